Source: an optimization exercise on an open RTL-to-GDS flow (aim: small area, a short achievable clock period and few clock cycles). Production flows keep margins and buffers that such runs may drop. Function was checked by simulation only, so behaviour that the tests miss may differ from the original. The runs stand in the order in which they began. Some may have run side by side, so a run need not build on the results above it, and the first need not be the original design. The series may have gaps, and a smaller design here may also do less where the tests do not look. Power is estimated from default activity; no workload was simulated.

==> design/flow/run.sh <==
#!/bin/bash
# synth_recipe.tcl (not shown) runs the flow's synth.tcl, then flattens the netlist and writes it again
# the make line also repeats each setting of config.mk as NAME=value (left out here)
make -C /OpenROAD-flow-scripts/flow DESIGN_CONFIG=/design/flow/config.mk WORK_HOME=/design/flow/orfs CLKGATE_MAP_FILE= SYNTH_SCRIPT=/design/flow/synth_recipe.tcl finish
==> design/flow/config.mk <==
export PLATFORM = sky130hd
export DESIGN_NAME = mcb_core
export DESIGN_NICKNAME = mcb_core
export VERILOG_FILES = /design/flow/design.v
export SDC_FILE = /design/flow/constraint.sdc
export NUM_CORES = 8
export LEC_CHECK = 0
export CAP_MARGIN = 20
export CORE_MARGIN = 2
export CORE_UTILIZATION = 40
export SLEW_MARGIN = 20
==> design/flow/constraint.sdc <==
create_clock -name core_clock -period 12.0 [get_ports {clk}]
set_input_delay 2.4000 -clock core_clock [delete_from_list [all_inputs] [get_ports {clk}]]
set_output_delay 2.4000 -clock core_clock [all_outputs]
set_load 0.01 [all_outputs]
==> design/flow/design.v <==
module mcb_core #(
    parameter EDGE_DEPTH = 32,              
    parameter AW         = 5                
) (
    input  wire        clk,
    input  wire        rst,
    input  wire        cmd_valid,
    output wire        cmd_ready,
    input  wire [63:0] cmd_data,
    output wire        evt_valid,
    input  wire        evt_ready,
    output wire [63:0] evt_data,
    output wire        irq
);
    localparam [1:0] LV_LOW = 2'd0, LV_MID = 2'd1, LV_HIGH = 2'd2;
    localparam [1:0] CH_EMPTY = 2'd0, CH_OPEN = 2'd1, CH_CLOSED = 2'd2, CH_FAILED = 2'd3;
    localparam [2:0] AS_IDLE = 3'd0, AS_LEN = 3'd1, AS_DATA = 3'd2, AS_SUM = 3'd3, AS_END = 3'd4;
    localparam [3:0] OP_NOP = 4'h0, OP_SAMPLE = 4'h1, OP_CLOSE = 4'h2, OP_QUERY = 4'h3,
                     OP_DECODE = 4'h4, OP_ASM_BYTE = 4'h5, OP_ASM_CLEAR = 4'h6,
                     OP_EDGE_RD = 4'h7, OP_CSR_RD = 4'h8, OP_CSR_WR = 4'h9, OP_CLEAR = 4'hA;
    localparam [7:0] E_ILLEGAL_OP = 8'h01, E_RSVD_NONZERO = 8'h02, E_BAD_LEVEL = 8'h03,
                     E_CH_NOT_OPEN = 8'h04, E_OUT_OF_ORDER = 8'h05, E_EMPTY_CHANNEL = 8'h06,
                     E_EDGE_OVERFLOW = 8'h07, E_NOT_READY = 8'h08, E_NOT_CONFIGURED = 8'h09,
                     E_BAD_CSR = 8'h0A, E_CSR_READ_ONLY = 8'h0B, E_BAD_CSR_VALUE = 8'h0C,
                     E_INDEX_RANGE = 8'h0D, E_ASM_TIME_ORDER = 8'h0E;
    localparam [3:0] ST_IDLE  = 4'd0,  ST_EXEC  = 4'd1,  ST_LOOK  = 4'd2,  ST_DINIT = 4'd3,
                     ST_DWALK = 4'd4,  ST_DBYTE = 4'd5,  ST_ASTEP = 4'd6,  ST_FHDR  = 4'd7,
                     ST_FDATA = 4'd8,  ST_FEND  = 4'd9,  ST_DDONE = 4'd10;
    localparam [1:0] R_QUERY = 2'd0, R_BIT = 2'd1, R_DIR = 2'd2;
    reg  [2:0]  ctrl;
    reg  [31:0] bit_ticks;
    reg  [3:0]  data_bits;
    reg  [1:0]  stop_short;
    reg  [1:0]  stop_long;
    reg  [15:0] resync_bp;
    reg  [7:0]  end_marker;
    reg  [7:0]  mk_marker [0:7];
    reg  [3:0]  mk_type   [0:7];
    reg  [7:0]  mk_valid;
    reg  [8:0]  isr;
    reg  [8:0]  ier;
    reg  [11:0] last_err;
    reg  [31:0] bytes_scanned, frames_found, frames_dropped, resync_discards;
    reg  [31:0] bytes_decoded, ambig_count, bit0_count;
    reg  [1:0]  ch_state [0:1];
    reg  [AW:0] ch_count [0:1];
    reg  [47:0] ch_last_t [0:1];
    reg  [1:0]  ch_last_l [0:1];
    reg         ch_prev_rec [0:1];
    reg  [49:0] emem0 [0:EDGE_DEPTH-1];
    reg  [49:0] emem1 [0:EDGE_DEPTH-1];
    reg  [2:0]  as_state;
    reg         as_have_prev;
    reg  [47:0] as_prev_t;
    reg         as_prev_dir;
    reg  [7:0]  f_marker;
    reg  [3:0]  f_type;
    reg  [31:0] f_start;
    reg  [7:0]  f_len;
    reg  [7:0]  f_count;
    reg  [7:0]  f_sum;
    reg  [7:0]  f_acc;           
    reg  [31:0] f_end;
    reg  [7:0]  f_data [0:254];
    reg  [3:0]  st;
    reg  [63:0] w;               
    reg         evt_valid_q;
    reg  [63:0] evt_data_q;
    reg  [1:0]  lk_ret;
    reg         lk_ch;
    reg  [49:0] lk_u;            
    reg  [AW:0] lk_j;
    reg  [1:0]  lk_lvl;
    reg  [AW:0] d_k;
    reg  [1:0]  d_prev_lvl;
    reg  [48:0] d_cursor;
    reg  [47:0] d_s;
    reg  [49:0] d_u;
    reg  [3:0]  d_bi;
    reg  [7:0]  d_val;
    reg  [1:0]  d_lp0;
    reg  [1:0]  d_ls;
    reg  [47:0] a_t;
    reg  [7:0]  a_v;
    reg         a_dir;
    reg         a_in_dec;        
    reg  [7:0]  f_pos;
    assign cmd_ready = (st == ST_IDLE) && !rst;
    assign evt_valid = evt_valid_q && !rst;
    assign evt_data  = evt_data_q;
    assign irq       = |(isr & ier);
    wire out_free = !evt_valid_q || evt_ready;
    wire [3:0]  op    = w[63:60];
    wire        w_ch  = w[59];
    wire [1:0]  w_lvl = w[58:57];
    wire [7:0]  w_val = w[55:48];
    wire [47:0] w_t   = w[47:0];
    wire [7:0]  w_csr = w[39:32];
    wire [31:0] w_dat = w[31:0];
    reg [63:0] rsv;
    always @(*) begin
        case (op)
            OP_NOP, OP_DECODE, OP_ASM_CLEAR, OP_CLEAR: rsv = 64'h0FFF_FFFF_FFFF_FFFF;
            OP_CLOSE:    rsv = 64'h07FF_FFFF_FFFF_FFFF;
            OP_SAMPLE:   rsv = 64'h01FF_0000_0000_0000;
            OP_QUERY:    rsv = 64'h07FF_0000_0000_0000;
            OP_ASM_BYTE: rsv = 64'h0700_0000_0000_0000;
            OP_EDGE_RD:  rsv = 64'h07FF_FFFF_0000_0000;
            OP_CSR_RD:   rsv = 64'h0FFF_FF00_FFFF_FFFF;
            OP_CSR_WR:   rsv = 64'h0FFF_FF00_0000_0000;
            default:     rsv = 64'h0;
        endcase
    end
    wire [1:0]  c_state = ch_state[w_ch];
    wire [AW:0] c_count = ch_count[w_ch];
    wire [47:0] c_last_t = ch_last_t[w_ch];
    wire [1:0]  c_last_l = ch_last_l[w_ch];
    wire        c_prev_rec = ch_prev_rec[w_ch];
    reg          rd_ch;
    reg [AW-1:0] rd_idx;
    always @(*) begin
        case (st)
            ST_LOOK:  begin rd_ch = lk_ch; rd_idx = lk_j[AW-1:0]; end
            ST_DINIT: begin rd_ch = 1'b0;  rd_idx = {AW{1'b0}};   end
            ST_DWALK: begin rd_ch = 1'b0;  rd_idx = d_k[AW-1:0];  end
            default:  begin rd_ch = w_ch;  rd_idx = w_dat[AW-1:0]; end
        endcase
    end
    wire [49:0] rd_ent  = rd_ch ? emem1[rd_idx] : emem0[rd_idx];
    wire [47:0] rd_time = rd_ent[47:0];
    wire [1:0]  rd_lvl  = rd_ent[49:48];
    wire csr_mapped = (w_csr <= 8'h04) || (w_csr >= 8'h08 && w_csr <= 8'h1D);
    wire csr_ro     = (w_csr == 8'h00) || (w_csr == 8'h10) || (w_csr >= 8'h13 && w_csr <= 8'h1D);
    wire csr_legal  = !((w_csr == 8'h02) && (w_dat == 32'd0)) &&
                      !((w_csr == 8'h03) && ((w_dat[3:0] == 4'd0) || (w_dat[3:0] > 4'd8)));
    reg [31:0] csr_rdata;
    always @(*) begin
        csr_rdata = 32'd0;
        case (w_csr)
            8'h00: csr_rdata = 32'h4D43_0001;
            8'h01: csr_rdata = {29'd0, ctrl};
            8'h02: csr_rdata = bit_ticks;
            8'h03: csr_rdata = {resync_bp, 8'd0, stop_long, stop_short, data_bits};
            8'h04: csr_rdata = {24'd0, end_marker};
            8'h08, 8'h09, 8'h0A, 8'h0B, 8'h0C, 8'h0D, 8'h0E, 8'h0F:
                   csr_rdata = {mk_valid[w_csr[2:0]], 19'd0, mk_type[w_csr[2:0]], mk_marker[w_csr[2:0]]};
            8'h10: csr_rdata = {24'd0, as_have_prev, as_state, ch_state[1], ch_state[0]};
            8'h11: csr_rdata = {23'd0, isr};
            8'h12: csr_rdata = {23'd0, ier};
            8'h13: csr_rdata = {20'd0, last_err};
            8'h14: csr_rdata = {{(31-AW){1'b0}}, ch_count[0]};
            8'h15: csr_rdata = {{(31-AW){1'b0}}, ch_count[1]};
            8'h16: csr_rdata = bytes_scanned;
            8'h17: csr_rdata = frames_found;
            8'h18: csr_rdata = frames_dropped;
            8'h19: csr_rdata = resync_discards;
            8'h1A: csr_rdata = bytes_decoded;
            8'h1B: csr_rdata = ambig_count;
            8'h1C: csr_rdata = bit0_count;
            8'h1D: csr_rdata = EDGE_DEPTH;
            default: csr_rdata = 32'd0;
        endcase
    end
    wire        smp_trans = (w_lvl != c_last_l);
    wire [AW+1:0] smp_need = c_prev_rec ? 2'd1 : 2'd2;
    reg [7:0] err_code;
    reg       err_fatal;
    always @(*) begin
        err_code  = 8'h00;
        err_fatal = 1'b0;
        if (op >= 4'hB)
            err_code = E_ILLEGAL_OP;
        else if ((w & rsv) != 64'd0)
            err_code = E_RSVD_NONZERO;
        else begin
            case (op)
                OP_SAMPLE: begin
                    if (w_lvl == 2'b11)
                        err_code = E_BAD_LEVEL;
                    else if (c_state == CH_CLOSED || c_state == CH_FAILED)
                        err_code = E_CH_NOT_OPEN;
                    else if (c_state == CH_OPEN && w_t <= c_last_t) begin
                        err_code = E_OUT_OF_ORDER; err_fatal = 1'b1;
                    end else if (c_state == CH_OPEN && smp_trans &&
                                 ({1'b0, c_count} + smp_need > EDGE_DEPTH)) begin
                        err_code = E_EDGE_OVERFLOW; err_fatal = 1'b1;
                    end
                end
                OP_CLOSE: begin
                    if (c_state == CH_CLOSED || c_state == CH_FAILED)
                        err_code = E_CH_NOT_OPEN;
                    else if (c_state == CH_EMPTY) begin
                        err_code = E_EMPTY_CHANNEL; err_fatal = 1'b1;
                    end else if (!c_prev_rec && (c_count + 1'b1 > EDGE_DEPTH)) begin
                        err_code = E_EDGE_OVERFLOW; err_fatal = 1'b1;
                    end
                end
                OP_QUERY: begin
                    if (c_state != CH_CLOSED) err_code = E_NOT_READY;
                end
                OP_EDGE_RD: begin
                    if (c_state != CH_CLOSED)       err_code = E_NOT_READY;
                    else if (w_dat >= c_count)      err_code = E_INDEX_RANGE;
                end
                OP_DECODE: begin
                    if (ch_state[0] != CH_CLOSED || ch_state[1] != CH_CLOSED)
                        err_code = E_NOT_READY;
                    else if (bit_ticks == 32'd0)
                        err_code = E_NOT_CONFIGURED;
                end
                OP_ASM_BYTE: begin
                    if (bit_ticks == 32'd0)
                        err_code = E_NOT_CONFIGURED;
                    else if (as_have_prev && (w_t < as_prev_t))
                        err_code = E_ASM_TIME_ORDER;
                end
                OP_CSR_RD: begin
                    if (!csr_mapped) err_code = E_BAD_CSR;
                end
                OP_CSR_WR: begin
                    if (!csr_mapped)      err_code = E_BAD_CSR;
                    else if (csr_ro)      err_code = E_CSR_READ_ONLY;
                    else if (!csr_legal)  err_code = E_BAD_CSR_VALUE;
                end
                default: ;
            endcase
        end
    end
    wire lk_hit  = (lk_j < ch_count[lk_ch]) && ({1'b0, rd_time, 1'b0} <= lk_u);
    wire [49:0] bt_x2      = {17'd0, bit_ticks, 1'b0};
    wire [49:0] u_first    = {1'b0, rd_time, 1'b0} + 3 * {18'd0, bit_ticks};
    wire [49:0] u_next     = d_u + bt_x2;
    wire        last_bit   = (d_bi + 4'd1 == data_bits);
    wire        dir_b      = (d_ls == LV_MID);
    wire [1:0]  stop_bits  = dir_b ? stop_long : stop_short;
    wire [3:0]  char_bits  = 4'd1 + data_bits + {2'b00, stop_bits};
    wire [48:0] cursor_nxt = {1'b0, d_s} + char_bits * {17'd0, bit_ticks};
    wire [47:0] as_tol    = resync_bp * bit_ticks;
    wire [47:0] as_gap    = a_t - as_prev_t;
    wire        as_resync = as_have_prev && ((as_gap > as_tol) || (a_dir != as_prev_dir));
    wire [2:0]  as_cur    = as_resync ? AS_IDLE : as_state;
    reg         mk_hit;
    reg  [3:0]  mk_hit_type;
    integer     m;
    always @(*) begin
        mk_hit = 1'b0;
        mk_hit_type = 4'd0;
        for (m = 7; m >= 0; m = m - 1) begin
            if (mk_valid[m] && mk_marker[m] == a_v) begin
                mk_hit = 1'b1;
                mk_hit_type = mk_type[m];
            end
        end
    end
    wire frame_ok = (a_v == end_marker) && (f_acc + f_sum == 8'd0);
    integer i;
    always @(posedge clk) begin
        if (rst) begin
            st           <= ST_IDLE;
            evt_valid_q  <= 1'b0;
            ctrl         <= 3'b111;
            bit_ticks    <= 32'd0;
            data_bits    <= 4'd8;
            stop_short   <= 2'd1;
            stop_long    <= 2'd2;
            resync_bp    <= 16'd100;
            end_marker   <= 8'h03;
            for (i = 0; i < 8; i = i + 1) begin
                mk_marker[i] <= 8'h00;
                mk_type[i]   <= 4'h0;
            end
            mk_marker[0] <= 8'h01;
            mk_marker[1] <= 8'h02;
            mk_type[1]   <= 4'h1;
            mk_valid     <= 8'b0000_0011;
            isr          <= 9'd0;
            ier          <= 9'd0;
            last_err     <= 12'd0;
            bytes_scanned   <= 32'd0;
            frames_found    <= 32'd0;
            frames_dropped  <= 32'd0;
            resync_discards <= 32'd0;
            bytes_decoded   <= 32'd0;
            ambig_count     <= 32'd0;
            bit0_count      <= 32'd0;
            ch_state[0]  <= CH_EMPTY;
            ch_state[1]  <= CH_EMPTY;
            ch_count[0]  <= 0;
            ch_count[1]  <= 0;
            as_state     <= AS_IDLE;
            as_have_prev <= 1'b0;
        end else begin
            if (evt_valid_q && evt_ready)
                evt_valid_q <= 1'b0;
            case (st)
            ST_IDLE: begin
                if (cmd_valid) begin
                    w  <= cmd_data;
                    st <= ST_EXEC;
                end
            end
            ST_EXEC: if (out_free) begin
                st <= ST_IDLE;
                if (err_code != 8'h00) begin
                    last_err <= {op, err_code};
                    isr[0]   <= 1'b1;
                    if (err_fatal) begin
                        ch_state[w_ch] <= CH_FAILED;
                        isr[1 + w_ch]  <= 1'b1;
                    end
                    if (ctrl[2]) begin
                        evt_valid_q <= 1'b1;
                        evt_data_q  <= {4'hE, op, err_code, w_t};
                    end
                end else begin
                    case (op)
                        OP_SAMPLE: begin
                            if (c_state == CH_EMPTY) begin
                                if (w_ch) emem1[0] <= {w_lvl, w_t};
                                else      emem0[0] <= {w_lvl, w_t};
                                ch_count[w_ch]    <= 1;
                                ch_prev_rec[w_ch] <= 1'b1;
                                ch_state[w_ch]    <= CH_OPEN;
                            end else if (!smp_trans) begin
                                ch_prev_rec[w_ch] <= 1'b0;
                            end else begin
                                if (c_prev_rec) begin
                                    if (w_ch) emem1[c_count[AW-1:0]] <= {w_lvl, w_t};
                                    else      emem0[c_count[AW-1:0]] <= {w_lvl, w_t};
                                    ch_count[w_ch] <= c_count + 1'b1;
                                end else begin
                                    if (w_ch) begin
                                        emem1[c_count[AW-1:0]]        <= {c_last_l, c_last_t};
                                        emem1[c_count[AW-1:0] + 1'b1] <= {w_lvl, w_t};
                                    end else begin
                                        emem0[c_count[AW-1:0]]        <= {c_last_l, c_last_t};
                                        emem0[c_count[AW-1:0] + 1'b1] <= {w_lvl, w_t};
                                    end
                                    ch_count[w_ch] <= c_count + 2'd2;
                                end
                                ch_prev_rec[w_ch] <= 1'b1;
                            end
                            ch_last_t[w_ch] <= w_t;
                            ch_last_l[w_ch] <= w_lvl;
                        end
                        OP_CLOSE: begin
                            if (!c_prev_rec) begin
                                if (w_ch) emem1[c_count[AW-1:0]] <= {c_last_l, c_last_t};
                                else      emem0[c_count[AW-1:0]] <= {c_last_l, c_last_t};
                                ch_count[w_ch]    <= c_count + 1'b1;
                                ch_prev_rec[w_ch] <= 1'b1;
                            end
                            ch_state[w_ch] <= CH_CLOSED;
                        end
                        OP_QUERY: begin
                            lk_ret <= R_QUERY;
                            lk_ch  <= w_ch;
                            lk_u   <= {1'b0, w_t, 1'b0};
                            lk_j   <= 0;
                            lk_lvl <= LV_HIGH;
                            st     <= ST_LOOK;
                        end
                        OP_DECODE: begin
                            st <= ST_DINIT;
                        end
                        OP_ASM_BYTE: begin
                            a_t      <= w_t;
                            a_v      <= w_val;
                            a_dir    <= w_ch;
                            a_in_dec <= 1'b0;
                            st       <= ST_ASTEP;
                        end
                        OP_ASM_CLEAR: begin
                            as_state        <= AS_IDLE;
                            as_have_prev    <= 1'b0;
                            bytes_scanned   <= 32'd0;
                            frames_found    <= 32'd0;
                            frames_dropped  <= 32'd0;
                            resync_discards <= 32'd0;
                        end
                        OP_EDGE_RD: begin
                            evt_valid_q <= 1'b1;
                            evt_data_q  <= {4'h2, w_ch, 9'd0, rd_lvl, rd_time};
                        end
                        OP_CSR_RD: begin
                            evt_valid_q <= 1'b1;
                            evt_data_q  <= {4'h3, 20'd0, w_csr, csr_rdata};
                        end
                        OP_CSR_WR: begin
                            case (w_csr)
                                8'h01: ctrl <= w_dat[2:0];
                                8'h02: bit_ticks <= w_dat;
                                8'h03: begin
                                    data_bits  <= w_dat[3:0];
                                    stop_short <= w_dat[5:4];
                                    stop_long  <= w_dat[7:6];
                                    resync_bp  <= w_dat[31:16];
                                end
                                8'h04: end_marker <= w_dat[7:0];
                                8'h08, 8'h09, 8'h0A, 8'h0B, 8'h0C, 8'h0D, 8'h0E, 8'h0F: begin
                                    mk_marker[w_csr[2:0]] <= w_dat[7:0];
                                    mk_type[w_csr[2:0]]   <= w_dat[11:8];
                                    mk_valid[w_csr[2:0]]  <= w_dat[31];
                                end
                                8'h11: isr <= isr & ~w_dat[8:0];
                                8'h12: ier <= w_dat[8:0];
                                default: ;
                            endcase
                        end
                        OP_CLEAR: begin
                            ch_state[0]     <= CH_EMPTY;
                            ch_state[1]     <= CH_EMPTY;
                            ch_count[0]     <= 0;
                            ch_count[1]     <= 0;
                            as_state        <= AS_IDLE;
                            as_have_prev    <= 1'b0;
                            bytes_scanned   <= 32'd0;
                            frames_found    <= 32'd0;
                            frames_dropped  <= 32'd0;
                            resync_discards <= 32'd0;
                            bytes_decoded   <= 32'd0;
                            ambig_count     <= 32'd0;
                            bit0_count      <= 32'd0;
                            isr             <= 9'd0;
                            last_err        <= 12'd0;
                        end
                        default: ;   
                    endcase
                end
            end
            ST_LOOK: begin
                if (lk_hit) begin
                    lk_lvl <= rd_lvl;
                    lk_j   <= lk_j + 1'b1;
                end else begin
                    case (lk_ret)
                        R_QUERY: if (out_free) begin
                            evt_valid_q <= 1'b1;
                            evt_data_q  <= {4'h1, w_ch, 9'd0, lk_lvl, w_t};
                            st          <= ST_IDLE;
                        end
                        R_BIT: begin
                            d_val[d_bi[2:0]] <= (lk_lvl == LV_HIGH);
                            if (d_bi == 4'd0) begin
                                d_lp0  <= lk_lvl;
                                lk_ret <= R_DIR;
                                lk_ch  <= 1'b1;
                                lk_u   <= d_u;
                                lk_j   <= 0;
                                lk_lvl <= LV_HIGH;
                            end else if (last_bit) begin
                                st <= ST_DBYTE;
                            end else begin
                                d_bi   <= d_bi + 1'b1;
                                d_u    <= u_next;
                                lk_ret <= R_BIT;
                                lk_ch  <= 1'b0;
                                lk_u   <= u_next;
                                lk_j   <= 0;
                                lk_lvl <= LV_HIGH;
                            end
                        end
                        default: begin   
                            d_ls <= lk_lvl;
                            if (last_bit) begin
                                st <= ST_DBYTE;
                            end else begin
                                d_bi   <= d_bi + 1'b1;
                                d_u    <= u_next;
                                lk_ret <= R_BIT;
                                lk_ch  <= 1'b0;
                                lk_u   <= u_next;
                                lk_j   <= 0;
                                lk_lvl <= LV_HIGH;
                            end
                        end
                    endcase
                end
            end
            ST_DINIT: begin
                as_state        <= AS_IDLE;
                as_have_prev    <= 1'b0;
                bytes_scanned   <= 32'd0;
                frames_found    <= 32'd0;
                frames_dropped  <= 32'd0;
                resync_discards <= 32'd0;
                bytes_decoded   <= 32'd0;
                ambig_count     <= 32'd0;
                bit0_count      <= 32'd0;
                d_cursor        <= 49'd0;
                d_k             <= 1;
                d_prev_lvl      <= rd_lvl;
                st              <= ST_DWALK;
            end
            ST_DWALK: begin
                if (d_k >= ch_count[0]) begin
                    st <= ST_DDONE;
                end else begin
                    d_prev_lvl <= rd_lvl;
                    if (d_prev_lvl == LV_HIGH && rd_lvl != LV_HIGH &&
                        {1'b0, rd_time} >= d_cursor) begin
                        d_s    <= rd_time;
                        d_bi   <= 4'd0;
                        d_val  <= 8'd0;
                        d_u    <= u_first;
                        lk_ret <= R_BIT;
                        lk_ch  <= 1'b0;
                        lk_u   <= u_first;
                        lk_j   <= 0;
                        lk_lvl <= LV_HIGH;
                        st     <= ST_LOOK;
                    end else begin
                        d_k <= d_k + 1'b1;
                    end
                end
            end
            ST_DBYTE: if (out_free) begin
                d_cursor      <= cursor_nxt;
                bytes_decoded <= bytes_decoded + 1'b1;
                if (d_ls == LV_HIGH) begin
                    ambig_count <= ambig_count + 1'b1;
                    isr[3]      <= 1'b1;
                end
                if (d_lp0 == LV_HIGH) begin
                    bit0_count <= bit0_count + 1'b1;
                    isr[4]     <= 1'b1;
                end
                if (ctrl[0]) begin
                    evt_valid_q <= 1'b1;
                    evt_data_q  <= {4'h4, dir_b, (d_ls == LV_HIGH), (d_lp0 == LV_HIGH), 1'b0, d_val, d_s};
                end
                a_t      <= d_s;
                a_v      <= d_val;
                a_dir    <= dir_b;
                a_in_dec <= 1'b1;
                st       <= ST_ASTEP;
            end
            ST_DDONE: if (out_free) begin
                evt_valid_q <= 1'b1;
                evt_data_q  <= {4'h8, 28'd0, bytes_decoded};
                isr[8]      <= 1'b1;
                st          <= ST_IDLE;
            end
            ST_ASTEP: begin
                if (as_resync && as_state != AS_IDLE) begin
                    resync_discards <= resync_discards + 1'b1;
                    isr[7]          <= 1'b1;
                end
                as_have_prev  <= 1'b1;
                as_prev_t     <= a_t;
                as_prev_dir   <= a_dir;
                bytes_scanned <= bytes_scanned + 1'b1;
                if (a_in_dec) begin
                    d_k <= d_k + 1'b1;
                    st  <= ST_DWALK;
                end else begin
                    st  <= ST_IDLE;
                end
                case (as_cur)
                    AS_IDLE: begin
                        as_state <= AS_IDLE;
                        if (mk_hit) begin
                            f_marker <= a_v;
                            f_type   <= mk_hit_type;
                            f_start  <= bytes_scanned;
                            as_state <= AS_LEN;
                        end
                    end
                    AS_LEN: begin
                        f_len    <= a_v;
                        f_acc    <= a_v;
                        f_count  <= 8'd0;
                        as_state <= (a_v != 8'd0) ? AS_DATA : AS_SUM;
                    end
                    AS_DATA: begin
                        f_data[f_count] <= a_v;
                        f_acc           <= f_acc + a_v;
                        f_count         <= f_count + 1'b1;
                        if (f_count + 1'b1 == f_len)
                            as_state <= AS_SUM;
                    end
                    AS_SUM: begin
                        f_sum    <= a_v;
                        as_state <= AS_END;
                    end
                    default: begin   
                        f_end    <= bytes_scanned;
                        as_state <= AS_IDLE;
                        if (frame_ok) begin
                            frames_found <= frames_found + 1'b1;
                            isr[5]       <= 1'b1;
                            if (ctrl[1])
                                st <= ST_FHDR;
                        end else begin
                            frames_dropped <= frames_dropped + 1'b1;
                            isr[6]         <= 1'b1;
                        end
                    end
                endcase
            end
            ST_FHDR: if (out_free) begin
                evt_valid_q <= 1'b1;
                evt_data_q  <= {4'h5, f_type, f_marker, f_len, f_sum, f_start};
                f_pos       <= 8'd0;
                st          <= (f_len == 8'd0) ? ST_FEND : ST_FDATA;
            end
            ST_FDATA: if (out_free) begin
                evt_valid_q <= 1'b1;
                evt_data_q  <= {4'h6, 44'd0, f_pos, f_data[f_pos]};
                f_pos       <= f_pos + 1'b1;
                if (f_pos + 1'b1 == f_len)
                    st <= ST_FEND;
            end
            ST_FEND: if (out_free) begin
                evt_valid_q <= 1'b1;
                evt_data_q  <= {4'h7, 20'd0, a_v, f_end};
                if (a_in_dec) begin
                    d_k <= d_k + 1'b1;
                    st  <= ST_DWALK;
                end else begin
                    st  <= ST_IDLE;
                end
            end
            default: st <= ST_IDLE;
            endcase
        end
    end
endmodule
==> summary.md, run 1 <==
| Metric | Value |
|---|---|
| Status | no timing/DRC/antenna violations |
| Crit-path slowest cell | fa_1 |
| Per-instance average area after synthesis | 11.1 um^2 |
| RSZ-0062 raised after global routing | false |
| Overflow left after global routing | 0 |
| Worst skew pair latency | 1.26 ns |
| Number of ports placed on the die boundary | 135 |
| Category of the worst setup path launch point | flop |
| Wire length of the first global-routing pass | 1900 mm |
| Cell Rows | 333 |
| Total routing resource utilization after global routing | 0.317 |
| Chip width | 911 um |
| Residual DRC count | 0 |
| Post-detail-place hpwl | 862 mm |
| H-tree depth reported by CTS | 6 |
| Clock-pin slew on the worst setup and hold paths | 0.06 ns |
| Fin nets | 30200 |
| Achievable frequency | 0.0878 GHz |
| Synthesized Nets | 30900 |
| Pwr/cell area | 137 nW/um^2 |
| Synth Register Bits | 6391 |
| Syn Inst Count | 29700 |
| Crit. End Element | flop |
| Max-slew violations | 0 |
| Vias in the first global route | 243000 |
| Std-Cell Core Area | 821000 um^2 |
| Final design utilization | 0.452 |
| Number of flops mapped to enable cells by yosys | 6037 |
| Vias per cell | 6.41 |
| Pin count of the biggest net entering global routing | 202 |
| DR pass1 iterations | 9 |
| Full die area | 831000 um^2 |
| Proportion of layout cells with a drive suffix above 1 | 0.119 |
| Initial Utilization | 0.401 |
| CP most frequent cell | buf_4 |
| Biggest cell delay along the critical path | 0.54 ns |
| Minimum setup slack among reg-to-reg paths | 0.62 ns |
| Maximum VDD drop | 171 uV |
| Number of distinct standard cells referenced by the synthesized netlist | 108 |
| Top-area cell type share of the netlist area | 0.550 |
| Path type of the worst setup path | reg -> reg |
| Leakage power figure | 132 nW |
| Async set-reset flop share out of synthesis | 0 |
| Final setup violation count | 0 |
| Post-synthesis sequential area ratio | 0.572 |
| Average routed wire per standard cell | 33.9 um |
| Critical path fanouts, max | 18 |
| GPL Wtd Cong | 0.987 |
| Critical path arrival | 12.33 ns |
| Initial antenna violation count | 119 |
| Min-Delay Path Class | reg -> reg |
| TNS Setup | 0 ns |
| Slew HR | 0.107 |
| Hold violation total from the final report | 0 |
| Total CTS buffers | 687 |
| Top_reg_cell synth | edfxtp_1 |
| Iteration-0 DRC count of the detailed router | 45900 |
| Cell type with the largest total area after synthesis | edfxtp_1 |
| TritonCTS clock tree | built |
| Total power draw | 50.8 mW |
| Highest-count cells in the layout ignoring fill and taps | edfxtp_1, nand2_1, o21ai_0 |
| Dominant cells by area after synthesis | edfxtp_1, nand2_1, o21ai_0 |
| Data required time of the critical path | 12.95 ns |
| Port Buffer Count | 134 |
| Min cycle time layout | 11.38 ns |
| Die height | 911 um |
| Antenna Nets Post-Route | 0 |
| Post-CTS Hold Buffers | 0 |
| Clk buf depth | 4 |
| Total standard cell area after synthesis | 329000 um^2 |
| Yosys synthesis warning count | 1 |
| Synth-to-layout area growth | 12.6% |
| Crit share post-route | 0.949 |
| Transition time at the pin with the least slew margin | 1.34 ns |
| Number of clock sinks | 6391 |
| Number of max-cap violations | 0 |
| Root buf cell | clkbuf_16 |
| Setup skew after layout | 0.126 ns |
| Most common cell after layout, fill and taps aside | edfxtp_1 |
| Vias | 260000 |
| DRT Wirelength | 1370 mm |
[critical path: cells and delay by family (launching register included)]
| kind | cells | cell delay [ns] |
|---|---|---|
| AO/OA/AOI/OAI | 11 | 2.88 |
| adder cells (fa/ha/maj) | 8 | 3.72 |
| XOR/XNOR | 1 | 0.24 |
| AND/OR/NAND/NOR | 11 | 1.58 |
| flip-flops | 1 | 0.47 |
| buffers and inverters | 12 | 2.11 |
[logic make-up (layout without fill, tap and decap cells)]
| group | Yosys count | count (layout) | synth area share |
|---|---|---|---|
| AOI/OAI and AO/OA | 7162 | 7162 | 0.126 |
| xor gates and xnor gates | 505 | 505 | 0.0134 |
| adders and majority gates | 1145 | 1145 | 0.0560 |
| buffers and inverters | 3726 | 3612 | 0.0438 |
| DFF | 6391 | 6391 | 0.572 |
| muxes | 1064 | 1064 | 0.0610 |
| other | 0 | 63 | 0 |
| and+or+nand+nor | 9686 | 9686 | 0.128 |
[routing by layer]
| layer | share of wire | up-vias | GRT usage |
|---|---|---|---|
| met5 | 0.00038 | - | 0.000911 |
| met4 | 0.075 | 58 | 0.191 |
| met3 | 0.15 | 4233 | 0.0997 |
| met2 | 0.42 | 20900 | 0.462 |
| met1 | 0.36 | 128000 | 0.415 |
| li1 | - | 107000 | - |
[Yosys cell counts, types with 63 or more instances]
cell      instances
a22oi_1         121
fa_1            549
a21o_1          165
and2_1          316
ha_1            596
a31oi_1         150
or3_1            63
mux4_2          751
inv_1           863
nand2b_1         83
nor3_1          244
nand4_1         166
a221oi_1         92
o21ai_0        3674
nor4_1          104
nand3_1        1443
mux2i_1         290
a311oi_1        395
dfxtp_1         354
nand2_1        5565
clkbuf_1       2314
buf_1           286
edfxtp_1       6037
a211oi_1        181
and3_1          304
nor2b_1          75
o22ai_1          74
o211ai_1         82
xnor2_1         346
nor2_1         1127
xor2_1          159
a21oi_1        1660
buf_2           225
[path summary, 6_finish.rpt]
check,start,end,cells past startpoint
worst max-delay path,resync_bp[1],f_data[236][6],43
worst min-delay path,a_t[23],as_prev_t[23],0
worst max register to register,resync_bp[1],f_data[236][6],43
worst min register to register,a_t[23],as_prev_t[23],0
[flip-flops by register name (all words and copies together), names as in the netlist, 50 cells and up, named ones only]
register    flops
ch_last_t      96
f_data       2040
d_u            50
emem0        1600
mk_marker      64
lk_u           50
evt_data_q     64
emem1        1600
w              64
[through the flow]
| step | setup slack (ns) | cells | area [um^2] | hold WS, ns |
|---|---|---|---|---|
| floorplan | 0.0974 | 29700 | 329000 | 0.426 |
| global placement | 0.313 | 39200 | 348000 | 0.435 |
| detailed placement | 0.242 | 39200 | 348000 | 0.445 |
| CTS | 0.114 | 40400 | 371000 | 0.429 |
| global route | 0.0184 | 40500 | 371000 | 0.456 |
| finish | 0.616 | 40500 | 371000 | 0.432 |
[timing repair]
action                                  in CTS  in global routing
setup buffers                                0                  3
endpoints found under the setup margin       0               2012
resized for setup                            0                 17
[area by class of cell]
class | count | area (um^2)
diodes | 63 | 158
clock inverters | 427 | 4710
repair buffers | 1476 | 13300
flip-flops and latches | 6391 | 188000
well taps | 10900 | 13600
multi-input cells | 19600 | 130000
clock buffers | 838 | 18000
fillers | 74400 | 450000
inverters | 871 | 3280
[power by group]
| group | leakage [nW] | internal, mW | switching [mW] |
|---|---|---|---|
| clock network | 11.0 | 12.2 | 9.63 |
| logic | 63.8 | 1.16 | 3.32 |
| registers | 57.3 | 24.4 | 0.0876 |
Testbench counts, summed over its fixed seeds: cycles 79,195.
==> run 2, diff against run 1 <==
--- a/design/flow/design.v
+++ b/design/flow/design.v
@@ -24,8 +24,7 @@
                      E_BAD_CSR = 8'h0A, E_CSR_READ_ONLY = 8'h0B, E_BAD_CSR_VALUE = 8'h0C,
                      E_INDEX_RANGE = 8'h0D, E_ASM_TIME_ORDER = 8'h0E;
-    localparam [3:0] ST_IDLE  = 4'd0,  ST_EXEC  = 4'd1,  ST_LOOK  = 4'd2,  ST_DINIT = 4'd3,
-                     ST_DWALK = 4'd4,  ST_DBYTE = 4'd5,  ST_ASTEP = 4'd6,  ST_FHDR  = 4'd7,
+    localparam [3:0] ST_IDLE  = 4'd0,  ST_LOOK  = 4'd2,
+                     ST_DWALK = 4'd4,  ST_DBIT  = 4'd5,  ST_ASTEP = 4'd6,  ST_FHDR  = 4'd7,
                      ST_FDATA = 4'd8,  ST_FEND  = 4'd9,  ST_DDONE = 4'd10;
-    localparam [1:0] R_QUERY = 2'd0, R_BIT = 2'd1, R_DIR = 2'd2;
     reg  [2:0]  ctrl;
     reg  [31:0] bit_ticks;
@@ -56,29 +55,42 @@
     reg  [7:0]  f_marker;
     reg  [3:0]  f_type;
-    reg  [31:0] f_start;
     reg  [7:0]  f_len;
     reg  [7:0]  f_count;
     reg  [7:0]  f_sum;
     reg  [7:0]  f_acc;           
-    reg  [31:0] f_end;
     reg  [7:0]  f_data [0:254];
+    reg  [47:0] tol;             
+    reg  [35:0] cs_short;        
+    reg  [35:0] cs_long;         
+    reg         mul_busy;
+    reg  [1:0]  mul_ph;
+    reg  [3:0]  mul_i;
     reg  [3:0]  st;
     reg  [63:0] w;               
+    reg         w_v;
     reg         evt_valid_q;
     reg  [63:0] evt_data_q;
-    reg  [1:0]  lk_ret;
+    reg         sk_v;            
+    reg  [63:0] sk_d;
     reg         lk_ch;
-    reg  [49:0] lk_u;            
-    reg  [AW:0] lk_j;
+    reg  [47:0] lk_t;
+    reg  [5:0]  lk_n;            
+    reg  [4:0]  lk_m;            
+    reg         lk_last;         
     reg  [1:0]  lk_lvl;
-    reg  [AW:0] d_k;
+    reg  [AW:0] d_k;             
     reg  [1:0]  d_prev_lvl;
     reg  [48:0] d_cursor;
     reg  [47:0] d_s;
-    reg  [49:0] d_u;
+    reg  [49:0] d_u;             
     reg  [3:0]  d_bi;
     reg  [7:0]  d_val;
     reg  [1:0]  d_lp0;
     reg  [1:0]  d_ls;
+    reg  [AW-1:0] p0;            
+    reg  [1:0]  cur0;
+    reg  [AW:0] p1n;             
+    reg  [1:0]  cur1;
+    reg  [1:0]  d_adv;           
     reg  [47:0] a_t;
     reg  [7:0]  a_v;
@@ -86,9 +98,4 @@
     reg         a_in_dec;        
     reg  [7:0]  f_pos;
-    assign cmd_ready = (st == ST_IDLE) && !rst;
-    assign evt_valid = evt_valid_q && !rst;
-    assign evt_data  = evt_data_q;
-    assign irq       = |(isr & ier);
-    wire out_free = !evt_valid_q || evt_ready;
     wire [3:0]  op    = w[63:60];
     wire        w_ch  = w[59];
@@ -98,4 +105,14 @@
     wire [7:0]  w_csr = w[39:32];
     wire [31:0] w_dat = w[31:0];
+    wire needs_mul = (op == OP_DECODE) || (op == OP_ASM_BYTE);
+    wire exec      = w_v && (st == ST_IDLE) && !sk_v && !(needs_mul && mul_busy);
+    assign cmd_ready = !rst && (!w_v || exec);
+    assign evt_valid = evt_valid_q && !rst;
+    assign evt_data  = evt_data_q;
+    assign irq       = |(isr & ier);
+    wire cmd_fire = cmd_valid && cmd_ready;
+    wire ev_room  = !sk_v;
+    reg        ev_push;
+    reg [63:0] ev_data;
     reg [63:0] rsv;
     always @(*) begin
@@ -112,22 +129,27 @@
         endcase
     end
-    wire [1:0]  c_state = ch_state[w_ch];
-    wire [AW:0] c_count = ch_count[w_ch];
-    wire [47:0] c_last_t = ch_last_t[w_ch];
-    wire [1:0]  c_last_l = ch_last_l[w_ch];
+    wire [1:0]  c_state    = ch_state[w_ch];
+    wire [AW:0] c_count    = ch_count[w_ch];
+    wire [47:0] c_last_t   = ch_last_t[w_ch];
+    wire [1:0]  c_last_l   = ch_last_l[w_ch];
     wire        c_prev_rec = ch_prev_rec[w_ch];
-    reg          rd_ch;
-    reg [AW-1:0] rd_idx;
+    wire [AW-1:0] lk_idx = lk_n[AW-1:0] | lk_m;
+    wire [AW:0]   p0n    = {1'b0, p0} + 1'b1;
+    reg [AW-1:0] ra0, ra1;
     always @(*) begin
         case (st)
-            ST_LOOK:  begin rd_ch = lk_ch; rd_idx = lk_j[AW-1:0]; end
-            ST_DINIT: begin rd_ch = 1'b0;  rd_idx = {AW{1'b0}};   end
-            ST_DWALK: begin rd_ch = 1'b0;  rd_idx = d_k[AW-1:0];  end
-            default:  begin rd_ch = w_ch;  rd_idx = w_dat[AW-1:0]; end
+            ST_LOOK:  ra0 = lk_idx;
+            ST_DWALK: ra0 = d_k[AW-1:0];
+            ST_DBIT:  ra0 = p0n[AW-1:0];
+            default:  ra0 = w_dat[AW-1:0];
+        endcase
+        case (st)
+            ST_LOOK:  ra1 = lk_idx;
+            ST_DBIT:  ra1 = p1n[AW-1:0];
+            default:  ra1 = w_dat[AW-1:0];
         endcase
     end
-    wire [49:0] rd_ent  = rd_ch ? emem1[rd_idx] : emem0[rd_idx];
-    wire [47:0] rd_time = rd_ent[47:0];
-    wire [1:0]  rd_lvl  = rd_ent[49:48];
+    wire [49:0] rd0 = emem0[ra0];
+    wire [49:0] rd1 = emem1[ra1];
     wire csr_mapped = (w_csr <= 8'h04) || (w_csr >= 8'h08 && w_csr <= 8'h1D);
     wire csr_ro     = (w_csr == 8'h00) || (w_csr == 8'h10) || (w_csr >= 8'h13 && w_csr <= 8'h1D);
@@ -162,6 +184,6 @@
         endcase
     end
-    wire        smp_trans = (w_lvl != c_last_l);
-    wire [AW+1:0] smp_need = c_prev_rec ? 2'd1 : 2'd2;
+    wire          smp_trans = (w_lvl != c_last_l);
+    wire [AW+1:0] smp_need  = c_prev_rec ? 2'd1 : 2'd2;
     reg [7:0] err_code;
     reg       err_fatal;
@@ -227,16 +249,32 @@
         end
     end
-    wire lk_hit  = (lk_j < ch_count[lk_ch]) && ({1'b0, rd_time, 1'b0} <= lk_u);
-    wire [49:0] bt_x2      = {17'd0, bit_ticks, 1'b0};
-    wire [49:0] u_first    = {1'b0, rd_time, 1'b0} + 3 * {18'd0, bit_ticks};
-    wire [49:0] u_next     = d_u + bt_x2;
+    wire ok = (err_code == 8'h00);
+    wire            smp_ok  = exec && ok && (op == OP_SAMPLE);
+    wire [AW-1:0]   smp_idx = (c_state == CH_EMPTY) ? {AW{1'b0}} : c_count[AW-1:0];
+    wire            smp_two = (c_state != CH_EMPTY) && smp_trans && !c_prev_rec;
+    wire            mem_we  = smp_ok && ((c_state == CH_EMPTY) || smp_trans || !c_count[AW]);
+    wire [AW-1:0]   mem_idx = smp_idx + smp_two;
+    wire [49:0] lk_ent = lk_ch ? rd1 : rd0;
+    wire [AW:0] lk_cnt = ch_count[lk_ch];
+    wire        lk_hit = !lk_n[AW] && ({1'b0, lk_idx} < lk_cnt) && (lk_ent[47:0] <= lk_t);
+    wire [48:0] u_half     = d_u[49:1];
+    wire        a0         = (p0n < ch_count[0]) && ({1'b0, rd0[47:0]} <= u_half);
+    wire        a1         = (d_bi == 4'd0) && (p1n < ch_count[1]) && ({1'b0, rd1[47:0]} <= u_half);
+    wire [49:0] u_first    = {1'b0, rd0[47:0], 1'b0} + {16'd0, bit_ticks, 1'b0} + {18'd0, bit_ticks};
+    wire [49:0] u_next     = d_u + {17'd0, bit_ticks, 1'b0};
     wire        last_bit   = (d_bi + 4'd1 == data_bits);
-    wire        dir_b      = (d_ls == LV_MID);
-    wire [1:0]  stop_bits  = dir_b ? stop_long : stop_short;
-    wire [3:0]  char_bits  = 4'd1 + data_bits + {2'b00, stop_bits};
-    wire [48:0] cursor_nxt = {1'b0, d_s} + char_bits * {17'd0, bit_ticks};
-    wire [47:0] as_tol    = resync_bp * bit_ticks;
+    wire [1:0] lp0_f   = (d_bi == 4'd0) ? cur0 : d_lp0;
+    wire [1:0] ls_f    = (d_bi == 4'd0) ? cur1 : d_ls;
+    wire       dir_b_f = (ls_f == LV_MID);
+    reg  [7:0] val_f;
+    always @(*) begin
+        val_f = d_val;
+        val_f[d_bi[2:0]] = (cur0 == LV_HIGH);
+    end
+    wire [48:0] cursor_f = {1'b0, d_s} + {13'd0, (dir_b_f ? cs_long : cs_short)};
+    wire [3:0] cb_short = 4'd1 + data_bits + {2'b00, stop_short};
+    wire [3:0] cb_long  = 4'd1 + data_bits + {2'b00, stop_long};
     wire [47:0] as_gap    = a_t - as_prev_t;
-    wire        as_resync = as_have_prev && ((as_gap > as_tol) || (a_dir != as_prev_dir));
+    wire        as_resync = as_have_prev && ((as_gap > tol) || (a_dir != as_prev_dir));
     wire [2:0]  as_cur    = as_resync ? AS_IDLE : as_state;
     reg         mk_hit;
@@ -253,10 +291,57 @@
         end
     end
-    wire frame_ok = (a_v == end_marker) && (f_acc + f_sum == 8'd0);
+    wire frame_ok = (a_v == end_marker) && (f_acc == 8'd0);
+    wire [31:0] f_start = bytes_scanned - {24'd0, f_len} - 32'd3;
+    always @(*) begin
+        ev_push = 1'b0;
+        ev_data = 64'd0;
+        case (st)
+            ST_IDLE: if (exec) begin
+                if (!ok) begin
+                    ev_push = ctrl[2];
+                    ev_data = {4'hE, op, err_code, w_t};
+                end else if (op == OP_EDGE_RD) begin
+                    ev_push = 1'b1;
+                    ev_data = {4'h2, w_ch, 9'd0, (w_ch ? rd1[49:48] : rd0[49:48]),
+                               (w_ch ? rd1[47:0] : rd0[47:0])};
+                end else if (op == OP_CSR_RD) begin
+                    ev_push = 1'b1;
+                    ev_data = {4'h3, 20'd0, w_csr, csr_rdata};
+                end
+            end
+            ST_LOOK: if (lk_last && ev_room) begin
+                ev_push = 1'b1;
+                ev_data = {4'h1, lk_ch, 9'd0, (lk_hit ? lk_ent[49:48] : lk_lvl), lk_t};
+            end
+            ST_DBIT: if (!a0 && !a1 && last_bit && ev_room) begin
+                ev_push = ctrl[0];
+                ev_data = {4'h4, dir_b_f, (ls_f == LV_HIGH), (lp0_f == LV_HIGH), 1'b0, val_f, d_s};
+            end
+            ST_FHDR: if (ev_room) begin
+                ev_push = 1'b1;
+                ev_data = {4'h5, f_type, f_marker, f_len, f_sum, f_start};
+            end
+            ST_FDATA: if (ev_room) begin
+                ev_push = 1'b1;
+                ev_data = {4'h6, 44'd0, f_pos, f_data[f_pos]};
+            end
+            ST_FEND: if (ev_room) begin
+                ev_push = 1'b1;
+                ev_data = {4'h7, 20'd0, a_v, bytes_scanned};
+            end
+            ST_DDONE: if (ev_room) begin
+                ev_push = 1'b1;
+                ev_data = {4'h8, 28'd0, bytes_decoded};
+            end
+            default: ;
+        endcase
+    end
     integer i;
     always @(posedge clk) begin
         if (rst) begin
             st           <= ST_IDLE;
+            w_v          <= 1'b0;
             evt_valid_q  <= 1'b0;
+            sk_v         <= 1'b0;
             ctrl         <= 3'b111;
             bit_ticks    <= 32'd0;
@@ -290,17 +375,51 @@
             as_state     <= AS_IDLE;
             as_have_prev <= 1'b0;
+            tol          <= 48'd0;
+            cs_short     <= 36'd0;
+            cs_long      <= 36'd0;
+            mul_busy     <= 1'b0;
         end else begin
-            if (evt_valid_q && evt_ready)
-                evt_valid_q <= 1'b0;
-            case (st)
-            ST_IDLE: begin
-                if (cmd_valid) begin
-                    w  <= cmd_data;
-                    st <= ST_EXEC;
+            if (!evt_valid_q || evt_ready) begin
+                if (sk_v) begin
+                    evt_valid_q <= 1'b1;
+                    evt_data_q  <= sk_d;
+                    sk_v        <= 1'b0;
+                end else begin
+                    evt_valid_q <= ev_push;
+                    if (ev_push) evt_data_q <= ev_data;
                 end
+            end else if (ev_push) begin
+                sk_v <= 1'b1;
+                sk_d <= ev_data;
+            end
+            if (cmd_fire) begin
+                w   <= cmd_data;
+                w_v <= 1'b1;
+            end else if (exec) begin
+                w_v <= 1'b0;
+            end
+            if (mul_busy) begin
+                case (mul_ph)
+                    2'd0: tol      <= {tol[46:0], 1'b0} + (resync_bp[mul_i] ? {16'd0, bit_ticks} : 48'd0);
+                    2'd1: cs_short <= {cs_short[34:0], 1'b0} +
+                                      (cb_short[mul_i[1:0]] ? {4'd0, bit_ticks} : 36'd0);
+                    default: cs_long <= {cs_long[34:0], 1'b0} +
+                                      (cb_long[mul_i[1:0]] ? {4'd0, bit_ticks} : 36'd0);
+                endcase
+                if (mul_i == 4'd0) begin
+                    mul_ph <= mul_ph + 1'b1;
+                    mul_i  <= 4'd3;
+                    if (mul_ph == 2'd2) mul_busy <= 1'b0;
+                end else begin
+                    mul_i <= mul_i - 1'b1;
+                end
+            end
+            if (mem_we) begin
+                if (w_ch) emem1[mem_idx] <= {w_lvl, w_t};
+                else      emem0[mem_idx] <= {w_lvl, w_t};
             end
-            ST_EXEC: if (out_free) begin
-                st <= ST_IDLE;
-                if (err_code != 8'h00) begin
+            case (st)
+            ST_IDLE: if (exec) begin
+                if (!ok) begin
                     last_err <= {op, err_code};
                     isr[0]   <= 1'b1;
@@ -309,14 +428,8 @@
                         isr[1 + w_ch]  <= 1'b1;
                     end
-                    if (ctrl[2]) begin
-                        evt_valid_q <= 1'b1;
-                        evt_data_q  <= {4'hE, op, err_code, w_t};
-                    end
                 end else begin
                     case (op)
                         OP_SAMPLE: begin
                             if (c_state == CH_EMPTY) begin
-                                if (w_ch) emem1[0] <= {w_lvl, w_t};
-                                else      emem0[0] <= {w_lvl, w_t};
                                 ch_count[w_ch]    <= 1;
                                 ch_prev_rec[w_ch] <= 1'b1;
@@ -325,18 +438,5 @@
                                 ch_prev_rec[w_ch] <= 1'b0;
                             end else begin
-                                if (c_prev_rec) begin
-                                    if (w_ch) emem1[c_count[AW-1:0]] <= {w_lvl, w_t};
-                                    else      emem0[c_count[AW-1:0]] <= {w_lvl, w_t};
-                                    ch_count[w_ch] <= c_count + 1'b1;
-                                end else begin
-                                    if (w_ch) begin
-                                        emem1[c_count[AW-1:0]]        <= {c_last_l, c_last_t};
-                                        emem1[c_count[AW-1:0] + 1'b1] <= {w_lvl, w_t};
-                                    end else begin
-                                        emem0[c_count[AW-1:0]]        <= {c_last_l, c_last_t};
-                                        emem0[c_count[AW-1:0] + 1'b1] <= {w_lvl, w_t};
-                                    end
-                                    ch_count[w_ch] <= c_count + 2'd2;
-                                end
+                                ch_count[w_ch]    <= c_count + (c_prev_rec ? 2'd1 : 2'd2);
                                 ch_prev_rec[w_ch] <= 1'b1;
                             end
@@ -346,6 +446,4 @@
                         OP_CLOSE: begin
                             if (!c_prev_rec) begin
-                                if (w_ch) emem1[c_count[AW-1:0]] <= {c_last_l, c_last_t};
-                                else      emem0[c_count[AW-1:0]] <= {c_last_l, c_last_t};
                                 ch_count[w_ch]    <= c_count + 1'b1;
                                 ch_prev_rec[w_ch] <= 1'b1;
@@ -354,13 +452,28 @@
                         end
                         OP_QUERY: begin
-                            lk_ret <= R_QUERY;
-                            lk_ch  <= w_ch;
-                            lk_u   <= {1'b0, w_t, 1'b0};
-                            lk_j   <= 0;
-                            lk_lvl <= LV_HIGH;
-                            st     <= ST_LOOK;
+                            lk_ch   <= w_ch;
+                            lk_t    <= w_t;
+                            lk_n    <= 6'd0;
+                            lk_m    <= 5'b11111;
+                            lk_last <= 1'b0;
+                            lk_lvl  <= LV_HIGH;
+                            st      <= ST_LOOK;
                         end
                         OP_DECODE: begin
-                            st <= ST_DINIT;
+                            as_state        <= AS_IDLE;
+                            as_have_prev    <= 1'b0;
+                            bytes_scanned   <= 32'd0;
+                            frames_found    <= 32'd0;
+                            frames_dropped  <= 32'd0;
+                            resync_discards <= 32'd0;
+                            bytes_decoded   <= 32'd0;
+                            ambig_count     <= 32'd0;
+                            bit0_count      <= 32'd0;
+                            d_cursor        <= 49'd0;
+                            d_k             <= 1;
+                            d_prev_lvl      <= emem0[0][49:48];
+                            p1n             <= 0;
+                            cur1            <= LV_HIGH;
+                            st              <= ST_DWALK;
                         end
                         OP_ASM_BYTE: begin
@@ -379,12 +492,4 @@
                             resync_discards <= 32'd0;
                         end
-                        OP_EDGE_RD: begin
-                            evt_valid_q <= 1'b1;
-                            evt_data_q  <= {4'h2, w_ch, 9'd0, rd_lvl, rd_time};
-                        end
-                        OP_CSR_RD: begin
-                            evt_valid_q <= 1'b1;
-                            evt_data_q  <= {4'h3, 20'd0, w_csr, csr_rdata};
-                        end
                         OP_CSR_WR: begin
                             case (w_csr)
@@ -407,4 +512,12 @@
                                 default: ;
                             endcase
+                            if (w_csr == 8'h02 || w_csr == 8'h03) begin
+                                mul_busy <= 1'b1;
+                                mul_ph   <= 2'd0;
+                                mul_i    <= 4'd15;
+                                tol      <= 48'd0;
+                                cs_short <= 36'd0;
+                                cs_long  <= 36'd0;
+                            end
                         end
                         OP_CLEAR: begin
@@ -429,67 +542,12 @@
                 end
             end
-            ST_LOOK: begin
+            ST_LOOK: if (!lk_last || ev_room) begin
                 if (lk_hit) begin
-                    lk_lvl <= rd_lvl;
-                    lk_j   <= lk_j + 1'b1;
-                end else begin
-                    case (lk_ret)
-                        R_QUERY: if (out_free) begin
-                            evt_valid_q <= 1'b1;
-                            evt_data_q  <= {4'h1, w_ch, 9'd0, lk_lvl, w_t};
-                            st          <= ST_IDLE;
-                        end
-                        R_BIT: begin
-                            d_val[d_bi[2:0]] <= (lk_lvl == LV_HIGH);
-                            if (d_bi == 4'd0) begin
-                                d_lp0  <= lk_lvl;
-                                lk_ret <= R_DIR;
-                                lk_ch  <= 1'b1;
-                                lk_u   <= d_u;
-                                lk_j   <= 0;
-                                lk_lvl <= LV_HIGH;
-                            end else if (last_bit) begin
-                                st <= ST_DBYTE;
-                            end else begin
-                                d_bi   <= d_bi + 1'b1;
-                                d_u    <= u_next;
-                                lk_ret <= R_BIT;
-                                lk_ch  <= 1'b0;
-                                lk_u   <= u_next;
-                                lk_j   <= 0;
-                                lk_lvl <= LV_HIGH;
-                            end
-                        end
-                        default: begin   
-                            d_ls <= lk_lvl;
-                            if (last_bit) begin
-                                st <= ST_DBYTE;
-                            end else begin
-                                d_bi   <= d_bi + 1'b1;
-                                d_u    <= u_next;
-                                lk_ret <= R_BIT;
-                                lk_ch  <= 1'b0;
-                                lk_u   <= u_next;
-                                lk_j   <= 0;
-                                lk_lvl <= LV_HIGH;
-                            end
-                        end
-                    endcase
+                    lk_lvl <= lk_ent[49:48];
+                    lk_n   <= lk_n | ({1'b0, lk_m} + 1'b1);
                 end
-            end
-            ST_DINIT: begin
-                as_state        <= AS_IDLE;
-                as_have_prev    <= 1'b0;
-                bytes_scanned   <= 32'd0;
-                frames_found    <= 32'd0;
-                frames_dropped  <= 32'd0;
-                resync_discards <= 32'd0;
-                bytes_decoded   <= 32'd0;
-                ambig_count     <= 32'd0;
-                bit0_count      <= 32'd0;
-                d_cursor        <= 49'd0;
-                d_k             <= 1;
-                d_prev_lvl      <= rd_lvl;
-                st              <= ST_DWALK;
+                lk_m    <= lk_m >> 1;
+                lk_last <= (lk_m == 5'b00001);
+                if (lk_last) st <= ST_IDLE;
             end
             ST_DWALK: begin
@@ -497,17 +555,15 @@
                     st <= ST_DDONE;
                 end else begin
-                    d_prev_lvl <= rd_lvl;
-                    if (d_prev_lvl == LV_HIGH && rd_lvl != LV_HIGH &&
-                        {1'b0, rd_time} >= d_cursor) begin
-                        d_s    <= rd_time;
-                        d_bi   <= 4'd0;
-                        d_val  <= 8'd0;
-                        d_u    <= u_first;
-                        lk_ret <= R_BIT;
-                        lk_ch  <= 1'b0;
-                        lk_u   <= u_first;
-                        lk_j   <= 0;
-                        lk_lvl <= LV_HIGH;
-                        st     <= ST_LOOK;
+                    d_prev_lvl <= rd0[49:48];
+                    if (d_prev_lvl == LV_HIGH && rd0[49:48] != LV_HIGH &&
+                        {1'b0, rd0[47:0]} >= d_cursor) begin
+                        d_s   <= rd0[47:0];
+                        d_bi  <= 4'd0;
+                        d_val <= 8'd0;
+                        d_u   <= u_first;
+                        p0    <= d_k[AW-1:0];
+                        cur0  <= rd0[49:48];
+                        d_adv <= 2'd0;
+                        st    <= ST_DBIT;
                     end else begin
                         d_k <= d_k + 1'b1;
@@ -515,30 +571,45 @@
                 end
             end
-            ST_DBYTE: if (out_free) begin
-                d_cursor      <= cursor_nxt;
-                bytes_decoded <= bytes_decoded + 1'b1;
-                if (d_ls == LV_HIGH) begin
-                    ambig_count <= ambig_count + 1'b1;
-                    isr[3]      <= 1'b1;
-                end
-                if (d_lp0 == LV_HIGH) begin
-                    bit0_count <= bit0_count + 1'b1;
-                    isr[4]     <= 1'b1;
-                end
-                if (ctrl[0]) begin
-                    evt_valid_q <= 1'b1;
-                    evt_data_q  <= {4'h4, dir_b, (d_ls == LV_HIGH), (d_lp0 == LV_HIGH), 1'b0, d_val, d_s};
+            ST_DBIT: begin
+                if (a0) begin
+                    p0    <= p0n[AW-1:0];
+                    cur0  <= rd0[49:48];
+                    if (!d_adv[1]) d_adv <= d_adv + 1'b1;
+                end
+                if (a1) begin
+                    p1n  <= p1n + 1'b1;
+                    cur1 <= rd1[49:48];
+                end
+                if (!a0 && !a1 && (!last_bit || ev_room)) begin
+                    d_val <= val_f;
+                    d_lp0 <= lp0_f;
+                    d_ls  <= ls_f;
+                    if (last_bit) begin
+                        d_cursor      <= cursor_f;
+                        bytes_decoded <= bytes_decoded + 1'b1;
+                        if (ls_f == LV_HIGH) begin
+                            ambig_count <= ambig_count + 1'b1;
+                            isr[3]      <= 1'b1;
+                        end
+                        if (lp0_f == LV_HIGH) begin
+                            bit0_count <= bit0_count + 1'b1;
+                            isr[4]     <= 1'b1;
+                        end
+                        a_t      <= d_s;
+                        a_v      <= val_f;
+                        a_dir    <= dir_b_f;
+                        a_in_dec <= 1'b1;
+                        d_k        <= p0n;
+                        d_prev_lvl <= cur0;
+                        st         <= ST_ASTEP;
+                    end else begin
+                        d_bi <= d_bi + 1'b1;
+                        d_u  <= u_next;
+                    end
                 end
-                a_t      <= d_s;
-                a_v      <= d_val;
-                a_dir    <= dir_b;
-                a_in_dec <= 1'b1;
-                st       <= ST_ASTEP;
-            end
-            ST_DDONE: if (out_free) begin
-                evt_valid_q <= 1'b1;
-                evt_data_q  <= {4'h8, 28'd0, bytes_decoded};
-                isr[8]      <= 1'b1;
-                st          <= ST_IDLE;
+            end
+            ST_DDONE: if (ev_room) begin
+                isr[8] <= 1'b1;
+                st     <= ST_IDLE;
             end
             ST_ASTEP: begin
@@ -551,10 +622,5 @@
                 as_prev_dir   <= a_dir;
                 bytes_scanned <= bytes_scanned + 1'b1;
-                if (a_in_dec) begin
-                    d_k <= d_k + 1'b1;
-                    st  <= ST_DWALK;
-                end else begin
-                    st  <= ST_IDLE;
-                end
+                st <= a_in_dec ? ST_DWALK : ST_IDLE;
                 case (as_cur)
                     AS_IDLE: begin
@@ -563,5 +629,4 @@
                             f_marker <= a_v;
                             f_type   <= mk_hit_type;
-                            f_start  <= bytes_scanned;
                             as_state <= AS_LEN;
                         end
@@ -582,14 +647,16 @@
                     AS_SUM: begin
                         f_sum    <= a_v;
+                        f_acc    <= f_acc + a_v;
                         as_state <= AS_END;
                     end
                     default: begin   
-                        f_end    <= bytes_scanned;
                         as_state <= AS_IDLE;
                         if (frame_ok) begin
                             frames_found <= frames_found + 1'b1;
                             isr[5]       <= 1'b1;
-                            if (ctrl[1])
+                            if (ctrl[1]) begin
+                                bytes_scanned <= bytes_scanned;
                                 st <= ST_FHDR;
+                            end
                         end else begin
                             frames_dropped <= frames_dropped + 1'b1;
@@ -599,26 +666,18 @@
                 endcase
             end
-            ST_FHDR: if (out_free) begin
-                evt_valid_q <= 1'b1;
-                evt_data_q  <= {4'h5, f_type, f_marker, f_len, f_sum, f_start};
-                f_pos       <= 8'd0;
-                st          <= (f_len == 8'd0) ? ST_FEND : ST_FDATA;
-            end
-            ST_FDATA: if (out_free) begin
-                evt_valid_q <= 1'b1;
-                evt_data_q  <= {4'h6, 44'd0, f_pos, f_data[f_pos]};
-                f_pos       <= f_pos + 1'b1;
+            ST_FHDR: if (ev_room) begin
+                f_pos <= 8'd0;
+                st    <= (f_len == 8'd0) ? ST_FEND : ST_FDATA;
+            end
+            ST_FDATA: if (ev_room) begin
+                f_pos <= f_pos + 1'b1;
                 if (f_pos + 1'b1 == f_len)
                     st <= ST_FEND;
             end
-            ST_FEND: if (out_free) begin
-                evt_valid_q <= 1'b1;
-                evt_data_q  <= {4'h7, 20'd0, a_v, f_end};
-                if (a_in_dec) begin
-                    d_k <= d_k + 1'b1;
-                    st  <= ST_DWALK;
-                end else begin
-                    st  <= ST_IDLE;
-                end
+            ST_FEND: if (ev_room) begin
+                bytes_scanned <= bytes_scanned + 1'b1;
+                st <= a_in_dec ? ST_DWALK : ST_IDLE;
+                if (d_adv == 2'd0) d_k <= d_k + 1'b1;
+                if (!d_adv[1])     d_prev_lvl <= LV_LOW;
             end
             default: st <= ST_IDLE;
==> run 2 against run 1 <==
  * Global-route usage down 5.4 points
  * Final area shrank 12%
  * Sequential power is essentially flat
  * Setup slack gained 1.0 ns
  * Hold slack better by 0.019 ns
  * Sequential share of layout area increased by 7.7 points
  * Core utilization grew 0.24 points
  * Register-to-register slack gained 1.0 ns
  * Count of clock-buffer cells in the layout increased by 31
  * Non-clock buffer count shrank 601
  * Clock power fell by 3%
==> summary.md, run 2 <==
| Metric | Value |
|---|---|
| Critical path arrival | 11.19 ns (was 12.33 ns) |
| Async set-reset flop share out of synthesis | 0 (unchanged) |
| Leakage power figure | 113 nW (was 132 nW) |
| Dominant cells by area after synthesis | edfxtp_1, mux4_2, nand2_1 (was edfxtp_1, nand2_1, o21ai_0) |
| Largest registers | f_data: 2040 flops, emem0: 1600 flops, emem1: 1600 flops (unchanged) |
| TritonCTS clock tree | built (unchanged) |
| Hold Path Stages | 0 (unchanged) |
| Achievable frequency | 0.0963 GHz (was 0.0878 GHz) |
| Total standard cell area after synthesis | 289000 um^2 (was 329000 um^2) |
| Die height | 854 um (was 911 um) |
| DRT Wirelength | 992 mm (was 1370 mm) |
| Biggest register | f_data (unchanged) |
| Post-synthesis sequential area ratio | 0.662 (was 0.572) |
| Synthesized Nets | 22200 (was 30900) |
| Clock-pin slew on the worst setup and hold paths | 0.07 ns (was 0.06 ns) |
| Total of fill cells in the finished design | 63400 (was 74400) |
| Most numerous cell in the Yosys netlist | edfxtp_1 (unchanged) |
| Clk buf depth | 4 (unchanged) |
| Setup slack at placement | 2.06 ns (was 0.242 ns) |
| Worst hold start | a_t[2] (was a_t[23]) |
| Critical register-to-register path endpoint | sk_d[45] (was f_data[236][6]) |
| Proportion of layout cells with a drive suffix above 1 | 0.125 (was 0.119) |
| Area taken by flip-flops and latches | 192000 um^2 (was 188000 um^2) |
| Category of the worst setup path launch point | flop (unchanged) |
| Multi-input logic area | 91200 um^2 (was 130000 um^2) |
| Maximum VDD drop | 178 uV (was 171 uV) |
| Status | no timing/DRC/antenna violations (unchanged) |
| Std-Cell Core Area | 721000 um^2 (was 821000 um^2) |
| Full die area | 730000 um^2 (was 831000 um^2) |
| Final worst slack | 1.62 ns (was 0.616 ns) |
| Initial Utilization | 0.401 (about the same) |
| Most common cell after layout, fill and taps aside | edfxtp_1 (unchanged) |
| Pwr/cell area | 147 nW/um^2 (was 137 nW/um^2) |
| Vias | 192000 (was 260000) |
| Number of max-cap violations | 0 (unchanged) |
| Pin count of the biggest net entering global routing | 238 (was 202) |
| Crit share post-route | 0.865 (was 0.949) |
| Number of flip-flops in the largest register | 2040 (unchanged) |
| Data required time of the critical path | 12.81 ns (was 12.95 ns) |
| Number of cell instances on the worst register-to-register path | 23 (was 43) |
| Number of flops mapped to enable cells by yosys | 6061 (was 6037) |
| Transition time at the pin with the least slew margin | 1.27 ns (was 1.34 ns) |
| Crit. End Element | flop (unchanged) |
| Post-CTS Hold Buffers | 0 (unchanged) |
| Port Buffer Count | 134 (unchanged) |
| Average routed wire per standard cell | 31.1 um (was 33.9 um) |
| Synth cell count leaders | edfxtp_1, nand2_1, nor2_1 (was edfxtp_1, nand2_1, o21ai_0) |
| Cell type with the largest total area after synthesis | edfxtp_1 (unchanged) |
| Cell Rows | 312 (was 333) |
| Worst skew pair latency | 1.23 ns (was 1.26 ns) |
| Root buf cell | clkbuf_16 (unchanged) |
| TNS Setup | 0 ns (unchanged) |
| Syn Inst Count | 21400 (was 29700) |
| Path type of the worst setup path | reg -> reg (unchanged) |
| GPL Wtd Cong | 1.02 (was 0.987) |
| Hold violation total from the final report | 0 (unchanged) |
| H-tree depth reported by CTS | 6 (unchanged) |
| Synth-to-layout area growth | 13.2% (was 12.6%) |
| Vias in the first global route | 179000 (was 243000) |
| Number of ports placed on the die boundary | 135 (unchanged) |
| Vias per cell | 6.02 (was 6.41) |
| Overflow left after global routing | 0 (unchanged) |
| Chip width | 854 um (was 911 um) |
| Max-slew violations | 0 (unchanged) |
| Final setup violation count | 0 (unchanged) |
| Iteration-0 DRC count of the detailed router | 29000 (was 45900) |
| Min cycle time layout | 10.38 ns (was 11.38 ns) |
| RSZ-0062 raised after global routing | false (unchanged) |
| DR pass1 iterations | 7 (was 9) |
| Number of distinct standard cells referenced by the synthesized netlist | 110 (was 108) |
| Top_reg_cell synth | edfxtp_1 (unchanged) |
| Launching point of the worst reg2reg path | st[3] (was resync_bp[1]) |
| Fin nets | 22500 (was 30200) |
| Worst hold path endpoint | as_prev_t[2] (was as_prev_t[23]) |
| Yosys synthesis warning count | 1 (unchanged) |
| Critical path fanouts, max | 61 (was 18) |
| Setup skew after layout | 0.124 ns (was 0.126 ns) |
| Total routing resource utilization after global routing | 0.263 (was 0.317) |
| Total CTS buffers | 685 (was 687) |
| Antenna Nets Post-Route | 0 (unchanged) |
| Number of clock sinks | 6538 (was 6391) |
| Cell area after layout | 327000 um^2 (was 371000 um^2) |
| Residual DRC count | 0 (unchanged) |
| Post-cts repair resize count | 0 (unchanged) |
| Min-Delay Path Class | reg -> reg (unchanged) |
| Per-instance average area after synthesis | 13.5 um^2 (was 11.1 um^2) |
| Initial antenna violation count | 95 (was 119) |
| Wire length of the first global-routing pass | 1380 mm (was 1900 mm) |
| Synth Register Bits | 6538 (was 6391) |
| Top-area cell type share of the netlist area | 0.629 (was 0.550) |
| Minimum setup slack among reg-to-reg paths | 1.62 ns (was 0.62 ns) |
| Cell area after placement | 305000 um^2 (was 348000 um^2) |
| Post-detail-place hpwl | 636 mm (was 862 mm) |
| Total power draw | 48.0 mW (was 50.8 mW) |
| Highest-count cells in the layout ignoring fill and taps | edfxtp_1, nand2_1, nand3_1 (was edfxtp_1, nand2_1, o21ai_0) |
| Slew HR | 0.152 (was 0.107) |
| # Post-CTS Setup Buffers | 0 (unchanged) |
## run 2: cell types whose count changed in the layout (fill, tap and decap cells not counted), sizes merged, moves of 123 or more
| cell | change |
|---|---|
| and2 | -152 |
| a21oi | -983 |
| a21o | +131 |
| dfxtp | +123 |
| a311oi | +230 |
| nand3 | -356 |
| inv | -299 |
| fa | -506 |
| buf | -600 |
| nand2 | -1662 |
| o21ai | -3314 |
| and3 | +154 |
## run 2: per-layer routing
metal | global-route usage | vias to the layer above | share of wire | wire length [um]
li1 | - | 81800 | - | -
met1 | 0.369 | 97500 | 0.40 | 398000
met2 | 0.392 | 10900 | 0.44 | 436000
met3 | 0.0543 | 1936 | 0.11 | 105000
met4 | 0.127 | 26 | 0.054 | 53900
met5 | 0 | - | 0.00018 | 183
## run 2: where the power goes
group          internal, mW  switching (mW)  total, mW
clock                  11.9            9.26       21.2
sequential             24.7          0.0662       24.8
combinational         0.576            1.48       2.05
total                  37.2            10.8       48.0
## run 2: through the flow
step,hold slack [ns],util,cells
after detailed placement,0.443,0.423,30600
after global placement,0.440,0.423,30600
final,0.451,0.454,31900
after global routing,0.470,0.454,31800
after floorplan,0.426,-,21400
after CTS,0.455,0.454,31800
## run 2: worst max-delay path: stages (launching register included)
cell and delay [ns]:
dfxtp_1 0.73, nor4b_4 0.19, inv_2 0.33, nand3_1 0.69, buf_4 0.49, nand2_4 0.34, buf_4 0.67, a311oi_1 0.22
o311ai_0 0.81, o31ai_1 0.36, buf_4 0.25, ha_1 0.27, nand3_1 0.10, nor3_1 0.46, nand2_1 0.25, a21oi_1 0.19
o21ai_0 0.14, nand3_1 0.14, a21oi_1 0.24, nor4_2 0.79, o2bb2ai_1 0.21, a221oi_1 0.12, nor3_2 0.85, buf_4 0.88
## run 2: how the worst max path moves through the flow
stage	slack [ns]	cells past startpoint	start	end
5_1_grt	1.28	27	st[3]	d_u[45]
2_1_floorplan	1.29	24	w[0]	sk_d[0]
6_report	1.62	23	st[3]	sk_d[45]
4_1_cts	1.99	23	st[3]	sk_d[62]
3_5_place_dp	2.06	22	st[3]	sk_d[5]
3_3_place_gp	1.96	19	w[37]	emem1[11][31]
## run 2: layout make-up
| type | count | area share |
|---|---|---|
| sequential | 6538 | 0.585 |
| multi-input combinational | 13000 | 0.279 |
| clock buffer | 869 | 0.0552 |
| tap | 9577 | 0.0366 |
| timing repair buffer | 875 | 0.0248 |
| clock inverter | 371 | 0.0123 |
| inverter | 579 | 0.00667 |
| antenna | 83 | 0.000634 |
## run 2: cell families (layout without fill, tap and decap cells)
| family | count (synthesis) | in the layout | share of synthesized area |
|---|---|---|---|
| other | 0 | 83 | 0 |
| adders and majority gates | 724 | 724 | 0.0324 |
| AOI/OAI and AO/OA | 3055 | 3055 | 0.0753 |
| muxes | 1069 | 1069 | 0.0689 |
| DFF | 6538 | 6538 | 0.662 |
| xor gates and xnor gates | 531 | 531 | 0.0161 |
| buffers and inverters | 1837 | 2694 | 0.0269 |
| and+or+nand+nor | 7653 | 7653 | 0.118 |
Testbench counts for the RTL of run 2, summed over its fixed seeds: cycles 13,334.
==> run 3, diff against run 2 <==
--- a/design/flow/design.v
+++ b/design/flow/design.v
@@ -24,7 +24,6 @@
                      E_BAD_CSR = 8'h0A, E_CSR_READ_ONLY = 8'h0B, E_BAD_CSR_VALUE = 8'h0C,
                      E_INDEX_RANGE = 8'h0D, E_ASM_TIME_ORDER = 8'h0E;
-    localparam [3:0] ST_IDLE  = 4'd0,  ST_LOOK  = 4'd2,
-                     ST_DWALK = 4'd4,  ST_DBIT  = 4'd5,  ST_ASTEP = 4'd6,  ST_FHDR  = 4'd7,
-                     ST_FDATA = 4'd8,  ST_FEND  = 4'd9,  ST_DDONE = 4'd10;
+    localparam [1:0] ST_IDLE = 2'd0, ST_DEC = 2'd2;
+    localparam [1:0] EM_NONE = 2'd0, EM_HDR = 2'd1, EM_DATA = 2'd2, EM_END = 2'd3;
     reg  [2:0]  ctrl;
     reg  [31:0] bit_ticks;
@@ -56,15 +55,18 @@
     reg  [3:0]  f_type;
     reg  [7:0]  f_len;
-    reg  [7:0]  f_count;
+    reg  [7:0]  f_ptr;           
     reg  [7:0]  f_sum;
     reg  [7:0]  f_acc;           
-    reg  [7:0]  f_data [0:254];
+    reg  [8*255-1:0] f_data;     
     reg  [47:0] tol;             
     reg  [35:0] cs_short;        
     reg  [35:0] cs_long;         
+    reg  [33:0] bt3;             
+    reg  [34:0] bt5;             
     reg         mul_busy;
     reg  [1:0]  mul_ph;
     reg  [3:0]  mul_i;
-    reg  [3:0]  st;
+    reg  [1:0]  st;
+    reg  [1:0]  em;              
     reg  [63:0] w;               
     reg         w_v;
@@ -73,29 +75,98 @@
     reg         sk_v;            
     reg  [63:0] sk_d;
-    reg         lk_ch;
-    reg  [47:0] lk_t;
-    reg  [5:0]  lk_n;            
-    reg  [4:0]  lk_m;            
-    reg         lk_last;         
-    reg  [1:0]  lk_lvl;
-    reg  [AW:0] d_k;             
-    reg  [1:0]  d_prev_lvl;
+    reg  [7:0]  qc;
+    reg         d_bit;           
+    reg  [AW:0] q;               
+    reg  [AW:0] qa;              
+    reg  [47:0] nx_t;            
+    reg  [1:0]  nx_l;
+    reg  [47:0] n1_t;            
+    reg  [1:0]  n1_l;
+    reg  [47:0] n2_t;            
+    reg  [1:0]  n2_l;
+    reg         prev_hi;         
+    reg         d_hold;          
+    reg  [1:0]  d_quirk;         
     reg  [48:0] d_cursor;
     reg  [47:0] d_s;
-    reg  [49:0] d_u;             
+    reg  [49:0] du1;             
+    reg  [49:0] du2;             
+    reg  [49:0] d_u0;            
+    reg         c1_pend;         
     reg  [3:0]  d_bi;
     reg  [7:0]  d_val;
     reg  [1:0]  d_lp0;
     reg  [1:0]  d_ls;
-    reg  [AW-1:0] p0;            
-    reg  [1:0]  cur0;
+    reg  [1:0]  cur0;            
     reg  [AW:0] p1n;             
     reg  [1:0]  cur1;
+    reg  [47:0] c1e_t;           
+    reg  [1:0]  c1e_l;
+    reg         c1e_ok;          
     reg  [1:0]  d_adv;           
     reg  [47:0] a_t;
     reg  [7:0]  a_v;
     reg         a_dir;
-    reg         a_in_dec;        
-    reg  [7:0]  f_pos;
+    reg         a_pend;          
+    reg         a_big;           
+    function [49:0] add50;
+        input [49:0] a;
+        input [49:0] b;
+        input        cin;
+        reg   [49:0] p, gg, pp, c;
+        integer      k, n, j;
+        begin
+            p  = a ^ b;
+            gg = a & b;
+            pp = p;
+            for (k = 0; k < 6; k = k + 1)
+                for (n = 0; n < 50; n = n + 1)
+                    if ((n >> k) & 1) begin
+                        j     = ((n >> k) << k) - 1;
+                        gg[n] = gg[n] | (pp[n] & gg[j]);
+                        pp[n] = pp[n] & pp[j];
+                    end
+            c[0] = cin;
+            for (n = 1; n < 50; n = n + 1)
+                c[n] = gg[n-1] | (pp[n-1] & cin);
+            add50 = p ^ c;
+        end
+    endfunction
+    function le50;
+        input [49:0] a;
+        input [49:0] b;
+        reg   [49:0] gg, pp;
+        integer      k, n, j;
+        begin
+            gg = b & ~a;
+            pp = b | ~a;
+            for (k = 0; k < 6; k = k + 1)
+                for (n = 0; n < 50; n = n + 1)
+                    if ((n >> k) & 1) begin
+                        j     = ((n >> k) << k) - 1;
+                        gg[n] = gg[n] | (pp[n] & gg[j]);
+                        pp[n] = pp[n] & pp[j];
+                    end
+            le50 = gg[49] | pp[49];
+        end
+    endfunction
+    function [31:0] inc32;
+        input [31:0] x;
+        reg   [31:0] pp, c;
+        integer      k, n, j;
+        begin
+            pp = x;
+            for (k = 0; k < 5; k = k + 1)
+                for (n = 0; n < 32; n = n + 1)
+                    if ((n >> k) & 1) begin
+                        j     = ((n >> k) << k) - 1;
+                        pp[n] = pp[n] & pp[j];
+                    end
+            c[0] = 1'b1;
+            for (n = 1; n < 32; n = n + 1)
+                c[n] = pp[n-1];
+            inc32 = x ^ c;
+        end
+    endfunction
     wire [3:0]  op    = w[63:60];
     wire        w_ch  = w[59];
@@ -106,5 +177,6 @@
     wire [31:0] w_dat = w[31:0];
     wire needs_mul = (op == OP_DECODE) || (op == OP_ASM_BYTE);
-    wire exec      = w_v && (st == ST_IDLE) && !sk_v && !(needs_mul && mul_busy);
+    wire exec      = w_v && (st == ST_IDLE) && (em == EM_NONE) && !a_pend && !sk_v &&
+                     !(needs_mul && mul_busy);
     assign cmd_ready = !rst && (!w_v || exec);
     assign evt_valid = evt_valid_q && !rst;
@@ -134,22 +206,59 @@
     wire [1:0]  c_last_l   = ch_last_l[w_ch];
     wire        c_prev_rec = ch_prev_rec[w_ch];
-    wire [AW-1:0] lk_idx = lk_n[AW-1:0] | lk_m;
-    wire [AW:0]   p0n    = {1'b0, p0} + 1'b1;
+    wire [AW:0]   q1     = q + 1'b1;
+    wire [AW:0]   q2     = q + 2'd2;
+    wire [AW:0]   qa1    = qa + 1'b1;
+    wire [AW:0]   qa2    = qa + 2'd2;
+    wire [7:0]  q_ok;
+    genvar gk;
+    generate
+        for (gk = 0; gk < 8; gk = gk + 1) begin : g_qok
+            assign q_ok[gk] = qc[gk] && (c_count > 4 * gk + 3);
+        end
+    endgenerate
+    wire [3:0]  q_r = q_ok[7] ? 4'd8 : q_ok[6] ? 4'd7 : q_ok[5] ? 4'd6 : q_ok[4] ? 4'd5 :
+                      q_ok[3] ? 4'd4 : q_ok[2] ? 4'd3 : q_ok[1] ? 4'd2 : q_ok[0] ? 4'd1 : 4'd0;
     reg [AW-1:0] ra0, ra1;
     always @(*) begin
         case (st)
-            ST_LOOK:  ra0 = lk_idx;
-            ST_DWALK: ra0 = d_k[AW-1:0];
-            ST_DBIT:  ra0 = p0n[AW-1:0];
-            default:  ra0 = w_dat[AW-1:0];
+            ST_DEC:  ra0 = qa[AW-1:0];
+            default: ra0 = (op == OP_QUERY) ? {q_r[2:0], 2'b00} : w_dat[AW-1:0];
         endcase
         case (st)
-            ST_LOOK:  ra1 = lk_idx;
-            ST_DBIT:  ra1 = p1n[AW-1:0];
-            default:  ra1 = w_dat[AW-1:0];
+            ST_DEC:  ra1 = p1n[AW-1:0];
+            default: ra1 = (op == OP_QUERY) ? {q_r[2:0], 2'b00} : w_dat[AW-1:0];
+        endcase
+    end
+    wire [2:0]  r0_0 = ra0[4:2];
+    wire [2:0]  r0_1 = ra0[4:2] + (ra0[1:0] > 2'd1);
+    wire [2:0]  r0_2 = ra0[4:2] + (ra0[1:0] > 2'd2);
+    wire [2:0]  r0_3 = ra0[4:2];
+    wire [2:0]  r1_0 = ra1[4:2] + (ra1[1:0] > 2'd0);
+    wire [2:0]  r1_1 = ra1[4:2] + (ra1[1:0] > 2'd1);
+    wire [2:0]  r1_2 = ra1[4:2] + (ra1[1:0] > 2'd2);
+    wire [2:0]  r1_3 = ra1[4:2];
+    wire [49:0] b0_0 = emem0[{r0_0 + (ra0[1:0] > 2'd0), 2'd0}];
+    wire [49:0] b0_1 = emem0[{r0_1, 2'd1}];
+    wire [49:0] b0_2 = emem0[{r0_2, 2'd2}];
+    wire [49:0] b0_3 = emem0[{r0_3, 2'd3}];
+    wire [49:0] b1_0 = emem1[{r1_0, 2'd0}];
+    wire [49:0] b1_1 = emem1[{r1_1, 2'd1}];
+    wire [49:0] b1_2 = emem1[{r1_2, 2'd2}];
+    wire [49:0] b1_3 = emem1[{r1_3, 2'd3}];
+    reg  [49:0] rd0, rd0b, rd1;
+    always @(*) begin
+        case (ra0[1:0])
+            2'd0: begin rd0 = b0_0; rd0b = b0_1; end
+            2'd1: begin rd0 = b0_1; rd0b = b0_2; end
+            2'd2: begin rd0 = b0_2; rd0b = b0_3; end
+            default: begin rd0 = b0_3; rd0b = b0_0; end
+        endcase
+        case (ra1[1:0])
+            2'd0: rd1 = b1_0;
+            2'd1: rd1 = b1_1;
+            2'd2: rd1 = b1_2;
+            default: rd1 = b1_3;
         endcase
     end
-    wire [49:0] rd0 = emem0[ra0];
-    wire [49:0] rd1 = emem1[ra1];
     wire csr_mapped = (w_csr <= 8'h04) || (w_csr >= 8'h08 && w_csr <= 8'h1D);
     wire csr_ro     = (w_csr == 8'h00) || (w_csr == 8'h10) || (w_csr >= 8'h13 && w_csr <= 8'h1D);
@@ -202,5 +311,5 @@
                     else if (c_state == CH_CLOSED || c_state == CH_FAILED)
                         err_code = E_CH_NOT_OPEN;
-                    else if (c_state == CH_OPEN && w_t <= c_last_t) begin
+                    else if (c_state == CH_OPEN && le50({2'b00, w_t}, {2'b00, c_last_t})) begin
                         err_code = E_OUT_OF_ORDER; err_fatal = 1'b1;
                     end else if (c_state == CH_OPEN && smp_trans &&
@@ -223,5 +332,5 @@
                 OP_EDGE_RD: begin
                     if (c_state != CH_CLOSED)       err_code = E_NOT_READY;
-                    else if (w_dat >= c_count)      err_code = E_INDEX_RANGE;
+                    else if ((|w_dat[31:AW+1]) || (w_dat[AW:0] >= c_count)) err_code = E_INDEX_RANGE;
                 end
                 OP_DECODE: begin
@@ -234,5 +343,5 @@
                     if (bit_ticks == 32'd0)
                         err_code = E_NOT_CONFIGURED;
-                    else if (as_have_prev && (w_t < as_prev_t))
+                    else if (as_have_prev && !le50({2'b00, as_prev_t}, {2'b00, w_t}))
                         err_code = E_ASM_TIME_ORDER;
                 end
@@ -255,26 +364,98 @@
     wire            mem_we  = smp_ok && ((c_state == CH_EMPTY) || smp_trans || !c_count[AW]);
     wire [AW-1:0]   mem_idx = smp_idx + smp_two;
-    wire [49:0] lk_ent = lk_ch ? rd1 : rd0;
-    wire [AW:0] lk_cnt = ch_count[lk_ch];
-    wire        lk_hit = !lk_n[AW] && ({1'b0, lk_idx} < lk_cnt) && (lk_ent[47:0] <= lk_t);
-    wire [48:0] u_half     = d_u[49:1];
-    wire        a0         = (p0n < ch_count[0]) && ({1'b0, rd0[47:0]} <= u_half);
-    wire        a1         = (d_bi == 4'd0) && (p1n < ch_count[1]) && ({1'b0, rd1[47:0]} <= u_half);
-    wire [49:0] u_first    = {1'b0, rd0[47:0], 1'b0} + {16'd0, bit_ticks, 1'b0} + {18'd0, bit_ticks};
-    wire [49:0] u_next     = d_u + {17'd0, bit_ticks, 1'b0};
-    wire        last_bit   = (d_bi + 4'd1 == data_bits);
-    wire [1:0] lp0_f   = (d_bi == 4'd0) ? cur0 : d_lp0;
-    wire [1:0] ls_f    = (d_bi == 4'd0) ? cur1 : d_ls;
+    wire [49:0] qe0 = w_ch ? b1_0 : b0_0;
+    wire [49:0] qe1 = w_ch ? b1_1 : b0_1;
+    wire [49:0] qe2 = w_ch ? b1_2 : b0_2;
+    wire [4:0]  q_b = {q_r[2:0], 2'b00};
+    wire        qh0 = ({1'b0, q_b}        < c_count) && le50({2'b00, qe0[47:0]}, {2'b00, w_t});
+    wire        qh1 = ({1'b0, q_b} + 6'd1 < c_count) && le50({2'b00, qe1[47:0]}, {2'b00, w_t});
+    wire        qh2 = ({1'b0, q_b} + 6'd2 < c_count) && le50({2'b00, qe2[47:0]}, {2'b00, w_t});
+    reg  [1:0]  q_lp;
+    always @(*) begin
+        case (q_r)
+            4'd0:    q_lp = LV_HIGH;
+            4'd1:    q_lp = w_ch ? emem1[3][49:48]  : emem0[3][49:48];
+            4'd2:    q_lp = w_ch ? emem1[7][49:48]  : emem0[7][49:48];
+            4'd3:    q_lp = w_ch ? emem1[11][49:48] : emem0[11][49:48];
+            4'd4:    q_lp = w_ch ? emem1[15][49:48] : emem0[15][49:48];
+            4'd5:    q_lp = w_ch ? emem1[19][49:48] : emem0[19][49:48];
+            4'd6:    q_lp = w_ch ? emem1[23][49:48] : emem0[23][49:48];
+            4'd7:    q_lp = w_ch ? emem1[27][49:48] : emem0[27][49:48];
+            default: q_lp = w_ch ? emem1[31][49:48] : emem0[31][49:48];
+        endcase
+    end
+    wire [1:0]  q_lvl = q_r[3] ? q_lp : qh2 ? qe2[49:48] : qh1 ? qe1[49:48] : qh0 ? qe0[49:48] : q_lp;
+    wire [7:0]  qc_nxt;
+    generate
+        for (gk = 0; gk < 8; gk = gk + 1) begin : g_qc
+            wire [47:0] et = cmd_data[59] ? emem1[4 * gk + 3][47:0] : emem0[4 * gk + 3][47:0];
+            assign qc_nxt[gk] = le50({2'b00, et}, {2'b00, cmd_data[47:0]});
+        end
+    endgenerate
+    wire [48:0] uh1  = du1[49:1];
+    wire [48:0] uh2  = du2[49:1];           
+    wire        v0   = (q  < ch_count[0]);
+    wire        v1   = (q1 < ch_count[0]);
+    wire        v2   = (q2 < ch_count[0]);
+    wire        b01  = v0 && le50({2'b00, nx_t}, {1'b0, uh1});
+    wire        b11  = v1 && le50({2'b00, n1_t}, {1'b0, uh1});
+    wire        b21  = v2 && le50({2'b00, n2_t}, {1'b0, uh1});
+    wire        b02  = v0 && le50({2'b00, nx_t}, {1'b0, uh2});
+    wire        b12  = v1 && le50({2'b00, n1_t}, {1'b0, uh2});
+    wire        b22  = v2 && le50({2'b00, n2_t}, {1'b0, uh2});
+    wire [1:0]  lv1  = !b01 ? cur0 : !b11 ? nx_l : n1_l;
+    wire [1:0]  lv2  = !b02 ? cur0 : !b12 ? nx_l : n1_l;
+    wire [1:0]  n1   = !b01 ? 2'd0 : !b11 ? 2'd1 : 2'd2;
+    wire [1:0]  n2   = !b02 ? 2'd0 : !b12 ? 2'd1 : 2'd2;
+    wire [3:0]  bi1      = d_bi + 4'd1;
+    wire        one_left = (bi1 == data_bits);           
+    wire        two_last = (bi1 + 4'd1 == data_bits);    
+    wire        out_free = !a_pend && (em == EM_NONE) && ev_room;
+    wire        fin_ok   = out_free && !c1_pend;
+    wire        r_two    = d_bit && !one_left && !b21 && !b22 && (!two_last || fin_ok);
+    wire        r_one    = d_bit && !b21 && (one_left ? fin_ok : !r_two);
+    wire        r_fin    = (r_two && two_last) || (r_one && one_left);
+    wire [1:0]  adv      = one_left ? (b21 ? 2'd2 : n1) : (b22 ? 2'd2 : n2);
+    wire [2:0]  adv_sum  = {1'b0, d_adv} + {1'b0, adv};
+    wire [1:0]  adv_nxt  = (adv_sum >= 3'd2) ? 2'd2 : adv_sum[1:0];
+    wire [1:0]  lv_fin   = r_two ? lv2 : lv1;
+    wire [1:0] lp0_f   = (d_bi == 4'd0) ? lv1 : d_lp0;
+    wire [1:0] ls_f    = cur1;
     wire       dir_b_f = (ls_f == LV_MID);
     reg  [7:0] val_f;
     always @(*) begin
         val_f = d_val;
-        val_f[d_bi[2:0]] = (cur0 == LV_HIGH);
+        val_f[d_bi[2:0]] = (lv1 == LV_HIGH);
+        if (r_two) val_f[bi1[2:0]] = (lv2 == LV_HIGH);
     end
-    wire [48:0] cursor_f = {1'b0, d_s} + {13'd0, (dir_b_f ? cs_long : cs_short)};
-    wire [3:0] cb_short = 4'd1 + data_bits + {2'b00, stop_short};
-    wire [3:0] cb_long  = 4'd1 + data_bits + {2'b00, stop_long};
-    wire [47:0] as_gap    = a_t - as_prev_t;
-    wire        as_resync = as_have_prev && ((as_gap > tol) || (a_dir != as_prev_dir));
+    wire [3:0]  cb_short = 4'd1 + data_bits + {2'b00, stop_short};
+    wire [3:0]  cb_long  = 4'd1 + data_bits + {2'b00, stop_long};
+    wire [47:0] mul_acc  = (mul_ph == 2'd0) ? tol : (mul_ph == 2'd1) ? {12'd0, cs_short} : {12'd0, cs_long};
+    wire        mul_bit  = (mul_ph == 2'd0) ? resync_bp[mul_i] :
+                           (mul_ph == 2'd1) ? cb_short[mul_i[1:0]] : cb_long[mul_i[1:0]];
+    wire [49:0] mul_sum  = add50({1'b0, mul_acc, 1'b0}, mul_bit ? {18'd0, bit_ticks} : 50'd0, 1'b0);
+    wire [49:0] cursor_x = add50({2'b00, d_s}, {14'd0, (dir_b_f ? cs_long : cs_short)}, 1'b0);
+    wire [48:0] cursor_f = cursor_x[48:0];
+    wire        a1 = c1_pend && c1e_ok && (p1n < ch_count[1]) && le50({2'b00, c1e_t}, {1'b0, d_u0[49:1]});
+    wire [49:0] du_a = add50(du2, bt2, 1'b0);
+    wire [49:0] du_b = add50(du2, bt4, 1'b0);
+    wire        w_go     = !d_bit && !d_hold && v0;
+    wire        w_st0    = (d_quirk == 2'd0) && prev_hi && (nx_l != LV_HIGH) &&
+                           le50({1'b0, d_cursor}, {2'b00, nx_t});
+    wire        w_st1    = (d_quirk != 2'd2) && v1 && (nx_l == LV_HIGH) && (n1_l != LV_HIGH) &&
+                           le50({1'b0, d_cursor}, {2'b00, n1_t});
+    wire        w_done   = !d_bit && !d_hold && !v0;
+    wire [47:0] w_s      = w_st0 ? nx_t : n1_t;
+    wire [49:0] bt3_x    = add50({17'd0, w_dat, 1'b0}, {18'd0, w_dat}, 1'b0);
+    wire [49:0] bt5_x    = add50({16'd0, w_dat, 2'b00}, {18'd0, w_dat}, 1'b0);
+    wire [49:0] u_first  = add50({1'b0, w_s, 1'b0}, {16'd0, bt3}, 1'b0);
+    wire [49:0] u_second = add50({1'b0, w_s, 1'b0}, {15'd0, bt5}, 1'b0);
+    wire [49:0] bt2      = {17'd0, bit_ticks, 1'b0};
+    wire [49:0] bt4      = {16'd0, bit_ticks, 2'b0};
+    wire [47:0] big_t     = (st == ST_DEC) ? d_s : w_t;
+    wire [49:0] big_gx    = add50({2'b00, big_t}, {2'b11, ~as_prev_t}, 1'b1);
+    wire [47:0] big_gap   = big_gx[47:0];
+    wire        big_now   = !le50({2'b00, big_gap}, {2'b00, tol});
+    wire        as_resync = as_have_prev && (a_big || (a_dir != as_prev_dir));
     wire [2:0]  as_cur    = as_resync ? AS_IDLE : as_state;
     reg         mk_hit;
@@ -291,49 +472,65 @@
         end
     end
-    wire frame_ok = (a_v == end_marker) && (f_acc == 8'd0);
-    wire [31:0] f_start = bytes_scanned - {24'd0, f_len} - 32'd3;
+    wire        frame_ok = (a_v == end_marker) && (f_acc == 8'd0);
+    wire        as_emit  = (as_cur == AS_END) && frame_ok && ctrl[1];
+    wire [31:0] f_back   = {23'd0, {1'b0, f_len} + 9'd3};
+    wire [49:0] f_startx = add50({18'd0, bytes_scanned}, {18'd0, ~f_back}, 1'b1);
+    wire [31:0] f_start  = f_startx[31:0];
+    reg  [254:0] f_sel;
+    integer      fj;
+    always @(*) begin
+        for (fj = 0; fj < 255; fj = fj + 1)
+            f_sel[fj] = (f_ptr == fj);
+    end
+    reg  [7:0]   fd;
+    always @(*) begin
+        fd = 8'd0;
+        for (fj = 0; fj < 255; fj = fj + 1)
+            fd = fd | (f_data[8*fj +: 8] & {8{f_sel[fj]}});
+    end
+    wire         f_we = a_pend && (as_cur == AS_DATA);
     always @(*) begin
         ev_push = 1'b0;
         ev_data = 64'd0;
-        case (st)
-            ST_IDLE: if (exec) begin
-                if (!ok) begin
-                    ev_push = ctrl[2];
-                    ev_data = {4'hE, op, err_code, w_t};
-                end else if (op == OP_EDGE_RD) begin
-                    ev_push = 1'b1;
-                    ev_data = {4'h2, w_ch, 9'd0, (w_ch ? rd1[49:48] : rd0[49:48]),
-                               (w_ch ? rd1[47:0] : rd0[47:0])};
-                end else if (op == OP_CSR_RD) begin
-                    ev_push = 1'b1;
-                    ev_data = {4'h3, 20'd0, w_csr, csr_rdata};
-                end
-            end
-            ST_LOOK: if (lk_last && ev_room) begin
-                ev_push = 1'b1;
-                ev_data = {4'h1, lk_ch, 9'd0, (lk_hit ? lk_ent[49:48] : lk_lvl), lk_t};
-            end
-            ST_DBIT: if (!a0 && !a1 && last_bit && ev_room) begin
-                ev_push = ctrl[0];
-                ev_data = {4'h4, dir_b_f, (ls_f == LV_HIGH), (lp0_f == LV_HIGH), 1'b0, val_f, d_s};
-            end
-            ST_FHDR: if (ev_room) begin
-                ev_push = 1'b1;
-                ev_data = {4'h5, f_type, f_marker, f_len, f_sum, f_start};
-            end
-            ST_FDATA: if (ev_room) begin
-                ev_push = 1'b1;
-                ev_data = {4'h6, 44'd0, f_pos, f_data[f_pos]};
-            end
-            ST_FEND: if (ev_room) begin
-                ev_push = 1'b1;
-                ev_data = {4'h7, 20'd0, a_v, bytes_scanned};
-            end
-            ST_DDONE: if (ev_room) begin
+        if (em != EM_NONE) begin
+            if (ev_room) begin
                 ev_push = 1'b1;
-                ev_data = {4'h8, 28'd0, bytes_decoded};
+                case (em)
+                    EM_HDR:  ev_data = {4'h5, f_type, f_marker, f_len, f_sum, f_start};
+                    EM_DATA: ev_data = {4'h6, 44'd0, f_ptr, fd};
+                    default: ev_data = {4'h7, 20'd0, a_v, bytes_scanned};
+                endcase
             end
-            default: ;
-        endcase
+        end else begin
+            case (st)
+                ST_IDLE: if (exec) begin
+                    if (!ok) begin
+                        ev_push = ctrl[2];
+                        ev_data = {4'hE, op, err_code, w_t};
+                    end else if (op == OP_EDGE_RD) begin
+                        ev_push = 1'b1;
+                        ev_data = {4'h2, w_ch, 9'd0, (w_ch ? rd1[49:48] : rd0[49:48]),
+                                   (w_ch ? rd1[47:0] : rd0[47:0])};
+                    end else if (op == OP_CSR_RD) begin
+                        ev_push = 1'b1;
+                        ev_data = {4'h3, 20'd0, w_csr, csr_rdata};
+                    end else if (op == OP_QUERY) begin
+                        ev_push = 1'b1;
+                        ev_data = {4'h1, w_ch, 9'd0, q_lvl, w_t};
+                    end
+                end
+                ST_DEC: begin
+                    if (r_fin) begin
+                        ev_push = ctrl[0];
+                        ev_data = {4'h4, dir_b_f, (ls_f == LV_HIGH), (lp0_f == LV_HIGH), 1'b0,
+                                   val_f, d_s};
+                    end else if (w_done && out_free) begin
+                        ev_push = 1'b1;
+                        ev_data = {4'h8, 28'd0, bytes_decoded};
+                    end
+                end
+                default: ;
+            endcase
+        end
     end
     integer i;
@@ -341,4 +538,6 @@
         if (rst) begin
             st           <= ST_IDLE;
+            em           <= EM_NONE;
+            a_pend       <= 1'b0;
             w_v          <= 1'b0;
             evt_valid_q  <= 1'b0;
@@ -346,4 +545,6 @@
             ctrl         <= 3'b111;
             bit_ticks    <= 32'd0;
+            bt3          <= 34'd0;
+            bt5          <= 35'd0;
             data_bits    <= 4'd8;
             stop_short   <= 2'd1;
@@ -381,18 +582,14 @@
         end else begin
             if (!evt_valid_q || evt_ready) begin
-                if (sk_v) begin
-                    evt_valid_q <= 1'b1;
-                    evt_data_q  <= sk_d;
-                    sk_v        <= 1'b0;
-                end else begin
-                    evt_valid_q <= ev_push;
-                    if (ev_push) evt_data_q <= ev_data;
-                end
-            end else if (ev_push) begin
-                sk_v <= 1'b1;
-                sk_d <= ev_data;
+                evt_valid_q <= sk_v || ev_push;
+                evt_data_q  <= sk_v ? sk_d : ev_data;
+                sk_v        <= 1'b0;
+            end else begin
+                if (!sk_v) sk_d <= ev_data;
+                if (ev_push) sk_v <= 1'b1;
             end
             if (cmd_fire) begin
                 w   <= cmd_data;
+                qc  <= qc_nxt;
                 w_v <= 1'b1;
             end else if (exec) begin
@@ -401,9 +598,7 @@
             if (mul_busy) begin
                 case (mul_ph)
-                    2'd0: tol      <= {tol[46:0], 1'b0} + (resync_bp[mul_i] ? {16'd0, bit_ticks} : 48'd0);
-                    2'd1: cs_short <= {cs_short[34:0], 1'b0} +
-                                      (cb_short[mul_i[1:0]] ? {4'd0, bit_ticks} : 36'd0);
-                    default: cs_long <= {cs_long[34:0], 1'b0} +
-                                      (cb_long[mul_i[1:0]] ? {4'd0, bit_ticks} : 36'd0);
+                    2'd0: tol      <= mul_sum[47:0];
+                    2'd1: cs_short <= mul_sum[35:0];
+                    default: cs_long <= mul_sum[35:0];
                 endcase
                 if (mul_i == 4'd0) begin
@@ -419,6 +614,5 @@
                 else      emem0[mem_idx] <= {w_lvl, w_t};
             end
-            case (st)
-            ST_IDLE: if (exec) begin
+            if (exec) begin
                 if (!ok) begin
                     last_err <= {op, err_code};
@@ -451,13 +645,4 @@
                             ch_state[w_ch] <= CH_CLOSED;
                         end
-                        OP_QUERY: begin
-                            lk_ch   <= w_ch;
-                            lk_t    <= w_t;
-                            lk_n    <= 6'd0;
-                            lk_m    <= 5'b11111;
-                            lk_last <= 1'b0;
-                            lk_lvl  <= LV_HIGH;
-                            st      <= ST_LOOK;
-                        end
                         OP_DECODE: begin
                             as_state        <= AS_IDLE;
@@ -471,16 +656,28 @@
                             bit0_count      <= 32'd0;
                             d_cursor        <= 49'd0;
-                            d_k             <= 1;
-                            d_prev_lvl      <= emem0[0][49:48];
+                            d_bit           <= 1'b0;
+                            d_hold          <= 1'b0;
+                            d_quirk         <= 2'd0;
+                            q               <= 1;
+                            qa              <= 4;
+                            nx_t            <= emem0[1][47:0];
+                            nx_l            <= emem0[1][49:48];
+                            n1_t            <= emem0[2][47:0];
+                            n1_l            <= emem0[2][49:48];
+                            n2_t            <= emem0[3][47:0];
+                            n2_l            <= emem0[3][49:48];
+                            prev_hi         <= (emem0[0][49:48] == LV_HIGH);
                             p1n             <= 0;
                             cur1            <= LV_HIGH;
-                            st              <= ST_DWALK;
+                            c1_pend         <= 1'b0;
+                            c1e_ok          <= 1'b0;
+                            st              <= ST_DEC;
                         end
                         OP_ASM_BYTE: begin
-                            a_t      <= w_t;
-                            a_v      <= w_val;
-                            a_dir    <= w_ch;
-                            a_in_dec <= 1'b0;
-                            st       <= ST_ASTEP;
+                            a_t    <= w_t;
+                            a_big  <= big_now;
+                            a_v    <= w_val;
+                            a_dir  <= w_ch;
+                            a_pend <= 1'b1;
                         end
                         OP_ASM_CLEAR: begin
@@ -495,5 +692,9 @@
                             case (w_csr)
                                 8'h01: ctrl <= w_dat[2:0];
-                                8'h02: bit_ticks <= w_dat;
+                                8'h02: begin
+                                    bit_ticks <= w_dat;
+                                    bt3       <= bt3_x[33:0];
+                                    bt5       <= bt5_x[34:0];
+                                end
                                 8'h03: begin
                                     data_bits  <= w_dat[3:0];
@@ -542,78 +743,121 @@
                 end
             end
-            ST_LOOK: if (!lk_last || ev_room) begin
-                if (lk_hit) begin
-                    lk_lvl <= lk_ent[49:48];
-                    lk_n   <= lk_n | ({1'b0, lk_m} + 1'b1);
-                end
-                lk_m    <= lk_m >> 1;
-                lk_last <= (lk_m == 5'b00001);
-                if (lk_last) st <= ST_IDLE;
-            end
-            ST_DWALK: begin
-                if (d_k >= ch_count[0]) begin
-                    st <= ST_DDONE;
-                end else begin
-                    d_prev_lvl <= rd0[49:48];
-                    if (d_prev_lvl == LV_HIGH && rd0[49:48] != LV_HIGH &&
-                        {1'b0, rd0[47:0]} >= d_cursor) begin
-                        d_s   <= rd0[47:0];
-                        d_bi  <= 4'd0;
-                        d_val <= 8'd0;
-                        d_u   <= u_first;
-                        p0    <= d_k[AW-1:0];
-                        cur0  <= rd0[49:48];
-                        d_adv <= 2'd0;
-                        st    <= ST_DBIT;
-                    end else begin
-                        d_k <= d_k + 1'b1;
-                    end
-                end
-            end
-            ST_DBIT: begin
-                if (a0) begin
-                    p0    <= p0n[AW-1:0];
-                    cur0  <= rd0[49:48];
-                    if (!d_adv[1]) d_adv <= d_adv + 1'b1;
-                end
+            if (st == ST_DEC) begin
+                c1e_t  <= rd1[47:0];
+                c1e_l  <= rd1[49:48];
+                c1e_ok <= !a1;
                 if (a1) begin
                     p1n  <= p1n + 1'b1;
-                    cur1 <= rd1[49:48];
+                    cur1 <= c1e_l;
+                end else begin
+                    if (c1e_ok) c1_pend <= 1'b0;
                 end
-                if (!a0 && !a1 && (!last_bit || ev_room)) begin
-                    d_val <= val_f;
-                    d_lp0 <= lp0_f;
-                    d_ls  <= ls_f;
-                    if (last_bit) begin
+                if (d_bit) begin
+                    case (adv)
+                        2'd1: begin
+                            q    <= q1;
+                            qa   <= qa1;
+                            nx_t <= n1_t;
+                            nx_l <= n1_l;
+                            n1_t <= n2_t;
+                            n1_l <= n2_l;
+                            n2_t <= rd0[47:0];
+                            n2_l <= rd0[49:48];
+                            cur0 <= nx_l;
+                        end
+                        2'd2: begin
+                            q    <= q2;
+                            qa   <= qa2;
+                            nx_t <= n2_t;
+                            nx_l <= n2_l;
+                            n1_t <= rd0[47:0];
+                            n1_l <= rd0[49:48];
+                            n2_t <= rd0b[47:0];
+                            n2_l <= rd0b[49:48];
+                            cur0 <= n1_l;
+                        end
+                        default: ;
+                    endcase
+                    d_adv <= adv_nxt;
+                    if (r_one || r_two) begin
+                        d_val <= val_f;
+                        d_lp0 <= lp0_f;
+                        d_ls  <= ls_f;
+                    end
+                    if (r_fin) begin
                         d_cursor      <= cursor_f;
-                        bytes_decoded <= bytes_decoded + 1'b1;
+                        bytes_decoded <= inc32(bytes_decoded);
                         if (ls_f == LV_HIGH) begin
-                            ambig_count <= ambig_count + 1'b1;
+                            ambig_count <= inc32(ambig_count);
                             isr[3]      <= 1'b1;
                         end
                         if (lp0_f == LV_HIGH) begin
-                            bit0_count <= bit0_count + 1'b1;
+                            bit0_count <= inc32(bit0_count);
                             isr[4]     <= 1'b1;
                         end
-                        a_t      <= d_s;
-                        a_v      <= val_f;
-                        a_dir    <= dir_b_f;
-                        a_in_dec <= 1'b1;
-                        d_k        <= p0n;
-                        d_prev_lvl <= cur0;
-                        st         <= ST_ASTEP;
+                        a_t    <= d_s;
+                        a_big  <= big_now;
+                        a_v    <= val_f;
+                        a_dir  <= dir_b_f;
+                        a_pend <= 1'b1;
+                        prev_hi <= (lv_fin == LV_HIGH);
+                        d_bit   <= 1'b0;
+                        d_hold  <= !adv_nxt[1];
+                    end else if (r_two) begin
+                        d_bi <= d_bi + 4'd2;
+                        du1  <= du_a;
+                        du2  <= du_b;
+                    end else if (r_one) begin
+                        d_bi <= bi1;
+                        du1  <= du2;
+                        du2  <= du_a;
+                    end
+                end else if (d_hold) begin
+                    d_hold  <= 1'b0;
+                    d_quirk <= !as_emit ? 2'd0 : (d_adv == 2'd0) ? 2'd2 : 2'd1;
+                end else if (v0) begin
+                    d_quirk <= 2'd0;
+                    if (w_st0) begin
+                        q    <= q1;
+                        qa   <= qa1;
+                        nx_t <= n1_t;
+                        nx_l <= n1_l;
+                        n1_t <= n2_t;
+                        n1_l <= n2_l;
+                        n2_t <= rd0[47:0];
+                        n2_l <= rd0[49:48];
+                        cur0 <= nx_l;
                     end else begin
-                        d_bi <= d_bi + 1'b1;
-                        d_u  <= u_next;
+                        q       <= q2;
+                        qa      <= qa2;
+                        nx_t    <= n2_t;
+                        nx_l    <= n2_l;
+                        n1_t    <= rd0[47:0];
+                        n1_l    <= rd0[49:48];
+                        n2_t    <= rd0b[47:0];
+                        n2_l    <= rd0b[49:48];
+                        cur0    <= n1_l;
+                        prev_hi <= (n1_l == LV_HIGH);
                     end
+                    if (w_st0 || w_st1) begin
+                        d_s     <= w_s;
+                        d_bi    <= 4'd0;
+                        d_val   <= 8'd0;
+                        du1     <= u_first;
+                        du2     <= u_second;
+                        d_u0    <= u_first;
+                        c1_pend <= 1'b1;
+                        d_adv   <= 2'd0;
+                        d_bit   <= 1'b1;
+                    end
+                end else if (out_free) begin
+                    isr[8] <= 1'b1;
+                    st     <= ST_IDLE;
                 end
             end
-            ST_DDONE: if (ev_room) begin
-                isr[8] <= 1'b1;
-                st     <= ST_IDLE;
-            end
-            ST_ASTEP: begin
+            if (a_pend) begin
+                a_pend <= 1'b0;
                 if (as_resync && as_state != AS_IDLE) begin
-                    resync_discards <= resync_discards + 1'b1;
+                    resync_discards <= inc32(resync_discards);
                     isr[7]          <= 1'b1;
                 end
@@ -621,6 +865,5 @@
                 as_prev_t     <= a_t;
                 as_prev_dir   <= a_dir;
-                bytes_scanned <= bytes_scanned + 1'b1;
-                st <= a_in_dec ? ST_DWALK : ST_IDLE;
+                bytes_scanned <= inc32(bytes_scanned);
                 case (as_cur)
                     AS_IDLE: begin
@@ -635,12 +878,11 @@
                         f_len    <= a_v;
                         f_acc    <= a_v;
-                        f_count  <= 8'd0;
+                        f_ptr    <= 8'd0;
                         as_state <= (a_v != 8'd0) ? AS_DATA : AS_SUM;
                     end
                     AS_DATA: begin
-                        f_data[f_count] <= a_v;
                         f_acc           <= f_acc + a_v;
-                        f_count         <= f_count + 1'b1;
-                        if (f_count + 1'b1 == f_len)
+                        f_ptr           <= f_ptr + 1'b1;
+                        if (f_ptr + 1'b1 == f_len)
                             as_state <= AS_SUM;
                     end
@@ -653,12 +895,13 @@
                         as_state <= AS_IDLE;
                         if (frame_ok) begin
-                            frames_found <= frames_found + 1'b1;
+                            frames_found <= inc32(frames_found);
                             isr[5]       <= 1'b1;
                             if (ctrl[1]) begin
                                 bytes_scanned <= bytes_scanned;
-                                st <= ST_FHDR;
+                                f_ptr         <= 8'd0;
+                                em            <= EM_HDR;
                             end
                         end else begin
-                            frames_dropped <= frames_dropped + 1'b1;
+                            frames_dropped <= inc32(frames_dropped);
                             isr[6]         <= 1'b1;
                         end
@@ -666,21 +909,19 @@
                 endcase
             end
-            ST_FHDR: if (ev_room) begin
-                f_pos <= 8'd0;
-                st    <= (f_len == 8'd0) ? ST_FEND : ST_FDATA;
-            end
-            ST_FDATA: if (ev_room) begin
-                f_pos <= f_pos + 1'b1;
-                if (f_pos + 1'b1 == f_len)
-                    st <= ST_FEND;
-            end
-            ST_FEND: if (ev_room) begin
-                bytes_scanned <= bytes_scanned + 1'b1;
-                st <= a_in_dec ? ST_DWALK : ST_IDLE;
-                if (d_adv == 2'd0) d_k <= d_k + 1'b1;
-                if (!d_adv[1])     d_prev_lvl <= LV_LOW;
+            for (fj = 0; fj < 255; fj = fj + 1)
+                if (f_we && f_sel[fj]) f_data[8*fj +: 8] <= a_v;
+            if (em != EM_NONE && ev_room) begin
+                case (em)
+                    EM_HDR:  em <= (f_len == 8'd0) ? EM_END : EM_DATA;
+                    EM_DATA: begin
+                        f_ptr <= f_ptr + 1'b1;
+                        if (f_ptr + 1'b1 == f_len) em <= EM_END;
+                    end
+                    default: begin
+                        bytes_scanned <= inc32(bytes_scanned);
+                        em <= EM_NONE;
+                    end
+                endcase
             end
-            default: st <= ST_IDLE;
-            endcase
         end
     end
--- a/design/flow/config.mk
+++ b/design/flow/config.mk
@@ -6,6 +6,7 @@
 export NUM_CORES = 8
 export LEC_CHECK = 0
-export CAP_MARGIN = 20
+export CAP_MARGIN = 30
 export CORE_MARGIN = 2
 export CORE_UTILIZATION = 40
-export SLEW_MARGIN = 20
+export SETUP_SLACK_MARGIN = 4
+export SLEW_MARGIN = 30
==> run 3 against run 2 <==
  * Critical path depth is 8 lower
  * Fmax is 21% higher
  * Count of clock-buffer cells in the layout is 43 higher
  * Critical endpoint is now evt_data_q[1]
  * Still clean on timing, DRC and antenna
  * Final cell count is 17% higher
==> summary.md, run 3 <==
| Metric | Value |
|---|---|
| Status | no timing/DRC/antenna violations (unchanged) |
| Fin nets | 26300 (was 22500) |
| Top-area cell type share of the netlist area | 0.592 (was 0.629) |
| Cell type with the largest total area after synthesis | edfxtp_1 (unchanged) |
| Number of distinct standard cells referenced by the synthesized netlist | 106 (was 110) |
| Synth Register Bits | 6834 (was 6538) |
| Setup skew after layout | 0.133 ns (was 0.124 ns) |
| Leakage power figure | 127 nW (was 113 nW) |
| Vias | 264000 (was 192000) |
| Vias in the first global route | 229000 (was 179000) |
| Switching share of power | 0.273 (was 0.225) |
| Switching power summed over all nets | 15.4 mW (was 10.8 mW) |
| Data required time of the critical path | 12.90 ns (was 12.81 ns) |
| Number of max-cap violations | 0 (unchanged) |
| Chip width | 898 um (was 854 um) |
| Met2 WL post-DR | 666 mm (was 436 mm) |
| Crit-path slowest cell | nor4_2 (was buf_4) |
| Dominant cells by area after synthesis | edfxtp_1, mux4_2, dfxtp_1 (was edfxtp_1, mux4_2, nand2_1) |
| Crit share post-route | 0.715 (was 0.865) |
| Largest registers | f_data: 2040 flops, emem0: 1600 flops, emem1: 1600 flops (unchanged) |
| Routed metal-1 wirelength | 631 mm (was 398 mm) |
| Cell Rows | 328 (was 312) |
| Highest-count cells in the layout ignoring fill and taps | edfxtp_1, nand2_1, buf_4 (was edfxtp_1, nand2_1, nand3_1) |
| Slew HR | 0.130 (was 0.152) |
| Average routed wire per standard cell | 47.5 um (was 31.1 um) |
| Iteration-0 DRC count of the detailed router | 56700 (was 29000) |
| Final setup violation count | 0 (unchanged) |
| Number of flip-flops in the largest register | 2040 (unchanged) |
| Top_reg_cell synth | edfxtp_1 (unchanged) |
| Total CTS buffers | 752 (was 685) |
| Cell family with most CP delay | simple AND/OR/NAND/NOR gates (unchanged) |
| Critical path arrival | 9.48 ns (was 11.19 ns) |
| Critical path fanouts, max | 11 (was 61) |
| Most common cell after layout, fill and taps aside | edfxtp_1 (unchanged) |
| Biggest cell delay along the critical path | 0.91 ns (was 0.88 ns) |
| Routed wire length on met3 | 320 mm (was 105 mm) |
| Max-slew violations | 0 (unchanged) |
| Synth cell count leaders | edfxtp_1, nand2_1, nor2_1 (unchanged) |
| Port Buffer Count | 134 (unchanged) |
| Cell-by-cell trace of the critical path | and2_1, nand2_1, buf_4, nor2_1, buf_4, a22oi_1, nand4_1, or4_1, nor4_2, nand4_1, o41ai_1, a31oi_1, a221oi_1, o21ai_0, a221o_1 (was nor4b_4, inv_2, nand3_1, buf_4, nand2_4, buf_4, a311oi_1, o311ai_0, o31ai_1, buf_4, ha_1, nand3_1, nor3_1, nand2_1, a21oi_1, o21ai_0, nand3_1, a21oi_1, nor4_2, o2bb2ai_1, a221oi_1, nor3_2, buf_4) |
| Initial Utilization | 0.401 (about the same) |
| Worst skew pair latency | 1.27 ns (was 1.23 ns) |
| Category of the worst setup path launch point | flop (unchanged) |
| Number of clock sinks | 6834 (was 6538) |
| Relative contribution of sequential cells to total power | 0.465 (was 0.516) |
| Hold violation total from the final report | 0 (unchanged) |
| Beginning of the critical path | f_ptr[4] (was st[3]) |
| Root buf cell | clkbuf_16 (unchanged) |
| Initial antenna violation count | 321 (was 95) |
| Post-synthesis sequential area ratio | 0.626 (was 0.662) |
| TNS Setup | 0 ns (unchanged) |
| Std-Cell Core Area | 797000 um^2 (was 721000 um^2) |
| Min cycle time layout | 8.58 ns (was 10.38 ns) |
| Post-detail-place hpwl | 1280 mm (was 636 mm) |
| H-tree depth reported by CTS | 6 (unchanged) |
| Clk network pwr share | 0.422 (was 0.441) |
| Path type of the worst setup path | reg -> reg (unchanged) |
| Residual DRC count | 0 (unchanged) |
| Full die area | 806000 um^2 (was 730000 um^2) |
| Synth-to-layout area growth | 16.4% (was 13.2%) |
| TritonCTS clock tree | built (unchanged) |
| Wire length of the first global-routing pass | 2260 mm (was 1380 mm) |
| Maximum VDD drop | 171 uV (was 178 uV) |
| Proportion of layout cells with a drive suffix above 1 | 0.163 (was 0.125) |
| Synthesized Nets | 25300 (was 22200) |
| P_int | 41.2 mW (was 37.2 mW) |
| Clk buf depth | 4 (unchanged) |
| Syn Inst Count | 24700 (was 21400) |
| Post-CTS Hold Buffers | 0 (unchanged) |
| Launching point of the worst reg2reg path | f_ptr[4] (was st[3]) |
| Most numerous cell in the Yosys netlist | edfxtp_1 (unchanged) |
| Yosys synthesis warning count | 1 (unchanged) |
| Async set-reset flop share out of synthesis | 0 (unchanged) |
| Biggest register | f_data (unchanged) |
| Per-instance average area after synthesis | 12.9 um^2 (was 13.5 um^2) |
| Clock-pin slew on the worst setup and hold paths | 0.07 ns (about the same) |
| Die height | 898 um (was 854 um) |
| Number of flops mapped to enable cells by yosys | 6299 (was 6061) |
| Achievable frequency | 0.117 GHz (was 0.0963 GHz) |
| Transition time at the pin with the least slew margin | 1.31 ns (was 1.27 ns) |
| Crit. End Element | flop (unchanged) |
| Number of ports placed on the die boundary | 135 (unchanged) |
| Worst hold start | a_t[26] (was a_t[2]) |
| Crit path buf inv count | 2 (was 5) |
| Top layer used by detailed routing | met5 (unchanged) |
| Pin count of the biggest net entering global routing | 147 (was 238) |
| GPL Wtd Cong | 1.15 (was 1.02) |
| DRT Wirelength | 1770 mm (was 992 mm) |
| Overflow left after global routing | 0 (unchanged) |
| Vias per cell | 7.08 (was 6.02) |
| RSZ-0062 raised after global routing | true (was false) |
| Min-Delay Path Class | reg -> reg (unchanged) |
| DR pass1 iterations | 12 (was 7) |
| Combinational Power Share | 0.114 (was 0.043) |
| Pwr/cell area | 152 nW/um^2 (was 147 nW/um^2) |
| Antenna Nets Post-Route | 0 (unchanged) |
| Total routing resource utilization after global routing | 0.419 (was 0.263) |
| Total standard cell area after synthesis | 319000 um^2 (was 289000 um^2) |
| Total power draw | 56.6 mW (was 48.0 mW) |
run 3: cell types whose count changed after synthesis, sizes merged, moves of 413 or more:
cell	change
nand2	-1367
mux2i	+773
a22oi	+739
nand3	-718
a21oi	+712
a311oi	-494
o21ai	+494
nor2	+486
clkbuf	+461
nor3	+413
run 3: through the flow:
step	hold slack [ns]	instances	setup WS [ns]	utilization	cell area, um^2
2_1_floorplan	0.426	24700	1.04	-	320000
3_3_place_gp	0.431	35300	1.72	0.430	342000
3_5_place_dp	0.436	35400	2.25	0.431	344000
4_1_cts	0.435	36800	3.99	0.464	369000
5_1_grt	0.454	37000	3.94	0.466	371000
6_report	0.440	37300	3.42	0.467	372000
run 3: power by group through the flow:
| stage | sequential, mW | clock [mW] | combinational, mW |
|---|---|---|---|
| floorplan | 26.8 | 0 | 2.85 |
| global placement | 26.8 | 0 | 5.78 |
| CTS | 26.3 | 23.7 | 5.94 |
| detailed placement | 26.8 | 0 | 5.83 |
| finish | 26.3 | 23.9 | 6.43 |
| global route | 26.3 | 24.6 | 6.34 |
run 3: layout make-up:
type,instances,area (um^2)
fillers,70400,425000
repair inverters,2,17.5
clock buffers,912,19700
well taps,10600,13200
clock inverters,481,5010
inverters,626,2450
multi-input cells,15700,115000
flip-flops and latches,6834,200000
repair buffers,1741,15500
diodes,390,976
run 3: worst paths after layout:
path	endpoint	slack, ns	cells past startpoint
setup / recovery	evt_data_q[1]	3.42	15
hold / removal	as_prev_t[26]	0.44	0
setup reg to reg	evt_data_q[1]	3.42	15
hold reg to reg	as_prev_t[26]	0.44	0
run 3: cells by family (layout without fill, tap and decap cells):
| group | Yosys count | in the layout | synth area share |
|---|---|---|---|
| other cells | 0 | 390 | 0 |
| xor+xnor | 419 | 419 | 0.0117 |
| compound gates | 6034 | 6034 | 0.129 |
| flops | 6834 | 6834 | 0.626 |
| buf+inv | 2127 | 3762 | 0.0264 |
| mux | 1810 | 1810 | 0.0821 |
| simple gates | 6652 | 6653 | 0.0952 |
| fa+ha+maj | 805 | 805 | 0.0302 |
run 3: per-layer routing:
metal,up-vias,track usage
li1,99200,-
met1,134000,0.531
met2,25800,0.534
met3,4889,0.238
met4,174,0.276
met5,-,0.0488
run 3: what timing repair did:
action | 4_1_cts | 5_1_grt
pin swaps | 24 | 17
gates resized for setup | 78 | 68
endpoints found under the setup margin | 2935 | 822
cloned | 3 | 3
setup buffers | 48 | 36
Testbench counts for the RTL of run 3, summed over its fixed seeds: cycles 7,185.
==> run 4, diff against run 3 <==
--- a/design/flow/design.v
+++ b/design/flow/design.v
@@ -105,7 +105,6 @@
     reg         c1e_ok;          
     reg  [1:0]  d_adv;           
-    reg  [47:0] a_t;
     reg  [7:0]  a_v;
-    reg         a_dir;
+    reg         a_ddir;          
     reg         a_pend;          
     reg         a_big;           
@@ -364,4 +363,8 @@
     wire            mem_we  = smp_ok && ((c_state == CH_EMPTY) || smp_trans || !c_count[AW]);
     wire [AW-1:0]   mem_idx = smp_idx + smp_two;
+    reg             wb_v;
+    reg             wb_ch;
+    reg  [AW-1:0]   wb_idx;
+    wire [49:0]     wb_d    = {ch_last_l[wb_ch], ch_last_t[wb_ch]};
     wire [49:0] qe0 = w_ch ? b1_0 : b0_0;
     wire [49:0] qe1 = w_ch ? b1_1 : b0_1;
@@ -387,8 +390,10 @@
     wire [1:0]  q_lvl = q_r[3] ? q_lp : qh2 ? qe2[49:48] : qh1 ? qe1[49:48] : qh0 ? qe0[49:48] : q_lp;
     wire [7:0]  qc_nxt;
+    wire        qc_fwd = le50({2'b00, wb_d[47:0]}, {2'b00, cmd_data[47:0]});
     generate
         for (gk = 0; gk < 8; gk = gk + 1) begin : g_qc
             wire [47:0] et = cmd_data[59] ? emem1[4 * gk + 3][47:0] : emem0[4 * gk + 3][47:0];
-            assign qc_nxt[gk] = le50({2'b00, et}, {2'b00, cmd_data[47:0]});
+            wire        fw = wb_v && (wb_ch == cmd_data[59]) && (wb_idx == 4 * gk + 3);
+            assign qc_nxt[gk] = fw ? qc_fwd : le50({2'b00, et}, {2'b00, cmd_data[47:0]});
         end
     endgenerate
@@ -457,5 +462,5 @@
     wire [47:0] big_gap   = big_gx[47:0];
     wire        big_now   = !le50({2'b00, big_gap}, {2'b00, tol});
-    wire        as_resync = as_have_prev && (a_big || (a_dir != as_prev_dir));
+    wire        as_resync = as_have_prev && (a_big || a_ddir);
     wire [2:0]  as_cur    = as_resync ? AS_IDLE : as_state;
     reg         mk_hit;
@@ -541,4 +546,5 @@
             a_pend       <= 1'b0;
             w_v          <= 1'b0;
+            wb_v         <= 1'b0;
             evt_valid_q  <= 1'b0;
             sk_v         <= 1'b0;
@@ -610,7 +616,10 @@
                 end
             end
-            if (mem_we) begin
-                if (w_ch) emem1[mem_idx] <= {w_lvl, w_t};
-                else      emem0[mem_idx] <= {w_lvl, w_t};
+            wb_v   <= mem_we;
+            wb_ch  <= w_ch;
+            wb_idx <= mem_idx;
+            if (wb_v) begin
+                if (wb_ch) emem1[wb_idx] <= wb_d;
+                else       emem0[wb_idx] <= wb_d;
             end
             if (exec) begin
@@ -675,8 +684,9 @@
                         end
                         OP_ASM_BYTE: begin
-                            a_t    <= w_t;
+                            as_prev_t   <= w_t;
+                            as_prev_dir <= w_ch;
+                            a_ddir <= (w_ch != as_prev_dir);
                             a_big  <= big_now;
                             a_v    <= w_val;
-                            a_dir  <= w_ch;
                             a_pend <= 1'b1;
                         end
@@ -796,8 +806,9 @@
                             isr[4]     <= 1'b1;
                         end
-                        a_t    <= d_s;
+                        as_prev_t   <= d_s;
+                        as_prev_dir <= dir_b_f;
+                        a_ddir <= (dir_b_f != as_prev_dir);
                         a_big  <= big_now;
                         a_v    <= val_f;
-                        a_dir  <= dir_b_f;
                         a_pend <= 1'b1;
                         prev_hi <= (lv_fin == LV_HIGH);
@@ -863,6 +874,4 @@
                 end
                 as_have_prev  <= 1'b1;
-                as_prev_t     <= a_t;
-                as_prev_dir   <= a_dir;
                 bytes_scanned <= inc32(bytes_scanned);
                 case (as_cur)
--- a/design/flow/config.mk
+++ b/design/flow/config.mk
@@ -6,7 +6,10 @@
 export NUM_CORES = 8
 export LEC_CHECK = 0
+export ABC_AREA = 1
 export CAP_MARGIN = 30
 export CORE_MARGIN = 2
-export CORE_UTILIZATION = 40
-export SETUP_SLACK_MARGIN = 4
+export CORE_UTILIZATION = 45
+export CTS_CLUSTER_DIAMETER = 60
+export CTS_CLUSTER_SIZE = 30
+export SETUP_SLACK_MARGIN = 5
 export SLEW_MARGIN = 30
==> run 4 against run 3 <==
  * Setup slack gained 1.3 ns
  * Largest cell class unchanged
  * Sequential power is essentially flat
  * Clock power shrank 13%
  * Die area shrank 9.2%
  * Non-clock buffer count shrank 391
  * Still clean on timing, DRC and antenna
  * Fmax grew 18%
  * First-iteration DRC count shrank 11%
  * Register-to-register slack gained 1.3 ns
  * Synthesized area grew 2.0%
  * Critical path depth grew 5
  * Final cell count grew 15%
==> summary.md, run 4 <==
| Metric | Value |
|---|---|
| Proportion of layout cells with a drive suffix above 1 | 0.0990 (was 0.163) |
| RSZ-0062 raised after global routing | true (unchanged) |
| Pwr/cell area | 147 nW/um^2 (was 152 nW/um^2) |
| Synth-to-layout area growth | 13.4% (was 16.4%) |
| Number of distinct standard cells referenced by the synthesized netlist | 98 (was 106) |
| Min cycle time layout | 7.29 ns (was 8.58 ns) |
| Max-slew violations | 0 (unchanged) |
| Dominant cells by area after synthesis | edfxtp_1, nand2_1, o21ai_0 (was edfxtp_1, mux4_2, dfxtp_1) |
| Number of flops mapped to enable cells by yosys | 6257 (was 6299) |
| Most common cell after layout, fill and taps aside | nand2_1 (was edfxtp_1) |
| Iteration-0 DRC count of the detailed router | 50200 (was 56700) |
| Initial antenna violation count | 259 (was 321) |
| Category of the worst setup path launch point | flop (unchanged) |
| Total power draw | 54.5 mW (was 56.6 mW) |
| Final hold slack | 0.436 ns (was 0.440 ns) |
| Pin count of the biggest net entering global routing | 189 (was 147) |
| Top-area cell type share of the netlist area | 0.577 (was 0.592) |
| Largest registers | f_data: 2040 flops, emem0: 1600 flops, emem1: 1600 flops (unchanged) |
| Top_reg_cell synth | edfxtp_1 (unchanged) |
| Switching power summed over all nets | 16.4 mW (was 15.4 mW) |
| Root buf cell | clkbuf_16 (unchanged) |
| Yosys synthesis warning count | 1 (unchanged) |
| H-tree depth reported by CTS | 6 (unchanged) |
| Min-Delay Path Class | reg -> reg (unchanged) |
| Port Buffer Count | 134 (unchanged) |
| TNS Setup | 0 ns (unchanged) |
| Status | no timing/DRC/antenna violations (unchanged) |
| GPL Wtd Cong | 1.15 (about the same) |
| Cell area after layout | 370000 um^2 (was 372000 um^2) |
| Clk buf depth | 4 (unchanged) |
| Most numerous cell in the Yosys netlist | nand2_1 (was edfxtp_1) |
| Worst skew pair latency | 1.23 ns (was 1.27 ns) |
| Transition time at the pin with the least slew margin | 1.26 ns (was 1.31 ns) |
| Wire length of the first global-routing pass | 2160 mm (was 2260 mm) |
| Achievable frequency | 0.137 GHz (was 0.117 GHz) |
| Fin nets | 33100 (was 26300) |
| Initial Utilization | 0.452 (was 0.401) |
| Hold violation total from the final report | 0 (unchanged) |
| Chip width | 855 um (was 898 um) |
| Cell type with the largest total area after synthesis | edfxtp_1 (unchanged) |
| DR pass1 iterations | 8 (was 12) |
| Setup skew after layout | 0.0754 ns (was 0.133 ns) |
| Slew HR | 0.163 (was 0.130) |
| Final setup violation count | 0 (unchanged) |
| Number of max-cap violations | 0 (unchanged) |
| Async set-reset flop share out of synthesis | 0 (unchanged) |
| Post-detail-place hpwl | 1150 mm (was 1280 mm) |
| Vias in the first global route | 250000 (was 229000) |
| Minimum setup slack among reg-to-reg paths | 4.71 ns (was 3.42 ns) |
| Full die area | 731000 um^2 (was 806000 um^2) |
| Die height | 855 um (was 898 um) |
| Critical path fanouts, max | 27 (was 11) |
| TritonCTS clock tree | built (unchanged) |
| Per-instance average area after synthesis | 10.1 um^2 (was 12.9 um^2) |
| Number of ports placed on the die boundary | 135 (unchanged) |
| Data required time of the critical path | 13.05 ns (was 12.90 ns) |
| Cell Rows | 312 (was 328) |
| Vias per cell | 6.60 (was 7.08) |
| Total standard cell area after synthesis | 326000 um^2 (was 319000 um^2) |
| Post-CTS Hold Buffers | 0 (unchanged) |
| Final design utilization | 0.512 (was 0.467) |
| Path type of the worst setup path | reg -> reg (unchanged) |
| Vias | 282000 (was 264000) |
| Synth Register Bits | 6794 (was 6834) |
| Overflow left after global routing | 0 (unchanged) |
| Synthesized Nets | 32800 (was 25300) |
| Crit share post-route | 0.607 (was 0.715) |
| Relative contribution of sequential cells to total power | 0.480 (was 0.465) |
| Biggest register | f_data (unchanged) |
| Maximum VDD drop | 168 uV (was 171 uV) |
| Total routing resource utilization after global routing | 0.429 (was 0.419) |
| Leakage power figure | 133 nW (was 127 nW) |
| Total CTS buffers | 579 (was 752) |
| Clock-pin slew on the worst setup and hold paths | 0.08 ns (was 0.07 ns) |
| P_int | 38.1 mW (was 41.2 mW) |
| Cell area after placement | 343000 um^2 (was 344000 um^2) |
| Residual DRC count | 0 (unchanged) |
| Clk network pwr share | 0.381 (was 0.422) |
| Average routed wire per standard cell | 38.1 um (was 47.5 um) |
| Number of flip-flops in the largest register | 2040 (unchanged) |
| Number of clock sinks | 6794 (was 6834) |
| Synth cell count leaders | nand2_1, edfxtp_1, o21ai_0 (was edfxtp_1, nand2_1, nor2_1) |
| DRT Wirelength | 1630 mm (was 1770 mm) |
| Switching share of power | 0.302 (was 0.273) |
| Antenna Nets Post-Route | 0 (unchanged) |
| Post-synthesis sequential area ratio | 0.610 (was 0.626) |
| Syn Inst Count | 32200 (was 24700) |
| Combinational Power Share | 0.140 (was 0.114) |
| Crit. End Element | flop (unchanged) |
| Std-Cell Core Area | 722000 um^2 (was 797000 um^2) |
| Highest-count cells in the layout ignoring fill and taps | nand2_1, edfxtp_1, o21ai_0 (was edfxtp_1, nand2_1, buf_4) |
| Critical path arrival | 8.34 ns (was 9.48 ns) |
| Total of fill cells in the finished design | 64900 (was 70400) |
[run 4: per-layer routing]
metal	GRT usage	vias to the layer above	share of wire
li1	-	117000	-
met1	0.550	139000	0.36
met2	0.593	21700	0.40
met3	0.154	4552	0.14
met4	0.319	104	0.092
met5	0	-	0.00041
[run 4: power by group through the flow]
stage               Clock [mW]  Sequential, mW  Combinational (mW)
global placement             0            26.7                6.55
CTS                       20.7            26.1                6.92
global route              21.5            26.1                7.64
finish                    20.7            26.1                7.61
detailed placement           0            26.7                6.60
floorplan                    0            26.7                3.18
[run 4: logic make-up (layout without fill, tap and decap cells)]
| logic type | count (synthesis) | count (layout) | synth area share |
|---|---|---|---|
| simple gates | 12000 | 12000 | 0.151 |
| compound gates | 8312 | 8312 | 0.157 |
| flops | 6794 | 6794 | 0.610 |
| buf+inv | 4215 | 5005 | 0.0509 |
| fa+ha+maj | 506 | 506 | 0.0204 |
| xor+xnor | 336 | 336 | 0.00903 |
| mux | 71 | 71 | 0.00220 |
| other cells | 0 | 168 | 0 |
[run 4: what timing repair did]
item                                     CTS  global route
endpoints found under the hold margin      0             0
setup buffers                             91            63
resized for setup                        430           313
endpoints found under the setup margin  1151           594
cloned                                    30            21
pin swaps                                 45            58
[run 4: stage by stage]
| stage | cells | setup slack (ns) |
|---|---|---|
| after floorplan | 32200 | 5.13 |
| after global placement | 41300 | 2.31 |
| after detailed placement | 41300 | 2.71 |
| after CTS | 42500 | 4.99 |
| after global routing | 42600 | 4.90 |
| final | 42800 | 4.71 |
[run 4: layout make-up]
type / instances / area (um^2) / share of cell area
Multi-Input combinational cell: 21200 / 115000 / 0.311
Antenna cell: 168 / 420 / 0.00114
Clock buffer: 638 / 15200 / 0.0412
Sequential cell: 6794 / 199000 / 0.537
Timing Repair inverter: 19 / 194 / 0.000525
Timing Repair Buffer: 1350 / 13000 / 0.0351
Clock inverter: 433 / 5140 / 0.0139
Tap cell: 9577 / 12000 / 0.0324
Inverter: 2565 / 10100 / 0.0274
[run 4: worst max-delay path, stage by stage, from the launching register on]
cell       delay, ns
edfxtp_1        0.76
buf_4           0.47
inv_2           0.44
buf_4           0.47
o22ai_1         0.14
nor3b_1         0.18
a2111oi_1       0.45
buf_4           0.25
nand4_1         0.37
nor3_2          0.43
nor2_1          0.11
nand3_1         0.10
nand2_1         0.22
nand3_1         0.21
nor2_4          0.07
buf_4           0.25
nor2_2          0.16
clkinv_2        0.67
o211ai_1        0.89
nand2_1         0.26
nand2_1         0.16
[run 4: final timing paths]
| check | start | end | cells after the start |
|---|---|---|---|
| max | w[45] | evt_data_q[3] | 20 |
| min | frames_dropped[19] | frames_dropped[19] | 1 |
| max reg2reg | w[45] | evt_data_q[3] | 20 |
| min reg2reg | frames_dropped[19] | frames_dropped[19] | 1 |
Testbench counts for the RTL of run 4, summed over its fixed seeds: cycles 7,185.
==> run 5, diff against run 4 <==
--- a/design/flow/design.v
+++ b/design/flow/design.v
@@ -218,24 +218,44 @@
     wire [3:0]  q_r = q_ok[7] ? 4'd8 : q_ok[6] ? 4'd7 : q_ok[5] ? 4'd6 : q_ok[4] ? 4'd5 :
                       q_ok[3] ? 4'd4 : q_ok[2] ? 4'd3 : q_ok[1] ? 4'd2 : q_ok[0] ? 4'd1 : 4'd0;
-    reg [AW-1:0] ra0, ra1;
+    function [11:0] rows;
+        input [AW-1:0] a;
+        begin
+            rows[2:0]  = a[4:2] + (a[1:0] > 2'd0);
+            rows[5:3]  = a[4:2] + (a[1:0] > 2'd1);
+            rows[8:6]  = a[4:2] + (a[1:0] > 2'd2);
+            rows[11:9] = a[4:2];
+        end
+    endfunction
+    reg  [11:0] w_rows;          
+    reg         w_isq;           
+    reg  [11:0] qa_rows;         
+    reg  [11:0] p1_rows;         
+    reg [1:0]  rot0, rot1;
+    reg [11:0] rw0, rw1;
     always @(*) begin
         case (st)
-            ST_DEC:  ra0 = qa[AW-1:0];
-            default: ra0 = (op == OP_QUERY) ? {q_r[2:0], 2'b00} : w_dat[AW-1:0];
+            ST_DEC:  begin rot0 = qa[1:0]; rw0 = qa_rows; end
+            default: begin
+                rot0 = w_isq ? 2'd0 : w_dat[1:0];
+                rw0  = w_isq ? {4{q_r[2:0]}} : w_rows;
+            end
         endcase
         case (st)
-            ST_DEC:  ra1 = p1n[AW-1:0];
-            default: ra1 = (op == OP_QUERY) ? {q_r[2:0], 2'b00} : w_dat[AW-1:0];
+            ST_DEC:  begin rot1 = p1n[1:0]; rw1 = p1_rows; end
+            default: begin
+                rot1 = w_isq ? 2'd0 : w_dat[1:0];
+                rw1  = w_isq ? {4{q_r[2:0]}} : w_rows;
+            end
         endcase
     end
-    wire [2:0]  r0_0 = ra0[4:2];
-    wire [2:0]  r0_1 = ra0[4:2] + (ra0[1:0] > 2'd1);
-    wire [2:0]  r0_2 = ra0[4:2] + (ra0[1:0] > 2'd2);
-    wire [2:0]  r0_3 = ra0[4:2];
-    wire [2:0]  r1_0 = ra1[4:2] + (ra1[1:0] > 2'd0);
-    wire [2:0]  r1_1 = ra1[4:2] + (ra1[1:0] > 2'd1);
-    wire [2:0]  r1_2 = ra1[4:2] + (ra1[1:0] > 2'd2);
-    wire [2:0]  r1_3 = ra1[4:2];
-    wire [49:0] b0_0 = emem0[{r0_0 + (ra0[1:0] > 2'd0), 2'd0}];
+    wire [2:0]  r0_0 = rw0[2:0];
+    wire [2:0]  r0_1 = rw0[5:3];
+    wire [2:0]  r0_2 = rw0[8:6];
+    wire [2:0]  r0_3 = rw0[11:9];
+    wire [2:0]  r1_0 = rw1[2:0];
+    wire [2:0]  r1_1 = rw1[5:3];
+    wire [2:0]  r1_2 = rw1[8:6];
+    wire [2:0]  r1_3 = rw1[11:9];
+    wire [49:0] b0_0 = emem0[{r0_0, 2'd0}];
     wire [49:0] b0_1 = emem0[{r0_1, 2'd1}];
     wire [49:0] b0_2 = emem0[{r0_2, 2'd2}];
@@ -247,5 +267,5 @@
     reg  [49:0] rd0, rd0b, rd1;
     always @(*) begin
-        case (ra0[1:0])
+        case (rot0)
             2'd0: begin rd0 = b0_0; rd0b = b0_1; end
             2'd1: begin rd0 = b0_1; rd0b = b0_2; end
@@ -253,5 +273,5 @@
             default: begin rd0 = b0_3; rd0b = b0_0; end
         endcase
-        case (ra1[1:0])
+        case (rot1)
             2'd0: rd1 = b1_0;
             2'd1: rd1 = b1_1;
@@ -597,4 +617,6 @@
             if (cmd_fire) begin
                 w   <= cmd_data;
+                w_rows <= rows(cmd_data[AW-1:0]);
+                w_isq  <= (cmd_data[63:60] == OP_QUERY);
                 qc  <= qc_nxt;
                 w_v <= 1'b1;
@@ -670,4 +692,6 @@
                             q               <= 1;
                             qa              <= 4;
+                            qa_rows         <= rows(5'd4);
+                            p1_rows         <= rows(5'd0);
                             nx_t            <= emem0[1][47:0];
                             nx_l            <= emem0[1][49:48];
@@ -759,4 +783,5 @@
                 if (a1) begin
                     p1n  <= p1n + 1'b1;
+                    p1_rows <= rows(p1n[AW-1:0] + 1'b1);
                     cur1 <= c1e_l;
                 end else begin
@@ -768,4 +793,5 @@
                             q    <= q1;
                             qa   <= qa1;
+                            qa_rows <= rows(qa1[AW-1:0]);
                             nx_t <= n1_t;
                             nx_l <= n1_l;
@@ -779,4 +805,5 @@
                             q    <= q2;
                             qa   <= qa2;
+                            qa_rows <= rows(qa2[AW-1:0]);
                             nx_t <= n2_t;
                             nx_l <= n2_l;
@@ -832,4 +859,5 @@
                         q    <= q1;
                         qa   <= qa1;
+                            qa_rows <= rows(qa1[AW-1:0]);
                         nx_t <= n1_t;
                         nx_l <= n1_l;
@@ -842,4 +870,5 @@
                         q       <= q2;
                         qa      <= qa2;
+                        qa_rows <= rows(qa2[AW-1:0]);
                         nx_t    <= n2_t;
                         nx_l    <= n2_l;
==> design/flow/flow/run.sh (new file) <==
#!/bin/bash
set -euo pipefail
bash standard.sh SETUP_SLACK_MARGIN=7 finish > layout.log 2>&1
==> design/flow/standard.sh (new file) <==
#!/bin/bash
# synth_recipe.tcl (not shown) runs the flow's synth.tcl, then flattens the netlist and writes it again
# the make line also repeats each setting of config.mk as NAME=value (left out here)
make -C /OpenROAD-flow-scripts/flow DESIGN_CONFIG=/design/flow/config.mk WORK_HOME=/design/flow/orfs CLKGATE_MAP_FILE= SYNTH_SCRIPT=/design/flow/synth_recipe.tcl "${@:-finish}"
--- a/design/flow/config.mk
+++ b/design/flow/config.mk
@@ -12,4 +12,3 @@
 export CTS_CLUSTER_DIAMETER = 60
 export CTS_CLUSTER_SIZE = 30
-export SETUP_SLACK_MARGIN = 5
 export SLEW_MARGIN = 30
removed: design/flow/run.sh
==> run 5 against run 4 <==
  * Now fails the layout checks on max-capacitance violations, max-slew violations
  * Global-route usage increased by 4.0 points
  * Critical path depth grew 19
  * Combinational power increased by 51%
  * Register-to-register slack better by 0.72 ns
  * Critical path type unchanged
  * Fmax increased by 11%
  * Largest cell class unchanged
  * Sequential share of layout area is 6.4 points lower
  * Highest routed layer unchanged
  * Clock skew rose by 0.019 ns
  * Final area increased by 14%
  * Synthesized cell count rose by 0.58%
  * Count of clock-buffer cells in the layout is 18 lower
==> summary.md, run 5 <==
| Metric | Value |
|---|---|
| Status | failed layout checks (was no timing/DRC/antenna violations) |
| Violated Checks | max-capacitance violations, max-slew violations |
| Cell area after layout | 422000 um^2 (was 370000 um^2) |
| Average routed wire per standard cell | 40.8 um (was 38.1 um) |
| Achievable frequency | 0.152 GHz (was 0.137 GHz) |
| TritonCTS clock tree | built (unchanged) |
| Synth cell count leaders | nand2_1, edfxtp_1, inv_1 (was nand2_1, edfxtp_1, o21ai_0) |
| Async set-reset flop share out of synthesis | 0 (unchanged) |
| Vias in the first global route | 267000 (was 250000) |
| Setup skew after layout | 0.0948 ns (was 0.0754 ns) |
| Number of clock sinks | 6828 (was 6794) |
| TNS Setup | 0 ns (unchanged) |
| Data required time of the critical path | 12.94 ns (was 13.05 ns) |
| Worst hold start | frames_found[31] (was frames_dropped[19]) |
| Most numerous cell in the Yosys netlist | nand2_1 (unchanged) |
| Post-CTS Hold Buffers | 0 (unchanged) |
| Final design utilization | 0.578 (was 0.512) |
| Leakage power figure | 154 nW (was 133 nW) |
| Minimum setup slack among reg-to-reg paths | 5.43 ns (was 4.71 ns) |
| Chip width | 859 um (was 855 um) |
| RSZ-0062 raised after global routing | true (unchanged) |
| Proportion of layout cells with a drive suffix above 1 | 0.232 (was 0.0990) |
| Min cycle time layout | 6.57 ns (was 7.29 ns) |
| Setup slack at placement | 2.70 ns (was 2.71 ns) |
| Transition time at the pin with the least slew margin | 1.53 ns (was 1.26 ns) |
| Worst hold path endpoint | frames_found[31] (was frames_dropped[19]) |
| DR pass1 iterations | 14 (was 8) |
| H-tree depth reported by CTS | 6 (unchanged) |
| Die height | 859 um (was 855 um) |
| Compound-gate portion of the synthesized area | 0.145 (was 0.157) |
| Full die area | 738000 um^2 (was 731000 um^2) |
| Largest registers | f_data: 2040 flops, emem0: 1600 flops, emem1: 1600 flops (unchanged) |
| Syn Inst Count | 32400 (was 32200) |
| Critical register-to-register path endpoint | du1[30] (was evt_data_q[3]) |
| Fraction of the mapped netlist area in adder cells | 0.0209 (was 0.0204) |
| Std-Cell Core Area | 730000 um^2 (was 722000 um^2) |
| Min-Delay Path Class | reg -> reg (unchanged) |
| Dominant cells by area after synthesis | edfxtp_1, nand2_1, o21ai_0 (unchanged) |
| Pwr/cell area | 140 nW/um^2 (was 147 nW/um^2) |
| Clk buf depth | 4 (unchanged) |
| Top-area cell type share of the netlist area | 0.574 (was 0.577) |
| Synth Register Bits | 6828 (was 6794) |
| Pin count of the biggest net entering global routing | 169 (was 189) |
| Number of cell instances on the worst register-to-register path | 39 (was 20) |
| Maximum VDD drop | 176 uV (was 168 uV) |
| Port Buffer Count | 134 (unchanged) |
| CP most frequent cell | nand2_2 (was buf_4) |
| Number of ports placed on the die boundary | 135 (unchanged) |
| Initial antenna violation count | 195 (was 259) |
| Critical path arrival | 7.51 ns (was 8.34 ns) |
| Top_reg_cell synth | edfxtp_1 (unchanged) |
| Total standard cell area after synthesis | 329000 um^2 (was 326000 um^2) |
| Cell type with the largest total area after synthesis | edfxtp_1 (unchanged) |
| Number of distinct standard cells referenced by the synthesized netlist | 92 (was 98) |
| Crit path buf inv count | 9 (was 6) |
| Biggest cell delay along the critical path | 0.55 ns (was 0.89 ns) |
| Post-detail-place hpwl | 1150 mm (about the same) |
| Final setup violation count | 0 (unchanged) |
| Category of the worst setup path launch point | flop (unchanged) |
| Post-synthesis sequential area ratio | 0.607 (was 0.610) |
| Total power draw | 59.1 mW (was 54.5 mW) |
| Final Non-Filler Cells | 44800 (was 42800) |
| Hold violation total from the final report | 0 (unchanged) |
| Path type of the worst setup path | reg -> reg (unchanged) |
| Highest-count cells in the layout ignoring fill and taps | edfxtp_1, nand2_1, inv_1 (was nand2_1, edfxtp_1, o21ai_0) |
| Fin nets | 35100 (was 33100) |
| DRT Wirelength | 1830 mm (was 1630 mm) |
| Residual DRC count | 0 (unchanged) |
| Final worst slack | 5.43 ns (was 4.71 ns) |
| Slew HR | -0.0201 (was 0.163) |
| Iteration-0 DRC count of the detailed router | 52300 (was 50200) |
| Cell Rows | 314 (was 312) |
| Launching point of the worst reg2reg path | nx_t[27] (was w[45]) |
| GPL Wtd Cong | 1.07 (was 1.15) |
| Cell family with most CP delay | compound AO/OA/AOI/OAI gates (was buffers and inverters) |
| Yosys synthesis warning count | 1 (unchanged) |
| Critical path fanouts, max | 33 (was 27) |
| Largest family of logic cells by synthesized area | simple AND/OR/NAND/NOR gates (was compound AO/OA/AOI/OAI gates) |
| Hold Path Stages | 1 (unchanged) |
| Crit share post-route | 0.547 (was 0.607) |
| Mux share of post-synthesis cell area | 0.00399 (was 0.00220) |
| Final hold slack | 0.464 ns (was 0.436 ns) |
| Most common cell after layout, fill and taps aside | edfxtp_1 (was nand2_1) |
| Biggest register | f_data (unchanged) |
| Synthesized Nets | 33000 (was 32800) |
| Vias | 301000 (was 282000) |
| Share of the synthesized netlist area taken by xor and xnor gates | 0.00903 (about the same) |
| Wire length of the first global-routing pass | 2360 mm (was 2160 mm) |
| Number of flops mapped to enable cells by yosys | 6291 (was 6257) |
| Total routing resource utilization after global routing | 0.468 (was 0.429) |
| Crit. End Element | flop (unchanged) |
| Per-instance average area after synthesis | 10.1 um^2 (about the same) |
| Initial Utilization | 0.451 (was 0.452) |
| Number of flip-flops in the largest register | 2040 (unchanged) |
| Antenna Nets Post-Route | 0 (unchanged) |
| Number of max-cap violations | 1 (was 0) |
| Cell area after placement | 346000 um^2 (was 343000 um^2) |
| Crit-path slowest cell | o21ai_0 (was o211ai_1) |
| Clock-pin slew on the worst setup and hold paths | 0.08 ns (about the same) |
| Cell Count Post-Placement | 41400 (was 41300) |
| Worst skew pair latency | 1.25 ns (was 1.23 ns) |
| Total CTS buffers | 582 (was 579) |
| Vias per cell | 6.72 (was 6.60) |
| Synthesized-area fraction occupied by and/or/nand/nor cells | 0.157 (was 0.151) |
| Overflow left after global routing | 0 (unchanged) |
| Root buf cell | clkbuf_16 (unchanged) |
| Synth-to-layout area growth | 28.2% (was 13.4%) |
| Max-slew violations | 11 (was 0) |
-- run 5: worst max path at each step --
stage          cells after the start  slack (ns)      from             end
5_1_grt                           47        5.29  nx_t[29]         du2[47]
3_3_place_gp                      37        2.72      flop  evt_data_q[49]
3_5_place_dp                      37        2.70      flop        sk_d[49]
2_1_floorplan                      6        5.48       rst         d_bi[0]
6_report                          39        5.43  nx_t[27]         du1[30]
4_1_cts                           42        5.53  nx_t[29]         du1[48]
-- run 5: logic make-up after synthesis --
family | count (synthesis)
and+or+nand+nor | 12200
AOI/OAI and AO/OA | 7674
DFF | 6828
buffers and inverters | 4682
adders and majority gates | 524
xor gates and xnor gates | 339
muxes | 131
-- run 5: final cells by class --
cell class	instances	area (um^2)
sequential	6828	200000
tap	9638	12100
multi-input combinational	20900	134000
timing repair inverter	41	450
fill	60500	308000
clock buffer	620	15000
clock inverter	462	5820
timing repair buffer	3181	42100
antenna	177	443
inverter	2959	12300
-- run 5: routing by layer --
layer	global-route usage	wire length, um	vias to the layer above
met2	0.661	740000	25100
li1	-	-	122000
met4	0.459	237000	92
met3	0.163	258000	7328
met5	0	749	-
met1	0.548	596000	147000
-- run 5: power by group --
part	switching [mW]	internal (mW)	leakage [nW]
Sequential	0.218	26.1	61.5
Clock	10.8	10.4	10.0
Combinational	8.21	3.28	82.4
-- run 5: what timing repair did --
| item | in CTS | in global routing |
|---|---|---|
| gates resized for setup | 4200 | 2582 |
| endpoints found under the setup margin | 3851 | 2650 |
| setup buffers | 1199 | 507 |
| pin swaps | 900 | 990 |
| gates cloned | 327 | 115 |
Testbench counts for the RTL of run 5, summed over its fixed seeds: cycles 7,185.
==> run 6, diff against run 5 <==
==> design/flow/run.sh (new file) <==
#!/bin/bash
# synth_recipe.tcl (not shown) runs the flow's synth.tcl, then flattens the netlist and writes it again
# the make line also repeats each setting of config.mk as NAME=value (left out here)
make -C /OpenROAD-flow-scripts/flow DESIGN_CONFIG=/design/flow/config.mk WORK_HOME=/design/flow/orfs CLKGATE_MAP_FILE= SYNTH_SCRIPT=/design/flow/synth_recipe.tcl finish
--- a/design/flow/config.mk
+++ b/design/flow/config.mk
@@ -12,3 +12,4 @@
 export CTS_CLUSTER_DIAMETER = 60
 export CTS_CLUSTER_SIZE = 30
+export SETUP_SLACK_MARGIN = 5
 export SLEW_MARGIN = 30
removed: design/flow/flow/run.sh
removed: design/flow/standard.sh
==> run 6 against run 5 <==
  * Now clean on timing, DRC and antenna
  * Non-clock buffer count is 1989 lower
  * Fmax is 9.6% lower
  * Sequential share of layout area is 6.6 points higher
  * Total power is 5.0% lower
  * Clock power hardly changed
  * Register-to-register slack worse by 0.70 ns
  * Sequential power hardly changed
  * Synthesized cell count stayed put
  * Global-route usage is 4.3 points lower
  * Setup slack worse by 0.70 ns
  * Critical path type unchanged
  * Critical endpoint is now ch_state[0][0]
  * Largest power group unchanged
==> summary.md, run 6 <==
| Metric | Value |
|---|---|
| Average routed wire per standard cell | 38.1 um (was 40.8 um) |
| Category of the worst setup path launch point | flop (unchanged) |
| Critical path fanouts, max | 16 (was 33) |
| Final setup violation count | 0 (unchanged) |
| Fin nets | 33100 (was 35100) |
| Total power draw | 56.1 mW (was 59.1 mW) |
| Beginning of the critical path | w[25] (was nx_t[27]) |
| Critical path arrival | 8.14 ns (was 7.51 ns) |
| Full die area | 738000 um^2 (unchanged) |
| Data required time of the critical path | 12.87 ns (was 12.94 ns) |
| Clk buf depth | 4 (unchanged) |
| Final worst slack | 4.73 ns (was 5.43 ns) |
| Transition time at the pin with the least slew margin | 1.31 ns (was 1.53 ns) |
| Crit path buf inv count | 6 (was 9) |
| DR pass1 iterations | 19 (was 14) |
| Cell family with most CP delay | simple AND/OR/NAND/NOR gates (was compound AO/OA/AOI/OAI gates) |
| Path type of the worst setup path | reg -> reg (unchanged) |
| TritonCTS clock tree | built (unchanged) |
| Vias in the first global route | 249000 (was 267000) |
| Root buf cell | clkbuf_16 (unchanged) |
| Highest-count cells in the layout ignoring fill and taps | nand2_1, edfxtp_1, inv_1 (was edfxtp_1, nand2_1, inv_1) |
| Port Buffer Count | 134 (unchanged) |
| Crit. End Element | flop (unchanged) |
| Worst skew pair latency | 1.22 ns (was 1.25 ns) |
| Synth Register Bits | 6828 (unchanged) |
| Pin count of the biggest net entering global routing | 202 (was 169) |
| Most numerous cell in the Yosys netlist | nand2_1 (unchanged) |
| Dominant cells by area after synthesis | edfxtp_1, nand2_1, o21ai_0 (unchanged) |
| Syn Inst Count | 32400 (unchanged) |
| Slew HR | 0.118 (was -0.0201) |
| Cell-by-cell trace of the critical path | buf_4, inv_1, buf_4, ha_1, nand4_1, nor3_4, nand4_1, a211oi_1, a22oi_1, nand4_1, nand2_1, nand4_1, buf_4, nand2_1, clkinv_2, buf_6, nand3_1, o21ai_0, or2_2, nand2_1, nand2_1 |
| Post-detail-place hpwl | 1160 mm (was 1150 mm) |
| Number of flip-flops in the largest register | 2040 (unchanged) |
| Wire length of the first global-routing pass | 2160 mm (was 2360 mm) |
| Setup crit end | ch_state[0][0] (was du1[30]) |
| Hold violation total from the final report | 0 (unchanged) |
| Yosys synthesis warning count | 1 (unchanged) |
| Leakage power figure | 133 nW (was 154 nW) |
| Synthesized Nets | 33000 (unchanged) |
| Cell Rows | 314 (unchanged) |
| Std-Cell Core Area | 730000 um^2 (unchanged) |
| Number of distinct standard cells referenced by the synthesized netlist | 92 (unchanged) |
| Proportion of layout cells with a drive suffix above 1 | 0.0950 (was 0.232) |
| RSZ-0062 raised after global routing | true (unchanged) |
| Async set-reset flop share out of synthesis | 0 (unchanged) |
| Total standard cell area after synthesis | 329000 um^2 (unchanged) |
| Number of cell instances on the worst register-to-register path | 21 (was 39) |
| Post-synthesis sequential area ratio | 0.607 (unchanged) |
| Residual DRC count | 0 (unchanged) |
| Logic depth of the worst path, buffers included | 21 (was 39) |
| Initial antenna violation count | 224 (was 195) |
| Most common cell after layout, fill and taps aside | nand2_1 (was edfxtp_1) |
| Per-instance average area after synthesis | 10.1 um^2 (unchanged) |
| Vias | 281000 (was 301000) |
| Min-Delay Path Class | reg -> reg (unchanged) |
| Crit-path slowest cell | inv_1 (was o21ai_0) |
| TNS Setup | 0 ns (unchanged) |
| Synth-to-layout area growth | 12.5% (was 28.2%) |
| Number of max-cap violations | 0 (was 1) |
| Crit share post-route | 0.606 (was 0.547) |
| Antenna Nets Post-Route | 0 (unchanged) |
| Maximum VDD drop | 171 uV (was 176 uV) |
| Setup slack at placement | 3.31 ns (was 2.70 ns) |
| Achievable frequency | 0.138 GHz (was 0.152 GHz) |
| Total CTS buffers | 588 (was 582) |
| Number of flops mapped to enable cells by yosys | 6291 (unchanged) |
| Biggest register | f_data (unchanged) |
| Number of clock sinks | 6828 (unchanged) |
| Vias per cell | 6.56 (was 6.72) |
| Overflow left after global routing | 0 (unchanged) |
| Setup skew after layout | 0.0844 ns (was 0.0948 ns) |
| Largest registers | f_data: 2040 flops, emem0: 1600 flops, emem1: 1600 flops (unchanged) |
| Top-area cell type share of the netlist area | 0.574 (unchanged) |
| Cell type with the largest total area after synthesis | edfxtp_1 (unchanged) |
| Synth cell count leaders | nand2_1, edfxtp_1, inv_1 (unchanged) |
| Minimum setup slack among reg-to-reg paths | 4.73 ns (was 5.43 ns) |
| Top_reg_cell synth | edfxtp_1 (unchanged) |
| Initial Utilization | 0.451 (unchanged) |
| Critical register-to-register path endpoint | ch_state[0][0] (was du1[30]) |
| H-tree depth reported by CTS | 6 (unchanged) |
| Status | no timing/DRC/antenna violations (was failed layout checks) |
| Total routing resource utilization after global routing | 0.425 (was 0.468) |
| Chip width | 859 um (unchanged) |
| Min cycle time layout | 7.27 ns (was 6.57 ns) |
| Cell area after layout | 370000 um^2 (was 422000 um^2) |
| GPL Wtd Cong | 1.11 (was 1.07) |
| Launching point of the worst reg2reg path | w[25] (was nx_t[27]) |
| Iteration-0 DRC count of the detailed router | 48700 (was 52300) |
| Pwr/cell area | 152 nW/um^2 (was 140 nW/um^2) |
| DRT Wirelength | 1630 mm (was 1830 mm) |
| Max-slew violations | 0 (was 11) |
| Cell area after placement | 346000 um^2 (about the same) |
| Post-CTS Hold Buffers | 0 (unchanged) |
| Clock-pin slew on the worst setup and hold paths | 0.07 ns (was 0.08 ns) |
| Biggest cell delay along the critical path | 0.72 ns (was 0.55 ns) |
| Die height | 859 um (unchanged) |
| Number of ports placed on the die boundary | 135 (unchanged) |
run 6: cell count changes in the layout (fill, tap and decap cells not counted), sizes merged, moves of 5 or more:
cell           before   now
nand3            2349  2342
clkdlybuf4s50     118   128
inv              3081  3076
buf              2905  1051
diode             177   232
bufinv             36    41
clkinvlp          103    50
nand2            6494  6474
clkbuf            707   655
clkinv            242   233
bufbuf             65     2
run 6: area by class of cell:
cell class,instances,area (um^2)
Fill cell,65800,359000
Sequential cell,6828,200000
Multi-Input combinational cell,20900,115000
Clock buffer,646,15500
Tap cell,9638,12100
Inverter,2959,11300
Timing Repair Buffer,1192,10700
Clock inverter,441,5540
Antenna cell,232,581
run 6: per-layer routing:
metal / vias up / global-route usage / share of wire
met5: - / 0.00748 / 0.00053
met2: 21100 / 0.584 / 0.40
met4: 77 / 0.314 / 0.092
met3: 4220 / 0.153 / 0.14
met1: 138000 / 0.550 / 0.37
li1: 117000 / - / -
run 6: repair_timing:
item                                    CTS  global route
setup buffers                            29            39
resized for setup                       175           265
gates cloned                              4             8
hold endpoints to repair                  0             0
endpoints found under the setup margin  809           683
pin swaps                                15            41
run 6: worst min path at each step:
stage,start,to,slack (ns),cells past startpoint
6_report,frames_found[31],frames_found[31],0.45,1
5_1_grt,last_err[9],last_err[9],0.48,2
4_1_cts,frames_found[31],frames_found[31],0.45,1
3_5_place_dp,frames_found[31],frames_found[31],0.44,1
3_3_place_gp,frames_found[31],frames_found[31],0.44,1
2_1_floorplan,st[0],st[0],0.42,2
run 6: power breakdown:
group / internal (mW) / switching [mW] / leakage [nW]
combinational: 1.76 / 6.83 / 61.5
clock: 10.7 / 10.5 / 10.1
sequential: 26.1 / 0.201 / 61.5
run 6: worst reg2reg max path, stage by stage, from the launching register on:
cell	delay, ns
edfxtp_1	0.36
buf_4	0.27
inv_1	0.76
buf_4	0.49
ha_1	0.26
nand4_1	0.23
nor3_4	0.67
nand4_1	0.17
a211oi_1	0.57
a22oi_1	0.18
nand4_1	0.14
nand2_1	0.25
nand4_1	0.23
buf_4	0.27
nand2_1	0.29
clkinv_2	0.34
buf_6	0.40
nand3_1	0.31
o21ai_0	0.37
or2_2	0.18
nand2_1	0.06
nand2_1	0.13
run 6: kinds of logic (layout without fill, tap and decap cells):
| logic type | after synthesis | count (layout) | share of synthesized area |
|---|---|---|---|
| other | 0 | 232 | 0 |
| adder cells (fa/ha/maj) | 524 | 524 | 0.0209 |
| flip-flops | 6828 | 6828 | 0.607 |
| multiplexers | 131 | 131 | 0.00399 |
| buffers and inverters | 4682 | 5238 | 0.0568 |
| XOR/XNOR | 339 | 339 | 0.00903 |
| AND/OR/NAND/NOR | 12200 | 12200 | 0.157 |
| AO/OA/AOI/OAI | 7674 | 7674 | 0.145 |
run 6: metrics by stage:
step	utilization	instances	hold slack, ns
after global placement	0.472	41400	0.435
after detailed placement	0.474	41400	0.435
after global routing	0.507	42600	0.477
final	0.507	42800	0.447
after CTS	0.504	42600	0.448
after floorplan	-	32400	0.417
==> run 7, diff against run 6 <==
--- a/design/flow/design.v
+++ b/design/flow/design.v
@@ -466,10 +466,16 @@
     wire [49:0] du_b = add50(du2, bt4, 1'b0);
     wire        w_go     = !d_bit && !d_hold && v0;
-    wire        w_st0    = (d_quirk == 2'd0) && prev_hi && (nx_l != LV_HIGH) &&
-                           le50({1'b0, d_cursor}, {2'b00, nx_t});
-    wire        w_st1    = (d_quirk != 2'd2) && v1 && (nx_l == LV_HIGH) && (n1_l != LV_HIGH) &&
-                           le50({1'b0, d_cursor}, {2'b00, n1_t});
+    wire        ge0      = le50({1'b0, d_cursor}, {2'b00, nx_t});
+    wire        ge1      = le50({1'b0, d_cursor}, {2'b00, n1_t});
+    wire        w_st0    = (d_quirk == 2'd0) && prev_hi && (nx_l != LV_HIGH) && ge0;
+    wire        w_st1    = (d_quirk != 2'd2) && v1 && (nx_l == LV_HIGH) && (n1_l != LV_HIGH) && ge1;
     wire        w_done   = !d_bit && !d_hold && !v0;
-    wire [47:0] w_s      = w_st0 ? nx_t : n1_t;
+    wire        f0       = (adv == 2'd0) && v0 && (lv_fin == LV_HIGH) && (nx_l != LV_HIGH) && ge0;
+    wire        f1       = (adv == 2'd0) && v1 && (nx_l == LV_HIGH) && (n1_l != LV_HIGH) && ge1;
+    wire        f2       = (adv == 2'd1) && v1 && (lv_fin == LV_HIGH) && (n1_l != LV_HIGH) && ge1;
+    wire        fold     = r_fin && adv_nxt[1] && (f0 || f1 || f2);
+    wire        fold_j1  = !f0;
+    wire [1:0]  sh_bit   = fold ? (fold_j1 ? 2'd2 : 2'd1) : adv;
+    wire [47:0] w_s      = d_bit ? (fold_j1 ? n1_t : nx_t) : (w_st0 ? nx_t : n1_t);
     wire [49:0] bt3_x    = add50({17'd0, w_dat, 1'b0}, {18'd0, w_dat}, 1'b0);
     wire [49:0] bt5_x    = add50({16'd0, w_dat, 2'b00}, {18'd0, w_dat}, 1'b0);
@@ -642,6 +648,6 @@
             wb_idx <= mem_idx;
             if (wb_v) begin
-                if (wb_ch) emem1[wb_idx] <= wb_d;
-                else       emem0[wb_idx] <= wb_d;
+                if (wb_ch) emem1[wb_idx] <= {ch_last_l[1], ch_last_t[1]};
+                else       emem0[wb_idx] <= {ch_last_l[0], ch_last_t[0]};
             end
             if (exec) begin
@@ -786,8 +792,11 @@
                     cur1 <= c1e_l;
                 end else begin
-                    if (c1e_ok) c1_pend <= 1'b0;
+                    if (c1e_ok && c1_pend) begin
+                        c1_pend  <= 1'b0;
+                        d_cursor <= cursor_f;
+                    end
                 end
                 if (d_bit) begin
-                    case (adv)
+                    case (sh_bit)
                         2'd1: begin
                             q    <= q1;
@@ -823,5 +832,4 @@
                     end
                     if (r_fin) begin
-                        d_cursor      <= cursor_f;
                         bytes_decoded <= inc32(bytes_decoded);
                         if (ls_f == LV_HIGH) begin
@@ -842,4 +850,16 @@
                         d_bit   <= 1'b0;
                         d_hold  <= !adv_nxt[1];
+                        if (fold) begin
+                            d_s     <= w_s;
+                            d_bi    <= 4'd0;
+                            d_val   <= 8'd0;
+                            du1     <= u_first;
+                            du2     <= u_second;
+                            d_u0    <= u_first;
+                            c1_pend <= 1'b1;
+                            d_adv   <= 2'd0;
+                            d_bit   <= 1'b1;
+                            d_hold  <= 1'b0;
+                        end
                     end else if (r_two) begin
                         d_bi <= d_bi + 4'd2;
--- a/design/flow/config.mk
+++ b/design/flow/config.mk
@@ -9,5 +9,5 @@
 export CAP_MARGIN = 30
 export CORE_MARGIN = 2
-export CORE_UTILIZATION = 45
+export CORE_UTILIZATION = 50
 export CTS_CLUSTER_DIAMETER = 60
 export CTS_CLUSTER_SIZE = 30
==> run 7 against run 6 <==
  * Critical path depth rose by 29
  * Count of clock-buffer cells in the layout decreased by 26
  * Critical path type unchanged
  * Hold slack improved by 0.015 ns
  * Core utilization up 6.0 points
  * Clock skew rose by 0.0042 ns
  * Total power shrank 3.7%
  * Setup slack worse by 0.23 ns
  * Synthesized cell count rose by 0.82%
==> summary.md, run 7 <==
| Metric | Value |
|---|---|
| TNS Setup | 0 ns (unchanged) |
| Average routed wire per standard cell | 35.4 um (was 38.1 um) |
| Pin count of the biggest net entering global routing | 180 (was 202) |
| Category of the worst setup path launch point | flop (unchanged) |
| Biggest register | f_data (unchanged) |
| Min-Delay Path Class | reg -> reg (unchanged) |
| Number of max-cap violations | 0 (unchanged) |
| Leakage power figure | 134 nW (was 133 nW) |
| Overflow left after global routing | 0 (unchanged) |
| Cell type with the largest total area after synthesis | edfxtp_1 (unchanged) |
| Clock-pin slew on the worst setup and hold paths | 0.08 ns (was 0.07 ns) |
| Biggest cell delay along the critical path | 0.52 ns (was 0.72 ns) |
| Chip width | 817 um (was 859 um) |
| Multi-input logic area | 118000 um^2 (was 115000 um^2) |
| Final setup violation count | 0 (unchanged) |
| Syn Inst Count | 32700 (was 32400) |
| Final hold slack | 0.462 ns (was 0.447 ns) |
| DR pass1 iterations | 10 (was 19) |
| RSZ-0062 raised after global routing | true (unchanged) |
| Critical path arrival | 8.39 ns (was 8.14 ns) |
| Clk buf depth | 4 (unchanged) |
| Synth-to-layout area growth | 13.0% (was 12.5%) |
| Port Buffer Count | 134 (unchanged) |
| Area taken by flip-flops and latches | 200000 um^2 (about the same) |
| Total CTS buffers | 565 (was 588) |
| Yosys synthesis warning count | 1 (unchanged) |
| Data required time of the critical path | 12.90 ns (was 12.87 ns) |
| Critical path fanouts, max | 6 (was 16) |
| Min cycle time layout | 7.49 ns (was 7.27 ns) |
| Highest-count cells in the layout ignoring fill and taps | nand2_1, edfxtp_1, inv_1 (unchanged) |
| Transition time at the pin with the least slew margin | 1.17 ns (was 1.31 ns) |
| Fraction of the mapped netlist area in adder cells | 0.0207 (was 0.0209) |
| Largest family of logic cells by synthesized area | simple AND/OR/NAND/NOR gates (unchanged) |
| Fin nets | 33600 (was 33100) |
| Cell Rows | 298 (was 314) |
| Slew HR | 0.221 (was 0.118) |
| Per-instance average area after synthesis | 10.1 um^2 (about the same) |
| Post-synthesis sequential area ratio | 0.604 (was 0.607) |
| Most numerous cell in the Yosys netlist | nand2_1 (unchanged) |
| Top_reg_cell synth | edfxtp_1 (unchanged) |
| Pwr/cell area | 145 nW/um^2 (was 152 nW/um^2) |
| Post-detail-place hpwl | 1060 mm (was 1160 mm) |
| Number of distinct standard cells referenced by the synthesized netlist | 95 (was 92) |
| Antenna Nets Post-Route | 0 (unchanged) |
| Largest registers | f_data: 2040 flops, emem0: 1600 flops, emem1: 1600 flops (unchanged) |
| Worst skew pair latency | 1.18 ns (was 1.22 ns) |
| GPL Wtd Cong | 1.05 (was 1.11) |
| Total routing resource utilization after global routing | 0.430 (was 0.425) |
| DRT Wirelength | 1500 mm (was 1630 mm) |
| Maximum VDD drop | 170 uV (was 171 uV) |
| Setup slack at placement | 1.18 ns (was 3.31 ns) |
| Synthesized Nets | 33300 (was 33000) |
| Vias per cell | 6.60 (was 6.56) |
| Std-Cell Core Area | 658000 um^2 (was 730000 um^2) |
| Synthesized-area fraction occupied by and/or/nand/nor cells | 0.156 (was 0.157) |
| Path type of the worst setup path | reg -> reg (unchanged) |
| Async set-reset flop share out of synthesis | 0 (unchanged) |
| Synth cell count leaders | nand2_1, edfxtp_1, inv_1 (unchanged) |
| Number of ports placed on the die boundary | 135 (unchanged) |
| Proportion of layout cells with a drive suffix above 1 | 0.107 (was 0.0950) |
| Iteration-0 DRC count of the detailed router | 47600 (was 48700) |
| TritonCTS clock tree | built (unchanged) |
| Compound-gate portion of the synthesized area | 0.149 (was 0.145) |
| Top-area cell type share of the netlist area | 0.572 (was 0.574) |
| Hold violation total from the final report | 0 (unchanged) |
| Vias in the first global route | 251000 (was 249000) |
| Initial Utilization | 0.502 (was 0.451) |
| Max-slew violations | 0 (unchanged) |
| Number of clock sinks | 6828 (unchanged) |
| Crit. End Element | flop (unchanged) |
| Vias | 279000 (was 281000) |
| Setup skew after layout | 0.0885 ns (was 0.0844 ns) |
| Total of fill cells in the finished design | 56700 (was 65800) |
| Wire length of the first global-routing pass | 2020 mm (was 2160 mm) |
| Full die area | 667000 um^2 (was 738000 um^2) |
| Dominant cells by area after synthesis | edfxtp_1, nand2_1, o21ai_0 (unchanged) |
| Status | no timing/DRC/antenna violations (unchanged) |
| Crit share post-route | 0.624 (was 0.606) |
| Achievable frequency | 0.133 GHz (was 0.138 GHz) |
| Share of the synthesized netlist area taken by xor and xnor gates | 0.00965 (was 0.00903) |
| Most common cell after layout, fill and taps aside | nand2_1 (unchanged) |
| Root buf cell | clkbuf_16 (unchanged) |
| Crit-path slowest cell | edfxtp_1 (was inv_1) |
| Mux share of post-synthesis cell area | 0.00386 (was 0.00399) |
| Synth Register Bits | 6828 (unchanged) |
| Residual DRC count | 0 (unchanged) |
| Die height | 817 um (was 859 um) |
| Number of flops mapped to enable cells by yosys | 6291 (unchanged) |
| H-tree depth reported by CTS | 6 (unchanged) |
| Total standard cell area after synthesis | 330000 um^2 (was 329000 um^2) |
| Number of flip-flops in the largest register | 2040 (unchanged) |
| Initial antenna violation count | 160 (was 224) |
| Final worst slack | 4.51 ns (was 4.73 ns) |
-- run 7: cell types whose count changed in the layout (fill, tap and decap cells not counted), moves of 58 or more --
cell,previous run,this run
diode_2,232,120
a22o_1,191,249
a21oi_1,1889,1989
o22ai_1,489,392
nand2_1,6369,6305
o21ai_1,207,326
buf_4,899,1097
inv_1,2778,2680
o211ai_1,443,530
a221oi_1,457,348
-- run 7: critical path, delay by kind of cell, from the launching register on --
| family | cells | cell delay [ns] |
|---|---|---|
| AO/OA/AOI/OAI | 15 | 2.38 |
| XOR/XNOR | 1 | 0.15 |
| adder cells (fa/ha/maj) | 1 | 0.28 |
| buffers and inverters | 11 | 1.19 |
| flip-flops | 1 | 0.52 |
| AND/OR/NAND/NOR | 22 | 2.71 |
-- run 7: through the flow --
step                      cells   util  total power, mW  instance area (um^2)
after floorplan           32700      -             30.1                330000
after global placement    40700  0.523             33.3                344000
after detailed placement  40800  0.526             33.4                346000
after CTS                 42000  0.562             53.5                370000
after global routing      42200  0.567             55.1                373000
final                     42300  0.567             54.1                373000
-- run 7: worst paths after layout --
| kind | startpoint | end | slack (ns) | depth (start not counted) |
|---|---|---|---|---|
| hold / removal | frames_found[31] | frames_found[31] | 0.46 | 1 |
| setup / recovery | nx_t[45] | du2[43] | 4.51 | 50 |
| hold reg to reg | frames_found[31] | frames_found[31] | 0.46 | 1 |
| setup reg to reg | nx_t[45] | du2[43] | 4.51 | 50 |
-- run 7: cells by family (layout without fill, tap and decap cells) --
group                    count (synthesis)  after routing
XOR/XNOR                               364            364
flip-flops                            6828           6828
buffers and inverters                 4648           5407
AND/OR/NAND/NOR                      12200          12200
other                                    0            120
adder cells (fa/ha/maj)                522            522
multiplexers                           127            127
AO/OA/AOI/OAI                         7973           7973
-- run 7: final cells by class --
class                      instances  area share
timing repair buffer            1466      0.0369
inverter                        2899      0.0300
tap                             8700      0.0292
clock inverter                   422      0.0138
multi-input combinational      21200       0.315
antenna                          120    0.000804
clock buffer                     620      0.0397
sequential                      6828       0.535
-- run 7: repair_timing --
| action | in CTS | in global routing |
|---|---|---|
| gates resized for setup | 557 | 362 |
| setup buffers | 169 | 139 |
| setup endpoints to repair | 1391 | 791 |
| hold buffers | 0 | 0 |
| gates cloned | 12 | 14 |
| pin swaps | 138 | 130 |
-- run 7: layer usage --
layer  wire, um  track usage  vias to the layer above
li1           -            -                   119000
met1     559000        0.580                   137000
met2     613000        0.608                    19900
met3     214000        0.143                     3626
met4     109000        0.249                       66
met5        473            0                        -
-- run 7: power breakdown --
group | switching (mW) | total [mW] | leakage (nW) | internal [mW]
combinational | 5.77 | 7.56 | 62.9 | 1.79
sequential | 0.167 | 26.1 | 61.4 | 25.9
clock | 10.3 | 20.4 | 9.60 | 10.2
total | 16.2 | 54.1 | 134 | 37.9
Testbench counts for the RTL of run 7, summed over its fixed seeds: cycles 6,997.
==> run 8, diff against run 7 <==
--- a/design/flow/design.v
+++ b/design/flow/design.v
@@ -64,4 +64,5 @@
     reg  [33:0] bt3;             
     reg  [34:0] bt5;             
+    reg  [34:0] bt7;             
     reg         mul_busy;
     reg  [1:0]  mul_ph;
@@ -85,4 +86,6 @@
     reg  [47:0] n2_t;            
     reg  [1:0]  n2_l;
+    reg  [47:0] n3_t;            
+    reg  [1:0]  n3_l;
     reg         prev_hi;         
     reg         d_hold;          
@@ -92,4 +95,5 @@
     reg  [49:0] du1;             
     reg  [49:0] du2;             
+    reg  [49:0] du3;             
     reg  [49:0] d_u0;            
     reg         c1_pend;         
@@ -209,4 +213,6 @@
     wire [AW:0]   qa1    = qa + 1'b1;
     wire [AW:0]   qa2    = qa + 2'd2;
+    wire [AW:0]   qa3    = qa + 2'd3;
+    wire [AW:0]   q3     = q + 2'd3;
     wire [7:0]  q_ok;
     genvar gk;
@@ -265,11 +271,11 @@
     wire [49:0] b1_2 = emem1[{r1_2, 2'd2}];
     wire [49:0] b1_3 = emem1[{r1_3, 2'd3}];
-    reg  [49:0] rd0, rd0b, rd1;
+    reg  [49:0] rd0, rd0b, rd0c, rd1;
     always @(*) begin
         case (rot0)
-            2'd0: begin rd0 = b0_0; rd0b = b0_1; end
-            2'd1: begin rd0 = b0_1; rd0b = b0_2; end
-            2'd2: begin rd0 = b0_2; rd0b = b0_3; end
-            default: begin rd0 = b0_3; rd0b = b0_0; end
+            2'd0: begin rd0 = b0_0; rd0b = b0_1; rd0c = b0_2; end
+            2'd1: begin rd0 = b0_1; rd0b = b0_2; rd0c = b0_3; end
+            2'd2: begin rd0 = b0_2; rd0b = b0_3; rd0c = b0_0; end
+            default: begin rd0 = b0_3; rd0b = b0_0; rd0c = b0_1; end
         endcase
         case (rot1)
@@ -419,30 +425,58 @@
     endgenerate
     wire [48:0] uh1  = du1[49:1];
-    wire [48:0] uh2  = du2[49:1];           
+    wire [48:0] uh2  = du2[49:1];
+    wire [48:0] uh3  = du3[49:1];
     wire        v0   = (q  < ch_count[0]);
     wire        v1   = (q1 < ch_count[0]);
     wire        v2   = (q2 < ch_count[0]);
+    wire        v3   = (q3 < ch_count[0]);
     wire        b01  = v0 && le50({2'b00, nx_t}, {1'b0, uh1});
     wire        b11  = v1 && le50({2'b00, n1_t}, {1'b0, uh1});
     wire        b21  = v2 && le50({2'b00, n2_t}, {1'b0, uh1});
+    wire        b31  = v3 && le50({2'b00, n3_t}, {1'b0, uh1});
     wire        b02  = v0 && le50({2'b00, nx_t}, {1'b0, uh2});
     wire        b12  = v1 && le50({2'b00, n1_t}, {1'b0, uh2});
     wire        b22  = v2 && le50({2'b00, n2_t}, {1'b0, uh2});
-    wire [1:0]  lv1  = !b01 ? cur0 : !b11 ? nx_l : n1_l;
-    wire [1:0]  lv2  = !b02 ? cur0 : !b12 ? nx_l : n1_l;
-    wire [1:0]  n1   = !b01 ? 2'd0 : !b11 ? 2'd1 : 2'd2;
-    wire [1:0]  n2   = !b02 ? 2'd0 : !b12 ? 2'd1 : 2'd2;
-    wire [3:0]  bi1      = d_bi + 4'd1;
-    wire        one_left = (bi1 == data_bits);           
-    wire        two_last = (bi1 + 4'd1 == data_bits);    
+    wire        b32  = v3 && le50({2'b00, n3_t}, {1'b0, uh2});
+    wire        b03  = v0 && le50({2'b00, nx_t}, {1'b0, uh3});
+    wire        b13  = v1 && le50({2'b00, n1_t}, {1'b0, uh3});
+    wire        b23  = v2 && le50({2'b00, n2_t}, {1'b0, uh3});
+    wire        b33  = v3 && le50({2'b00, n3_t}, {1'b0, uh3});
+    wire [2:0]  n1   = !b01 ? 3'd0 : !b11 ? 3'd1 : !b21 ? 3'd2 : !b31 ? 3'd3 : 3'd4;
+    wire [2:0]  n2   = !b02 ? 3'd0 : !b12 ? 3'd1 : !b22 ? 3'd2 : !b32 ? 3'd3 : 3'd4;
+    wire [2:0]  n3   = !b03 ? 3'd0 : !b13 ? 3'd1 : !b23 ? 3'd2 : !b33 ? 3'd3 : 3'd4;
+    wire [1:0]  lv1  = !b01 ? cur0 : !b11 ? nx_l : !b21 ? n1_l : n2_l;
+    wire [1:0]  lv2  = !b02 ? cur0 : !b12 ? nx_l : !b22 ? n1_l : n2_l;
+    wire [1:0]  lv3  = !b03 ? cur0 : !b13 ? nx_l : !b23 ? n1_l : n2_l;
+    wire        kn1  = !b31;
+    wire        kn2  = !b32;
+    wire        kn3  = !b33;
+    wire [3:0]  rem      = data_bits - d_bi;                  
+    wire [1:0]  nb       = (rem >= 4'd3) ? 2'd3 : rem[1:0];
+    wire [1:0]  r_raw    = !kn1 ? 2'd0 : (nb == 2'd1 || !kn2) ? 2'd1 : (nb == 2'd2 || !kn3) ? 2'd2 : 2'd3;
     wire        out_free = !a_pend && (em == EM_NONE) && ev_room;
     wire        fin_ok   = out_free && !c1_pend;
-    wire        r_two    = d_bit && !one_left && !b21 && !b22 && (!two_last || fin_ok);
-    wire        r_one    = d_bit && !b21 && (one_left ? fin_ok : !r_two);
-    wire        r_fin    = (r_two && two_last) || (r_one && one_left);
-    wire [1:0]  adv      = one_left ? (b21 ? 2'd2 : n1) : (b22 ? 2'd2 : n2);
+    wire        fin_would = ({2'b00, r_raw} == rem);
+    wire [1:0]  r_n      = !d_bit ? 2'd0 : (fin_would && !fin_ok) ? r_raw - 2'd1 : r_raw;
+    wire        r_fin    = d_bit && fin_would && fin_ok;
+    reg  [1:0]  adv;
+    reg  [1:0]  lv_fin;
+    always @(*) begin
+        case (r_n)
+            2'd0: adv = kn1 ? n1[1:0] : 2'd3;
+            2'd1: adv = r_fin ? n1[1:0] : (kn2 ? n2[1:0] : 2'd3);
+            2'd2: adv = r_fin ? n2[1:0] : (kn3 ? n3[1:0] : 2'd3);
+            default: adv = n3[1:0];
+        endcase
+        case (r_n)
+            2'd2:    lv_fin = lv2;
+            2'd3:    lv_fin = lv3;
+            default: lv_fin = lv1;
+        endcase
+    end
     wire [2:0]  adv_sum  = {1'b0, d_adv} + {1'b0, adv};
     wire [1:0]  adv_nxt  = (adv_sum >= 3'd2) ? 2'd2 : adv_sum[1:0];
-    wire [1:0]  lv_fin   = r_two ? lv2 : lv1;
+    wire [3:0]  bi1      = d_bi + 4'd1;
+    wire [3:0]  bi2      = d_bi + 4'd2;
     wire [1:0] lp0_f   = (d_bi == 4'd0) ? lv1 : d_lp0;
     wire [1:0] ls_f    = cur1;
@@ -451,6 +485,7 @@
     always @(*) begin
         val_f = d_val;
-        val_f[d_bi[2:0]] = (lv1 == LV_HIGH);
-        if (r_two) val_f[bi1[2:0]] = (lv2 == LV_HIGH);
+        if (r_n != 2'd0) val_f[d_bi[2:0]] = (lv1 == LV_HIGH);
+        if (r_n[1])      val_f[bi1[2:0]]  = (lv2 == LV_HIGH);
+        if (r_n == 2'd3) val_f[bi2[2:0]]  = (lv3 == LV_HIGH);
     end
     wire [3:0]  cb_short = 4'd1 + data_bits + {2'b00, stop_short};
@@ -463,23 +498,35 @@
     wire [48:0] cursor_f = cursor_x[48:0];
     wire        a1 = c1_pend && c1e_ok && (p1n < ch_count[1]) && le50({2'b00, c1e_t}, {1'b0, d_u0[49:1]});
-    wire [49:0] du_a = add50(du2, bt2, 1'b0);
-    wire [49:0] du_b = add50(du2, bt4, 1'b0);
+    wire [49:0] du_a = add50(du3, bt2, 1'b0);
+    wire [49:0] du_b = add50(du3, bt4, 1'b0);
+    wire [49:0] du_c = add50(du3, {15'd0, bt3, 1'b0}, 1'b0);
     wire        w_go     = !d_bit && !d_hold && v0;
     wire        ge0      = le50({1'b0, d_cursor}, {2'b00, nx_t});
     wire        ge1      = le50({1'b0, d_cursor}, {2'b00, n1_t});
+    wire        ge2      = le50({1'b0, d_cursor}, {2'b00, n2_t});
     wire        w_st0    = (d_quirk == 2'd0) && prev_hi && (nx_l != LV_HIGH) && ge0;
     wire        w_st1    = (d_quirk != 2'd2) && v1 && (nx_l == LV_HIGH) && (n1_l != LV_HIGH) && ge1;
+    wire        w_st2    = v2 && (n1_l == LV_HIGH) && (n2_l != LV_HIGH) && ge2;
     wire        w_done   = !d_bit && !d_hold && !v0;
     wire        f0       = (adv == 2'd0) && v0 && (lv_fin == LV_HIGH) && (nx_l != LV_HIGH) && ge0;
     wire        f1       = (adv == 2'd0) && v1 && (nx_l == LV_HIGH) && (n1_l != LV_HIGH) && ge1;
     wire        f2       = (adv == 2'd1) && v1 && (lv_fin == LV_HIGH) && (n1_l != LV_HIGH) && ge1;
-    wire        fold     = r_fin && adv_nxt[1] && (f0 || f1 || f2);
-    wire        fold_j1  = !f0;
-    wire [1:0]  sh_bit   = fold ? (fold_j1 ? 2'd2 : 2'd1) : adv;
-    wire [47:0] w_s      = d_bit ? (fold_j1 ? n1_t : nx_t) : (w_st0 ? nx_t : n1_t);
+    wire        f3       = (adv == 2'd2) && v2 && (lv_fin == LV_HIGH) && (n2_l != LV_HIGH) && ge2;
+    wire        f4       = (adv != 2'd3) && v2 && (n1_l == LV_HIGH) && (n2_l != LV_HIGH) && ge2;
+    wire        fa       = f0 || f1 || f2 || f3 || f4;
+    wire        fold     = r_fin && adv_nxt[1] && fa;
+    wire [1:0]  fold_j   = f0 ? 2'd0 : (f1 || f2) ? 2'd1 : 2'd2;
+    wire [1:0]  w_j      = w_st0 ? 2'd0 : w_st1 ? 2'd1 : 2'd2;
+    wire        w_start  = w_st0 || w_st1 || w_st2;
+    wire [1:0]  st_j     = d_bit ? fold_j : w_j;
+    wire [1:0]  sh_bit   = !d_bit ? (w_start ? w_j + 2'd1 : 2'd3) :
+                           fold ? fold_j + 2'd1 : adv;
+    wire [47:0] w_s      = (st_j == 2'd0) ? nx_t : (st_j == 2'd1) ? n1_t : n2_t;
     wire [49:0] bt3_x    = add50({17'd0, w_dat, 1'b0}, {18'd0, w_dat}, 1'b0);
     wire [49:0] bt5_x    = add50({16'd0, w_dat, 2'b00}, {18'd0, w_dat}, 1'b0);
     wire [49:0] u_first  = add50({1'b0, w_s, 1'b0}, {16'd0, bt3}, 1'b0);
     wire [49:0] u_second = add50({1'b0, w_s, 1'b0}, {15'd0, bt5}, 1'b0);
+    wire [49:0] u_third  = add50({1'b0, w_s, 1'b0}, {15'd0, bt7}, 1'b0);
+    wire [49:0] bt7_x    = add50({15'd0, w_dat, 3'b000}, {18'h3ffff, ~w_dat}, 1'b1);
     wire [49:0] bt2      = {17'd0, bit_ticks, 1'b0};
     wire [49:0] bt4      = {16'd0, bit_ticks, 2'b0};
@@ -533,4 +580,7 @@
                 endcase
             end
+        end else if (a_pend && as_emit) begin
+            ev_push = ev_room;
+            ev_data = {4'h5, f_type, f_marker, f_len, f_sum, f_start};
         end else begin
             case (st)
@@ -579,4 +629,5 @@
             bt3          <= 34'd0;
             bt5          <= 35'd0;
+            bt7          <= 35'd0;
             data_bits    <= 4'd8;
             stop_short   <= 2'd1;
@@ -697,6 +748,6 @@
                             d_quirk         <= 2'd0;
                             q               <= 1;
-                            qa              <= 4;
-                            qa_rows         <= rows(5'd4);
+                            qa              <= 5;
+                            qa_rows         <= rows(5'd5);
                             p1_rows         <= rows(5'd0);
                             nx_t            <= emem0[1][47:0];
@@ -706,4 +757,6 @@
                             n2_t            <= emem0[3][47:0];
                             n2_l            <= emem0[3][49:48];
+                            n3_t            <= emem0[4][47:0];
+                            n3_l            <= emem0[4][49:48];
                             prev_hi         <= (emem0[0][49:48] == LV_HIGH);
                             p1n             <= 0;
@@ -736,4 +789,5 @@
                                     bt3       <= bt3_x[33:0];
                                     bt5       <= bt5_x[34:0];
+                                    bt7       <= bt7_x[34:0];
                                 end
                                 8'h03: begin
@@ -797,5 +851,5 @@
                     end
                 end
-                if (d_bit) begin
+                if (d_bit || (!d_hold && v0)) begin
                     case (sh_bit)
                         2'd1: begin
@@ -803,10 +857,8 @@
                             qa   <= qa1;
                             qa_rows <= rows(qa1[AW-1:0]);
-                            nx_t <= n1_t;
-                            nx_l <= n1_l;
-                            n1_t <= n2_t;
-                            n1_l <= n2_l;
-                            n2_t <= rd0[47:0];
-                            n2_l <= rd0[49:48];
+                            nx_t <= n1_t;  nx_l <= n1_l;
+                            n1_t <= n2_t;  n1_l <= n2_l;
+                            n2_t <= n3_t;  n2_l <= n3_l;
+                            n3_t <= rd0[47:0];  n3_l <= rd0[49:48];
                             cur0 <= nx_l;
                         end
@@ -815,19 +867,28 @@
                             qa   <= qa2;
                             qa_rows <= rows(qa2[AW-1:0]);
-                            nx_t <= n2_t;
-                            nx_l <= n2_l;
-                            n1_t <= rd0[47:0];
-                            n1_l <= rd0[49:48];
-                            n2_t <= rd0b[47:0];
-                            n2_l <= rd0b[49:48];
+                            nx_t <= n2_t;  nx_l <= n2_l;
+                            n1_t <= n3_t;  n1_l <= n3_l;
+                            n2_t <= rd0[47:0];   n2_l <= rd0[49:48];
+                            n3_t <= rd0b[47:0];  n3_l <= rd0b[49:48];
                             cur0 <= n1_l;
                         end
+                        2'd3: begin
+                            q    <= q3;
+                            qa   <= qa3;
+                            qa_rows <= rows(qa3[AW-1:0]);
+                            nx_t <= n3_t;  nx_l <= n3_l;
+                            n1_t <= rd0[47:0];   n1_l <= rd0[49:48];
+                            n2_t <= rd0b[47:0];  n2_l <= rd0b[49:48];
+                            n3_t <= rd0c[47:0];  n3_l <= rd0c[49:48];
+                            cur0 <= n2_l;
+                        end
                         default: ;
                     endcase
+                end
+                if (d_bit) begin
                     d_adv <= adv_nxt;
-                    if (r_one || r_two) begin
+                    if (r_n != 2'd0) begin
                         d_val <= val_f;
                         d_lp0 <= lp0_f;
-                        d_ls  <= ls_f;
                     end
                     if (r_fin) begin
@@ -856,4 +917,5 @@
                             du1     <= u_first;
                             du2     <= u_second;
+                            du3     <= u_third;
                             d_u0    <= u_first;
                             c1_pend <= 1'b1;
@@ -862,12 +924,26 @@
                             d_hold  <= 1'b0;
                         end
-                    end else if (r_two) begin
-                        d_bi <= d_bi + 4'd2;
-                        du1  <= du_a;
-                        du2  <= du_b;
-                    end else if (r_one) begin
-                        d_bi <= bi1;
-                        du1  <= du2;
-                        du2  <= du_a;
+                    end else begin
+                        case (r_n)
+                            2'd1: begin
+                                d_bi <= bi1;
+                                du1  <= du2;
+                                du2  <= du3;
+                                du3  <= du_a;
+                            end
+                            2'd2: begin
+                                d_bi <= bi2;
+                                du1  <= du3;
+                                du2  <= du_a;
+                                du3  <= du_b;
+                            end
+                            2'd3: begin
+                                d_bi <= d_bi + 4'd3;
+                                du1  <= du_a;
+                                du2  <= du_b;
+                                du3  <= du_c;
+                            end
+                            default: ;
+                        endcase
                     end
                 end else if (d_hold) begin
@@ -876,29 +952,6 @@
                 end else if (v0) begin
                     d_quirk <= 2'd0;
-                    if (w_st0) begin
-                        q    <= q1;
-                        qa   <= qa1;
-                            qa_rows <= rows(qa1[AW-1:0]);
-                        nx_t <= n1_t;
-                        nx_l <= n1_l;
-                        n1_t <= n2_t;
-                        n1_l <= n2_l;
-                        n2_t <= rd0[47:0];
-                        n2_l <= rd0[49:48];
-                        cur0 <= nx_l;
-                    end else begin
-                        q       <= q2;
-                        qa      <= qa2;
-                        qa_rows <= rows(qa2[AW-1:0]);
-                        nx_t    <= n2_t;
-                        nx_l    <= n2_l;
-                        n1_t    <= rd0[47:0];
-                        n1_l    <= rd0[49:48];
-                        n2_t    <= rd0b[47:0];
-                        n2_l    <= rd0b[49:48];
-                        cur0    <= n1_l;
-                        prev_hi <= (n1_l == LV_HIGH);
-                    end
-                    if (w_st0 || w_st1) begin
+                    prev_hi <= (n2_l == LV_HIGH);
+                    if (w_start) begin
                         d_s     <= w_s;
                         d_bi    <= 4'd0;
@@ -906,4 +959,5 @@
                         du1     <= u_first;
                         du2     <= u_second;
+                        du3     <= u_third;
                         d_u0    <= u_first;
                         c1_pend <= 1'b1;
@@ -958,5 +1012,6 @@
                                 bytes_scanned <= bytes_scanned;
                                 f_ptr         <= 8'd0;
-                                em            <= EM_HDR;
+                                em            <= !ev_room ? EM_HDR :
+                                                 (f_len == 8'd0) ? EM_END : EM_DATA;
                             end
                         end else begin
--- a/design/flow/config.mk
+++ b/design/flow/config.mk
@@ -9,5 +9,5 @@
 export CAP_MARGIN = 30
 export CORE_MARGIN = 2
-export CORE_UTILIZATION = 50
+export CORE_UTILIZATION = 45
 export CTS_CLUSTER_DIAMETER = 60
 export CTS_CLUSTER_SIZE = 30
==> run 8 against run 7 <==
  * Still clean on timing, DRC and antenna
  * First-iteration DRC count up 8.7%
  * Clock power is 5% higher
  * Setup slack got worse by 1.2 ns
  * Sequential cell count grew 132
  * Wire length is 15% higher
  * Critical endpoint is now d_u0[46]
  * Largest cell class unchanged
==> summary.md, run 8 <==
| Metric | Value |
|---|---|
| Status | no timing/DRC/antenna violations (unchanged) |
| Leakage power figure | 146 nW (was 134 nW) |
| Port Buffer Count | 134 (unchanged) |
| Critical register-to-register path endpoint | d_u0[46] (was du2[43]) |
| Async set-reset flop share out of synthesis | 0 (unchanged) |
| Highest-count cells in the layout ignoring fill and taps | nand2_1, edfxtp_1, nand3_1 (was nand2_1, edfxtp_1, inv_1) |
| Most numerous cell in the Yosys netlist | nand2_1 (unchanged) |
| Number of ports placed on the die boundary | 135 (unchanged) |
| Pwr/cell area | 142 nW/um^2 (was 145 nW/um^2) |
| Fin nets | 37200 (was 33600) |
| Maximum VDD drop | 194 uV (was 170 uV) |
| Crit-path slowest cell | edfxtp_1 (unchanged) |
| DR pass1 iterations | 9 (was 10) |
| Number of cell instances on the worst register-to-register path | 47 (was 50) |
| Die height | 884 um (was 817 um) |
| Total CTS buffers | 588 (was 565) |
| Chip width | 884 um (was 817 um) |
| Vias | 307000 (was 279000) |
| Full die area | 781000 um^2 (was 667000 um^2) |
| GPL Wtd Cong | 1.04 (was 1.05) |
| Total routing resource utilization after global routing | 0.421 (was 0.430) |
| Post-CTS Hold Buffers | 0 (unchanged) |
| Largest registers | f_data: 2040 flops, emem0: 1600 flops, emem1: 1600 flops (unchanged) |
| Hold Path Stages | 2 (was 1) |
| Iteration-0 DRC count of the detailed router | 51700 (was 47600) |
| Syn Inst Count | 36000 (was 32700) |
| Final setup violation count | 0 (unchanged) |
| Max-slew violations | 0 (unchanged) |
| Clock-pin slew on the worst setup and hold paths | 0.08 ns (about the same) |
| Minimum setup slack among reg-to-reg paths | 3.33 ns (was 4.51 ns) |
| Cell family with most CP delay | compound AO/OA/AOI/OAI gates (was simple AND/OR/NAND/NOR gates) |
| Worst hold path endpoint | frames_dropped[10] (was frames_found[31]) |
| Antenna Nets Post-Route | 0 (unchanged) |
| Synth-to-layout area growth | 14.7% (was 13.0%) |
| Top-area cell type share of the netlist area | 0.551 (was 0.572) |
| Min cycle time layout | 8.67 ns (was 7.49 ns) |
| Path type of the worst setup path | reg -> reg (unchanged) |
| Cell area after layout | 399000 um^2 (was 373000 um^2) |
| Crit path buf inv count | 7 (was 11) |
| Clk buf depth | 4 (unchanged) |
| Critical path arrival | 9.63 ns (was 8.39 ns) |
| Launching point of the worst reg2reg path | nx_t[13] (was nx_t[45]) |
| Overflow left after global routing | 0 (unchanged) |
| Number of clock sinks | 6960 (was 6828) |
| Residual DRC count | 0 (unchanged) |
| Top_reg_cell synth | edfxtp_1 (unchanged) |
| Initial Utilization | 0.451 (was 0.502) |
| H-tree depth reported by CTS | 6 (unchanged) |
| Proportion of layout cells with a drive suffix above 1 | 0.118 (was 0.107) |
| Std-Cell Core Area | 772000 um^2 (was 658000 um^2) |
| Pin count of the biggest net entering global routing | 191 (was 180) |
| Hold violation total from the final report | 0 (unchanged) |
| Slew HR | 0.193 (was 0.221) |
| TritonCTS clock tree | built (unchanged) |
| Biggest register | f_data (unchanged) |
| Setup skew after layout | 0.116 ns (was 0.0885 ns) |
| Wire length of the first global-routing pass | 2300 mm (was 2020 mm) |
| Cell type with the largest total area after synthesis | edfxtp_1 (unchanged) |
| Transition time at the pin with the least slew margin | 1.21 ns (was 1.17 ns) |
| Crit share post-route | 0.722 (was 0.624) |
| Synth Register Bits | 6960 (was 6828) |
| TNS Setup | 0 ns (unchanged) |
| CP most frequent cell | nand2_1 |
| Achievable frequency | 0.115 GHz (was 0.133 GHz) |
| Data required time of the critical path | 12.96 ns (was 12.90 ns) |
| RSZ-0062 raised after global routing | true (unchanged) |
| Most common cell after layout, fill and taps aside | nand2_1 (unchanged) |
| Post-detail-place hpwl | 1230 mm (was 1060 mm) |
| Cell area after placement | 367000 um^2 (was 346000 um^2) |
| Number of flops mapped to enable cells by yosys | 6390 (was 6291) |
| Number of max-cap violations | 0 (unchanged) |
| Per-instance average area after synthesis | 9.67 um^2 (was 10.1 um^2) |
| Min-Delay Path Class | reg -> reg (unchanged) |
| Total standard cell area after synthesis | 348000 um^2 (was 330000 um^2) |
| Number of distinct standard cells referenced by the synthesized netlist | 96 (was 95) |
| Dominant cells by area after synthesis | edfxtp_1, nand2_1, o21ai_0 (unchanged) |
| Critical path fanouts, max | 7 (was 6) |
| Biggest cell delay along the critical path | 0.55 ns (was 0.52 ns) |
| Worst skew pair latency | 1.25 ns (was 1.18 ns) |
| Vias in the first global route | 276000 (was 251000) |
| DRT Wirelength | 1720 mm (was 1500 mm) |
| Initial antenna violation count | 227 (was 160) |
| Post-synthesis sequential area ratio | 0.584 (was 0.604) |
| Synthesized Nets | 36700 (was 33300) |
| Average routed wire per standard cell | 36.3 um (was 35.4 um) |
| Synth cell count leaders | nand2_1, edfxtp_1, nor2_1 (was nand2_1, edfxtp_1, inv_1) |
| Root buf cell | clkbuf_16 (unchanged) |
| Cell Rows | 323 (was 298) |
| Category of the worst setup path launch point | flop (unchanged) |
| Logic depth of the worst path, buffers included | 47 (was 50) |
| Worst hold start | frames_dropped[10] (was frames_found[31]) |
| Yosys synthesis warning count | 1 (unchanged) |
| Vias per cell | 6.47 (was 6.60) |
| Number of flip-flops in the largest register | 2040 (unchanged) |
| Crit. End Element | flop (unchanged) |
==> run 8: cell count changes after synthesis, moves of 99 or more <==
cell | before | now
clkbuf_1 | 1140 | 1275
a21oi_1 | 2057 | 2377
o22ai_1 | 398 | 586
nand2_1 | 6413 | 7138
ha_1 | 478 | 593
nor2_1 | 2164 | 2979
o211ai_1 | 530 | 387
edfxtp_1 | 6291 | 6390
inv_1 | 2767 | 2940
o21ai_1 | 298 | 103
o21ai_0 | 2448 | 2918
nand3_1 | 2354 | 2898
==> run 8: timing repair <==
item | 4_1_cts | 5_1_grt
gates resized for setup | 931 | 487
pin swaps | 202 | 214
setup buffers | 305 | 206
setup endpoints to repair | 1842 | 1251
cloned | 27 | 17
==> run 8: routing by layer <==
metal / GRT usage / wire length, um / up-vias
met3: 0.128 / 236000 / 4223
met1: 0.557 / 638000 / 151000
met2: 0.597 / 703000 / 22100
met4: 0.281 / 146000 / 110
met5: 0.000485 / 806 / -
li1: - / - / 130000
==> run 8: worst reg2reg max path, delay by kind of cell, from the launching register on <==
family / cells / cell delay (ns)
compound gates: 16 / 3.57
fa+ha+maj: 1 / 0.25
buf+inv: 7 / 1.05
flops: 1 / 0.55
simple gates: 23 / 3.03
==> run 8: cells by family after synthesis <==
group	share of synthesized area
AOI/OAI and AO/OA	0.146
xor gates and xnor gates	0.0115
adders and majority gates	0.0244
buffers and inverters	0.0563
DFF	0.584
muxes	0.00337
and+or+nand+nor	0.175
==> run 8: worst max-delay path by stage <==
stage,slack [ns],startpoint,to
finish,3.33,nx_t[13],d_u0[46]
global route,3.13,n3_t[15],du2[31]
CTS,3.59,n3_t[15],du1[43]
detailed placement,1.53,du3[16],d_u0[46]
global placement,0.23,n2_t[47],d_u0[46]
floorplan,4.50,q[2],du2[28]
==> run 8: final cells by class <==
class	count	area, um^2
tap	10200	12800
timing repair inverter	4	35.0
clock buffer	643	15400
multi-input combinational	24100	133000
inverter	3110	12100
fill	69500	373000
sequential	6960	203000
clock inverter	451	5720
antenna	130	325
timing repair buffer	1808	17100
==> run 8: stage by stage <==
step | power (mW) | utilization | cells | hold WS, ns | worst slack [ns]
6_report | 56.6 | 0.517 | 47400 | 0.464 | 3.33
5_1_grt | 57.6 | 0.517 | 47300 | 0.477 | 3.13
4_1_cts | 55.9 | 0.511 | 47000 | 0.462 | 3.59
3_5_place_dp | 34.5 | 0.475 | 45600 | 0.452 | 1.53
3_3_place_gp | 34.5 | 0.473 | 45600 | 0.447 | 0.226
2_1_floorplan | 31.0 | - | 36000 | 0.424 | 4.50
==> run 8: power breakdown <==
part / leakage, nW / switching (mW) / internal (mW)
clock: 10.2 / 10.8 / 10.7
sequential: 62.6 / 0.200 / 26.4
combinational: 73.5 / 6.35 / 2.11
total: 146 / 17.4 / 39.2
Testbench counts for the RTL of run 8, summed over its fixed seeds: cycles 6,482.
==> run 9, diff against run 8 <==
--- a/design/flow/design.v
+++ b/design/flow/design.v
@@ -64,5 +64,4 @@
     reg  [33:0] bt3;             
     reg  [34:0] bt5;             
-    reg  [34:0] bt7;             
     reg         mul_busy;
     reg  [1:0]  mul_ph;
@@ -86,6 +85,4 @@
     reg  [47:0] n2_t;            
     reg  [1:0]  n2_l;
-    reg  [47:0] n3_t;            
-    reg  [1:0]  n3_l;
     reg         prev_hi;         
     reg         d_hold;          
@@ -95,5 +92,4 @@
     reg  [49:0] du1;             
     reg  [49:0] du2;             
-    reg  [49:0] du3;             
     reg  [49:0] d_u0;            
     reg         c1_pend;         
@@ -213,6 +209,4 @@
     wire [AW:0]   qa1    = qa + 1'b1;
     wire [AW:0]   qa2    = qa + 2'd2;
-    wire [AW:0]   qa3    = qa + 2'd3;
-    wire [AW:0]   q3     = q + 2'd3;
     wire [7:0]  q_ok;
     genvar gk;
@@ -271,11 +265,11 @@
     wire [49:0] b1_2 = emem1[{r1_2, 2'd2}];
     wire [49:0] b1_3 = emem1[{r1_3, 2'd3}];
-    reg  [49:0] rd0, rd0b, rd0c, rd1;
+    reg  [49:0] rd0, rd0b, rd1;
     always @(*) begin
         case (rot0)
-            2'd0: begin rd0 = b0_0; rd0b = b0_1; rd0c = b0_2; end
-            2'd1: begin rd0 = b0_1; rd0b = b0_2; rd0c = b0_3; end
-            2'd2: begin rd0 = b0_2; rd0b = b0_3; rd0c = b0_0; end
-            default: begin rd0 = b0_3; rd0b = b0_0; rd0c = b0_1; end
+            2'd0: begin rd0 = b0_0; rd0b = b0_1; end
+            2'd1: begin rd0 = b0_1; rd0b = b0_2; end
+            2'd2: begin rd0 = b0_2; rd0b = b0_3; end
+            default: begin rd0 = b0_3; rd0b = b0_0; end
         endcase
         case (rot1)
@@ -425,58 +419,30 @@
     endgenerate
     wire [48:0] uh1  = du1[49:1];
-    wire [48:0] uh2  = du2[49:1];
-    wire [48:0] uh3  = du3[49:1];
+    wire [48:0] uh2  = du2[49:1];           
     wire        v0   = (q  < ch_count[0]);
     wire        v1   = (q1 < ch_count[0]);
     wire        v2   = (q2 < ch_count[0]);
-    wire        v3   = (q3 < ch_count[0]);
     wire        b01  = v0 && le50({2'b00, nx_t}, {1'b0, uh1});
     wire        b11  = v1 && le50({2'b00, n1_t}, {1'b0, uh1});
     wire        b21  = v2 && le50({2'b00, n2_t}, {1'b0, uh1});
-    wire        b31  = v3 && le50({2'b00, n3_t}, {1'b0, uh1});
     wire        b02  = v0 && le50({2'b00, nx_t}, {1'b0, uh2});
     wire        b12  = v1 && le50({2'b00, n1_t}, {1'b0, uh2});
     wire        b22  = v2 && le50({2'b00, n2_t}, {1'b0, uh2});
-    wire        b32  = v3 && le50({2'b00, n3_t}, {1'b0, uh2});
-    wire        b03  = v0 && le50({2'b00, nx_t}, {1'b0, uh3});
-    wire        b13  = v1 && le50({2'b00, n1_t}, {1'b0, uh3});
-    wire        b23  = v2 && le50({2'b00, n2_t}, {1'b0, uh3});
-    wire        b33  = v3 && le50({2'b00, n3_t}, {1'b0, uh3});
-    wire [2:0]  n1   = !b01 ? 3'd0 : !b11 ? 3'd1 : !b21 ? 3'd2 : !b31 ? 3'd3 : 3'd4;
-    wire [2:0]  n2   = !b02 ? 3'd0 : !b12 ? 3'd1 : !b22 ? 3'd2 : !b32 ? 3'd3 : 3'd4;
-    wire [2:0]  n3   = !b03 ? 3'd0 : !b13 ? 3'd1 : !b23 ? 3'd2 : !b33 ? 3'd3 : 3'd4;
-    wire [1:0]  lv1  = !b01 ? cur0 : !b11 ? nx_l : !b21 ? n1_l : n2_l;
-    wire [1:0]  lv2  = !b02 ? cur0 : !b12 ? nx_l : !b22 ? n1_l : n2_l;
-    wire [1:0]  lv3  = !b03 ? cur0 : !b13 ? nx_l : !b23 ? n1_l : n2_l;
-    wire        kn1  = !b31;
-    wire        kn2  = !b32;
-    wire        kn3  = !b33;
-    wire [3:0]  rem      = data_bits - d_bi;                  
-    wire [1:0]  nb       = (rem >= 4'd3) ? 2'd3 : rem[1:0];
-    wire [1:0]  r_raw    = !kn1 ? 2'd0 : (nb == 2'd1 || !kn2) ? 2'd1 : (nb == 2'd2 || !kn3) ? 2'd2 : 2'd3;
+    wire [1:0]  lv1  = !b01 ? cur0 : !b11 ? nx_l : n1_l;
+    wire [1:0]  lv2  = !b02 ? cur0 : !b12 ? nx_l : n1_l;
+    wire [1:0]  n1   = !b01 ? 2'd0 : !b11 ? 2'd1 : 2'd2;
+    wire [1:0]  n2   = !b02 ? 2'd0 : !b12 ? 2'd1 : 2'd2;
+    wire [3:0]  bi1      = d_bi + 4'd1;
+    wire        one_left = (bi1 == data_bits);           
+    wire        two_last = (bi1 + 4'd1 == data_bits);    
     wire        out_free = !a_pend && (em == EM_NONE) && ev_room;
     wire        fin_ok   = out_free && !c1_pend;
-    wire        fin_would = ({2'b00, r_raw} == rem);
-    wire [1:0]  r_n      = !d_bit ? 2'd0 : (fin_would && !fin_ok) ? r_raw - 2'd1 : r_raw;
-    wire        r_fin    = d_bit && fin_would && fin_ok;
-    reg  [1:0]  adv;
-    reg  [1:0]  lv_fin;
-    always @(*) begin
-        case (r_n)
-            2'd0: adv = kn1 ? n1[1:0] : 2'd3;
-            2'd1: adv = r_fin ? n1[1:0] : (kn2 ? n2[1:0] : 2'd3);
-            2'd2: adv = r_fin ? n2[1:0] : (kn3 ? n3[1:0] : 2'd3);
-            default: adv = n3[1:0];
-        endcase
-        case (r_n)
-            2'd2:    lv_fin = lv2;
-            2'd3:    lv_fin = lv3;
-            default: lv_fin = lv1;
-        endcase
-    end
+    wire        r_two    = d_bit && !one_left && !b21 && !b22 && (!two_last || fin_ok);
+    wire        r_one    = d_bit && !b21 && (one_left ? fin_ok : !r_two);
+    wire        r_fin    = (r_two && two_last) || (r_one && one_left);
+    wire [1:0]  adv      = one_left ? (b21 ? 2'd2 : n1) : (b22 ? 2'd2 : n2);
     wire [2:0]  adv_sum  = {1'b0, d_adv} + {1'b0, adv};
     wire [1:0]  adv_nxt  = (adv_sum >= 3'd2) ? 2'd2 : adv_sum[1:0];
-    wire [3:0]  bi1      = d_bi + 4'd1;
-    wire [3:0]  bi2      = d_bi + 4'd2;
+    wire [1:0]  lv_fin   = r_two ? lv2 : lv1;
     wire [1:0] lp0_f   = (d_bi == 4'd0) ? lv1 : d_lp0;
     wire [1:0] ls_f    = cur1;
@@ -485,7 +451,6 @@
     always @(*) begin
         val_f = d_val;
-        if (r_n != 2'd0) val_f[d_bi[2:0]] = (lv1 == LV_HIGH);
-        if (r_n[1])      val_f[bi1[2:0]]  = (lv2 == LV_HIGH);
-        if (r_n == 2'd3) val_f[bi2[2:0]]  = (lv3 == LV_HIGH);
+        val_f[d_bi[2:0]] = (lv1 == LV_HIGH);
+        if (r_two) val_f[bi1[2:0]] = (lv2 == LV_HIGH);
     end
     wire [3:0]  cb_short = 4'd1 + data_bits + {2'b00, stop_short};
@@ -498,35 +463,23 @@
     wire [48:0] cursor_f = cursor_x[48:0];
     wire        a1 = c1_pend && c1e_ok && (p1n < ch_count[1]) && le50({2'b00, c1e_t}, {1'b0, d_u0[49:1]});
-    wire [49:0] du_a = add50(du3, bt2, 1'b0);
-    wire [49:0] du_b = add50(du3, bt4, 1'b0);
-    wire [49:0] du_c = add50(du3, {15'd0, bt3, 1'b0}, 1'b0);
+    wire [49:0] du_a = add50(du2, bt2, 1'b0);
+    wire [49:0] du_b = add50(du2, bt4, 1'b0);
     wire        w_go     = !d_bit && !d_hold && v0;
     wire        ge0      = le50({1'b0, d_cursor}, {2'b00, nx_t});
     wire        ge1      = le50({1'b0, d_cursor}, {2'b00, n1_t});
-    wire        ge2      = le50({1'b0, d_cursor}, {2'b00, n2_t});
     wire        w_st0    = (d_quirk == 2'd0) && prev_hi && (nx_l != LV_HIGH) && ge0;
     wire        w_st1    = (d_quirk != 2'd2) && v1 && (nx_l == LV_HIGH) && (n1_l != LV_HIGH) && ge1;
-    wire        w_st2    = v2 && (n1_l == LV_HIGH) && (n2_l != LV_HIGH) && ge2;
     wire        w_done   = !d_bit && !d_hold && !v0;
     wire        f0       = (adv == 2'd0) && v0 && (lv_fin == LV_HIGH) && (nx_l != LV_HIGH) && ge0;
     wire        f1       = (adv == 2'd0) && v1 && (nx_l == LV_HIGH) && (n1_l != LV_HIGH) && ge1;
     wire        f2       = (adv == 2'd1) && v1 && (lv_fin == LV_HIGH) && (n1_l != LV_HIGH) && ge1;
-    wire        f3       = (adv == 2'd2) && v2 && (lv_fin == LV_HIGH) && (n2_l != LV_HIGH) && ge2;
-    wire        f4       = (adv != 2'd3) && v2 && (n1_l == LV_HIGH) && (n2_l != LV_HIGH) && ge2;
-    wire        fa       = f0 || f1 || f2 || f3 || f4;
-    wire        fold     = r_fin && adv_nxt[1] && fa;
-    wire [1:0]  fold_j   = f0 ? 2'd0 : (f1 || f2) ? 2'd1 : 2'd2;
-    wire [1:0]  w_j      = w_st0 ? 2'd0 : w_st1 ? 2'd1 : 2'd2;
-    wire        w_start  = w_st0 || w_st1 || w_st2;
-    wire [1:0]  st_j     = d_bit ? fold_j : w_j;
-    wire [1:0]  sh_bit   = !d_bit ? (w_start ? w_j + 2'd1 : 2'd3) :
-                           fold ? fold_j + 2'd1 : adv;
-    wire [47:0] w_s      = (st_j == 2'd0) ? nx_t : (st_j == 2'd1) ? n1_t : n2_t;
+    wire        fold     = r_fin && adv_nxt[1] && (f0 || f1 || f2);
+    wire        fold_j1  = !f0;
+    wire [1:0]  sh_bit   = fold ? (fold_j1 ? 2'd2 : 2'd1) : adv;
+    wire [47:0] w_s      = d_bit ? (fold_j1 ? n1_t : nx_t) : (w_st0 ? nx_t : n1_t);
     wire [49:0] bt3_x    = add50({17'd0, w_dat, 1'b0}, {18'd0, w_dat}, 1'b0);
     wire [49:0] bt5_x    = add50({16'd0, w_dat, 2'b00}, {18'd0, w_dat}, 1'b0);
     wire [49:0] u_first  = add50({1'b0, w_s, 1'b0}, {16'd0, bt3}, 1'b0);
     wire [49:0] u_second = add50({1'b0, w_s, 1'b0}, {15'd0, bt5}, 1'b0);
-    wire [49:0] u_third  = add50({1'b0, w_s, 1'b0}, {15'd0, bt7}, 1'b0);
-    wire [49:0] bt7_x    = add50({15'd0, w_dat, 3'b000}, {18'h3ffff, ~w_dat}, 1'b1);
     wire [49:0] bt2      = {17'd0, bit_ticks, 1'b0};
     wire [49:0] bt4      = {16'd0, bit_ticks, 2'b0};
@@ -629,5 +582,4 @@
             bt3          <= 34'd0;
             bt5          <= 35'd0;
-            bt7          <= 35'd0;
             data_bits    <= 4'd8;
             stop_short   <= 2'd1;
@@ -748,6 +700,6 @@
                             d_quirk         <= 2'd0;
                             q               <= 1;
-                            qa              <= 5;
-                            qa_rows         <= rows(5'd5);
+                            qa              <= 4;
+                            qa_rows         <= rows(5'd4);
                             p1_rows         <= rows(5'd0);
                             nx_t            <= emem0[1][47:0];
@@ -757,6 +709,4 @@
                             n2_t            <= emem0[3][47:0];
                             n2_l            <= emem0[3][49:48];
-                            n3_t            <= emem0[4][47:0];
-                            n3_l            <= emem0[4][49:48];
                             prev_hi         <= (emem0[0][49:48] == LV_HIGH);
                             p1n             <= 0;
@@ -789,5 +739,4 @@
                                     bt3       <= bt3_x[33:0];
                                     bt5       <= bt5_x[34:0];
-                                    bt7       <= bt7_x[34:0];
                                 end
                                 8'h03: begin
@@ -851,5 +800,5 @@
                     end
                 end
-                if (d_bit || (!d_hold && v0)) begin
+                if (d_bit) begin
                     case (sh_bit)
                         2'd1: begin
@@ -857,8 +806,10 @@
                             qa   <= qa1;
                             qa_rows <= rows(qa1[AW-1:0]);
-                            nx_t <= n1_t;  nx_l <= n1_l;
-                            n1_t <= n2_t;  n1_l <= n2_l;
-                            n2_t <= n3_t;  n2_l <= n3_l;
-                            n3_t <= rd0[47:0];  n3_l <= rd0[49:48];
+                            nx_t <= n1_t;
+                            nx_l <= n1_l;
+                            n1_t <= n2_t;
+                            n1_l <= n2_l;
+                            n2_t <= rd0[47:0];
+                            n2_l <= rd0[49:48];
                             cur0 <= nx_l;
                         end
@@ -867,28 +818,19 @@
                             qa   <= qa2;
                             qa_rows <= rows(qa2[AW-1:0]);
-                            nx_t <= n2_t;  nx_l <= n2_l;
-                            n1_t <= n3_t;  n1_l <= n3_l;
-                            n2_t <= rd0[47:0];   n2_l <= rd0[49:48];
-                            n3_t <= rd0b[47:0];  n3_l <= rd0b[49:48];
+                            nx_t <= n2_t;
+                            nx_l <= n2_l;
+                            n1_t <= rd0[47:0];
+                            n1_l <= rd0[49:48];
+                            n2_t <= rd0b[47:0];
+                            n2_l <= rd0b[49:48];
                             cur0 <= n1_l;
                         end
-                        2'd3: begin
-                            q    <= q3;
-                            qa   <= qa3;
-                            qa_rows <= rows(qa3[AW-1:0]);
-                            nx_t <= n3_t;  nx_l <= n3_l;
-                            n1_t <= rd0[47:0];   n1_l <= rd0[49:48];
-                            n2_t <= rd0b[47:0];  n2_l <= rd0b[49:48];
-                            n3_t <= rd0c[47:0];  n3_l <= rd0c[49:48];
-                            cur0 <= n2_l;
-                        end
                         default: ;
                     endcase
-                end
-                if (d_bit) begin
                     d_adv <= adv_nxt;
-                    if (r_n != 2'd0) begin
+                    if (r_one || r_two) begin
                         d_val <= val_f;
                         d_lp0 <= lp0_f;
+                        d_ls  <= ls_f;
                     end
                     if (r_fin) begin
@@ -917,5 +859,4 @@
                             du1     <= u_first;
                             du2     <= u_second;
-                            du3     <= u_third;
                             d_u0    <= u_first;
                             c1_pend <= 1'b1;
@@ -924,26 +865,12 @@
                             d_hold  <= 1'b0;
                         end
-                    end else begin
-                        case (r_n)
-                            2'd1: begin
-                                d_bi <= bi1;
-                                du1  <= du2;
-                                du2  <= du3;
-                                du3  <= du_a;
-                            end
-                            2'd2: begin
-                                d_bi <= bi2;
-                                du1  <= du3;
-                                du2  <= du_a;
-                                du3  <= du_b;
-                            end
-                            2'd3: begin
-                                d_bi <= d_bi + 4'd3;
-                                du1  <= du_a;
-                                du2  <= du_b;
-                                du3  <= du_c;
-                            end
-                            default: ;
-                        endcase
+                    end else if (r_two) begin
+                        d_bi <= d_bi + 4'd2;
+                        du1  <= du_a;
+                        du2  <= du_b;
+                    end else if (r_one) begin
+                        d_bi <= bi1;
+                        du1  <= du2;
+                        du2  <= du_a;
                     end
                 end else if (d_hold) begin
@@ -952,6 +879,29 @@
                 end else if (v0) begin
                     d_quirk <= 2'd0;
-                    prev_hi <= (n2_l == LV_HIGH);
-                    if (w_start) begin
+                    if (w_st0) begin
+                        q    <= q1;
+                        qa   <= qa1;
+                            qa_rows <= rows(qa1[AW-1:0]);
+                        nx_t <= n1_t;
+                        nx_l <= n1_l;
+                        n1_t <= n2_t;
+                        n1_l <= n2_l;
+                        n2_t <= rd0[47:0];
+                        n2_l <= rd0[49:48];
+                        cur0 <= nx_l;
+                    end else begin
+                        q       <= q2;
+                        qa      <= qa2;
+                        qa_rows <= rows(qa2[AW-1:0]);
+                        nx_t    <= n2_t;
+                        nx_l    <= n2_l;
+                        n1_t    <= rd0[47:0];
+                        n1_l    <= rd0[49:48];
+                        n2_t    <= rd0b[47:0];
+                        n2_l    <= rd0b[49:48];
+                        cur0    <= n1_l;
+                        prev_hi <= (n1_l == LV_HIGH);
+                    end
+                    if (w_st0 || w_st1) begin
                         d_s     <= w_s;
                         d_bi    <= 4'd0;
@@ -959,5 +909,4 @@
                         du1     <= u_first;
                         du2     <= u_second;
-                        du3     <= u_third;
                         d_u0    <= u_first;
                         c1_pend <= 1'b1;
==> run 9 against run 8 <==
  * Sequential share of layout area up 2.1 points
  * Final area down 5.7%
  * Still clean
  * Largest power group unchanged
  * Critical path depth down 2
  * Non-clock buffer count down 240
  * Clock skew down 0.0037 ns
  * Core utilization down 0.17 points
  * Setup slack better by 1.3 ns
==> summary.md, run 9 <==
| Metric | Value |
|---|---|
| Slew HR | 0.159 (was 0.193) |
| Synthesized Nets | 33200 (was 36700) |
| Cell family with most CP delay | simple AND/OR/NAND/NOR gates (was compound AO/OA/AOI/OAI gates) |
| Total power draw | 53.9 mW (was 56.6 mW) |
| Cell type with the largest total area after synthesis | edfxtp_1 (unchanged) |
| Full die area | 740000 um^2 (was 781000 um^2) |
| Overflow left after global routing | 0 (unchanged) |
| Iteration-0 DRC count of the detailed router | 47000 (was 51700) |
| Per-instance average area after synthesis | 10.1 um^2 (was 9.67 um^2) |
| Synth Register Bits | 6828 (was 6960) |
| Number of flops mapped to enable cells by yosys | 6291 (was 6390) |
| Cell Count Post-Placement | 41700 (was 45600) |
| Category of the worst setup path launch point | flop (unchanged) |
| DR pass1 iterations | 9 (unchanged) |
| Largest registers | f_data: 2040 flops, emem0: 1600 flops, emem1: 1600 flops (unchanged) |
| H-tree depth reported by CTS | 6 (unchanged) |
| Residual DRC count | 0 (unchanged) |
| Die height | 860 um (was 884 um) |
| Root buf cell | clkbuf_16 (unchanged) |
| RSZ-0062 raised after global routing | true (unchanged) |
| Clock-pin slew on the worst setup and hold paths | 0.07 ns (was 0.08 ns) |
| Total routing resource utilization after global routing | 0.413 (was 0.421) |
| Post-detail-place hpwl | 1130 mm (was 1230 mm) |
| Post-synthesis sequential area ratio | 0.605 (was 0.584) |
| Async set-reset flop share out of synthesis | 0 (unchanged) |
| Critical path arrival | 8.28 ns (was 9.63 ns) |
| Worst skew pair latency | 1.21 ns (was 1.25 ns) |
| Path type of the worst setup path | reg -> reg (unchanged) |
| Pwr/cell area | 143 nW/um^2 (was 142 nW/um^2) |
| Final design utilization | 0.515 (was 0.517) |
| Antenna Nets Post-Route | 0 (unchanged) |
| TNS Setup | 0 ns (unchanged) |
| Synth-to-layout area growth | 14.2% (was 14.7%) |
| Crit path buf inv count | 9 (was 7) |
| Port Buffer Count | 134 (unchanged) |
| Chip width | 860 um (was 884 um) |
| Min-Delay Path Class | reg -> reg (unchanged) |
| Number of max-cap violations | 0 (unchanged) |
| Leakage power figure | 135 nW (was 146 nW) |
| TritonCTS clock tree | built (unchanged) |
| Average routed wire per standard cell | 37.0 um (was 36.3 um) |
| Crit-path slowest cell | a21oi_1 (was edfxtp_1) |
| Achievable frequency | 0.135 GHz (was 0.115 GHz) |
| Data required time of the critical path | 12.87 ns (was 12.96 ns) |
| Final setup violation count | 0 (unchanged) |
| DRT Wirelength | 1600 mm (was 1720 mm) |
| Vias in the first global route | 253000 (was 276000) |
| Fin nets | 33600 (was 37200) |
| Cell Rows | 314 (was 323) |
| Most common cell after layout, fill and taps aside | edfxtp_1 (was nand2_1) |
| Setup skew after layout | 0.113 ns (was 0.116 ns) |
| Proportion of layout cells with a drive suffix above 1 | 0.115 (was 0.118) |
| Biggest cell delay along the critical path | 0.56 ns (was 0.55 ns) |
| Number of distinct standard cells referenced by the synthesized netlist | 96 (unchanged) |
| Min cycle time layout | 7.41 ns (was 8.67 ns) |
| Maximum VDD drop | 195 uV (was 194 uV) |
| Highest-count cells in the layout ignoring fill and taps | edfxtp_1, nand2_1, inv_1 (was nand2_1, edfxtp_1, nand3_1) |
| Initial antenna violation count | 164 (was 227) |
| Pin count of the biggest net entering global routing | 159 (was 191) |
| Hold violation total from the final report | 0 (unchanged) |
| Number of clock sinks | 6828 (was 6960) |
| Wire length of the first global-routing pass | 2130 mm (was 2300 mm) |
| Crit share post-route | 0.617 (was 0.722) |
| Critical path fanouts, max | 21 (was 7) |
| Syn Inst Count | 32600 (was 36000) |
| Total standard cell area after synthesis | 330000 um^2 (was 348000 um^2) |
| Top-area cell type share of the netlist area | 0.573 (was 0.551) |
| GPL Wtd Cong | 1.05 (was 1.04) |
| Top_reg_cell synth | edfxtp_1 (unchanged) |
| Total CTS buffers | 573 (was 588) |
| Yosys synthesis warning count | 1 (unchanged) |
| Std-Cell Core Area | 731000 um^2 (was 772000 um^2) |
| Biggest register | f_data (unchanged) |
| Final Non-Filler Cells | 43300 (was 47400) |
| Initial Utilization | 0.451 (about the same) |
| Synth cell count leaders | nand2_1, edfxtp_1, inv_1 (was nand2_1, edfxtp_1, nor2_1) |
| Clk buf depth | 4 (unchanged) |
| Vias per cell | 6.55 (was 6.47) |
| Vias | 283000 (was 307000) |
| Crit. End Element | flop (unchanged) |
| Status | no timing/DRC/antenna violations (unchanged) |
| Transition time at the pin with the least slew margin | 1.26 ns (was 1.21 ns) |
| Final hold slack | 0.433 ns (was 0.464 ns) |
| Max-slew violations | 0 (unchanged) |
| Number of ports placed on the die boundary | 135 (unchanged) |
| Dominant cells by area after synthesis | edfxtp_1, nand2_1, o21ai_0 (unchanged) |
| Number of flip-flops in the largest register | 2040 (unchanged) |
| Most numerous cell in the Yosys netlist | nand2_1 (unchanged) |
-- run 9: worst paths after layout --
path / cells past startpoint / end / slack (ns) / from
worst min-delay path: 1 / frames_found[19] / 0.43 / frames_found[19]
worst max-delay path: 45 / du2[41] / 4.59 / nx_t[1]
worst min register to register: 1 / frames_found[19] / 0.43 / frames_found[19]
worst max register to register: 45 / du2[41] / 4.59 / nx_t[1]
-- run 9: cells by family (layout without fill, tap and decap cells) --
group	Yosys count	count (layout)	synth area share
AO/OA/AOI/OAI	8003	8003	0.150
XOR/XNOR	380	380	0.0101
adder cells (fa/ha/maj)	521	521	0.0207
buffers and inverters	4653	5537	0.0555
flip-flops	6828	6828	0.605
multiplexers	107	107	0.00327
other	0	126	0
AND/OR/NAND/NOR	12100	12100	0.155
-- run 9: layout make-up --
class                      instances  area [um^2]
fill                           65700       354000
sequential                      6828       200000
multi-input combinational      21100       118000
clock buffer                     624        14900
timing repair buffer            1568        14800
tap                             9638        12100
inverter                        2901        11300
clock inverter                   441         5560
antenna                          126          315
timing repair inverter             3         23.8
-- run 9: report_power, final --
group | switching, mW | internal [mW] | leakage, nW
registers | 0.154 | 25.9 | 61.4
clock network | 10.6 | 10.2 | 9.88
logic | 5.39 | 1.67 | 63.9
total | 16.1 | 37.8 | 135
-- run 9: layer usage --
layer  track usage  share of wire
met5       0.00647        0.00087
met4         0.275          0.084
met3         0.144           0.14
met2         0.582           0.41
met1         0.536           0.37
-- run 9: repair_timing --
| item | CTS | global route |
|---|---|---|
| gates cloned | 13 | 28 |
| hold buffers | 0 | 0 |
| setup buffers | 190 | 137 |
| pin swaps | 113 | 153 |
| endpoints found under the setup margin | 1495 | 766 |
| gates resized for setup | 590 | 551 |
| endpoints found under the hold margin | 0 | 0 |
-- run 9: through the flow --
step / instance area, um^2 / setup WS (ns)
after global routing: 376000 / 4.32
after floorplan: 330000 / 5.02
final: 377000 / 4.59
after global placement: 346000 / 1.22
after CTS: 372000 / 4.38
after detailed placement: 347000 / 2.29
Testbench counts for the RTL of run 9, summed over its fixed seeds: cycles 6,978.
==> run 10, diff against run 9 <==
--- a/design/flow/config.mk
+++ b/design/flow/config.mk
@@ -14,2 +14,3 @@
 export SETUP_SLACK_MARGIN = 5
 export SLEW_MARGIN = 30
+export TNS_END_PERCENT = 10
==> run 10 against run 9 <==
  * Still clean on timing, DRC and antenna
  * Sequential cell count did not move
  * Total power fell by 0.22%
  * Clock power barely moved
  * Sequential share of layout area rose by 0.37 points
  * Synthesized area did not move
  * Register-to-register slack got worse by 0.53 ns
  * Global-route usage fell by 0.57 points
  * Core utilization fell by 0.36 points
  * Highest routed layer unchanged
==> summary.md, run 10 <==
| Metric | Value |
|---|---|
| Status | no timing/DRC/antenna violations (unchanged) |
| Total standard cell area after synthesis | 330000 um^2 (unchanged) |
| Most common cell after layout, fill and taps aside | edfxtp_1 (unchanged) |
| Cell Rows | 314 (unchanged) |
| Wire length of the first global-routing pass | 2110 mm (was 2130 mm) |
| Largest registers | f_data: 2040 flops, emem0: 1600 flops, emem1: 1600 flops (unchanged) |
| Largest family of logic cells by synthesized area | simple AND/OR/NAND/NOR gates (unchanged) |
| Number of max-cap violations | 0 (unchanged) |
| Max-slew violations | 0 (unchanged) |
| Initial Utilization | 0.451 (unchanged) |
| Final hold slack | 0.449 ns (was 0.433 ns) |
| Vias per cell | 6.51 (was 6.55) |
| Vias | 281000 (was 283000) |
| Residual DRC count | 0 (unchanged) |
| Synthesized-area fraction occupied by and/or/nand/nor cells | 0.155 (unchanged) |
| Total routing resource utilization after global routing | 0.407 (was 0.413) |
| Pwr/cell area | 144 nW/um^2 (was 143 nW/um^2) |
| Syn Inst Count | 32600 (unchanged) |
| Min cycle time layout | 7.94 ns (was 7.41 ns) |
| Root buf cell | clkbuf_16 (unchanged) |
| Maximum VDD drop | 159 uV (was 195 uV) |
| Initial antenna violation count | 214 (was 164) |
| Biggest cell delay along the critical path | 0.84 ns (was 0.56 ns) |
| Number of flip-flops in the largest register | 2040 (unchanged) |
| Average routed wire per standard cell | 36.2 um (was 37.0 um) |
| Fraction of the mapped netlist area in adder cells | 0.0207 (unchanged) |
| Post-synthesis sequential area ratio | 0.605 (unchanged) |
| Proportion of layout cells with a drive suffix above 1 | 0.107 (was 0.115) |
| Slew HR | 0.121 (was 0.159) |
| Clock-pin slew on the worst setup and hold paths | 0.08 ns (was 0.07 ns) |
| Highest-count cells in the layout ignoring fill and taps | edfxtp_1, nand2_1, inv_1 (unchanged) |
| Port Buffer Count | 134 (unchanged) |
| Final setup violation count | 0 (unchanged) |
| H-tree depth reported by CTS | 6 (unchanged) |
| GPL Wtd Cong | 1.04 (was 1.05) |
| Vias in the first global route | 253000 (about the same) |
| Compound-gate portion of the synthesized area | 0.150 (unchanged) |
| Min-Delay Path Class | reg -> reg (unchanged) |
| Cell type with the largest total area after synthesis | edfxtp_1 (unchanged) |
| Synth cell count leaders | nand2_1, edfxtp_1, inv_1 (unchanged) |
| Most numerous cell in the Yosys netlist | nand2_1 (unchanged) |
| Synth-to-layout area growth | 13.4% (was 14.2%) |
| Achievable frequency | 0.126 GHz (was 0.135 GHz) |
| Share of the synthesized netlist area taken by xor and xnor gates | 0.0101 (unchanged) |
| Top-area cell type share of the netlist area | 0.573 (unchanged) |
| Fin nets | 33500 (was 33600) |
| Synthesized Nets | 33200 (unchanged) |
| Cell area after placement | 347000 um^2 (about the same) |
| Mux share of post-synthesis cell area | 0.00327 (unchanged) |
| Synth Register Bits | 6828 (unchanged) |
| RSZ-0062 raised after global routing | true (unchanged) |
| Post-detail-place hpwl | 1110 mm (was 1130 mm) |
| Antenna Nets Post-Route | 0 (unchanged) |
| Worst skew pair latency | 1.23 ns (was 1.21 ns) |
| Setup slack at placement | 2.08 ns (was 2.29 ns) |
| Iteration-0 DRC count of the detailed router | 45500 (was 47000) |
| Transition time at the pin with the least slew margin | 1.31 ns (was 1.26 ns) |
| Crit. End Element | flop (unchanged) |
| Final worst slack | 4.06 ns (was 4.59 ns) |
| Data required time of the critical path | 13.01 ns (was 12.87 ns) |
| Crit share post-route | 0.662 (was 0.617) |
| CP most frequent cell | buf_4 |
| Per-instance average area after synthesis | 10.1 um^2 (unchanged) |
| Number of ports placed on the die boundary | 135 (unchanged) |
| Cell-by-cell trace of the critical path | inv_1, nor2_4, buf_4, inv_2, buf_4, nand2_2, o21ai_1, a21oi_4, buf_4, buf_12, o21ai_0, o221ai_1, o21ai_0, buf_4, o21ai_0, inv_1, a21oi_2, o22ai_1, o22ai_1, o211ai_1, nand2_1 |
| Number of distinct standard cells referenced by the synthesized netlist | 96 (unchanged) |
| Cell area after layout | 374000 um^2 (was 377000 um^2) |
| Pin count of the biggest net entering global routing | 164 (was 159) |
| Crit-path slowest cell | a21oi_2 (was a21oi_1) |
| Hold violation total from the final report | 0 (unchanged) |
| Async set-reset flop share out of synthesis | 0 (unchanged) |
| Top_reg_cell synth | edfxtp_1 (unchanged) |
| Number of clock sinks | 6828 (unchanged) |
| Critical path fanouts, max | 78 (was 21) |
| Yosys synthesis warning count | 1 (unchanged) |
| Overflow left after global routing | 0 (unchanged) |
| Setup skew after layout | 0.103 ns (was 0.113 ns) |
| Critical path arrival | 8.95 ns (was 8.28 ns) |
| Chip width | 860 um (unchanged) |
| Total CTS buffers | 575 (was 573) |
| Total of fill cells in the finished design | 65700 (about the same) |
| DRT Wirelength | 1560 mm (was 1600 mm) |
| Std-Cell Core Area | 731000 um^2 (unchanged) |
| Post-CTS Hold Buffers | 0 (unchanged) |
| Dominant cells by area after synthesis | edfxtp_1, nand2_1, o21ai_0 (unchanged) |
| Biggest register | f_data (unchanged) |
| TNS Setup | 0 ns (unchanged) |
| Path type of the worst setup path | reg -> reg (unchanged) |
| Die height | 860 um (unchanged) |
| Full die area | 740000 um^2 (unchanged) |
| Clk buf depth | 4 (unchanged) |
| Number of flops mapped to enable cells by yosys | 6291 (unchanged) |
| Leakage power figure | 134 nW (was 135 nW) |
| DR pass1 iterations | 13 (was 9) |
| TritonCTS clock tree | built (unchanged) |
| Category of the worst setup path launch point | flop (unchanged) |
## run 10: cell counts after synthesis
Identical to the previous run, type by type.
## run 10: kinds of logic (layout without fill, tap and decap cells)
logic type | Yosys count | count (layout)
mux | 107 | 107
fa+ha+maj | 521 | 521
compound gates | 8003 | 8003
flops | 6828 | 6828
other cells | 0 | 136
buf+inv | 4653 | 5442
xor+xnor | 380 | 380
simple gates | 12100 | 12100
## run 10: final timing paths
kind | start | to | slack (ns) | depth (start not counted)
max reg2reg | st[1] | evt_data_q[8] | 4.06 | 21
min reg2reg | frames_found[19] | frames_found[19] | 0.45 | 1
min | frames_found[19] | frames_found[19] | 0.45 | 1
max | st[1] | evt_data_q[8] | 4.06 | 21
## run 10: metal layers
layer | GRT usage | up-vias | share of wire
li1 | - | 118000 | -
met1 | 0.526 | 139000 | 0.37
met2 | 0.575 | 20000 | 0.41
met3 | 0.137 | 4076 | 0.14
met4 | 0.284 | 110 | 0.086
met5 | 0 | - | 0.00046
## run 10: critical path: cells and delay by family, from the launching register on
family	cells	cell delay [ns]
AO/OA/AOI/OAI	10	3.64
buffers and inverters	8	2.24
AND/OR/NAND/NOR	3	0.95
flip-flops	1	0.30
## run 10: final cells by class
cell class	count	area (um^2)	share of cell area
Antenna cell	136	340	0.000910
Inverter	2901	11100	0.0297
Clock inverter	440	5550	0.0148
Multi-Input combinational cell	21100	117000	0.313
Clock buffer	628	14900	0.0400
Sequential cell	6828	200000	0.534
Tap cell	9638	12100	0.0322
Timing Repair Buffer	1473	13300	0.0355
## run 10: where the power goes
part	switching, mW	internal (mW)	total [mW]
clock	10.5	10.4	20.9
sequential	0.157	25.9	26.1
combinational	5.22	1.58	6.80
total	15.9	37.9	53.8
## run 10: through the flow
step	utilization	total power, mW	cells
after global placement	0.473	32.7	41600
after detailed placement	0.475	32.7	41600
after global routing	0.512	54.7	43100
after floorplan	-	29.7	32600
final	0.512	53.8	43200
after CTS	0.509	53.3	42900
## run 10: timing repair
action                                  4_1_cts  5_1_grt
pin swaps                                   107      114
endpoints found under the setup margin     1449      972
cloned                                       17        0
gates resized for setup                     531      238
setup buffers                               219       93
==> run 11, diff against run 10 <==
--- a/design/flow/config.mk
+++ b/design/flow/config.mk
@@ -14,3 +14,3 @@
 export SETUP_SLACK_MARGIN = 5
 export SLEW_MARGIN = 30
-export TNS_END_PERCENT = 10
+export TNS_END_PERCENT = 0
==> run 11 against run 10 <==
  * Register-to-register slack better by 0.13 ns
  * Core utilization down 0.13 points
  * Non-clock buffer count down 38
  * Total power about the same
  * Hold slack better by 0.0014 ns
  * Critical path depth up 1
  * Setup slack better by 0.13 ns
  * First-iteration DRC count up 0.86%
  * Clock power about the same
  * Clock skew up 0.0064 ns
  * Synthesized cell count unchanged
  * Still clean on timing, DRC and antenna
  * Fmax up 1.6%
==> summary.md, run 11 <==
| Metric | Value |
|---|---|
| Crit share post-route | 0.651 (was 0.662) |
| Number of distinct standard cells referenced by the synthesized netlist | 96 (unchanged) |
| Status | no timing/DRC/antenna violations (unchanged) |
| Iteration-0 DRC count of the detailed router | 45900 (was 45500) |
| Data required time of the critical path | 13.00 ns (was 13.01 ns) |
| Cell-by-cell trace of the critical path | inv_1, nor2_4, buf_4, inv_2, buf_4, nand2_2, o21ai_1, a21oi_4, buf_4, buf_12, o21ai_0, o211ai_1, nand2_1, o21ai_1, inv_1, a21oi_2, o21ai_0, o22ai_1, a221oi_4, nand2_1, nand2_1, nand2_1 (was inv_1, nor2_4, buf_4, inv_2, buf_4, nand2_2, o21ai_1, a21oi_4, buf_4, buf_12, o21ai_0, o221ai_1, o21ai_0, buf_4, o21ai_0, inv_1, a21oi_2, o22ai_1, o22ai_1, o211ai_1, nand2_1) |
| Synth-to-layout area growth | 13.1% (was 13.4%) |
| Most numerous cell in the Yosys netlist | nand2_1 (unchanged) |
| DRT Wirelength | 1560 mm (about the same) |
| Number of flip-flops in the largest register | 2040 (unchanged) |
| Total CTS buffers | 575 (unchanged) |
| Dominant cells by area after synthesis | edfxtp_1, nand2_1, o21ai_0 (unchanged) |
| Syn Inst Count | 32600 (unchanged) |
| Transition time at the pin with the least slew margin | 1.28 ns (was 1.31 ns) |
| Full die area | 740000 um^2 (unchanged) |
| Number of flops mapped to enable cells by yosys | 6291 (unchanged) |
| Min-Delay Path Class | reg -> reg (unchanged) |
| Most common cell after layout, fill and taps aside | edfxtp_1 (unchanged) |
| Max-slew violations | 0 (unchanged) |
| Critical path arrival | 8.82 ns (was 8.95 ns) |
| Hold Path Stages | 1 (unchanged) |
| Biggest cell delay along the critical path | 0.82 ns (was 0.84 ns) |
| Wire length of the first global-routing pass | 2100 mm (was 2110 mm) |
| Cell area after layout | 373000 um^2 (was 374000 um^2) |
| RSZ-0062 raised after global routing | true (unchanged) |
| Clock-pin slew on the worst setup and hold paths | 0.07 ns (was 0.08 ns) |
| Number of clock sinks | 6828 (unchanged) |
| Synthesized Nets | 33200 (unchanged) |
| Beginning of the critical path | st[1] (unchanged) |
| Number of cell instances on the worst register-to-register path | 22 (was 21) |
| Port Buffer Count | 134 (unchanged) |
| Per-instance average area after synthesis | 10.1 um^2 (unchanged) |
| Crit. End Element | flop (unchanged) |
| Hold violation total from the final report | 0 (unchanged) |
| Overflow left after global routing | 0 (unchanged) |
| Post-CTS Hold Buffers | 0 (unchanged) |
| Highest-count cells in the layout ignoring fill and taps | edfxtp_1, nand2_1, inv_1 (unchanged) |
| Critical path fanouts, max | 78 (unchanged) |
| Die height | 860 um (unchanged) |
| Std-Cell Core Area | 731000 um^2 (unchanged) |
| Post-detail-place hpwl | 1110 mm (unchanged) |
| Initial Utilization | 0.451 (unchanged) |
| Proportion of layout cells with a drive suffix above 1 | 0.104 (was 0.107) |
| Top-area cell type share of the netlist area | 0.573 (unchanged) |
| Logic depth of the worst path, buffers included | 22 (was 21) |
| Maximum VDD drop | 160 uV (was 159 uV) |
| Synth Register Bits | 6828 (unchanged) |
| Critical register-to-register path endpoint | evt_data_q[19] (was evt_data_q[8]) |
| Yosys synthesis warning count | 1 (unchanged) |
| Minimum setup slack among reg-to-reg paths | 4.18 ns (was 4.06 ns) |
| Final design utilization | 0.511 (was 0.512) |
| Antenna Nets Post-Route | 0 (unchanged) |
| Total standard cell area after synthesis | 330000 um^2 (unchanged) |
| CP most frequent cell | nand2_1 (was buf_4) |
| Worst skew pair latency | 1.23 ns (about the same) |
| Setup crit end | evt_data_q[19] (was evt_data_q[8]) |
| Average routed wire per standard cell | 36.2 um (about the same) |
| Clk buf depth | 4 (unchanged) |
| Pwr/cell area | 144 nW/um^2 (about the same) |
| Final setup violation count | 0 (unchanged) |
| Vias per cell | 6.51 (about the same) |
| Post-synthesis sequential area ratio | 0.605 (unchanged) |
| TritonCTS clock tree | built (unchanged) |
| Top_reg_cell synth | edfxtp_1 (unchanged) |
| Cell family with most CP delay | compound AO/OA/AOI/OAI gates (unchanged) |
| Cell area after placement | 347000 um^2 (unchanged) |
| Vias | 281000 (about the same) |
| Achievable frequency | 0.128 GHz (was 0.126 GHz) |
| Launching point of the worst reg2reg path | st[1] (unchanged) |
| Number of ports placed on the die boundary | 135 (unchanged) |
| Vias in the first global route | 252000 (was 253000) |
| GPL Wtd Cong | 1.04 (unchanged) |
| Leakage power figure | 134 nW (about the same) |
| Initial antenna violation count | 202 (was 214) |
| Crit path buf inv count | 7 (was 8) |
| Final hold slack | 0.451 ns (was 0.449 ns) |
| Synth cell count leaders | nand2_1, edfxtp_1, inv_1 (unchanged) |
| Residual DRC count | 0 (unchanged) |
| Cell type with the largest total area after synthesis | edfxtp_1 (unchanged) |
| Number of max-cap violations | 0 (unchanged) |
| Async set-reset flop share out of synthesis | 0 (unchanged) |
| Crit-path slowest cell | o21ai_1 (was a21oi_2) |
| Chip width | 860 um (unchanged) |
| Slew HR | 0.133 (was 0.121) |
| Pin count of the biggest net entering global routing | 166 (was 164) |
| H-tree depth reported by CTS | 6 (unchanged) |
| Total routing resource utilization after global routing | 0.406 (was 0.407) |
| Category of the worst setup path launch point | flop (unchanged) |
| DR pass1 iterations | 10 (was 13) |
| Setup skew after layout | 0.110 ns (was 0.103 ns) |
| Largest registers | f_data: 2040 flops, emem0: 1600 flops, emem1: 1600 flops (unchanged) |
| Root buf cell | clkbuf_16 (unchanged) |
| Fin nets | 33500 (about the same) |
| TNS Setup | 0 ns (unchanged) |
| Min cycle time layout | 7.82 ns (was 7.94 ns) |
| Cell Rows | 314 (unchanged) |
| Biggest register | f_data (unchanged) |
| Path type of the worst setup path | reg -> reg (unchanged) |
## run 11: cell types whose count changed in the layout (fill, tap and decap cells not counted), sizes merged
cell / previous run / this run
buf: 1334 / 1293
clkbuf: 628 / 637
bufbuf: 9 / 4
clkinv: 242 / 239
inv: 3025 / 3028
diode: 136 / 134
clkdlybuf4s50: 130 / 129
## run 11: what timing repair did
| item | CTS | global route |
|---|---|---|
| hold endpoints to repair | 0 | 0 |
| gates cloned | 12 | 7 |
| endpoints found under the setup margin | 1449 | 1169 |
| pin swaps | 77 | 110 |
| setup buffers | 164 | 103 |
| resized for setup | 378 | 251 |
## run 11: cell families after synthesis
| family | share of synthesized area |
|---|---|
| fa+ha+maj | 0.0207 |
| flops | 0.605 |
| xor+xnor | 0.0101 |
| simple gates | 0.155 |
| buf+inv | 0.0555 |
| mux | 0.00327 |
| compound gates | 0.150 |
## run 11: report_power, final
group,leakage [nW],total [mW],switching (mW),internal (mW)
Combinational,62.4,6.76,5.21,1.55
Clock,9.92,20.9,10.5,10.4
Sequential,61.4,26.1,0.158,25.9
Total,134,53.7,15.9,37.8
## run 11: worst min path at each step
| stage | start | end | slack (ns) |
|---|---|---|---|
| floorplan | frames_found[19] | frames_found[19] | 0.41 |
| global placement | frames_found[19] | frames_found[19] | 0.42 |
| detailed placement | frames_found[31] | frames_found[31] | 0.43 |
| CTS | frames_found[31] | frames_found[31] | 0.45 |
| global route | frames_found[31] | frames_found[31] | 0.47 |
| finish | frames_found[19] | frames_found[19] | 0.45 |
## run 11: final cells by class
| cell class | count | area, um^2 |
|---|---|---|
| Antenna cell | 134 | 335 |
| Clock buffer | 628 | 14900 |
| Clock inverter | 440 | 5550 |
| Fill cell | 65800 | 358000 |
| Inverter | 2901 | 11100 |
| Multi-Input combinational cell | 21100 | 117000 |
| Sequential cell | 6828 | 200000 |
| Tap cell | 9638 | 12100 |
| Timing Repair Buffer | 1435 | 12800 |
## run 11: metrics by stage
step           setup slack, ns  std cells  power (mW)
3_3_place_gp             0.939      41600        32.7
2_1_floorplan             3.99      32600        29.7
6_report                  4.18      43100        53.7
3_5_place_dp              2.08      41600        32.7
5_1_grt                   4.36      43000        54.7
4_1_cts                   4.46      42900        53.2
## run 11: metal layers
| layer | vias to the layer above | GRT usage | share of wire |
|---|---|---|---|
| li1 | 118000 | - | - |
| met1 | 138000 | 0.527 | 0.37 |
| met2 | 20100 | 0.575 | 0.41 |
| met3 | 3951 | 0.133 | 0.14 |
| met4 | 70 | 0.278 | 0.084 |
| met5 | - | 0 | 0.00048 |
==> run 12, diff against run 11 <==
--- a/design/flow/config.mk
+++ b/design/flow/config.mk
@@ -12,5 +12,5 @@
 export CTS_CLUSTER_DIAMETER = 60
 export CTS_CLUSTER_SIZE = 30
+export PLACE_DENSITY = 0.75
 export SETUP_SLACK_MARGIN = 5
 export SLEW_MARGIN = 30
-export TNS_END_PERCENT = 0
==> run 12 against run 11 <==
  * The layout now fails its checks (max-capacitance violations, max-slew violations)
  * Total power down 1.5%
  * Final area about the same
  * Global-route usage down 2.1 points
  * Critical path type unchanged
  * Critical endpoint is now du1[26]
  * Largest power group unchanged
==> summary.md, run 12 <==
| Metric | Value |
|---|---|
| Status | failed layout checks (was no timing/DRC/antenna violations) |
| Violated Checks | max-capacitance violations, max-slew violations |
| Cell Rows | 314 (unchanged) |
| Number of flip-flops in the largest register | 2040 (unchanged) |
| Beginning of the critical path | du2[2] (was st[1]) |
| Critical path fanouts, max | 6 (was 78) |
| Pwr/cell area | 142 nW/um^2 (was 144 nW/um^2) |
| Synth cell count leaders | nand2_1, edfxtp_1, inv_1 (unchanged) |
| Port Buffer Count | 134 (unchanged) |
| Worst hold start | frames_found[19] (unchanged) |
| Biggest register | f_data (unchanged) |
| Category of the worst setup path launch point | flop (unchanged) |
| Antenna Nets Post-Route | 0 (unchanged) |
| Critical register-to-register path endpoint | du1[26] (was evt_data_q[19]) |
| Total of fill cells in the finished design | 63500 (was 65800) |
| Vias in the first global route | 255000 (was 252000) |
| Critical path arrival | 8.50 ns (was 8.82 ns) |
| Vias per cell | 6.65 (was 6.51) |
| Transition time at the pin with the least slew margin | 1.50 ns (was 1.28 ns) |
| Number of distinct standard cells referenced by the synthesized netlist | 96 (unchanged) |
| Fraction of the mapped netlist area in adder cells | 0.0207 (unchanged) |
| Post-detail-place hpwl | 1040 mm (was 1110 mm) |
| Data required time of the critical path | 12.85 ns (was 13.00 ns) |
| Initial Utilization | 0.451 (unchanged) |
| Largest family of logic cells by synthesized area | simple AND/OR/NAND/NOR gates (unchanged) |
| Per-instance average area after synthesis | 10.1 um^2 (unchanged) |
| Std-Cell Core Area | 731000 um^2 (unchanged) |
| Residual DRC count | 0 (unchanged) |
| Initial antenna violation count | 187 (was 202) |
| Top_reg_cell synth | edfxtp_1 (unchanged) |
| Fin nets | 33300 (was 33500) |
| Leakage power figure | 133 nW (was 134 nW) |
| Most common cell after layout, fill and taps aside | edfxtp_1 (unchanged) |
| Minimum setup slack among reg-to-reg paths | 4.35 ns (was 4.18 ns) |
| Number of cell instances on the worst register-to-register path | 49 (was 22) |
| Min-Delay Path Class | reg -> reg (unchanged) |
| Pin count of the biggest net entering global routing | 183 (was 166) |
| Launching point of the worst reg2reg path | du2[2] (was st[1]) |
| Chip width | 860 um (unchanged) |
| Worst skew pair latency | 1.22 ns (was 1.23 ns) |
| Cell type with the largest total area after synthesis | edfxtp_1 (unchanged) |
| Total standard cell area after synthesis | 330000 um^2 (unchanged) |
| Clock-pin slew on the worst setup and hold paths | 0.07 ns (about the same) |
| Proportion of layout cells with a drive suffix above 1 | 0.104 (about the same) |
| Synth Register Bits | 6828 (unchanged) |
| Post-CTS Hold Buffers | 0 (unchanged) |
| Full die area | 740000 um^2 (unchanged) |
| Dominant cells by area after synthesis | edfxtp_1, nand2_1, o21ai_0 (unchanged) |
| Average routed wire per standard cell | 35.0 um (was 36.2 um) |
| DRT Wirelength | 1510 mm (was 1560 mm) |
| Path type of the worst setup path | reg -> reg (unchanged) |
| Most numerous cell in the Yosys netlist | nand2_1 (unchanged) |
| Final setup violation count | 0 (unchanged) |
| Number of max-cap violations | 1 (was 0) |
| Iteration-0 DRC count of the detailed router | 53300 (was 45900) |
| Hold violation total from the final report | 0 (unchanged) |
| Total routing resource utilization after global routing | 0.385 (was 0.406) |
| Min cycle time layout | 7.65 ns (was 7.82 ns) |
| GPL Wtd Cong | 1.08 (was 1.04) |
| Max-slew violations | 4 (was 0) |
| Overflow left after global routing | 0 (unchanged) |
| TritonCTS clock tree | built (unchanged) |
| Synthesized Nets | 33200 (unchanged) |
| Clk buf depth | 4 (unchanged) |
| DR pass1 iterations | 9 (was 10) |
| Syn Inst Count | 32600 (unchanged) |
| Biggest cell delay along the critical path | 0.51 ns (was 0.82 ns) |
| Top-area cell type share of the netlist area | 0.573 (unchanged) |
| Yosys synthesis warning count | 1 (unchanged) |
| Achievable frequency | 0.131 GHz (was 0.128 GHz) |
| Crit share post-route | 0.638 (was 0.651) |
| Post-synthesis sequential area ratio | 0.605 (unchanged) |
| Wire length of the first global-routing pass | 2020 mm (was 2100 mm) |
| Async set-reset flop share out of synthesis | 0 (unchanged) |
| Share of the synthesized netlist area taken by xor and xnor gates | 0.0101 (unchanged) |
| Largest registers | f_data: 2040 flops, emem0: 1600 flops, emem1: 1600 flops (unchanged) |
| Final hold slack | 0.451 ns (about the same) |
| Setup skew after layout | 0.112 ns (was 0.110 ns) |
| Mux share of post-synthesis cell area | 0.00327 (unchanged) |
| Total CTS buffers | 532 (was 575) |
| Slew HR | -0.00775 (was 0.133) |
| Total power draw | 52.9 mW (was 53.7 mW) |
| Root buf cell | clkbuf_16 (unchanged) |
| Maximum VDD drop | 175 uV (was 160 uV) |
| Highest-count cells in the layout ignoring fill and taps | edfxtp_1, nand2_1, inv_1 (unchanged) |
| Number of flops mapped to enable cells by yosys | 6291 (unchanged) |
| RSZ-0062 raised after global routing | true (unchanged) |
| Hold Path Stages | 1 (unchanged) |
| Die height | 860 um (unchanged) |
| Synthesized-area fraction occupied by and/or/nand/nor cells | 0.155 (unchanged) |
| TNS Setup | 0 ns (unchanged) |
| Number of clock sinks | 6828 (unchanged) |
| Crit-path slowest cell | edfxtp_1 (was o21ai_1) |
| Crit. End Element | flop (unchanged) |
| Synth-to-layout area growth | 13.2% (was 13.1%) |
| Worst hold path endpoint | frames_found[19] (unchanged) |
| Number of ports placed on the die boundary | 135 (unchanged) |
| Vias | 286000 (was 281000) |
| Compound-gate portion of the synthesized area | 0.150 (unchanged) |
| H-tree depth reported by CTS | 6 (unchanged) |
-- run 12: cell types whose count changed in the layout (fill, tap and decap cells not counted), sizes merged, moves of 4 or more --
cell,change
buf,-99
diode,+35
inv,-9
nand3,+4
bufinv,-5
bufbuf,+5
clkbuf,-43
clkinv,-13
-- run 12: report_power, final --
group / leakage (nW) / total [mW] / internal [mW] / switching [mW]
Sequential: 61.4 / 26.1 / 25.9 / 0.166
Combinational: 62.6 / 6.93 / 1.63 / 5.30
Clock: 9.29 / 19.9 / 9.60 / 10.3
Total: 133 / 52.9 / 37.2 / 15.8
-- run 12: worst max-delay path by stage --
| stage | to | slack (ns) |
|---|---|---|
| 2_1_floorplan | du2[41] | 5.02 |
| 3_3_place_gp | du1[31] | 0.54 |
| 3_5_place_dp | du1[31] | 2.03 |
| 4_1_cts | du2[38] | 4.32 |
| 5_1_grt | du1[31] | 4.25 |
| 6_report | du1[26] | 4.35 |
-- run 12: cell families after synthesis --
group | count (synthesis)
xor+xnor | 380
mux | 107
flops | 6828
simple gates | 12100
compound gates | 8003
fa+ha+maj | 521
buf+inv | 4653
-- run 12: timing repair --
item | 4_1_cts | 5_1_grt
resized for setup | 533 | 427
gates cloned | 25 | 31
setup endpoints to repair | 1393 | 806
setup buffers | 167 | 104
pin swaps | 105 | 126
-- run 12: metrics by stage --
stage | std cells | instance area (um^2) | worst slack (ns) | util
floorplan | 32600 | 330000 | 5.02 | -
global placement | 41500 | 344000 | 0.535 | 0.471
detailed placement | 41500 | 346000 | 2.03 | 0.473
CTS | 42700 | 369000 | 4.32 | 0.505
global route | 42800 | 373000 | 4.25 | 0.510
finish | 43000 | 373000 | 4.35 | 0.511
-- run 12: final cells by class --
cell class	count	area, um^2	area share
flip-flops and latches	6828	200000	0.535
multi-input cells	21100	118000	0.315
clock buffers	569	13700	0.0366
repair buffers	1360	13100	0.0351
well taps	9638	12100	0.0323
inverters	2901	11300	0.0302
clock inverters	411	5630	0.0151
diodes	169	423	0.00113
repair inverters	4	37.5	0.000101
-- run 12: critical path, delay by kind of cell (launching register included) --
family                     cells  cell delay (ns)
AOI/OAI and AO/OA             25             3.69
and+or+nand+nor               16             1.69
xor gates and xnor gates       1             0.22
buffers and inverters          6             0.94
DFF                            1             0.51
adders and majority gates      1             0.20
-- run 12: metal layers --
metal | vias up | share of wire | GRT usage
li1 | 118000 | - | -
met1 | 137000 | 0.34 | 0.487
met2 | 24900 | 0.40 | 0.530
met3 | 5452 | 0.17 | 0.164
met4 | 98 | 0.092 | 0.269
met5 | - | 0.00085 | 0.00115
==> run 13, diff against run 12 <==
--- a/design/flow/config.mk
+++ b/design/flow/config.mk
@@ -9,5 +9,5 @@
 export CAP_MARGIN = 30
 export CORE_MARGIN = 2
-export CORE_UTILIZATION = 45
+export CORE_UTILIZATION = 55
 export CTS_CLUSTER_DIAMETER = 60
 export CTS_CLUSTER_SIZE = 30
==> run 13 against run 12 <==
  * Now clean on timing, DRC and antenna
  * Sequential cell count is the same
  * Count of clock-buffer cells in the layout increased by 20
  * Global-route usage grew 9.6 points
  * Sequential share of layout area grew 0.18 points
  * Critical path type unchanged
  * Final cell count down 3.5%
  * Synthesized cell count is the same
  * Combinational power grew 0.9%
  * Fmax grew 0.41%
  * Final area is 0.33% lower
==> summary.md, run 13 <==
| Metric | Value |
|---|---|
| Status | no timing/DRC/antenna violations (was failed layout checks) |
| Proportion of layout cells with a drive suffix above 1 | 0.108 (was 0.104) |
| Launching point of the worst reg2reg path | n2_t[3] (was du2[2]) |
| Antenna Nets Post-Route | 0 (unchanged) |
| Number of distinct standard cells referenced by the synthesized netlist | 96 (unchanged) |
| RSZ-0062 raised after global routing | true (unchanged) |
| Final design utilization | 0.623 (was 0.511) |
| Post-detail-place hpwl | 1060 mm (was 1040 mm) |
| Synth cell count leaders | nand2_1, edfxtp_1, inv_1 (unchanged) |
| Clock-pin slew on the worst setup and hold paths | 0.08 ns (was 0.07 ns) |
| Crit-path slowest cell | edfxtp_1 (unchanged) |
| Chip width | 778 um (was 860 um) |
| Highest-count cells in the layout ignoring fill and taps | edfxtp_1, nand2_1, inv_1 (unchanged) |
| Overflow left after global routing | 0 (unchanged) |
| Wire length of the first global-routing pass | 2030 mm (was 2020 mm) |
| Initial Utilization | 0.552 (was 0.451) |
| Largest registers | f_data: 2040 flops, emem0: 1600 flops, emem1: 1600 flops (unchanged) |
| GPL Wtd Cong | 1.11 (was 1.08) |
| Most common cell after layout, fill and taps aside | edfxtp_1 (unchanged) |
| Total routing resource utilization after global routing | 0.481 (was 0.385) |
| Number of flops mapped to enable cells by yosys | 6291 (unchanged) |
| Average routed wire per standard cell | 36.6 um (was 35.0 um) |
| Synth-to-layout area growth | 12.9% (was 13.2%) |
| Root buf cell | clkbuf_16 (unchanged) |
| Total CTS buffers | 544 (was 532) |
| Worst hold path endpoint | frames_found[31] (was frames_found[19]) |
| Cell Rows | 284 (was 314) |
| Transition time at the pin with the least slew margin | 1.28 ns (was 1.50 ns) |
| Achievable frequency | 0.131 GHz (about the same) |
| Category of the worst setup path launch point | flop (unchanged) |
| Critical path arrival | 8.46 ns (was 8.50 ns) |
| Die height | 778 um (was 860 um) |
| Residual DRC count | 0 (unchanged) |
| Biggest cell delay along the critical path | 0.45 ns (was 0.51 ns) |
| Dominant cells by area after synthesis | edfxtp_1, nand2_1, o21ai_0 (unchanged) |
| Std-Cell Core Area | 598000 um^2 (was 731000 um^2) |
| Total of fill cells in the finished design | 47600 (was 63500) |
| Leakage power figure | 134 nW (was 133 nW) |
| Fin nets | 33400 (was 33300) |
| Data required time of the critical path | 12.85 ns (about the same) |
| Synthesized Nets | 33200 (unchanged) |
| Area taken by flip-flops and latches | 200000 um^2 (unchanged) |
| Critical path fanouts, max | 4 (was 6) |
| Post-synthesis sequential area ratio | 0.605 (unchanged) |
| Port Buffer Count | 134 (unchanged) |
| Total standard cell area after synthesis | 330000 um^2 (unchanged) |
| Multi-input logic area | 118000 um^2 (about the same) |
| Async set-reset flop share out of synthesis | 0 (unchanged) |
| Syn Inst Count | 32600 (unchanged) |
| Slew HR | 0.147 (was -0.00775) |
| Clk buf depth | 4 (unchanged) |
| Worst skew pair latency | 1.20 ns (was 1.22 ns) |
| H-tree depth reported by CTS | 6 (unchanged) |
| TritonCTS clock tree | built (unchanged) |
| Pin count of the biggest net entering global routing | 173 (was 183) |
| Worst hold start | frames_found[31] (was frames_found[19]) |
| CP most frequent cell | a21oi_2 |
| Vias in the first global route | 255000 (about the same) |
| Top-area cell type share of the netlist area | 0.573 (unchanged) |
| Biggest register | f_data (unchanged) |
| Hold violation total from the final report | 0 (unchanged) |
| Number of max-cap violations | 0 (was 1) |
| Min cycle time layout | 7.62 ns (was 7.65 ns) |
| Max-slew violations | 0 (was 4) |
| Critical register-to-register path endpoint | du1[29] (was du1[26]) |
| Min-Delay Path Class | reg -> reg (unchanged) |
| Path type of the worst setup path | reg -> reg (unchanged) |
| TNS Setup | 0 ns (unchanged) |
| Crit. End Element | flop (unchanged) |
| Synth Register Bits | 6828 (unchanged) |
| DR pass1 iterations | 12 (was 9) |
| Minimum setup slack among reg-to-reg paths | 4.38 ns (was 4.35 ns) |
| Vias | 288000 (was 286000) |
| Pwr/cell area | 142 nW/um^2 (about the same) |
| Number of cell instances on the worst register-to-register path | 50 (was 49) |
| Initial antenna violation count | 207 (was 187) |
| DRT Wirelength | 1520 mm (was 1510 mm) |
| Number of ports placed on the die boundary | 135 (unchanged) |
| Crit share post-route | 0.635 (was 0.638) |
| Number of clock sinks | 6828 (unchanged) |
| Yosys synthesis warning count | 1 (unchanged) |
| Cell type with the largest total area after synthesis | edfxtp_1 (unchanged) |
| Final setup violation count | 0 (unchanged) |
| Number of flip-flops in the largest register | 2040 (unchanged) |
| Setup skew after layout | 0.107 ns (was 0.112 ns) |
| Maximum VDD drop | 185 uV (was 175 uV) |
| Vias per cell | 6.94 (was 6.65) |
| Full die area | 606000 um^2 (was 740000 um^2) |
| Top_reg_cell synth | edfxtp_1 (unchanged) |
| Final hold slack | 0.444 ns (was 0.451 ns) |
| Post-CTS Hold Buffers | 0 (unchanged) |
| Most numerous cell in the Yosys netlist | nand2_1 (unchanged) |
| Hold Path Stages | 1 (unchanged) |
| Per-instance average area after synthesis | 10.1 um^2 (unchanged) |
| Iteration-0 DRC count of the detailed router | 52700 (was 53300) |
-- run 13: cell counts after synthesis --
No cell type changed its count.
-- run 13: layer usage --
layer	routed length, um	part of all wire	track usage
met5	1700	0.0011	0.00917
met4	150000	0.099	0.364
met3	276000	0.18	0.235
met2	590000	0.39	0.640
met1	502000	0.33	0.598
-- run 13: area by class of cell --
class / instances / area share
inverter: 2901 / 0.0302
multi-input combinational: 21100 / 0.316
antenna: 191 / 0.00128
sequential: 6828 / 0.536
clock inverter: 418 / 0.0136
tap: 8008 / 0.0269
timing repair buffer: 1436 / 0.0374
timing repair inverter: 2 / 0.0000471
clock buffer: 589 / 0.0378
-- run 13: worst max path at each step --
| stage | startpoint | to | depth (start not counted) |
|---|---|---|---|
| 2_1_floorplan | q[1] | du2[41] | 50 |
| 3_3_place_gp | em[0] | du2[41] | 44 |
| 3_5_place_dp | flop | evt_data_q[49] | 42 |
| 4_1_cts | n2_t[3] | du2[41] | 53 |
| 5_1_grt | nx_t[22] | du2[41] | 48 |
| 6_report | n2_t[3] | du1[29] | 50 |
-- run 13: stage by stage --
stage	worst slack [ns]	instances	total power, mW	area [um^2]
2_1_floorplan	5.02	32600	29.7	330000
4_1_cts	4.48	41100	51.8	368000
3_3_place_gp	2.16	39900	32.5	342000
3_5_place_dp	2.34	39900	32.5	344000
5_1_grt	4.20	41300	53.5	372000
6_report	4.38	41500	52.8	372000
-- run 13: critical path: cells and delay by family (launching register included) --
kind	cells	cell delay [ns]
compound gates	22	3.47
xor+xnor	1	0.11
fa+ha+maj	1	0.16
buf+inv	10	1.06
flops	1	0.45
simple gates	16	1.98
-- run 13: kinds of logic after synthesis --
family,synth area share
AO/OA/AOI/OAI,0.150
multiplexers,0.00327
XOR/XNOR,0.0101
buffers and inverters,0.0555
adder cells (fa/ha/maj),0.0207
AND/OR/NAND/NOR,0.155
flip-flops,0.605
-- run 13: where the power goes --
part / leakage (nW) / total (mW) / internal (mW) / switching, mW
sequential: 61.4 / 26.1 / 25.9 / 0.160
combinational: 63.1 / 6.99 / 1.63 / 5.36
clock: 9.24 / 19.7 / 9.53 / 10.2
total: 134 / 52.8 / 37.1 / 15.7
-- run 13: what timing repair did --
item,4_1_cts,5_1_grt
endpoints found under the setup margin,1302,821
pin swaps,107,133
gates cloned,23,18
gates resized for setup,544,491
setup buffers,213,139
==> run 14, diff against run 13 <==
--- a/design/flow/config.mk
+++ b/design/flow/config.mk
@@ -9,8 +9,7 @@
 export CAP_MARGIN = 30
 export CORE_MARGIN = 2
-export CORE_UTILIZATION = 55
+export CORE_UTILIZATION = 40
 export CTS_CLUSTER_DIAMETER = 60
 export CTS_CLUSTER_SIZE = 30
-export PLACE_DENSITY = 0.75
 export SETUP_SLACK_MARGIN = 5
 export SLEW_MARGIN = 30
==> run 14 against run 13 <==
  * Still clean on timing, DRC and antenna
  * Combinational power hardly changed
  * Wire length is 4.8% higher
  * Sequential cell count stayed put
  * Register-to-register slack better by 0.20 ns
  * Final cell count is 7.1% higher
  * Non-clock buffer count is 62 higher
  * Final area is 1.2% higher
  * Critical path depth is 6 lower
  * Largest power group unchanged
  * Highest routed layer unchanged
==> summary.md, run 14 <==
| Metric | Value |
|---|---|
| Minimum setup slack among reg-to-reg paths | 4.58 ns (was 4.38 ns) |
| Std-Cell Core Area | 822000 um^2 (was 598000 um^2) |
| Total CTS buffers | 579 (was 544) |
| Biggest cell delay along the critical path | 0.59 ns (was 0.45 ns) |
| Average routed wire per standard cell | 35.8 um (was 36.6 um) |
| Async set-reset flop share out of synthesis | 0 (unchanged) |
| Pwr/cell area | 144 nW/um^2 (was 142 nW/um^2) |
| Vias per cell | 6.35 (was 6.94) |
| Vias in the first global route | 253000 (was 255000) |
| Pin count of the biggest net entering global routing | 141 (was 173) |
| Path type of the worst setup path | reg -> reg (unchanged) |
| Hold Path Stages | 1 (unchanged) |
| Cell Rows | 333 (was 284) |
| Clk buf depth | 4 (unchanged) |
| Number of max-cap violations | 0 (unchanged) |
| Global Route met3 Usage | 0.134 (was 0.235) |
| Port Buffer Count | 134 (unchanged) |
| Most common cell after layout, fill and taps aside | edfxtp_1 (unchanged) |
| Syn Inst Count | 32600 (unchanged) |
| Synth Register Bits | 6828 (unchanged) |
| Root buf cell | clkbuf_16 (unchanged) |
| GPL Wtd Cong | 1.05 (was 1.11) |
| Critical register-to-register path endpoint | du2[38] (was du1[29]) |
| Full die area | 832000 um^2 (was 606000 um^2) |
| CP most frequent cell | nand2_1 (was a21oi_2) |
| Setup skew after layout | 0.0882 ns (was 0.107 ns) |
| Overflow left after global routing | 0 (unchanged) |
| RSZ-0062 raised after global routing | true (unchanged) |
| Antenna Nets Post-Route | 0 (unchanged) |
| Max-slew violations | 0 (unchanged) |
| Achievable frequency | 0.135 GHz (was 0.131 GHz) |
| Number of flip-flops in the largest register | 2040 (unchanged) |
| Final Non-Filler Cells | 44500 (was 41500) |
| H-tree depth reported by CTS | 6 (unchanged) |
| TNS Setup | 0 ns (unchanged) |
| Leakage power figure | 135 nW (was 134 nW) |
| Launching point of the worst reg2reg path | n2_t[39] (was n2_t[3]) |
| Die height | 912 um (was 778 um) |
| Post-CTS Hold Buffers | 0 (unchanged) |
| Total standard cell area after synthesis | 330000 um^2 (unchanged) |
| Most numerous cell in the Yosys netlist | nand2_1 (unchanged) |
| DRT Wirelength | 1590 mm (was 1520 mm) |
| Critical path arrival | 8.29 ns (was 8.46 ns) |
| Final design utilization | 0.458 (was 0.623) |
| Hold violation total from the final report | 0 (unchanged) |
| Final hold slack | 0.454 ns (was 0.444 ns) |
| Yosys synthesis warning count | 1 (unchanged) |
| Crit-path slowest cell | edfxtp_1 (unchanged) |
| Post-synthesis sequential area ratio | 0.605 (unchanged) |
| Synthesized Nets | 33200 (unchanged) |
| Number of flops mapped to enable cells by yosys | 6291 (unchanged) |
| Setup slack at placement | 1.84 ns (was 2.34 ns) |
| TritonCTS clock tree | built (unchanged) |
| Post-detail-place hpwl | 1120 mm (was 1060 mm) |
| Slew HR | 0.139 (was 0.147) |
| Vias | 282000 (was 288000) |
| Global route hottest layer | met2 (unchanged) |
| Number of distinct standard cells referenced by the synthesized netlist | 96 (unchanged) |
| GR Layer Usage met1 | 0.474 (was 0.598) |
| Data required time of the critical path | 12.87 ns (was 12.85 ns) |
| Initial antenna violation count | 206 (was 207) |
| Worst hold path endpoint | frames_found[19] (was frames_found[31]) |
| Top-area cell type share of the netlist area | 0.573 (unchanged) |
| Cell Count Post-Placement | 42900 (was 39900) |
| Dominant cells by area after synthesis | edfxtp_1, nand2_1, o21ai_0 (unchanged) |
| Maximum VDD drop | 181 uV (was 185 uV) |
| Synth-to-layout area growth | 14.3% (was 12.9%) |
| Largest registers | f_data: 2040 flops, emem0: 1600 flops, emem1: 1600 flops (unchanged) |
| Initial Utilization | 0.401 (was 0.552) |
| Critical path fanouts, max | 9 (was 4) |
| DR pass1 iterations | 14 (was 12) |
| Chip width | 912 um (was 778 um) |
| Number of clock sinks | 6828 (unchanged) |
| GR Layer Usage met2 | 0.516 (was 0.640) |
| Final setup violation count | 0 (unchanged) |
| Min-Delay Path Class | reg -> reg (unchanged) |
| Min cycle time layout | 7.42 ns (was 7.62 ns) |
| Number of ports placed on the die boundary | 135 (unchanged) |
| Wire length of the first global-routing pass | 2130 mm (was 2030 mm) |
| Category of the worst setup path launch point | flop (unchanged) |
| Synth cell count leaders | nand2_1, edfxtp_1, inv_1 (unchanged) |
| Clock-pin slew on the worst setup and hold paths | 0.07 ns (was 0.08 ns) |
| Proportion of layout cells with a drive suffix above 1 | 0.109 (was 0.108) |
| Per-instance average area after synthesis | 10.1 um^2 (unchanged) |
| Worst hold start | frames_found[19] (was frames_found[31]) |
| Iteration-0 DRC count of the detailed router | 48900 (was 52700) |
| Total routing resource utilization after global routing | 0.364 (was 0.481) |
| Beginning of the critical path | n2_t[39] (was n2_t[3]) |
| Crit. End Element | flop (unchanged) |
| Top_reg_cell synth | edfxtp_1 (unchanged) |
| Final worst slack | 4.58 ns (was 4.38 ns) |
| Number of cell instances on the worst register-to-register path | 44 (was 50) |
| Fin nets | 33500 (was 33400) |
| Biggest register | f_data (unchanged) |
| Residual DRC count | 0 (unchanged) |
| Transition time at the pin with the least slew margin | 1.29 ns (was 1.28 ns) |
| Highest-count cells in the layout ignoring fill and taps | edfxtp_1, nand2_1, inv_1 (unchanged) |
| Cell type with the largest total area after synthesis | edfxtp_1 (unchanged) |
| Status | no timing/DRC/antenna violations (unchanged) |
| Worst skew pair latency | 1.20 ns (about the same) |
| Crit share post-route | 0.618 (was 0.635) |
[run 14: cell type report]
type	instances	area, um^2
multi-input combinational	21100	117000
fill	76300	445000
timing repair buffer	1498	14100
sequential	6828	200000
antenna	128	320
clock buffer	616	14900
tap	10900	13600
timing repair inverter	5	43.8
inverter	2901	11200
clock inverter	458	5930
[run 14: cell families (layout without fill, tap and decap cells)]
family | count (synthesis) | after routing | synth area share
compound gates | 8003 | 8003 | 0.150
flops | 6828 | 6828 | 0.605
simple gates | 12100 | 12100 | 0.155
fa+ha+maj | 521 | 521 | 0.0207
mux | 107 | 107 | 0.00327
buf+inv | 4653 | 5478 | 0.0555
other cells | 0 | 128 | 0
xor+xnor | 380 | 380 | 0.0101
[run 14: metal layers]
layer	share of wire	wire, um	up-vias
li1	-	-	119000
met1	0.37	586000	139000
met2	0.41	650000	20700
met3	0.15	231000	4076
met4	0.078	125000	112
met5	0.0010	1610	-
[run 14: worst max path at each step]
stage / slack (ns) / cells after the start / endpoint
floorplan: 5.02 / 50 / du2[41]
detailed placement: 1.84 / 41 / evt_data_q[49]
global route: 4.37 / 49 / du2[41]
finish: 4.58 / 44 / du2[38]
global placement: 1.30 / 46 / du2[41]
CTS: 4.54 / 53 / du2[41]
[run 14: critical path, delay by kind of cell (launching register included)]
kind / cells / cell delay, ns
compound gates: 16 / 2.75
buf+inv: 7 / 0.75
fa+ha+maj: 1 / 0.27
flops: 1 / 0.59
simple gates: 20 / 2.72
[run 14: stage by stage]
stage	instance area (um^2)	total power, mW
after floorplan	330000	29.7
after global placement	347000	32.7
after detailed placement	349000	32.8
after CTS	374000	53.7
after global routing	377000	55.2
final	377000	54.2
[run 14: report_power, final]
part | total [mW] | switching, mW | internal, mW
sequential | 26.1 | 0.159 | 25.9
combinational | 7.02 | 5.36 | 1.66
clock | 21.1 | 10.7 | 10.4
total | 54.2 | 16.2 | 38.0
[run 14: what timing repair did]
item                                    4_1_cts  5_1_grt
hold endpoints to repair                      0        0
setup buffers                               180      132
pin swaps                                    94       95
gates resized for setup                     502      342
cloned                                       30       11
endpoints found under the setup margin     1471      703
==> run 15, diff against run 14 <==
--- a/design/flow/config.mk
+++ b/design/flow/config.mk
@@ -6,8 +6,7 @@
 export NUM_CORES = 8
 export LEC_CHECK = 0
-export ABC_AREA = 1
 export CAP_MARGIN = 30
 export CORE_MARGIN = 2
-export CORE_UTILIZATION = 40
+export CORE_UTILIZATION = 45
 export CTS_CLUSTER_DIAMETER = 60
 export CTS_CLUSTER_SIZE = 30
==> run 15 against run 14 <==
  * Core utilization rose by 7.2 points
  * Critical path depth up 16
  * Global-route usage rose by 15 points
  * Total power is 0.11% higher
  * Setup slack lost 1.7 ns
==> summary.md, run 15 <==
| Metric | Value |
|---|---|
| Biggest cell delay along the critical path | 0.57 ns (was 0.59 ns) |
| Worst skew pair latency | 1.27 ns (was 1.20 ns) |
| Number of max-cap violations | 0 (unchanged) |
| Post-detail-place hpwl | 1460 mm (was 1120 mm) |
| Critical path fanouts, max | 4 (was 9) |
| Number of distinct standard cells referenced by the synthesized netlist | 122 (was 96) |
| Number of ports placed on the die boundary | 135 (unchanged) |
| Crit-path slowest cell | a221oi_4 (was edfxtp_1) |
| Synthesized-area fraction occupied by and/or/nand/nor cells | 0.0935 (was 0.155) |
| Dominant cells by area after synthesis | edfxtp_1, mux2i_1, dfxtp_1 (was edfxtp_1, nand2_1, o21ai_0) |
| Synthesized Nets | 26400 (was 33200) |
| Initial antenna violation count | 374 (was 206) |
| Final setup violation count | 0 (unchanged) |
| Category of the worst setup path launch point | flop (unchanged) |
| Final worst slack | 2.87 ns (was 4.58 ns) |
| Iteration-0 DRC count of the detailed router | 58000 (was 48900) |
| Cell type with the largest total area after synthesis | edfxtp_1 (unchanged) |
| Cell Rows | 311 (was 333) |
| Clock-pin slew on the worst setup and hold paths | 0.09 ns (was 0.07 ns) |
| Final Non-Filler Cells | 37700 (was 44500) |
| Compound-gate portion of the synthesized area | 0.131 (was 0.150) |
| Number of clock sinks | 6828 (unchanged) |
| Vias | 275000 (was 282000) |
| Top_reg_cell synth | edfxtp_1 (unchanged) |
| Vias per cell | 7.29 (was 6.35) |
| Synth Register Bits | 6828 (unchanged) |
| Total standard cell area after synthesis | 324000 um^2 (was 330000 um^2) |
| Min cycle time layout | 9.13 ns (was 7.42 ns) |
| Yosys synthesis warning count | 1 (unchanged) |
| RSZ-0062 raised after global routing | true (unchanged) |
| TritonCTS clock tree | built (unchanged) |
| Proportion of layout cells with a drive suffix above 1 | 0.187 (was 0.109) |
| Port Buffer Count | 134 (unchanged) |
| DRT Wirelength | 1960 mm (was 1590 mm) |
| Min-Delay Path Class | reg -> reg (unchanged) |
| Transition time at the pin with the least slew margin | 1.36 ns (was 1.29 ns) |
| Maximum VDD drop | 149 uV (was 181 uV) |
| Pwr/cell area | 143 nW/um^2 (was 144 nW/um^2) |
| Die height | 853 um (was 912 um) |
| Slew HR | 0.0921 (was 0.139) |
| Total power draw | 54.3 mW (was 54.2 mW) |
| Path type of the worst setup path | reg -> reg (unchanged) |
| Async set-reset flop share out of synthesis | 0 (unchanged) |
| Hold violation total from the final report | 0 (unchanged) |
| Syn Inst Count | 25800 (was 32600) |
| Largest registers | f_data: 2040 flops, emem0: 1600 flops, emem1: 1600 flops (unchanged) |
| Wire length of the first global-routing pass | 2470 mm (was 2130 mm) |
| Initial Utilization | 0.452 (was 0.401) |
| Highest-count cells in the layout ignoring fill and taps | edfxtp_1, nand2_1, mux2i_1 (was edfxtp_1, nand2_1, inv_1) |
| Clk buf depth | 4 (unchanged) |
| DR pass1 iterations | 13 (was 14) |
| Std-Cell Core Area | 718000 um^2 (was 822000 um^2) |
| Most numerous cell in the Yosys netlist | edfxtp_1 (was nand2_1) |
| Vias in the first global route | 239000 (was 253000) |
| Cell Count Post-Placement | 35700 (was 42900) |
| Leakage power figure | 132 nW (was 135 nW) |
| Critical path arrival | 10.05 ns (was 8.29 ns) |
| Overflow left after global routing | 0 (unchanged) |
| Share of the synthesized netlist area taken by xor and xnor gates | 0.0119 (was 0.0101) |
| Residual DRC count | 0 (unchanged) |
| TNS Setup | 0 ns (unchanged) |
| Full die area | 728000 um^2 (was 832000 um^2) |
| Average routed wire per standard cell | 51.9 um (was 35.8 um) |
| Per-instance average area after synthesis | 12.6 um^2 (was 10.1 um^2) |
| GPL Wtd Cong | 1.11 (was 1.05) |
| Data required time of the critical path | 12.92 ns (was 12.87 ns) |
| Synth-to-layout area growth | 17.3% (was 14.3%) |
| Biggest register | f_data (unchanged) |
| Post-synthesis sequential area ratio | 0.615 (was 0.605) |
| CP most frequent cell | buf_6 (was nand2_1) |
| Setup slack at placement | 1.28 ns (was 1.84 ns) |
| Fraction of the mapped netlist area in adder cells | 0.0313 (was 0.0207) |
| Total CTS buffers | 583 (was 579) |
| Most common cell after layout, fill and taps aside | edfxtp_1 (unchanged) |
| Synth cell count leaders | edfxtp_1, nand2_1, mux2i_1 (was nand2_1, edfxtp_1, inv_1) |
| Largest family of logic cells by synthesized area | compound AO/OA/AOI/OAI gates (was simple AND/OR/NAND/NOR gates) |
| Mux share of post-synthesis cell area | 0.0884 (was 0.00327) |
| Max-slew violations | 0 (unchanged) |
| Number of flops mapped to enable cells by yosys | 6291 (unchanged) |
| Root buf cell | clkbuf_16 (unchanged) |
| Antenna Nets Post-Route | 0 (unchanged) |
| Top-area cell type share of the netlist area | 0.582 (was 0.573) |
| Setup skew after layout | 0.112 ns (was 0.0882 ns) |
| Chip width | 853 um (was 912 um) |
| Status | no timing/DRC/antenna violations (unchanged) |
| Crit. End Element | flop (unchanged) |
| Crit share post-route | 0.761 (was 0.618) |
| Achievable frequency | 0.110 GHz (was 0.135 GHz) |
| Pin count of the biggest net entering global routing | 157 (was 141) |
| H-tree depth reported by CTS | 6 (unchanged) |
| Number of flip-flops in the largest register | 2040 (unchanged) |
| Fin nets | 27800 (was 33500) |
| Final design utilization | 0.530 (was 0.458) |
| Total routing resource utilization after global routing | 0.518 (was 0.364) |
run 15: timing repair:
action / in CTS / in global routing
resized for setup: 734 / 413
gates cloned: 17 / 8
setup endpoints to repair: 1515 / 763
hold buffers: 0 / 0
setup buffers: 249 / 120
pin swaps: 201 / 184
run 15: per-stage QoR:
step | hold slack, ns | area, um^2
after CTS | 0.456 | 376000
final | 0.459 | 381000
after floorplan | 0.431 | 325000
after global routing | 0.486 | 380000
after detailed placement | 0.446 | 350000
after global placement | 0.440 | 348000
run 15: cell families after synthesis:
kind of cell             after synthesis
adder cells (fa/ha/maj)              851
XOR/XNOR                             442
flip-flops                          6828
buffers and inverters               2190
multiplexers                        2520
AND/OR/NAND/NOR                     6710
AO/OA/AOI/OAI                       6284
run 15: final timing paths:
path / startpoint / endpoint / slack (ns) / depth (start not counted)
worst max-delay path: du2[19] / evt_data_q[49] / 2.87 / 60
worst max register to register: du2[19] / evt_data_q[49] / 2.87 / 60
worst min register to register: last_err[8] / last_err[8] / 0.46 / 2
worst min-delay path: last_err[8] / last_err[8] / 0.46 / 2
run 15: final cells by class:
class / count / area, um^2
inverter: 623 / 2400
clock buffer: 636 / 15200
sequential: 6828 / 200000
timing repair buffer: 2343 / 20700
clock inverter: 441 / 5280
fill: 60700 / 337000
multi-input combinational: 16800 / 124000
tap: 9546 / 11900
antenna: 448 / 1120
run 15: critical path: cells and delay by family, from the launching register on:
family | cells | cell delay (ns)
multiplexers | 1 | 0.13
buffers and inverters | 46 | 5.07
flip-flops | 1 | 0.38
AO/OA/AOI/OAI | 10 | 2.38
AND/OR/NAND/NOR | 1 | 0.12
adder cells (fa/ha/maj) | 2 | 0.62
run 15: routing by layer:
metal	wire, um	GRT usage
met1	665000	0.622
met2	758000	0.685
met3	336000	0.278
met4	194000	0.405
met5	3130	0.0215
run 15: power by group:
part / total (mW) / switching (mW) / leakage, nW / internal [mW]
registers: 26.1 / 0.190 / 61.4 / 25.9
logic: 7.24 / 5.28 / 60.8 / 1.96
clock network: 21.0 / 10.6 / 9.91 / 10.4

-- separate check: timing with driven ports --
The flow's constraints put no driver on any port. The routed layouts listed below were extracted and timed again, unchanged, in two steps.
Step 1: set_driving_cell puts a clkbuf_16 on clk and a buf_2 on each other input, an assumption about the parent block.
Step 2 moves the port delays by t, midway between the first and last clock arrival at a register: inputs arrive t later, outputs are due t later. That takes back most of the time a late clock gives input paths.
Slacks: ideal ports / drivers / drivers and shift; pairs: ideal ports / drivers.
run | shift t [ns] | setup slack, ns | worst setup path at the end
run 1 | 1.311 | 0.616 / 0.616 / 0.616 | register to register
run 2 | 1.272 | 1.617 / 1.617 / 1.617 | register to register
run 3 | 1.349 | 3.424 / 3.424 / 2.579 | input to register
run 4 | 1.361 | 4.715 / 4.715 / 3.849 | input to register
run 5 | 1.372 | 5.434 / 5.434 / 4.880 | input to register
run 6 | 1.340 | 4.733 / 4.733 / 3.770 | input to register
run 7 | 1.288 | 4.507 / 4.507 / 3.721 | input to register
run 8 | 1.339 | 3.330 / 3.330 / 3.330 | register to register
run 9 | 1.309 | 4.591 / 4.591 / 3.491 | input to register
run 10 | 1.325 | 4.057 / 4.057 / 3.151 | input to register
run 11 | 1.318 | 4.183 / 4.183 / 3.071 | input to register
run 12 | 1.313 | 4.350 / 4.350 / 3.512 | input to register
run 13 | 1.286 | 4.381 / 4.381 / 3.266 | input to register
run 14 | 1.313 | 4.579 / 4.579 / 3.574 | input to register
run 15 | 1.370 | 2.869 / 2.869 / 2.869 | register to register
The setup slack of run 13, which loses most, moves by 0.000 ns with the drivers and by -1.115 ns with both steps.
